Source: an optimization exercise on an open RTL-to-GDS flow (aim: small area, a short achievable clock period and few clock cycles per item). Production flows keep margins and buffers that such runs may drop.
At most, simulation tests tie the RTL to the original design; equivalence was not proved.
Order is by start time. A run may have started before the one above it ended, and the first run may already hold edits.
Not every run is shown, and edits may drop behaviour that the tests do not exercise.
For runs 1, 3, 8 to 12, 14 and 15, only the layout was checked, not whether the RTL still works.
Power and IR drop assume default switching activity.

**design/flow/config.mk**
```make
export PLATFORM = sky130hd
export DESIGN_NAME = hsw_split
export DESIGN_NICKNAME = hsw_split
export VERILOG_FILES = /design/flow/design.v
export SDC_FILE = /design/flow/constraint.sdc
export NUM_CORES = 4
export LEC_CHECK = 0
export CAP_MARGIN = 20
export CORE_MARGIN = 2
export CORE_UTILIZATION = 40
export SLEW_MARGIN = 20
```
**design/flow/constraint.sdc**
```tcl
create_clock -name core_clock -period 10.0 [get_ports {clk}]
set_input_delay 2.0000 -clock core_clock [delete_from_list [all_inputs] [get_ports {clk}]]
set_output_delay 2.0000 -clock core_clock [all_outputs]
set_load 0.01 [all_outputs]
```
**design/flow/design.v**
```verilog
module hsw_split (
    input  wire         clk,
    input  wire         rst,         
    input  wire         start,
    input  wire [15:0]  len,         
    output wire         busy,
    input  wire         in_valid,
    input  wire [31:0]  in_data,
    output wire         in_ready,
    output reg          done,
    output reg  [255:0] pen,
    output reg  [255:0] init,
    output reg  [31:0]  mw,
    output reg  [255:0] digest
);
    localparam [1:0] S_IDLE  = 2'd0,
                     S_LOAD  = 2'd1,
                     S_ROUND = 2'd2,
                     S_ADD   = 2'd3;
    reg [1:0]   state;
    reg [15:0]  msg_len;
    reg [10:0]  blk;         
    reg [10:0]  last_blk;    
    reg [3:0]   slot;        
    reg [5:0]   rnd;         
    reg [31:0]  H [0:7];     
    reg [31:0]  V [0:7];     
    reg [31:0]  W [0:15];    
    integer i;
    function [31:0] rotr(input [31:0] x, input integer n);
        rotr = (x >> n) | (x << (32 - n));
    endfunction
    function [31:0] bsig0(input [31:0] x);
        bsig0 = rotr(x, 2) ^ rotr(x, 13) ^ rotr(x, 22);
    endfunction
    function [31:0] bsig1(input [31:0] x);
        bsig1 = rotr(x, 6) ^ rotr(x, 11) ^ rotr(x, 25);
    endfunction
    function [31:0] ssig0(input [31:0] x);
        ssig0 = rotr(x, 7) ^ rotr(x, 18) ^ (x >> 3);
    endfunction
    function [31:0] ssig1(input [31:0] x);
        ssig1 = rotr(x, 17) ^ rotr(x, 19) ^ (x >> 10);
    endfunction
    localparam [2047:0] KTAB = {
        32'hc67178f2, 32'hbef9a3f7, 32'ha4506ceb, 32'h90befffa,    
        32'h8cc70208, 32'h84c87814, 32'h78a5636f, 32'h748f82ee,    
        32'h682e6ff3, 32'h5b9cca4f, 32'h4ed8aa4a, 32'h391c0cb3,    
        32'h34b0bcb5, 32'h2748774c, 32'h1e376c08, 32'h19a4c116,    
        32'h106aa070, 32'hf40e3585, 32'hd6990624, 32'hd192e819,    
        32'hc76c51a3, 32'hc24b8b70, 32'ha81a664b, 32'ha2bfe8a1,    
        32'h92722c85, 32'h81c2c92e, 32'h766a0abb, 32'h650a7354,    
        32'h53380d13, 32'h4d2c6dfc, 32'h2e1b2138, 32'h27b70a85,    
        32'h14292967, 32'h06ca6351, 32'hd5a79147, 32'hc6e00bf3,    
        32'hbf597fc7, 32'hb00327c8, 32'ha831c66d, 32'h983e5152,    
        32'h76f988da, 32'h5cb0a9dc, 32'h4a7484aa, 32'h2de92c6f,    
        32'h240ca1cc, 32'h0fc19dc6, 32'hefbe4786, 32'he49b69c1,    
        32'hc19bf174, 32'h9bdc06a7, 32'h80deb1fe, 32'h72be5d74,    
        32'h550c7dc3, 32'h243185be, 32'h12835b01, 32'hd807aa98,    
        32'hab1c5ed5, 32'h923f82a4, 32'h59f111f1, 32'h3956c25b,    
        32'he9b5dba5, 32'hb5c0fbcf, 32'h71374491, 32'h428a2f98    
    };
    wire [16:0] pos      = {blk, slot, 2'b00};
    wire        is_last  = (blk == last_blk);
    wire        need_in  = (pos < {1'b0, msg_len});
    reg  [31:0] pad_word;
    always @(*) begin : padding
        integer k;
        reg [16:0] q;
        pad_word = 32'd0;
        if (is_last && slot == 4'd15) begin
            pad_word = {13'd0, msg_len, 3'd0};       
        end else if (is_last && slot == 4'd14) begin
            pad_word = 32'd0;                        
        end else begin
            for (k = 0; k < 4; k = k + 1) begin
                q = pos + k;
                if (q < {1'b0, msg_len})
                    pad_word[31-8*k -: 8] = in_data[31-8*k -: 8];
                else if (q == {1'b0, msg_len})
                    pad_word[31-8*k -: 8] = 8'h80;
                else
                    pad_word[31-8*k -: 8] = 8'h00;
            end
        end
    end
    wire [31:0] t1 = V[7] + bsig1(V[4]) + ((V[4] & V[5]) ^ (~V[4] & V[6]))
                   + KTAB[32*rnd +: 32] + W[0];
    wire [31:0] t2 = bsig0(V[0]) + ((V[0] & V[1]) ^ (V[0] & V[2]) ^ (V[1] & V[2]));
    wire [31:0] w_next = ssig1(W[14]) + W[9] + ssig0(W[1]) + W[0];
    assign busy     = (state != S_IDLE);
    assign in_ready = (state == S_LOAD) && need_in;
    wire [16:0] len_p72 = {1'b0, len} + 17'd72;
    always @(posedge clk) begin
        if (rst) begin
            state <= S_IDLE;
            done  <= 1'b0;
        end else begin
            case (state)
                S_IDLE: begin
                    if (start) begin
                        done     <= 1'b0;
                        msg_len  <= len;
                        blk      <= 11'd0;
                        last_blk <= len_p72[16:6] - 11'd1;
                        slot     <= 4'd0;
                        H[0] <= 32'h6a09e667; H[1] <= 32'hbb67ae85;
                        H[2] <= 32'h3c6ef372; H[3] <= 32'ha54ff53a;
                        H[4] <= 32'h510e527f; H[5] <= 32'h9b05688c;
                        H[6] <= 32'h1f83d9ab; H[7] <= 32'h5be0cd19;
                        state <= S_LOAD;
                    end
                end
                S_LOAD: begin
                    if (!need_in || in_valid) begin
                        W[slot] <= pad_word;
                        slot    <= slot + 4'd1;
                        if (slot == 4'd15) begin
                            for (i = 0; i < 8; i = i + 1)
                                V[i] <= H[i];
                            rnd   <= 6'd0;
                            state <= S_ROUND;
                        end
                    end
                end
                S_ROUND: begin
                    if (is_last && rnd == 6'd63) begin
                        for (i = 0; i < 8; i = i + 1)
                            pen[255-32*i -: 32] <= V[i];
                        mw <= W[0];
                    end
                    V[0] <= t1 + t2;
                    V[1] <= V[0];
                    V[2] <= V[1];
                    V[3] <= V[2];
                    V[4] <= V[3] + t1;
                    V[5] <= V[4];
                    V[6] <= V[5];
                    V[7] <= V[6];
                    for (i = 0; i < 15; i = i + 1)
                        W[i] <= W[i+1];
                    W[15] <= w_next;
                    rnd <= rnd + 6'd1;
                    if (rnd == 6'd63)
                        state <= S_ADD;
                end
                S_ADD: begin
                    for (i = 0; i < 8; i = i + 1)
                        H[i] <= H[i] + V[i];
                    if (is_last) begin
                        for (i = 0; i < 8; i = i + 1) begin
                            init[255-32*i -: 32]   <= H[i];
                            digest[255-32*i -: 32] <= H[i] + V[i];
                        end
                        done  <= 1'b1;
                        state <= S_IDLE;
                    end else begin
                        blk   <= blk + 11'd1;
                        slot  <= 4'd0;
                        state <= S_LOAD;
                    end
                end
            endcase
        end
    end
endmodule
```
**design/flow/run.sh**
```bash
#!/bin/bash
# synth_recipe.tcl (not shown) runs the flow's synth.tcl, then flattens the netlist and writes it again
# the make line also repeats each setting of config.mk as NAME=value (left out here)
make -C /OpenROAD-flow-scripts/flow DESIGN_CONFIG=/design/flow/config.mk WORK_HOME=/design/flow/orfs CLKGATE_MAP_FILE= SYNTH_SCRIPT=/design/flow/synth_recipe.tcl finish
```
==> results.yml, run 1 <==
status:
  status: "finished clean"
flow_run:
  maxCapViolations: 0
worst_setup_path:
  end_kind: "register"
  cp_max_fo: 8
  cpMostUsedCell: "inv_1"
  cp.required_ns: 10.59
  start_kind: "register"
  max_stage_delay_ns: 0.55
  cp_slowest_cell: "fa_1"
  cp.arrival_ns: 10.04
  path_class: "reg -> reg"
  rr_worst_depth: 39
floorplan:
  die_x_um: 491
  die_h_um: 491
  die-area_mm2: 0.241
  num_rows: 178
  core_mm2: 0.236
  initial_utilization_pct: 40.3
  io_pins: 855
sta:
  slew_headroom_pct: 15.9
  finalCritPeriodShare_pct: 94.4
  drv_slew: 0
  setup_viol: 0
  fmax_mhz: 106
  post-route-min-period_ns: 9.44
  worst_pin_slew_ns: 1.25
  rsz0062_at_grt: "false"
  hold_viol: 0
  layout_setup_ws_ns: 0.557
  clock_skew_ns: 0.0412
routing:
  via_count: 63300
  wire_per_inst_um: 30.4
  drc: 0
  drtAntennaViolNets: 0
  totalWireLength_um: 343000
  firstDrtPassIters: 6
  via_per_inst: 5.62
  drt-initial-drc-count: 6746
synth:
  synthFlopType: "edfxtp_1"
  yosysSeqAreaShare_pct: 59.2
  synth.avg_cell_area_um2: 13.5
  synth_cell_type_count: 99
  synth-seq-cells: 1875
  async_reset_ff_share_pct: 0
  synth_cells: 7043
  synth_edf_count: 1872
  ys_warn_count: 3
  synth_fp_nets: 7704
  post_synth_instance_area_mm2: 0.0950
global_routing:
  met3_usage_pct: 4.32
  use_met1_pct: 36.7
  grt-busiest-layer: "met2"
  grt-ovfl-total: 0
  grt_max_degree: 229
  grt_pass1_wl_um: 478000
  grtUsageTotal_pct: 27.7
  grt_pass1_vias: 61800
  grt_use_met2_pct: 44.9
  antenna_found_initial: 12
clock_network:
  cts.sinks: 1875
  cts-root-buf: "clkbuf_16"
  cts.htree.levels: 4
  cts_made_buffers: 203
  cts_tree: "done"
  clk_latency_ns: 0.85
  clk_path_buf_depth: 3
  cts_hold_buf: 0
  path_clk_slew_ns: 0.08
final_layout:
  fillers: 20800
  drive_above_1_share_pct: 9.59
  post-route-util_pct: 48.4
  final_common_cell: "edfxtp_1"
  nets: 8599
  final_cell_mix: "edfxtp_1 (1,872), clkdlybuf4s50_1 (854), a21o_1 (724)"
  areaGrowthSynthToFinish_pct: 20.0
place:
  gp_congestion: 0.953
  io_buffer_count: 854
  place_ws_ns: 0.673
  dp_hpwl_um: 261000
min_path:
  hold_class: "reg -> reg"
  hold_depth: 0
## worst paths after layout
check,from,to,slack (ns)
max,rnd[1],V[0][30],0.56
min,H[1][26],init[218],0.48
max reg2reg,rnd[1],V[0][30],0.56
min reg2reg,H[1][26],init[218],0.48
## sequential cells by signal (all words and copies together) (netlist names)
| signal | count |
|---|---|
| init | 256 |
| W | 512 |
| last_blk | 11 |
| H | 256 |
| mw | 32 |
| done | 1 |
| digest | 256 |
| blk | 11 |
| V | 256 |
| msg_len | 16 |
| pen | 256 |
| state | 2 |
| rnd | 6 |
| slot | 4 |
## area by class of cell
cell class                      instances  area, um^2  share of cell area (%)
Tap cell                             3150        3940                    3.46
Clock buffer                          240        5280                    4.63
Inverter                              377        1420                    1.24
Sequential cell                      1875       56300                    49.3
Clock inverter                        130        1140                    1.00
Multi-Input combinational cell       4516       36500                    32.0
Antenna cell                            8        20.0                  0.0176
Timing Repair Buffer                  965        9520                    8.35
## cell families (layout without fill, tap and decap cells)
| logic type | after synthesis | after routing | share of synthesized area (%) |
|---|---|---|---|
| AO/OA/AOI/OAI | 1755 | 1755 | 12.6 |
| XOR/XNOR | 625 | 625 | 5.76 |
| adder cells (fa/ha/maj) | 612 | 612 | 9.59 |
| flip-flops | 1875 | 1875 | 59.2 |
| other | 0 | 8 | 0 |
| multiplexers | 300 | 300 | 3.65 |
| buffers and inverters | 652 | 1712 | 2.59 |
| AND/OR/NAND/NOR | 1224 | 1224 | 6.57 |
## what timing repair did
| action | in CTS | in global routing |
|---|---|---|
| endpoints found under the setup margin | 0 | 1 |
| resized for setup | 0 | 2 |
| setup buffers | 0 | 0 |
## per-stage QoR
| step | TNS [ns] | instance area, um^2 | hold slack, ns | instances |
|---|---|---|---|---|
| global placement | 0 | 108000 | 0.467 | 10900 |
| detailed placement | 0 | 108000 | 0.467 | 10900 |
| floorplan | -4174.72 | 95100 | 0.424 | 7043 |
| CTS | 0 | 114000 | 0.481 | 11300 |
| finish | 0 | 114000 | 0.482 | 11300 |
| global route | 0 | 114000 | 0.494 | 11300 |
## worst max-delay path: cells and delay by family (launching register included)
kind                     cells  cell delay [ns]
AO/OA/AOI/OAI               14             2.99
XOR/XNOR                     2             0.37
adder cells (fa/ha/maj)      6             2.36
buffers and inverters        8             0.97
flip-flops                   1             0.43
multiplexers                 2             0.72
AND/OR/NAND/NOR              7             1.32
## routing by layer
layer  vias up  part of all wire [%]
met3       549                   6.5
met2      2663                    47
met4         0                   5.3
met5         -                     0
met1     32300                    41
li1      27800                     -
## synth_stat cells (all sizes together), types with 80 or more instances
master,count,share of area (%)
nand3,84,0.44
nor2,273,1.1
nand2b,157,1.0
nor3,80,0.43
nand2,245,0.97
edfxtp,1872,59
clkbuf,247,0.98
fa,195,4.1
a21o,724,5.7
ha,414,5.5
o21ai,235,1.2
xnor2,462,4.3
a21oi,358,1.9
mux2,261,3.1
xor2,163,1.5
inv,374,1.5
and2,153,1.0
Power of run 1 is not shown: the default activity estimate is doubtful for this run.
==> run 2: changes to the inputs <==
==> design/flow/design.v (replaced) <==
module hsw_split (
    input  wire         clk,
    input  wire         rst,         
    input  wire         start,
    input  wire [15:0]  len,         
    output wire         busy,
    input  wire         in_valid,
    input  wire [31:0]  in_data,
    output wire         in_ready,
    output reg          done,
    output wire [255:0] pen,
    output wire [255:0] init,
    output wire [31:0]  mw,
    output wire [255:0] digest
);
    reg         running;
    reg         pre;         
    reg [5:0]   rnd;         
    reg [10:0]  bleft;       
    reg [13:0]  wcnt;        
    reg         tail;        
    reg [15:0]  msg_len;
    reg [31:0]  H [0:7];     
    reg [31:0]  V [0:7];     
    reg [31:0]  w [0:15];    
    reg [31:0]  pa;          
    reg [31:0]  pe;          
    integer i;
    function [31:0] rotr(input [31:0] x, input integer n);
        rotr = (x >> n) | (x << (32 - n));
    endfunction
    function [31:0] bsig0(input [31:0] x);
        bsig0 = rotr(x, 2) ^ rotr(x, 13) ^ rotr(x, 22);
    endfunction
    function [31:0] bsig1(input [31:0] x);
        bsig1 = rotr(x, 6) ^ rotr(x, 11) ^ rotr(x, 25);
    endfunction
    function [31:0] ssig0(input [31:0] x);
        ssig0 = rotr(x, 7) ^ rotr(x, 18) ^ (x >> 3);
    endfunction
    function [31:0] ssig1(input [31:0] x);
        ssig1 = rotr(x, 17) ^ rotr(x, 19) ^ (x >> 10);
    endfunction
    localparam [2047:0] KTAB = {
        32'hc67178f2, 32'hbef9a3f7, 32'ha4506ceb, 32'h90befffa,    
        32'h8cc70208, 32'h84c87814, 32'h78a5636f, 32'h748f82ee,    
        32'h682e6ff3, 32'h5b9cca4f, 32'h4ed8aa4a, 32'h391c0cb3,    
        32'h34b0bcb5, 32'h2748774c, 32'h1e376c08, 32'h19a4c116,    
        32'h106aa070, 32'hf40e3585, 32'hd6990624, 32'hd192e819,    
        32'hc76c51a3, 32'hc24b8b70, 32'ha81a664b, 32'ha2bfe8a1,    
        32'h92722c85, 32'h81c2c92e, 32'h766a0abb, 32'h650a7354,    
        32'h53380d13, 32'h4d2c6dfc, 32'h2e1b2138, 32'h27b70a85,    
        32'h14292967, 32'h06ca6351, 32'hd5a79147, 32'hc6e00bf3,    
        32'hbf597fc7, 32'hb00327c8, 32'ha831c66d, 32'h983e5152,    
        32'h76f988da, 32'h5cb0a9dc, 32'h4a7484aa, 32'h2de92c6f,    
        32'h240ca1cc, 32'h0fc19dc6, 32'hefbe4786, 32'he49b69c1,    
        32'hc19bf174, 32'h9bdc06a7, 32'h80deb1fe, 32'h72be5d74,    
        32'h550c7dc3, 32'h243185be, 32'h12835b01, 32'hd807aa98,    
        32'hab1c5ed5, 32'h923f82a4, 32'h59f111f1, 32'h3956c25b,    
        32'he9b5dba5, 32'hb5c0fbcf, 32'h71374491, 32'h428a2f98    
    };
    localparam [31:0] IV0 = 32'h6a09e667, IV1 = 32'hbb67ae85,
                      IV2 = 32'h3c6ef372, IV3 = 32'ha54ff53a,
                      IV4 = 32'h510e527f, IV5 = 32'h9b05688c,
                      IV6 = 32'h1f83d9ab, IV7 = 32'h5be0cd19;
    localparam [31:0] PA0 = 32'h2b1ec7e9, PE0 = 32'h53e151a4;
    wire is_last  = (bleft == 11'd0);
    wire r62      = (rnd == 6'd62);
    wire r63      = (rnd == 6'd63);
    wire loading  = running & ((r62 | r63) ? (pre | ~is_last) : (rnd <= 6'd13));
    wire lenword  = is_last & (rnd == 6'd12 || rnd == 6'd13);
    wire partial  = (wcnt == 14'd0) & ~tail;
    wire need_in  = loading & ((wcnt != 14'd0) | (partial & (msg_len[1:0] != 2'd0)));
    wire stall    = need_in & ~in_valid;
    wire adv      = running & ~stall;
    wire fold     = r63 & ~pre;             
    wire finish   = fold & is_last;
    wire start_ok = start & ~running;
    wire [16:0] len_p8 = {1'b0, len} + 17'd8;
    assign busy     = running;
    assign in_ready = need_in;
    reg [31:0] pad_word;
    always @(*) begin : padding
        integer k;
        pad_word = 32'd0;
        if (lenword) begin
            if (rnd[0])
                pad_word = {13'd0, msg_len, 3'd0};
        end else if (wcnt != 14'd0) begin
            pad_word = in_data;
        end else if (!tail) begin
            for (k = 0; k < 4; k = k + 1) begin
                if (k < msg_len[1:0])
                    pad_word[31-8*k -: 8] = in_data[31-8*k -: 8];
                else if (k == msg_len[1:0])
                    pad_word[31-8*k -: 8] = 8'h80;
            end
        end
    end
    wire [31:0] a = V[0], b = V[1], c = V[2], d = V[3];
    wire [31:0] e = V[4], f = V[5], g = V[6], h = V[7];
    wire [31:0] a_new = pa + bsig1(e) + ((e & f) ^ (~e & g))
                      + bsig0(a) + ((a & b) ^ (a & c) ^ (b & c));
    wire [31:0] e_new = pe + bsig1(e) + ((e & f) ^ (~e & g));
    wire [31:0] Hg [0:7];
    genvar gi;
    generate
        for (gi = 0; gi < 8; gi = gi + 1) begin : g_hg
            assign Hg[gi] = fold ? H[gi] : 32'd0;
        end
    endgenerate
    reg [31:0] nV [0:7];
    always @(*) begin
        nV[0] = a_new;
        nV[1] = a + Hg[1];
        nV[2] = b + Hg[2];
        nV[3] = c + Hg[3];
        nV[4] = e_new;
        nV[5] = e + Hg[5];
        nV[6] = f + Hg[6];
        nV[7] = g + Hg[7];
    end
    wire [31:0] w_calc = ssig1(w[14]) + w[9] + ssig0(w[1]) + w[0];
    wire        sched  = (rnd >= 6'd14) && (rnd <= 6'd61);
    wire [31:0] w_in   = sched ? w_calc : pad_word;
    wire [5:0]  rnx  = rnd + 6'd1;
    wire [31:0] kx   = KTAB[32*rnx +: 32];
    wire [31:0] xa   = (fold ? H[7] : 32'd0) | ((r62 & ~pre) ? H[0] : 32'd0);
    wire [31:0] xe1  = (fold ? H[3] : 32'd0) | ((r62 & ~pre) ? H[4] : 32'd0);
    wire [31:0] xe2  = fold ? H[7] : 32'd0;
    wire [31:0] pa_n = g + kx + w[15] + xa;
    wire [31:0] pe_n = c + g + kx + w[15] + xe1 + xe2;
    wire step = adv & ~(pre & r62);      
    always @(posedge clk) begin
        if (rst) begin
            running <= 1'b0;
            done    <= 1'b0;
        end else if (start_ok) begin
            running <= 1'b1;
            done    <= 1'b0;
            pre     <= 1'b1;
            rnd     <= 6'd62;
            msg_len <= len;
            wcnt    <= len[15:2];
            tail    <= 1'b0;
            bleft   <= len_p8[16:6];
            V[0] <= IV1; V[1] <= IV2; V[2] <= IV3; V[3] <= 32'd0;
            V[4] <= IV5; V[5] <= IV6; V[6] <= IV7; V[7] <= 32'd0;
            pa   <= PA0;
            pe   <= PE0;
        end else if (adv) begin
            rnd <= rnd + 6'd1;
            if (r63)
                pre <= 1'b0;
            if (loading && !lenword) begin
                if (wcnt != 14'd0)
                    wcnt <= wcnt - 14'd1;
                else
                    tail <= 1'b1;
            end
            if (step && !finish) begin
                for (i = 0; i < 8; i = i + 1)
                    V[i] <= nV[i];
                pa <= pa_n;
                pe <= pe_n;
            end
            if (r63)
                for (i = 0; i < 8; i = i + 1)
                    H[i] <= nV[i];
            if (fold && !is_last)
                bleft <= bleft - 11'd1;
            if (finish) begin
                for (i = 0; i < 8; i = i + 1)
                    w[i] <= H[i];
                running <= 1'b0;
                done    <= 1'b1;
            end else begin
                for (i = 0; i < 15; i = i + 1)
                    w[i] <= w[i+1];
                w[15] <= w_in;
            end
        end
    end
    assign pen    = {V[0], V[1], V[2], V[3], V[4], V[5], V[6], V[7]};
    assign digest = {H[0], H[1], H[2], H[3], H[4], H[5], H[6], H[7]};
    assign init   = {w[0], w[1], w[2], w[3], w[4], w[5], w[6], w[7]};
    assign mw     = w[14];
endmodule
==> results.yml, run 2 <==
routing:
  via_per_inst: 5.86
  drc: 0
  wire_per_inst_um: 34.7
  drtAntennaViolNets: 0
  totalWireLength_um: 348000
  via_count: 58700
  firstDrtPassIters: 7
  drt-initial-drc-count: 6727
synth:
  synth_most_common_cell: "edfxtp_1"
  async_reset_ff_share_pct: 0
  yosysSeqAreaShare_pct: 46.0
  synth-seq-cells: 1139
  synth.area.top_cells: "edfxtp_1 (46%), fa_1 (9.6%), ha_1 (6.4%)"
  synth_fp_nets: 7207
  ys_warn_count: 5
  synth_top_area_share_pct: 46.0
  ys_top_cells_by_count: "edfxtp_1 (1,137), inv_1 (491), xnor2_1 (451)"
  synth_cells: 6422
  synth_cell_type_count: 86
  synth_area_leader_cell: "edfxtp_1"
  synthFlopType: "edfxtp_1"
  synth.avg_cell_area_um2: 11.6
  synth_edf_count: 1137
  post_synth_instance_area_mm2: 0.0743
final_layout:
  postLayoutCellArea_mm2: 0.0916
  reg_top3: "w x512, H x256, V x256"
  final_cell_mix: "edfxtp_1 (1,137), clkdlybuf4s50_1 (854), inv_1 (489)"
  regMostFlops: "w"
  largest_reg_flops: 512
  fillers: 16700
  nets: 8222
  areaGrowthSynthToFinish_pct: 23.3
  drive_above_1_share_pct: 11.4
  final_common_cell: "edfxtp_1"
place:
  gp_congestion: 1.03
  dp_hpwl_um: 276000
  place_area_mm2: 0.0872
  io_buffer_count: 854
floorplan:
  io_pins: 855
  die_h_um: 435
  die_x_um: 435
  core_mm2: 0.185
  num_rows: 158
  initial_utilization_pct: 40.2
  die-area_mm2: 0.189
sta:
  setup_viol: 0
  post-route-min-period_ns: 8.06
  fmax_mhz: 124
  whs_ns: 0.396
  finalCritPeriodShare_pct: 80.6
  clock_skew_ns: 0.0540
  drv_slew: 0
  slew_headroom_pct: 16.1
  rsz0062_at_grt: "false"
  worst_pin_slew_ns: 1.24
  hold_viol: 0
worst_setup_path:
  cp_slowest_cell: "ha_1"
  cpMostUsedCell: "fa_1"
  path_class: "reg -> reg"
  cp_max_fo: 13
  cp.required_ns: 10.55
  cp.arrival_ns: 8.61
  start_kind: "register"
  end_kind: "register"
  max_stage_delay_ns: 0.80
status:
  status: "finished clean"
clock_network:
  cts.htree.levels: 4
  clk_path_buf_depth: 3
  cts.repair.resized: 0
  cts_tree: "done"
  cts-root-buf: "clkbuf_16"
  cts_made_buffers: 137
  cts_hold_buf: 0
  path_clk_slew_ns: 0.06
  clk_latency_ns: 0.86
  cts.sinks: 1139
  postCtsSetupBuffers: 0
global_routing:
  grtUsageTotal_pct: 36.1
  grt-ovfl-total: 0
  grt_pass1_vias: 56900
  grt_max_degree: 157
  grt_pass1_wl_um: 473000
  antenna_found_initial: 37
min_path:
  hold_class: "reg -> reg"
flow_run:
  maxCapViolations: 0
-- run 2: cell count changes in the layout (fill, tap and decap cells not counted), sizes merged, moves of 72 or more --
cell    delta
edfxtp   -735
o21ai    +102
fa       +160
nand2b    -91
and2     +185
buf      +134
inv      +116
clkbuf    -72
a21o     -492
nand2    +110
-- run 2: metal layers --
| layer | global-route usage (%) | vias up | part of all wire [%] |
|---|---|---|---|
| li1 | - | 25000 | - |
| met1 | 48.7 | 29900 | 41 |
| met2 | 54.6 | 3155 | 44 |
| met3 | 7.46 | 602 | 8.7 |
| met4 | 18.9 | 8 | 6.2 |
| met5 | 0 | - | 0.017 |
-- run 2: cells by family (layout without fill, tap and decap cells) --
| logic type | Yosys count | in the layout | share of synthesized area [%] |
|---|---|---|---|
| fa+ha+maj | 735 | 735 | 16.0 |
| xor+xnor | 614 | 614 | 7.24 |
| compound gates | 1450 | 1450 | 12.5 |
| simple gates | 1469 | 1469 | 10.0 |
| buf+inv | 715 | 1835 | 3.76 |
| mux | 300 | 300 | 4.56 |
| flops | 1139 | 1139 | 46.0 |
| other cells | 0 | 6 | 0 |
-- run 2: worst paths after layout --
kind,start,end,slack [ns],depth (start not counted)
setup / recovery,rnd[1],pe[30],1.94,28
hold / removal,w[13][0],w[12][0],0.40,0
setup reg to reg,rnd[1],pe[30],1.94,28
hold reg to reg,w[13][0],w[12][0],0.40,0
-- run 2: stage by stage --
step / utilization [%] / setup WS, ns / cells / TNS (ns)
after global routing: 49.5 / 1.54 / 10000 / 0
after floorplan: - / -1.14 / 6422 / -292.67
after CTS: 49.5 / 2.10 / 10000 / 0
final: 49.5 / 1.94 / 10000 / 0
after global placement: 47.1 / 2.26 / 9776 / 0
after detailed placement: 47.1 / 2.18 / 9777 / 0
-- run 2: layout make-up --
type | instances | area (um^2) | area share (%)
Multi-Input combinational cell | 4568 | 37500 | 41.0
Sequential cell | 1139 | 34200 | 37.3
Timing Repair Buffer | 1099 | 10600 | 11.6
Clock buffer | 168 | 3540 | 3.87
Tap cell | 2480 | 3100 | 3.39
Inverter | 492 | 1860 | 2.03
Clock inverter | 76 | 811 | 0.885
Antenna cell | 6 | 15.0 | 0.0164
-- run 2: critical path: cells and delay by family (launching register included) --
family                   cells  cell delay [ns]
AO/OA/AOI/OAI               10             2.32
flip-flops                   1             0.59
buffers and inverters        7             1.24
AND/OR/NAND/NOR              5             0.68
XOR/XNOR                     1             0.14
adder cells (fa/ha/maj)      5             2.76
Testbench counts for the RTL of run 2, summed over its fixed seeds: cycles 334,976, blocks 5,219.
Power of run 2 is not shown: the default activity estimate is doubtful for this run.
==> run 3: changes to the inputs <==
--- a/design/flow/design.v
+++ b/design/flow/design.v
@@ -20,6 +20,7 @@
     reg [13:0]  wcnt;        
     reg         tail;        
     reg [15:0]  msg_len;
+    reg         f62, f63;    
     reg [31:0]  H [0:7];     
     reg [31:0]  V [0:7];     
     reg [31:0]  w [0:15];    
@@ -59,6 +60,7 @@
         32'hab1c5ed5, 32'h923f82a4, 32'h59f111f1, 32'h3956c25b,    
         32'he9b5dba5, 32'hb5c0fbcf, 32'h71374491, 32'h428a2f98    
     };
+    localparam [2047:0] KROT = {KTAB[31:0], KTAB[2047:32]};
     localparam [31:0] IV0 = 32'h6a09e667, IV1 = 32'hbb67ae85,
                       IV2 = 32'h3c6ef372, IV3 = 32'ha54ff53a,
                       IV4 = 32'h510e527f, IV5 = 32'h9b05688c,
@@ -73,7 +75,7 @@
     wire need_in  = loading & ((wcnt != 14'd0) | (partial & (msg_len[1:0] != 2'd0)));
     wire stall    = need_in & ~in_valid;
     wire adv      = running & ~stall;
-    wire fold     = r63 & ~pre;             
+    wire fold     = f63;                    
     wire finish   = fold & is_last;
     wire start_ok = start & ~running;
     wire [16:0] len_p8 = {1'b0, len} + 17'd8;
@@ -123,10 +125,9 @@
     wire [31:0] w_calc = ssig1(w[14]) + w[9] + ssig0(w[1]) + w[0];
     wire        sched  = (rnd >= 6'd14) && (rnd <= 6'd61);
     wire [31:0] w_in   = sched ? w_calc : pad_word;
-    wire [5:0]  rnx  = rnd + 6'd1;
-    wire [31:0] kx   = KTAB[32*rnx +: 32];
-    wire [31:0] xa   = (fold ? H[7] : 32'd0) | ((r62 & ~pre) ? H[0] : 32'd0);
-    wire [31:0] xe1  = (fold ? H[3] : 32'd0) | ((r62 & ~pre) ? H[4] : 32'd0);
+    wire [31:0] kx   = KROT[32*rnd +: 32];
+    wire [31:0] xa   = (fold ? H[7] : 32'd0) | (f62 ? H[0] : 32'd0);
+    wire [31:0] xe1  = (fold ? H[3] : 32'd0) | (f62 ? H[4] : 32'd0);
     wire [31:0] xe2  = fold ? H[7] : 32'd0;
     wire [31:0] pa_n = g + kx + w[15] + xa;
     wire [31:0] pe_n = c + g + kx + w[15] + xe1 + xe2;
@@ -139,6 +140,8 @@
             running <= 1'b1;
             done    <= 1'b0;
             pre     <= 1'b1;
+            f62     <= 1'b0;
+            f63     <= 1'b0;
             rnd     <= 6'd62;
             msg_len <= len;
             wcnt    <= len[15:2];
@@ -150,6 +153,8 @@
             pe   <= PE0;
         end else if (adv) begin
             rnd <= rnd + 6'd1;
+            f62 <= (rnd == 6'd61);
+            f63 <= f62;
             if (r63)
                 pre <= 1'b0;
             if (loading && !lenword) begin
--- a/design/flow/config.mk
+++ b/design/flow/config.mk
@@ -5,7 +5,9 @@
 export SDC_FILE = /design/flow/constraint.sdc
 export NUM_CORES = 4
 export LEC_CHECK = 0
+export ABC_CLOCK_PERIOD_IN_PS = 4000
 export CAP_MARGIN = 20
 export CORE_MARGIN = 2
 export CORE_UTILIZATION = 40
+export SETUP_SLACK_MARGIN = 5
 export SLEW_MARGIN = 20
==> results.yml, run 3 <==
status:
  status: "finished clean"
worst_setup_path:
  crit_chain: "buf_6 > clkinvlp_4 > ha_4 > buf_4 > nor2_4 > nand2_4 > nand2_1 > o21ai_0 > mux2i_1 > nand2_1 > o21ai_0 > inv_1 > fa_1 > inv_1 > fa_1 > fa_1 > inv_1 > ha_1 > o31ai_1 > a211oi_2 > o31a_1 > or3_1 > a21oi_2"
  cp_max_fo: 8
  rrSetupSlack_ns: 3.89
  r2r-start: "rnd[0]"
  r2r_end: "pe[31]"
  max_stage_delay_ns: 0.76
  cp.arrival_ns: 6.77
  end_kind: "register"
  critPathLaunch: "rnd[0]"
  cp_slowest_cell: "o21ai_0"
  cp.required_ns: 10.66
  start_kind: "register"
  path_class: "reg -> reg"
  rr_worst_depth: 23
synth:
  ys_warn_count: 5
  synth_top_area_share_pct: 46.4
  synth_cells: 6295
  yosysSeqAreaShare_pct: 46.4
  synth_fp_nets: 7084
  ys_top_cells_by_count: "edfxtp_1 (1,139), inv_1 (515), xnor2_1 (451)"
  synth_most_common_cell: "edfxtp_1"
  synth_edf_count: 1139
  async_reset_ff_share_pct: 0
  synthFlopType: "edfxtp_1"
  synth.avg_cell_area_um2: 11.7
  synth.area.top_cells: "edfxtp_1 (46%), fa_1 (9.9%), ha_1 (6.3%)"
  synth_area_leader_cell: "edfxtp_1"
  synth-seq-cells: 1141
  post_synth_instance_area_mm2: 0.0738
  synth_cell_type_count: 104
routing:
  drc: 0
  via_per_inst: 5.79
  firstDrtPassIters: 5
  via_count: 58200
  drtAntennaViolNets: 0
  wire_per_inst_um: 33.9
  totalWireLength_um: 341000
  drt-initial-drc-count: 6775
clock_network:
  clk_latency_ns: 0.82
  cts.htree.levels: 4
  path_clk_slew_ns: 0.07
  cts_hold_buf: 0
  cts_made_buffers: 135
  cts_tree: "done"
  clk_path_buf_depth: 3
  cts.sinks: 1141
  cts-root-buf: "clkbuf_16"
min_path:
  hold_depth: 0
  hold_class: "reg -> reg"
  hold_end: "w[10][31]"
  min_from: "w[11][31]"
global_routing:
  grt_pass1_wl_um: 457000
  grt-ovfl-total: 0
  antenna_found_initial: 31
  grtUsageTotal_pct: 35.5
  grt_max_degree: 134
  grt_pass1_vias: 55600
sta:
  worst_pin_slew_ns: 1.34
  drv_slew: 0
  setup_viol: 0
  post-route-min-period_ns: 6.11
  layout_setup_ws_ns: 3.89
  finalCritPeriodShare_pct: 61.1
  fmax_mhz: 164
  slew_headroom_pct: 10.9
  final.setup.tns_ns: 0
  rsz0062_at_grt: "true"
  clock_skew_ns: 0.0401
  hold_viol: 0
floorplan:
  initial_utilization_pct: 40.3
  die_x_um: 433
  die_h_um: 433
  core_mm2: 0.183
  io_pins: 855
  num_rows: 157
  die-area_mm2: 0.188
place:
  place_ws_ns: 2.23
  place_area_mm2: 0.0854
  gp_congestion: 1.02
  io_buffer_count: 854
  dp_hpwl_um: 266000
final_layout:
  final_cell_mix: "edfxtp_1 (1,139), clkdlybuf4s50_1 (852), inv_1 (506)"
  drive_above_1_share_pct: 17.3
  final_common_cell: "edfxtp_1"
  areaGrowthSynthToFinish_pct: 28.4
  nets: 8233
  reg_top3: "w x512, H x256, V x256"
  fillers: 16400
  post-route-util_pct: 51.8
  largest_reg_flops: 512
  regMostFlops: "w"
  postLayoutCellArea_mm2: 0.0947
flow_run:
  maxCapViolations: 0
==> run 3: cell families after synthesis <==
logic type      synth area share, %
mux                            4.77
xor+xnor                       7.04
buf+inv                        3.62
simple gates                   10.2
fa+ha+maj                      16.2
compound gates                 11.7
flops                          46.4
==> run 3: cell type report <==
class	count	area (um^2)	share of cell area, %
multi-input combinational	4452	39300	41.5
inverter	517	1970	2.08
antenna	37	92.6	0.0977
clock buffer	169	3590	3.79
sequential	1141	34200	36.1
clock inverter	73	772	0.815
timing repair buffer	1197	11700	12.4
tap	2464	3080	3.25
==> run 3: routing by layer <==
| layer | vias up | wire (um) | track usage (%) |
|---|---|---|---|
| met5 | - | 8 | 0 |
| met4 | 2 | 26500 | 23.4 |
| met3 | 624 | 27900 | 6.53 |
| met2 | 3055 | 153000 | 54.3 |
| met1 | 29700 | 133000 | 46.1 |
| li1 | 24900 | - | - |
==> run 3: worst max-delay path by stage <==
stage / endpoint / slack, ns / depth (start not counted)
2_1_floorplan: V[0][0] / -3.79 / 4
3_3_place_gp: pe[31] / 2.39 / 22
3_5_place_dp: pe[31] / 2.23 / 22
4_1_cts: pe[23] / 3.98 / 23
5_1_grt: pe[30] / 3.80 / 24
6_report: pe[31] / 3.89 / 23
==> run 3: timing repair <==
item | CTS | global route
setup endpoints to repair | 1293 | 264
pin swaps | 117 | 118
setup buffers | 209 | 62
resized for setup | 340 | 202
cloned | 7 | 2
==> run 3: worst max-delay path, delay by kind of cell (launching register included) <==
kind / cells / cell delay [ns]
AOI/OAI and AO/OA: 6 / 1.95
adders and majority gates: 5 / 2.00
buffers and inverters: 6 / 0.69
DFF: 1 / 0.41
muxes: 1 / 0.15
and+or+nand+nor: 5 / 0.73
==> run 3: per-stage QoR <==
stage | hold slack [ns] | cells
2_1_floorplan | 0.400 | 6295
3_3_place_gp | 0.400 | 9489
3_5_place_dp | 0.405 | 9490
4_1_cts | 0.404 | 9948
5_1_grt | 0.417 | 10000
6_report | 0.414 | 10100
Power of run 3 is left out: the tool's default activity adds up to more than one toggle a clock period on the data nets, which glitch-free logic cannot reach.
==> run 4: changes to the inputs <==
--- a/design/flow/design.v
+++ b/design/flow/design.v
@@ -16,16 +16,15 @@
     reg         running;
     reg         pre;         
     reg [5:0]   rnd;         
+    reg         f61, f62, f63;   
     reg [10:0]  bleft;       
     reg [13:0]  wcnt;        
     reg         tail;        
     reg [15:0]  msg_len;
-    reg         f62, f63;    
     reg [31:0]  H [0:7];     
     reg [31:0]  V [0:7];     
     reg [31:0]  w [0:15];    
     reg [31:0]  pa;          
-    reg [31:0]  pe;          
     integer i;
     function [31:0] rotr(input [31:0] x, input integer n);
         rotr = (x >> n) | (x << (32 - n));
@@ -61,22 +60,20 @@
         32'he9b5dba5, 32'hb5c0fbcf, 32'h71374491, 32'h428a2f98    
     };
     localparam [2047:0] KROT = {KTAB[31:0], KTAB[2047:32]};
-    localparam [31:0] IV0 = 32'h6a09e667, IV1 = 32'hbb67ae85,
-                      IV2 = 32'h3c6ef372, IV3 = 32'ha54ff53a,
-                      IV4 = 32'h510e527f, IV5 = 32'h9b05688c,
-                      IV6 = 32'h1f83d9ab, IV7 = 32'h5be0cd19;
-    localparam [31:0] PA0 = 32'h2b1ec7e9, PE0 = 32'h53e151a4;
+    localparam [255:0] IV = {
+        32'h6a09e667, 32'hbb67ae85, 32'h3c6ef372, 32'ha54ff53a,
+        32'h510e527f, 32'h9b05688c, 32'h1f83d9ab, 32'h5be0cd19
+    };
+    localparam [31:0] PA0 = 32'h2b1ec7e9, D0 = 32'h28c289bb;
     wire is_last  = (bleft == 11'd0);
-    wire r62      = (rnd == 6'd62);
-    wire r63      = (rnd == 6'd63);
-    wire loading  = running & ((r62 | r63) ? (pre | ~is_last) : (rnd <= 6'd13));
+    wire r6x      = (rnd[5:1] == 5'b11111);     
+    wire loading  = running & (r6x ? (pre | ~is_last) : (rnd <= 6'd13));
     wire lenword  = is_last & (rnd == 6'd12 || rnd == 6'd13);
     wire partial  = (wcnt == 14'd0) & ~tail;
     wire need_in  = loading & ((wcnt != 14'd0) | (partial & (msg_len[1:0] != 2'd0)));
     wire stall    = need_in & ~in_valid;
     wire adv      = running & ~stall;
-    wire fold     = f63;                    
-    wire finish   = fold & is_last;
+    wire finish   = f63 & is_last;
     wire start_ok = start & ~running;
     wire [16:0] len_p8 = {1'b0, len} + 17'd8;
     assign busy     = running;
@@ -101,37 +98,27 @@
     end
     wire [31:0] a = V[0], b = V[1], c = V[2], d = V[3];
     wire [31:0] e = V[4], f = V[5], g = V[6], h = V[7];
-    wire [31:0] a_new = pa + bsig1(e) + ((e & f) ^ (~e & g))
-                      + bsig0(a) + ((a & b) ^ (a & c) ^ (b & c));
-    wire [31:0] e_new = pe + bsig1(e) + ((e & f) ^ (~e & g));
-    wire [31:0] Hg [0:7];
-    genvar gi;
-    generate
-        for (gi = 0; gi < 8; gi = gi + 1) begin : g_hg
-            assign Hg[gi] = fold ? H[gi] : 32'd0;
-        end
-    endgenerate
-    reg [31:0] nV [0:7];
-    always @(*) begin
-        nV[0] = a_new;
-        nV[1] = a + Hg[1];
-        nV[2] = b + Hg[2];
-        nV[3] = c + Hg[3];
-        nV[4] = e_new;
-        nV[5] = e + Hg[5];
-        nV[6] = f + Hg[6];
-        nV[7] = g + Hg[7];
-    end
+    wire [31:0] s1  = bsig1(e);
+    wire [31:0] ch  = (e & f) ^ (~e & g);
+    wire [31:0] s0  = bsig0(a);
+    wire [31:0] maj = (a & b) ^ (a & c) ^ (b & c);
+    wire [31:0] x4  = f63 ? H[4]  : 32'd0;
+    wire [31:0] xn0 = f63 ? ~H[0] : 32'd0;
+    wire [31:0] a_new = pa + s1 + ch + s0 + maj;
+    wire [31:0] e_new = d + pa + s1 + ch + x4 + xn0 + {31'd0, f63};
+    wire [31:0] hsa = f61 ? H[3] : f62 ? H[2] : H[1];
+    wire [31:0] hse = f61 ? H[7] : f62 ? H[6] : H[5];
+    wire [31:0] sum_a = hsa + a;
+    wire [31:0] sum_e = hse + e;
     wire [31:0] w_calc = ssig1(w[14]) + w[9] + ssig0(w[1]) + w[0];
     wire        sched  = (rnd >= 6'd14) && (rnd <= 6'd61);
     wire [31:0] w_in   = sched ? w_calc : pad_word;
-    wire [31:0] kx   = KROT[32*rnd +: 32];
-    wire [31:0] xa   = (fold ? H[7] : 32'd0) | (f62 ? H[0] : 32'd0);
-    wire [31:0] xe1  = (fold ? H[3] : 32'd0) | (f62 ? H[4] : 32'd0);
-    wire [31:0] xe2  = fold ? H[7] : 32'd0;
-    wire [31:0] pa_n = g + kx + w[15] + xa;
-    wire [31:0] pe_n = c + g + kx + w[15] + xe1 + xe2;
-    wire step = adv & ~(pre & r62);      
+    wire [31:0] kx   = KROT[32*rnd +: 32];          
+    wire [31:0] hx   = f63 ? H[7] : g;               
+    wire [31:0] x0   = f62 ? H[0] : 32'd0;
+    wire [31:0] pa_n = hx + kx + w[15] + x0;
+    wire step    = adv & ~(pre & ~rnd[0]) & ~finish;    
+    wire lo_hold = is_last & (f62 | f63);              
     always @(posedge clk) begin
         if (rst) begin
             running <= 1'b0;
@@ -140,22 +127,27 @@
             running <= 1'b1;
             done    <= 1'b0;
             pre     <= 1'b1;
+            rnd     <= 6'd62;
+            f61     <= 1'b0;
             f62     <= 1'b0;
             f63     <= 1'b0;
-            rnd     <= 6'd62;
             msg_len <= len;
             wcnt    <= len[15:2];
             tail    <= 1'b0;
             bleft   <= len_p8[16:6];
-            V[0] <= IV1; V[1] <= IV2; V[2] <= IV3; V[3] <= 32'd0;
-            V[4] <= IV5; V[5] <= IV6; V[6] <= IV7; V[7] <= 32'd0;
+            for (i = 0; i < 8; i = i + 1)
+                H[i] <= IV[255-32*i -: 32];
+            V[0] <= IV[223:192]; V[1] <= IV[191:160];
+            V[2] <= IV[159:128]; V[3] <= D0;
+            V[4] <= IV[95:64];   V[5] <= IV[63:32];
+            V[6] <= IV[31:0];    V[7] <= 32'd0;
             pa   <= PA0;
-            pe   <= PE0;
         end else if (adv) begin
             rnd <= rnd + 6'd1;
-            f62 <= (rnd == 6'd61);
+            f61 <= (rnd == 6'd60);
+            f62 <= f61;
             f63 <= f62;
-            if (r63)
+            if (rnd[0])
                 pre <= 1'b0;
             if (loading && !lenword) begin
                 if (wcnt != 14'd0)
@@ -163,24 +155,47 @@
                 else
                     tail <= 1'b1;
             end
-            if (step && !finish) begin
-                for (i = 0; i < 8; i = i + 1)
-                    V[i] <= nV[i];
-                pa <= pa_n;
-                pe <= pe_n;
-            end
-            if (r63)
-                for (i = 0; i < 8; i = i + 1)
-                    H[i] <= nV[i];
-            if (fold && !is_last)
-                bleft <= bleft - 11'd1;
+            if (step) begin
+                V[0] <= a_new;
+                V[1] <= f63 ? sum_a : a;
+                V[2] <= f63 ? H[2]  : b;
+                V[3] <= f63 ? H[3]  : c;
+                V[4] <= e_new;
+                V[5] <= f63 ? sum_e : e;
+                V[6] <= f63 ? H[6]  : f;
+                V[7] <= f63 ? H[7]  : g;
+                pa   <= pa_n;
+            end
+            if (f61) begin
+                H[3] <= sum_a;
+                H[7] <= sum_e;
+            end
+            if (f62) begin
+                H[2] <= sum_a;
+                H[6] <= sum_e;
+            end
+            if (f63) begin
+                H[0] <= a_new;
+                H[1] <= sum_a;
+                H[4] <= e_new;
+                H[5] <= sum_e;
+                if (is_last)
+                    bleft <= bleft;
+                else
+                    bleft <= bleft - 11'd1;
+            end
             if (finish) begin
-                for (i = 0; i < 8; i = i + 1)
-                    w[i] <= H[i];
                 running <= 1'b0;
                 done    <= 1'b1;
             end else begin
-                for (i = 0; i < 15; i = i + 1)
+                if (f61 && is_last) begin
+                    for (i = 0; i < 8; i = i + 1)
+                        w[i] <= H[i];
+                end else if (!lo_hold) begin
+                    for (i = 0; i < 8; i = i + 1)
+                        w[i] <= w[i+1];
+                end
+                for (i = 8; i < 15; i = i + 1)
                     w[i] <= w[i+1];
                 w[15] <= w_in;
             end
--- a/design/flow/config.mk
+++ b/design/flow/config.mk
@@ -5,7 +5,6 @@
 export SDC_FILE = /design/flow/constraint.sdc
 export NUM_CORES = 4
 export LEC_CHECK = 0
-export ABC_CLOCK_PERIOD_IN_PS = 4000
 export CAP_MARGIN = 20
 export CORE_MARGIN = 2
 export CORE_UTILIZATION = 40
==> results.yml, run 4 <==
status:
  status: "finished clean"
global_routing:
  grt-ovfl-total: 0
  antenna_found_initial: 9
  grtUsageTotal_pct: 34.7
  grt_pass1_wl_um: 402000
  grt_max_degree: 129
  grt_pass1_vias: 48400
sta:
  worst_pin_slew_ns: 1.38
  finalCritPeriodShare_pct: 55.5
  slew_headroom_pct: 8.32
  setup_viol: 0
  rsz0062_at_grt: "true"
  post-route-min-period_ns: 5.55
  whs_ns: 0.365
  drv_slew: 0
  fmax_mhz: 180
  hold_viol: 0
  final.setup.tns_ns: 0
  clock_skew_ns: 0.0599
floorplan:
  die_h_um: 408
  initial_utilization_pct: 40.2
  die_x_um: 408
  num_rows: 148
  io_pins: 855
  die-area_mm2: 0.167
  core_mm2: 0.163
final_layout:
  final_common_cell: "edfxtp_1"
  drive_above_1_share_pct: 17.6
  regMostFlops: "w"
  final_cell_mix: "edfxtp_1 (1,108), clkdlybuf4s50_1 (853), nand2_1 (441)"
  fillers: 14300
  areaGrowthSynthToFinish_pct: 31.0
  reg_top3: "w x512, H x256, V x256"
  nets: 7021
  largest_reg_flops: 512
worst_setup_path:
  path_class: "reg -> reg"
  cp.arrival_ns: 6.07
  cp_max_fo: 6
  start_kind: "register"
  cp.required_ns: 10.51
  end_kind: "register"
synth:
  synth_area_leader_cell: "edfxtp_1"
  synth.area.top_cells: "edfxtp_1 (51%), fa_1 (9.6%), mux2_2 (4.7%)"
  synth_cell_type_count: 84
  synth_edf_count: 1108
  synth_cells: 5417
  synth.avg_cell_area_um2: 12.1
  synthFlopType: "edfxtp_1"
  ys_top_cells_by_count: "edfxtp_1 (1,108), nand2_1 (457), inv_1 (406)"
  async_reset_ff_share_pct: 0
  post_synth_instance_area_mm2: 0.0654
  yosysSeqAreaShare_pct: 51.0
  synth_top_area_share_pct: 50.9
  synth-seq-cells: 1110
  synth_most_common_cell: "edfxtp_1"
  synth_fp_nets: 5986
  ys_warn_count: 4
place:
  dp_hpwl_um: 222000
  io_buffer_count: 854
  gp_congestion: 0.982
flow_run:
  maxCapViolations: 0
clock_network:
  cts_made_buffers: 133
  path_clk_slew_ns: 0.06
  cts.htree.levels: 4
  clk_path_buf_depth: 3
  cts.sinks: 1110
  clk_latency_ns: 0.80
  cts-root-buf: "clkbuf_16"
  cts_tree: "done"
routing:
  drtAntennaViolNets: 0
  firstDrtPassIters: 6
  wire_per_inst_um: 34.1
  via_per_inst: 5.79
  totalWireLength_um: 298000
  drt-initial-drc-count: 5960
  drc: 0
  via_count: 50700
min_path:
  hold_class: "reg -> reg"
[run 4: changes by cell type in the layout (fill, tap and decap cells not counted), sizes merged, moves of 52 or more]
cell / delta
ha: -169
and2: -252
inv: -114
xnor2: -151
a21o: -129
a21oi: -107
nor2: +84
or2: -75
nand3: -52
nand2: +112
mux2i: +184
[run 4: path summary, 6_finish.rpt]
path | cells past startpoint | to | slack (ns) | start
setup / recovery | 26 | pa[23] | 4.45 | rnd[0]
setup reg to reg | 26 | pa[23] | 4.45 | rnd[0]
hold / removal | 0 | w[10][3] | 0.37 | w[11][3]
hold reg to reg | 0 | w[10][3] | 0.37 | w[11][3]
[run 4: kinds of logic (layout without fill, tap and decap cells)]
kind of cell	after synthesis	after routing	share of synthesized area, %
AO/OA/AOI/OAI	936	937	8.88
XOR/XNOR	445	445	5.96
adder cells (fa/ha/maj)	539	539	13.8
buffers and inverters	689	1832	3.97
flip-flops	1110	1110	51.0
multiplexers	491	491	8.10
other	0	7	0
AND/OR/NAND/NOR	1207	1207	8.30
[run 4: final cells by class]
cell class	count	area, um^2	area share (%)
Antenna cell	7	17.5	0.0205
Clock buffer	153	3420	4.00
Clock inverter	91	908	1.06
Inverter	408	1600	1.87
Multi-Input combinational cell	3619	31700	37.0
Sequential cell	1110	33300	38.9
Tap cell	2175	2720	3.18
Timing Repair Buffer	1179	11900	13.9
Timing Repair inverter	1	16.3	0.0190
[run 4: metrics by stage]
step	setup slack, ns	util (%)	std cells	area [um^2]
2_1_floorplan	-0.805	-	5417	65400
3_3_place_gp	2.10	47.0	8246	76400
3_5_place_dp	2.04	47.0	8246	76400
4_1_cts	4.51	52.0	8690	84500
5_1_grt	4.27	52.7	8740	85600
6_report	4.45	52.7	8743	85600
[run 4: timing repair]
action | 4_1_cts | 5_1_grt
resized for setup | 408 | 143
gates cloned | 12 | 2
hold buffers | 0 | 0
endpoints found under the setup margin | 1013 | 446
setup buffers | 188 | 44
pin swaps | 140 | 118
[run 4: per-layer routing]
layer | vias to the layer above | routed length, um | global-route usage, % | share of wire [%]
met2 | 2846 | 135000 | 54.3 | 45
met1 | 26000 | 118000 | 45.9 | 40
met3 | 531 | 26400 | 7.14 | 8.9
li1 | 21300 | - | - | -
met4 | 4 | 18400 | 17.6 | 6.2
met5 | - | 27 | 0 | 0.0091
[run 4: critical path: stages, from the launching register on]
cell and delay (ns):
edfxtp_1 0.40, buf_12 0.14, clkinvlp_4 0.12, buf_6 0.14, ha_4 0.31, nor2b_4 0.24, buf_6 0.14, buf_4 0.10
nor3_1 0.03, a211oi_1 0.24, a21oi_1 0.09, o21ai_2 0.28, fa_1 0.48, fa_2 0.53, inv_1 0.06, ha_4 0.23
o21ai_1 0.26, o21ai_2 0.12, nand3b_1 0.11, buf_6 0.14, a31oi_4 0.10, nor4_1 0.29, o21bai_1 0.13, a21o_1 0.21
a31oi_1 0.19, xor2_1 0.16, nor2_1 0.05
Testbench counts for the RTL of run 4, summed over its fixed seeds: cycles 334,976, blocks 5,219.
Power of run 4 is left out for the same reason.
==> run 5: changes to the inputs <==
--- a/design/flow/config.mk
+++ b/design/flow/config.mk
@@ -5,6 +5,7 @@
 export SDC_FILE = /design/flow/constraint.sdc
 export NUM_CORES = 4
 export LEC_CHECK = 0
+export ABC_AREA = 1
 export CAP_MARGIN = 20
 export CORE_MARGIN = 2
 export CORE_UTILIZATION = 40
==> results.yml, run 5 <==
status:
  status: "finished clean"
worst_setup_path:
  r2r-start: "V[4][18]"
  cp_max_fo: 50
  cp.required_ns: 10.55
  cp_num_buf_inv: 7
  cp_slowest_cell: "clkinv_2"
  path_class: "in -> reg"
  start_kind: "primary input"
  crit_chain: "clkdlybuf4s50_1 > inv_1 > nor2_4 > buf_6 > nor2_4 > buf_4 > clkinv_2 > buf_6 > o22ai_1 > inv_1"
  critPathTopFamily: "buffers and inverters"
  crit_end: "V[1][6]"
  critPathLaunch: "start"
  end_kind: "register"
  rrSetupSlack_ns: 5.05
  cp.arrival_ns: 5.51
  max_stage_delay_ns: 0.77
  r2r_end: "H[4][30]"
  rr_worst_depth: 16
  crit_cells: 10
final_layout:
  nets: 9152
  areaGrowthSynthToFinish_pct: 24.9
  drive_above_1_share_pct: 8.77
  final_cell_mix: "nand2_1 (1,709), inv_1 (1,266), edfxtp_1 (1,108)"
  fillers: 16700
  seqCellArea_mm2: 0.0333
  reg_top3: "w x512, H x256, V x256"
  largest_reg_flops: 512
  regMostFlops: "w"
  final_common_cell: "nand2_1"
  multi_input_area_mm2: 0.0324
routing:
  via_count: 62200
  firstDrtPassIters: 6
  wire_per_inst_um: 33.5
  drtAntennaViolNets: 0
  via_per_inst: 5.64
  drt-initial-drc-count: 8103
  totalWireLength_um: 369000
  drc: 0
flow_run:
  maxCapViolations: 0
global_routing:
  grt_pass1_vias: 59200
  grt_pass1_wl_um: 492000
  antenna_found_initial: 28
  grt-ovfl-total: 0
  grtUsageTotal_pct: 39.9
  grt_max_degree: 149
sta:
  layout_setup_ws_ns: 5.04
  finalCritPeriodShare_pct: 49.6
  setup_viol: 0
  drv_slew: 0
  clock_skew_ns: 0.0350
  final.setup.tns_ns: 0
  fmax_mhz: 201
  rsz0062_at_grt: "true"
  worst_pin_slew_ns: 1.19
  hold_viol: 0
  slew_headroom_pct: 20.2
  post-route-min-period_ns: 4.96
floorplan:
  core_mm2: 0.176
  num_rows: 154
  initial_utilization_pct: 40.2
  io_pins: 855
  die_x_um: 424
  die_h_um: 424
  die-area_mm2: 0.180
synth:
  synth_cell_type_count: 62
  yosysSeqAreaShare_pct: 47.2
  synth_most_common_cell: "nand2_1"
  synthFlopType: "edfxtp_1"
  async_reset_ff_share_pct: 0
  synth_cells: 7636
  synth.area.top_cells: "edfxtp_1 (47%), nand2_1 (9.3%), fa_1 (8.8%)"
  synth_edf_count: 1108
  synth_area_leader_cell: "edfxtp_1"
  synth.avg_cell_area_um2: 9.25
  ys_warn_count: 4
  synth_fp_nets: 8205
  synth-seq-cells: 1110
  post_synth_instance_area_mm2: 0.0706
  synth_top_area_share_pct: 47.1
  ys_top_cells_by_count: "nand2_1 (1,740), inv_1 (1,278), edfxtp_1 (1,108)"
clock_network:
  path_clk_slew_ns: 0.06
  cts.htree.levels: 4
  cts-root-buf: "clkbuf_16"
  cts.sinks: 1110
  cts_tree: "done"
  cts_made_buffers: 134
  clk_latency_ns: 0.80
  clk_path_buf_depth: 3
place:
  dp_hpwl_um: 289000
  io_buffer_count: 854
  place_ws_ns: 3.59
  gp_congestion: 1.02
min_path:
  hold_class: "reg -> reg"
  hold_depth: 0
==> run 5: how the worst min path moves through the flow <==
stage | start | slack (ns) | end
6_report | w[13][3] | 0.42 | w[12][3]
5_1_grt | w[11][27] | 0.42 | w[10][27]
4_1_cts | w[12][23] | 0.41 | w[11][23]
3_5_place_dp | w[11][18] | 0.40 | w[10][18]
3_3_place_gp | w[11][24] | 0.40 | w[10][24]
2_1_floorplan | w[11][0] | 0.40 | w[10][0]
==> run 5: routing by layer <==
layer	GRT usage [%]	routed length, um
met1	51.2	142000
met4	23.0	26000
met5	0	225
met2	62.3	166000
met3	8.57	34300
==> run 5: what timing repair did <==
| action | CTS | global route |
|---|---|---|
| cloned | 2 | 4 |
| resized for setup | 154 | 148 |
| setup endpoints to repair | 405 | 333 |
| pin swaps | 8 | 23 |
| hold buffers | 0 | 0 |
| setup buffers | 80 | 44 |
==> run 5: worst register-to-register path, delay by kind of cell (launching register included) <==
kind	cells	cell delay [ns]
AOI/OAI and AO/OA	3	0.75
xor gates and xnor gates	2	0.66
adders and majority gates	4	1.82
buffers and inverters	2	0.40
DFF	1	0.50
and+or+nand+nor	5	0.51
==> run 5: logic make-up after synthesis <==
logic type / share of synthesized area (%)
fa+ha+maj: 12.6
buf+inv: 8.41
xor+xnor: 3.61
compound gates: 9.28
flops: 47.2
simple gates: 16.5
mux: 2.44
==> run 5: area by class of cell <==
| class | instances | area share [%] |
|---|---|---|
| tap | 2340 | 3.32 |
| multi-input combinational | 4992 | 36.7 |
| sequential | 1110 | 37.8 |
| timing repair buffer | 1057 | 11.9 |
| clock inverter | 68 | 0.769 |
| inverter | 1288 | 5.54 |
| antenna | 7 | 0.0199 |
| clock buffer | 158 | 3.95 |
==> run 5: metrics by stage <==
| stage | std cells | instance area [um^2] | utilization (%) | hold slack [ns] |
|---|---|---|---|---|
| 6_report | 11000 | 88100 | 50.2 | 0.417 |
| 5_1_grt | 11000 | 88100 | 50.2 | 0.421 |
| 4_1_cts | 11000 | 87100 | 49.6 | 0.409 |
| 3_5_place_dp | 10700 | 81800 | 46.5 | 0.405 |
| 3_3_place_gp | 10700 | 81800 | 46.5 | 0.400 |
| 2_1_floorplan | 7636 | 70600 | - | 0.400 |
Power of run 5 is left out for the same reason.
==> run 6: changes to the inputs <==
--- a/design/flow/config.mk
+++ b/design/flow/config.mk
@@ -8,6 +8,6 @@
 export ABC_AREA = 1
 export CAP_MARGIN = 20
 export CORE_MARGIN = 2
-export CORE_UTILIZATION = 40
+export CORE_UTILIZATION = 60
 export SETUP_SLACK_MARGIN = 5
 export SLEW_MARGIN = 20
==> results.yml, run 6 <==
status:
  status: "finished clean"
synth:
  synth_fp_nets: 8205
  synth_edf_count: 1108
  synth.avg_cell_area_um2: 9.25
  async_reset_ff_share_pct: 0
  synth_area_leader_cell: "edfxtp_1"
  synth_cells: 7636
  synth_top_area_share_pct: 47.1
  ys_warn_count: 4
  synth_cell_type_count: 62
  ys_top_cells_by_count: "nand2_1 (1,740), inv_1 (1,278), edfxtp_1 (1,108)"
  synth-seq-cells: 1110
  synth.area.top_cells: "edfxtp_1 (47%), nand2_1 (9.3%), fa_1 (8.8%)"
  synth_most_common_cell: "nand2_1"
  synthFlopType: "edfxtp_1"
  yosysSeqAreaShare_pct: 47.2
  post_synth_instance_area_mm2: 0.0706
worst_setup_path:
  cp.required_ns: 10.56
  path_class: "reg -> reg"
  start_kind: "register"
  cp_max_fo: 8
  cp.arrival_ns: 5.66
  rrSetupSlack_ns: 4.90
  end_kind: "register"
final_layout:
  fillers: 7604
  seqCellArea_mm2: 0.0333
  nets: 9085
  drive_above_1_share_pct: 7.75
  multi_input_area_mm2: 0.0321
  final_cell_mix: "nand2_1 (1,725), inv_1 (1,267), edfxtp_1 (1,108)"
  reg_top3: "w x512, H x256, V x256"
  postLayoutCellArea_mm2: 0.0863
  final-instance-count-excl-fill: 10200
  regMostFlops: "w"
  largest_reg_flops: 512
  final_common_cell: "nand2_1"
  areaGrowthSynthToFinish_pct: 22.2
global_routing:
  antenna_found_initial: 33
  grt_pass1_wl_um: 483000
  grtUsageTotal_pct: 57.4
  grt_max_degree: 184
  grt_pass1_vias: 64900
  grt-ovfl-total: 0
sta:
  hold_viol: 0
  setup_viol: 0
  rsz0062_at_grt: "true"
  final.setup.tns_ns: 0
  finalCritPeriodShare_pct: 51.0
  worst_pin_slew_ns: 1.27
  fmax_mhz: 196
  post-route-min-period_ns: 5.10
  drv_slew: 0
  whs_ns: 0.391
  slew_headroom_pct: 15.6
  clock_skew_ns: 0.0759
clock_network:
  cts_made_buffers: 115
  cts.sinks: 1110
  path_clk_slew_ns: 0.08
  clk_path_buf_depth: 3
  clk_latency_ns: 0.80
  cts_hold_buf: 0
  cts.htree.levels: 3
  cts-root-buf: "clkbuf_16"
  cts_tree: "done"
floorplan:
  die-area_mm2: 0.120
  num_rows: 125
  core_mm2: 0.117
  die_x_um: 347
  initial_utilization_pct: 60.6
  die_h_um: 347
  io_pins: 855
flow_run:
  maxCapViolations: 0
place:
  place_area_mm2: 0.0806
  gp_congestion: 1.09
  placedCellCount: 9832
  dp_hpwl_um: 258000
  io_buffer_count: 854
routing:
  drt-initial-drc-count: 14000
  firstDrtPassIters: 14
  via_count: 69100
  drt-met1-wl_um: 105000
  via_per_inst: 6.79
  totalWireLength_um: 356000
  wire_per_inst_um: 35.0
  drc: 0
  routed-wl-met3_um: 66400
  highest_layer: "met5"
  dr_wl_met2_um: 138000
  drtAntennaViolNets: 0
min_path:
  hold_class: "reg -> reg"
-- run 6: cell counts after synthesis --
No cell type changed its count.
-- run 6: repair_timing --
action / CTS / global route
pin swaps: 1 / 11
endpoints found under the setup margin: 219 / 339
gates resized for setup: 75 / 141
setup buffers: 17 / 69
cloned: 1 / 2
-- run 6: final timing paths --
kind                            cells past startpoint       from        end
worst min register to register                      0  w[13][31]  w[12][31]
worst max-delay path                               16    V[4][0]   V[4][23]
worst max register to register                     16    V[4][0]   V[4][23]
worst min-delay path                                0  w[13][31]  w[12][31]
-- run 6: cells by family (layout without fill, tap and decap cells) --
kind of cell,count (synthesis),in the layout,synth area share [%]
AOI/OAI and AO/OA,1206,1206,9.28
xor gates and xnor gates,291,291,3.61
adders and majority gates,522,522,12.6
buffers and inverters,1536,2515,8.41
DFF,1110,1110,47.2
muxes,120,120,2.44
other,0,35,0
and+or+nand+nor,2851,2852,16.5
-- run 6: area by class of cell --
class	count	share of cell area, %
clock inverters	87	1.23
repair buffers	1010	11.6
well taps	1524	2.21
flip-flops and latches	1110	38.6
inverters	1288	5.66
clock buffers	130	3.43
diodes	35	0.102
multi-input cells	4991	37.2
-- run 6: per-stage QoR --
step	util, %	worst slack [ns]
final	74.0	4.90
after global routing	74.0	4.85
after floorplan	-	1.13
after global placement	69.2	4.09
after CTS	73.0	4.78
after detailed placement	69.2	4.06
-- run 6: routing by layer --
metal	track usage (%)	vias to the layer above
met1	63.6	31600
met4	53.3	36
met3	30.9	2641
met2	77.9	8019
met5	3.52	-
li1	-	26900
-- run 6: worst max-delay path, cell delays in order (launching register included) --
cell,delay (ns)
edfxtp_1,0.83
xnor2_1,0.21
xor2_1,0.43
fa_1,0.50
inv_1,0.15
fa_1,0.45
fa_1,0.45
ha_1,0.36
nand2_1,0.16
inv_1,0.06
a21oi_1,0.27
nand2_1,0.13
nor2_1,0.14
o21ai_0,0.24
nand2_1,0.14
nand2_1,0.06
nor2_1,0.30
Power of run 6 is left out for the same reason.
==> run 7: changes to the inputs <==
==> design/flow/flow/run.sh (new file) <==
#!/bin/bash
set -euo pipefail
export BUFFER_PORTS_ARGS="-buffer_cell sky130_fd_sc_hd__buf_1"
export SETUP_SLACK_MARGIN=${OWN_SETUP_MARGIN:-5}
bash standard.sh > flow_make.log 2>&1
==> design/flow/standard.sh (new file) <==
#!/bin/bash
# synth_recipe.tcl (not shown) runs the flow's synth.tcl, then flattens the netlist and writes it again
# the make line also repeats each setting of config.mk as NAME=value (left out here)
make -C /OpenROAD-flow-scripts/flow DESIGN_CONFIG=/design/flow/config.mk WORK_HOME=/design/flow/orfs CLKGATE_MAP_FILE= SYNTH_SCRIPT=/design/flow/synth_recipe.tcl "${@:-finish}"
--- a/design/flow/config.mk
+++ b/design/flow/config.mk
@@ -8,6 +8,5 @@
 export ABC_AREA = 1
 export CAP_MARGIN = 20
 export CORE_MARGIN = 2
-export CORE_UTILIZATION = 60
-export SETUP_SLACK_MARGIN = 5
+export CORE_UTILIZATION = 40
 export SLEW_MARGIN = 20
removed: design/flow/run.sh
==> results.yml, run 7 <==
routing:
  totalWireLength_um: 363000
  drtAntennaViolNets: 0
  via_per_inst: 5.67
  drt-initial-drc-count: 7976
  wire_per_inst_um: 32.9
  firstDrtPassIters: 6
  via_count: 62500
  drc: 0
global_routing:
  grt_pass1_wl_um: 484000
  grt_max_degree: 165
  grt-ovfl-total: 0
  grtUsageTotal_pct: 39.2
  antenna_found_initial: 24
  grt_pass1_vias: 58900
worst_setup_path:
  start_kind: "register"
  cpMostUsedCell: "nand2_1"
  path_class: "reg -> reg"
  end_kind: "register"
  cp_num_buf_inv: 2
  cp_slowest_cell: "o21ai_1"
  max_stage_delay_ns: 0.67
  cp_max_fo: 6
  critPathTopFamily: "adder cells"
  crit_chain: "buf_4 > o21ai_1 > fa_1 > inv_1 > fa_1 > fa_1 > ha_1 > a21oi_1 > o21ai_0 > a21oi_1 > nand2_1 > nand2_1 > nand2_1 > nand2_1 > nand3_1"
  cp.required_ns: 10.47
  cp.arrival_ns: 5.47
sta:
  post-route-min-period_ns: 5.00
  hold_viol: 0
  slew_headroom_pct: 17.4
  finalCritPeriodShare_pct: 50.0
  final.setup.tns_ns: 0
  clock_skew_ns: 0.0462
  rsz0062_at_grt: "true"
  setup_viol: 0
  drv_slew: 0
  worst_pin_slew_ns: 1.23
  fmax_mhz: 200
floorplan:
  num_rows: 154
  io_pins: 855
  die_h_um: 424
  core_mm2: 0.176
  die-area_mm2: 0.180
  initial_utilization_pct: 40.2
  die_x_um: 424
final_layout:
  final-instance-count-excl-fill: 11000
  areaGrowthSynthToFinish_pct: 17.8
  post-route-util_pct: 47.3
  reg_top3: "w x512, H x256, V x256"
  final_cell_mix: "nand2_1 (1,710), inv_1 (1,265), edfxtp_1 (1,108)"
  nets: 9131
  regMostFlops: "w"
  drive_above_1_share_pct: 8.97
  final_common_cell: "nand2_1"
  largest_reg_flops: 512
place:
  io_buffer_count: 854
  gp_congestion: 1.01
  dp_hpwl_um: 286000
  placedCellCount: 10700
synth:
  synth_cells: 7636
  ys_top_cells_by_count: "nand2_1 (1,740), inv_1 (1,278), edfxtp_1 (1,108)"
  synth_most_common_cell: "nand2_1"
  async_reset_ff_share_pct: 0
  synth_fp_nets: 8205
  synth_cell_type_count: 62
  synth-seq-cells: 1110
  synth_top_area_share_pct: 47.1
  synth.area.top_cells: "edfxtp_1 (47%), nand2_1 (9.3%), fa_1 (8.8%)"
  yosysSeqAreaShare_pct: 47.2
  ys_warn_count: 4
  synth.avg_cell_area_um2: 9.25
  synth_edf_count: 1108
  synth_area_leader_cell: "edfxtp_1"
  synthFlopType: "edfxtp_1"
  post_synth_instance_area_mm2: 0.0706
clock_network:
  path_clk_slew_ns: 0.06
  cts_tree: "done"
  cts_made_buffers: 133
  clk_path_buf_depth: 3
  cts-root-buf: "clkbuf_16"
  cts.sinks: 1110
  clk_latency_ns: 0.82
  cts.htree.levels: 4
min_path:
  hold_class: "reg -> reg"
flow_run:
  maxCapViolations: 0
status:
  status: "finished clean"
run 7: cell counts after synthesis:
No cell type changed its count.
run 7: path summary, 6_finish.rpt:
path,start,depth (start not counted),slack (ns),endpoint
worst min-delay path,w[12][22],0,0.40,w[11][22]
worst max-delay path,V[4][9],15,5.00,H[0][30]
worst max register to register,V[4][9],15,5.00,H[0][30]
worst min register to register,w[12][22],0,0.40,w[11][22]
run 7: cell families (layout without fill, tap and decap cells):
group                    after synthesis  count (layout)  synth area share (%)
multiplexers                         120             120                  2.44
buffers and inverters               1536            2565                  8.41
AND/OR/NAND/NOR                     2851            2851                  16.5
AO/OA/AOI/OAI                       1206            1206                  9.28
adder cells (fa/ha/maj)              522             522                  12.6
XOR/XNOR                             291             291                  3.61
other                                  0              18                     0
flip-flops                          1110            1110                  47.2
run 7: final cells by class:
type,instances,area (um^2)
clock inverter,85,1080
fill,17300,92500
sequential,1110,33300
antenna,18,45.0
clock buffer,153,3450
inverter,1288,4900
multi-input combinational,4990,32500
timing repair buffer,1039,4990
tap,2340,2930
run 7: worst register-to-register path: cells and delay by family (launching register included):
family,cells,cell delay [ns]
buffers and inverters,2,0.30
AO/OA/AOI/OAI,4,1.38
AND/OR/NAND/NOR,5,0.72
adder cells (fa/ha/maj),4,1.86
flip-flops,1,0.40
run 7: per-layer routing:
layer  vias up  routed length [um]  track usage [%]
met2      3753              164000             61.8
met5         -                  81                0
met3       771               32400             7.21
met4        14               25400             22.0
met1     31000              141000             50.7
li1      27000                   -                -
run 7: what timing repair did:
item                                    in CTS  in global routing
pin swaps                                   16                 25
setup buffers                               46                 59
resized for setup                          169                169
endpoints found under the setup margin     132                155
gates cloned                                 2                  4
hold buffers                                 0                  0
run 7: through the flow:
stage / worst slack [ns] / instance area (um^2) / hold slack, ns
final: 5.00 / 83200 / 0.403
after CTS: 4.97 / 81900 / 0.393
after global placement: 3.74 / 76400 / 0.400
after floorplan: 1.13 / 70600 / 0.400
after global routing: 4.94 / 83200 / 0.405
after detailed placement: 3.80 / 76400 / 0.405
Power of run 7 is left out for the same reason.
==> run 8: changes to the inputs <==
--- a/design/flow/design.v
+++ b/design/flow/design.v
@@ -40,6 +40,9 @@
     endfunction
     function [31:0] ssig1(input [31:0] x);
         ssig1 = rotr(x, 17) ^ rotr(x, 19) ^ (x >> 10);
+    endfunction
+    function [63:0] csa(input [31:0] x, input [31:0] y, input [31:0] z);
+        csa = {((x & y) | (x & z) | (y & z)) << 1, x ^ y ^ z};
     endfunction
     localparam [2047:0] KTAB = {
         32'hc67178f2, 32'hbef9a3f7, 32'ha4506ceb, 32'h90befffa,    
@@ -104,19 +107,34 @@
     wire [31:0] maj = (a & b) ^ (a & c) ^ (b & c);
     wire [31:0] x4  = f63 ? H[4]  : 32'd0;
     wire [31:0] xn0 = f63 ? ~H[0] : 32'd0;
-    wire [31:0] a_new = pa + s1 + ch + s0 + maj;
-    wire [31:0] e_new = d + pa + s1 + ch + x4 + xn0 + {31'd0, f63};
+    wire [31:0] a1s, a1c, a2s, a2c, a3s, a3c;
+    assign {a1c, a1s} = csa(s1, ch, pa);
+    assign {a2c, a2s} = csa(s0, maj, a1s);
+    assign {a3c, a3s} = csa(a2s, a2c, a1c);
+    wire [31:0] a_new = a3s + a3c;
+    wire [31:0] e1s, e1c, e1bs, e1bc, e2s, e2c, e3s, e3c;
+    assign {e1c, e1s}   = csa(d, pa, x4);
+    assign {e1bc, e1bs} = csa(s1, ch, xn0);
+    assign {e2c, e2s}   = csa(e1s, e1c | {31'd0, f63}, e1bs);    
+    assign {e3c, e3s}   = csa(e2s, e2c, e1bc);
+    wire [31:0] e_new = e3s + e3c;
     wire [31:0] hsa = f61 ? H[3] : f62 ? H[2] : H[1];
     wire [31:0] hse = f61 ? H[7] : f62 ? H[6] : H[5];
     wire [31:0] sum_a = hsa + a;
     wire [31:0] sum_e = hse + e;
-    wire [31:0] w_calc = ssig1(w[14]) + w[9] + ssig0(w[1]) + w[0];
+    wire [31:0] w1s, w1c, w2s, w2c;
+    assign {w1c, w1s} = csa(w[9], w[0], ssig0(w[1]));
+    assign {w2c, w2s} = csa(w1s, w1c, ssig1(w[14]));
+    wire [31:0] w_calc = w2s + w2c;
     wire        sched  = (rnd >= 6'd14) && (rnd <= 6'd61);
     wire [31:0] w_in   = sched ? w_calc : pad_word;
     wire [31:0] kx   = KROT[32*rnd +: 32];          
     wire [31:0] hx   = f63 ? H[7] : g;               
     wire [31:0] x0   = f62 ? H[0] : 32'd0;
-    wire [31:0] pa_n = hx + kx + w[15] + x0;
+    wire [31:0] p1s, p1c, p2s, p2c;
+    assign {p1c, p1s} = csa(hx, w[15], x0);
+    assign {p2c, p2s} = csa(p1s, p1c, kx);
+    wire [31:0] pa_n = p2s + p2c;
     wire step    = adv & ~(pre & ~rnd[0]) & ~finish;    
     wire lo_hold = is_last & (f62 | f63);              
     always @(posedge clk) begin
--- a/design/flow/config.mk
+++ b/design/flow/config.mk
@@ -9,4 +9,5 @@
 export CAP_MARGIN = 20
 export CORE_MARGIN = 2
 export CORE_UTILIZATION = 40
+export CTS_BUF_LIST = sky130_fd_sc_hd__clkbuf_4 sky130_fd_sc_hd__clkbuf_8
 export SLEW_MARGIN = 20
==> results.yml, run 8 <==
worst_setup_path:
  r2r-start: "V[4][21]"
  end_kind: "register"
  start_kind: "register"
  rr_worst_depth: 17
  cp.required_ns: 10.60
  cp.arrival_ns: 5.52
  path_class: "reg -> reg"
  cp_max_fo: 5
  rrSetupSlack_ns: 5.08
  r2r_end: "V[0][27]"
synth:
  synthFlopType: "edfxtp_1"
  synth-seq-cells: 1110
  ys_warn_count: 4
  post_synth_instance_area_mm2: 0.0703
  synth_most_common_cell: "nand2_1"
  synth_top_area_share_pct: 47.3
  ys_top_cells_by_count: "nand2_1 (1,678), inv_1 (1,309), edfxtp_1 (1,108)"
  synth_cells: 7517
  synth_fp_nets: 8111
  synth_cell_type_count: 57
  async_reset_ff_share_pct: 0
  yosysSeqAreaShare_pct: 47.4
  synth.avg_cell_area_um2: 9.35
  synth.area.top_cells: "edfxtp_1 (47%), fa_1 (9.8%), nand2_1 (9.0%)"
  synth_edf_count: 1108
  synth_area_leader_cell: "edfxtp_1"
global_routing:
  grt_max_degree: 188
  grt-ovfl-total: 0
  antenna_found_initial: 31
  grt_pass1_wl_um: 502000
  grtUsageTotal_pct: 41.2
  grt_pass1_vias: 58800
routing:
  via_per_inst: 5.71
  drt-initial-drc-count: 9210
  drc: 0
  firstDrtPassIters: 6
  wire_per_inst_um: 34.2
  totalWireLength_um: 379000
  via_count: 63100
  drtAntennaViolNets: 0
min_path:
  hold_end: "w[10][12]"
  min_from: "w[11][12]"
  hold_class: "reg -> reg"
  hold_depth: 0
sta:
  whs_ns: 0.383
  fmax_mhz: 203
  final.setup.tns_ns: 0
  worst_pin_slew_ns: 1.39
  setup_viol: 0
  post-route-min-period_ns: 4.92
  finalCritPeriodShare_pct: 49.2
  rsz0062_at_grt: "true"
  slew_headroom_pct: 7.58
  hold_viol: 0
  clock_skew_ns: 0.0736
  drv_slew: 0
clock_network:
  cts_tree: "done"
  clk_latency_ns: 1.02
  cts.htree.levels: 4
  path_clk_slew_ns: 0.07
  cts_made_buffers: 198
  cts_hold_buf: 0
  clk_path_buf_depth: 3
  cts-root-buf: "clkbuf_8"
  cts.sinks: 1110
floorplan:
  die_x_um: 423
  initial_utilization_pct: 40.3
  core_mm2: 0.174
  die_h_um: 423
  num_rows: 153
  die-area_mm2: 0.179
  io_pins: 855
status:
  status: "finished clean"
final_layout:
  regMostFlops: "w"
  largest_reg_flops: 512
  final_common_cell: "nand2_1"
  nets: 9141
  areaGrowthSynthToFinish_pct: 17.2
  final_cell_mix: "nand2_1 (1,658), inv_1 (1,295), edfxtp_1 (1,108)"
  seqCellArea_mm2: 0.0333
  multi_input_area_mm2: 0.0320
  reg_top3: "w x512, H x256, V x256"
  fillers: 17000
  drive_above_1_share_pct: 9.60
flow_run:
  maxCapViolations: 0
place:
  gp_congestion: 1.02
  dp_hpwl_um: 303000
  io_buffer_count: 854
-- run 8: cell count changes after synthesis, sizes merged, moves of 8 or more --
cell / delta
a21oi: +8
buf: -18
clkbuf: -14
fa: +31
inv: +27
nand2: -65
nand3: -46
nand3b: +8
o21ai: -34
or2: -13
xor2: +21
-- run 8: what timing repair did --
| item | 4_1_cts | 5_1_grt |
|---|---|---|
| endpoints found under the hold margin | 0 | 0 |
| pin swaps | 8 | 14 |
| setup buffers | 47 | 54 |
| cloned | 1 | 1 |
| setup endpoints to repair | 123 | 124 |
| gates resized for setup | 99 | 152 |
-- run 8: layout make-up --
type	instances	area share, %
clock buffers	257	3.85
diodes	24	0.0729
flip-flops and latches	1110	40.4
well taps	2325	3.53
multi-input cells	4874	38.9
repair buffers	1046	6.05
inverters	1317	6.06
clock inverters	106	1.12
-- run 8: critical path, stage by stage (launching register included) --
cell and delay (ns):
edfxtp_1 0.57, xnor2_4 0.26, xnor2_4 0.30, inv_1 0.10, fa_1 0.49, inv_1 0.09, fa_1 0.54, inv_1 0.06
fa_1 0.49, inv_1 0.05, ha_1 0.35, a21oi_1 0.23, nand2_1 0.14, nand3b_1 0.30, nand3_1 0.19, nand3_1 0.09
nand2_1 0.08, nand3_1 0.18
-- run 8: metrics by stage --
stage	cells	setup WS (ns)	utilization (%)	instance area, um^2
detailed placement	10600	4.28	43.8	76300
finish	11100	5.08	47.3	82400
floorplan	7517	2.22	-	70300
global route	11000	4.95	47.3	82300
CTS	11000	4.99	46.6	81200
global placement	10600	4.26	43.8	76300
-- run 8: routing by layer --
| layer | up-vias | routed length, um | global-route usage [%] |
|---|---|---|---|
| li1 | 26800 | - | - |
| met1 | 31300 | 149000 | 55.3 |
| met3 | 717 | 41100 | 10.0 |
| met4 | 6 | 27300 | 23.9 |
| met5 | - | 42 | 0 |
| met2 | 4326 | 161000 | 60.6 |
-- run 8: kinds of logic (layout without fill, tap and decap cells) --
logic type / count (synthesis) / after routing / share of synthesized area [%]
and+or+nand+nor: 2713 / 2713 / 15.7
AOI/OAI and AO/OA: 1193 / 1193 / 9.23
buffers and inverters: 1533 / 2726 / 8.43
other: 0 / 24 / 0
muxes: 115 / 115 / 2.03
adders and majority gates: 544 / 544 / 13.3
xor gates and xnor gates: 309 / 309 / 3.85
DFF: 1110 / 1110 / 47.4
-- run 8: worst max path at each step --
stage / startpoint / to / slack, ns / cells past startpoint
6_report: V[4][21] / V[0][27] / 5.08 / 17
5_1_grt: rnd[0] / pa[31] / 4.95 / 22
4_1_cts: V[4][27] / H[0][30] / 4.99 / 14
3_5_place_dp: f63 / V[4][16] / 4.28 / 18
3_3_place_gp: f63 / V[4][16] / 4.26 / 19
2_1_floorplan: start / V[0][0] / 2.22 / 5
Power of run 8 is left out for the same reason.
==> run 9: changes to the inputs <==
--- a/design/flow/design.v
+++ b/design/flow/design.v
@@ -43,6 +43,26 @@
     endfunction
     function [63:0] csa(input [31:0] x, input [31:0] y, input [31:0] z);
         csa = {((x & y) | (x & z) | (y & z)) << 1, x ^ y ^ z};
+    endfunction
+    function [31:0] add_bk(input [31:0] x, input [31:0] y);
+        integer l, j;
+        reg [31:0] gg, pp, c;
+        begin
+            gg = x & y;
+            pp = x ^ y;
+            for (l = 0; l < 5; l = l + 1)
+                for (j = (2 << l) - 1; j < 32; j = j + (2 << l)) begin
+                    gg[j] = gg[j] | (pp[j] & gg[j - (1 << l)]);
+                    pp[j] = pp[j] & pp[j - (1 << l)];
+                end
+            for (l = 3; l >= 0; l = l - 1)
+                for (j = (3 << l) - 1; j < 32; j = j + (2 << l)) begin
+                    gg[j] = gg[j] | (pp[j] & gg[j - (1 << l)]);
+                    pp[j] = pp[j] & pp[j - (1 << l)];
+                end
+            c = {gg[30:0], 1'b0};
+            add_bk = x ^ y ^ c;
+        end
     endfunction
     localparam [2047:0] KTAB = {
         32'hc67178f2, 32'hbef9a3f7, 32'ha4506ceb, 32'h90befffa,    
@@ -120,12 +140,12 @@
     wire [31:0] e_new = e3s + e3c;
     wire [31:0] hsa = f61 ? H[3] : f62 ? H[2] : H[1];
     wire [31:0] hse = f61 ? H[7] : f62 ? H[6] : H[5];
-    wire [31:0] sum_a = hsa + a;
-    wire [31:0] sum_e = hse + e;
+    wire [31:0] sum_a = add_bk(hsa, a);
+    wire [31:0] sum_e = add_bk(hse, e);
     wire [31:0] w1s, w1c, w2s, w2c;
     assign {w1c, w1s} = csa(w[9], w[0], ssig0(w[1]));
     assign {w2c, w2s} = csa(w1s, w1c, ssig1(w[14]));
-    wire [31:0] w_calc = w2s + w2c;
+    wire [31:0] w_calc = add_bk(w2s, w2c);
     wire        sched  = (rnd >= 6'd14) && (rnd <= 6'd61);
     wire [31:0] w_in   = sched ? w_calc : pad_word;
     wire [31:0] kx   = KROT[32*rnd +: 32];          
==> results.yml, run 9 <==
sta:
  final.setup.tns_ns: 0
  slew_headroom_pct: 17.9
  rsz0062_at_grt: "true"
  setup_viol: 0
  hold_viol: 0
  fmax_mhz: 202
  drv_slew: 0
  post-route-min-period_ns: 4.96
  finalCritPeriodShare_pct: 49.6
  worst_pin_slew_ns: 1.22
  clock_skew_ns: 0.0763
routing:
  drt-initial-drc-count: 7101
  totalWireLength_um: 319000
  via_per_inst: 5.67
  drc: 0
  via_count: 55900
  firstDrtPassIters: 7
  wire_per_inst_um: 32.3
  drtAntennaViolNets: 0
synth:
  synth.avg_cell_area_um2: 10.5
  synth_area_leader_cell: "edfxtp_1"
  synth_fp_nets: 7122
  synthFlopType: "edfxtp_1"
  synth.area.top_cells: "edfxtp_1 (49%), fa_1 (11%), nand2_1 (6.1%)"
  synth_top_area_share_pct: 49.1
  synth-seq-cells: 1110
  yosysSeqAreaShare_pct: 49.1
  post_synth_instance_area_mm2: 0.0678
  ys_warn_count: 4
  async_reset_ff_share_pct: 0
  synth_cell_type_count: 58
  synth_cells: 6474
  synth_edf_count: 1108
  ys_top_cells_by_count: "edfxtp_1 (1,108), nand2_1 (1,095), inv_1 (998)"
  synth_most_common_cell: "edfxtp_1"
clock_network:
  cts.htree.levels: 4
  clk_path_buf_depth: 3
  path_clk_slew_ns: 0.07
  clk_latency_ns: 1.04
  cts_made_buffers: 198
  cts-root-buf: "clkbuf_8"
  cts.sinks: 1110
  cts_tree: "done"
flow_run:
  maxCapViolations: 0
final_layout:
  reg_top3: "w x512, H x256, V x256"
  largest_reg_flops: 512
  regMostFlops: "w"
  final-instance-count-excl-fill: 9870
  areaGrowthSynthToFinish_pct: 16.5
  drive_above_1_share_pct: 9.36
  final_common_cell: "edfxtp_1"
  final_cell_mix: "edfxtp_1 (1,108), nand2_1 (1,081), inv_1 (990)"
  nets: 8133
floorplan:
  io_pins: 855
  die_h_um: 416
  die_x_um: 416
  initial_utilization_pct: 40.1
  num_rows: 151
  die-area_mm2: 0.173
  core_mm2: 0.169
global_routing:
  grt_pass1_vias: 52700
  antenna_found_initial: 34
  grt-ovfl-total: 0
  grtUsageTotal_pct: 36.0
  grt_max_degree: 129
  grt_pass1_wl_um: 428000
place:
  io_buffer_count: 854
  gp_congestion: 1.01
  placedCellCount: 9402
  dp_hpwl_um: 251000
worst_setup_path:
  rrSetupSlack_ns: 5.04
  cpMostUsedCell: "fa_1"
  crit_chain: "xnor2_1 > xor2_2 > buf_4 > fa_1 > inv_1 > fa_1 > fa_1 > ha_1 > nand2_1 > nor2_1 > inv_1 > nor3_2 > o21ai_0 > nand4_1 > nand3_1"
  end_kind: "register"
  cp.arrival_ns: 5.60
  max_stage_delay_ns: 0.55
  cp_max_fo: 6
  cp_slowest_cell: "fa_1"
  start_kind: "register"
  cp.required_ns: 10.64
  critPathTopFamily: "adder cells"
  cp_num_buf_inv: 3
  path_class: "reg -> reg"
status:
  status: "finished clean"
min_path:
  hold_class: "reg -> reg"
## run 9: logic make-up after synthesis
| logic type | after synthesis | share of synthesized area [%] |
|---|---|---|
| buffers and inverters | 1257 | 7.47 |
| adder cells (fa/ha/maj) | 596 | 15.3 |
| AND/OR/NAND/NOR | 1910 | 11.6 |
| AO/OA/AOI/OAI | 1073 | 8.87 |
| multiplexers | 220 | 3.65 |
| XOR/XNOR | 308 | 3.98 |
| flip-flops | 1110 | 49.1 |
## run 9: worst paths after layout
| kind | cells past startpoint | end | start |
|---|---|---|---|
| setup / recovery | 15 | H[0][27] | V[4][16] |
| hold / removal | 0 | w[9][21] | w[10][21] |
| hold reg to reg | 0 | w[9][21] | w[10][21] |
| setup reg to reg | 15 | H[0][27] | V[4][16] |
## run 9: routing by layer
| metal | global-route usage (%) | vias up | share of wire, % |
|---|---|---|---|
| li1 | - | 23700 | - |
| met1 | 44.2 | 27900 | 36 |
| met2 | 58.2 | 3639 | 47 |
| met3 | 7.01 | 765 | 9.1 |
| met4 | 22.8 | 10 | 7.9 |
| met5 | 0 | - | 0.018 |
## run 9: what timing repair did
action	CTS	global route
gates cloned	2	2
hold endpoints to repair	0	0
pin swaps	2	12
setup buffers	74	23
hold buffers	0	0
gates resized for setup	69	102
setup endpoints to repair	157	265
## run 9: area by class of cell
class / count / area, um^2
diodes: 17 / 42.5
clock buffers: 259 / 3180
clock inverters: 91 / 687
fillers: 16000 / 89900
inverters: 1011 / 3840
multi-input cells: 4107 / 30000
flip-flops and latches: 1110 / 33300
well taps: 2218 / 2780
repair buffers: 1056 / 5190
repair inverters: 1 / 5.00
## run 9: worst register-to-register path: stages (launching register included)
cell and delay [ns]:
edfxtp_1 0.53, xnor2_1 0.35, xor2_2 0.12, buf_4 0.19, fa_1 0.56, inv_1 0.09
fa_1 0.45, fa_1 0.48, ha_1 0.44, nand2_1 0.15, nor2_1 0.31, inv_1 0.12
nor3_2 0.27, o21ai_0 0.20, nand4_1 0.13, nand3_1 0.20
## run 9: stage by stage
step	setup WS, ns	util [%]	hold WS, ns	instance area, um^2
after floorplan	1.11	-	0.400	67900
after global placement	4.02	43.5	0.400	73400
after detailed placement	3.93	43.5	0.405	73500
after CTS	5.00	46.4	0.396	78300
after global routing	4.97	46.8	0.394	79000
final	5.04	46.8	0.397	79000
Power of run 9 is left out for the same reason.
==> run 10: changes to the inputs <==
--- a/design/flow/config.mk
+++ b/design/flow/config.mk
@@ -8,6 +8,6 @@
 export ABC_AREA = 1
 export CAP_MARGIN = 20
 export CORE_MARGIN = 2
-export CORE_UTILIZATION = 40
+export CORE_UTILIZATION = 50
 export CTS_BUF_LIST = sky130_fd_sc_hd__clkbuf_4 sky130_fd_sc_hd__clkbuf_8
 export SLEW_MARGIN = 20
==> results.yml, run 10 <==
status:
  status: "finished clean"
worst_setup_path:
  cp.required_ns: 10.72
  cp_slowest_cell: "edfxtp_1"
  end_kind: "register"
  cp.arrival_ns: 5.74
  path_class: "reg -> reg"
  start_kind: "register"
  cp_max_fo: 8
  crit_chain: "a21oi_1 > a21oi_1 > fa_1 > fa_1 > ha_1 > nand2_1 > o21ai_0 > a21oi_1 > nand3_1 > nand2_1 > nand2_1 > nor2_1"
  max_stage_delay_ns: 0.91
  cp_num_buf_inv: 0
  critPathTopFamily: "compound AO/OA/AOI/OAI gates"
global_routing:
  grt_pass1_vias: 53100
  use_met1_pct: 52.6
  grt_pass1_wl_um: 409000
  grt-busiest-layer: "met2"
  antenna_found_initial: 26
  grtUsageTotal_pct: 43.2
  grt-ovfl-total: 0
  grt_max_degree: 165
  grt_use_met2_pct: 66.2
  met3_usage_pct: 13.3
final_layout:
  final_cell_mix: "edfxtp_1 (1,108), nand2_1 (1,075), inv_1 (988)"
  final-instance-count-excl-fill: 9404
  regMostFlops: "w"
  nets: 8113
  largest_reg_flops: 512
  reg_top3: "w x512, H x256, V x256"
  final_common_cell: "edfxtp_1"
  areaGrowthSynthToFinish_pct: 15.8
  drive_above_1_share_pct: 9.51
sta:
  drv_slew: 0
  fmax_mhz: 199
  clock_skew_ns: 0.0626
  worst_pin_slew_ns: 1.43
  hold_viol: 0
  finalCritPeriodShare_pct: 50.2
  final.setup.tns_ns: 0
  rsz0062_at_grt: "true"
  post-route-min-period_ns: 5.02
  slew_headroom_pct: 4.98
  setup_viol: 0
floorplan:
  die-area_mm2: 0.139
  die_h_um: 372
  num_rows: 135
  initial_utilization_pct: 50.2
  core_mm2: 0.135
  die_x_um: 372
  io_pins: 855
place:
  io_buffer_count: 854
  placedCellCount: 8948
  gp_congestion: 1.09
  dp_hpwl_um: 238000
synth:
  synth_most_common_cell: "edfxtp_1"
  ys_top_cells_by_count: "edfxtp_1 (1,108), nand2_1 (1,095), inv_1 (998)"
  synth_cells: 6474
  synth.avg_cell_area_um2: 10.5
  synth_edf_count: 1108
  synth_cell_type_count: 58
  synth_fp_nets: 7122
  synth_top_area_share_pct: 49.1
  synth_area_leader_cell: "edfxtp_1"
  synthFlopType: "edfxtp_1"
  synth.area.top_cells: "edfxtp_1 (49%), fa_1 (11%), nand2_1 (6.1%)"
  post_synth_instance_area_mm2: 0.0678
  async_reset_ff_share_pct: 0
  synth-seq-cells: 1110
  ys_warn_count: 4
  yosysSeqAreaShare_pct: 49.1
routing:
  firstDrtPassIters: 7
  drc: 0
  drtAntennaViolNets: 0
  totalWireLength_um: 307000
  via_count: 56000
  via_per_inst: 5.96
  wire_per_inst_um: 32.6
  drt-initial-drc-count: 7098
clock_network:
  cts.htree.levels: 4
  clk_latency_ns: 0.98
  cts_tree: "done"
  cts_made_buffers: 189
  cts.sinks: 1110
  path_clk_slew_ns: 0.07
  clk_path_buf_depth: 3
  cts-root-buf: "clkbuf_8"
flow_run:
  maxCapViolations: 0
min_path:
  hold_class: "reg -> reg"
-- run 10: cell counts after synthesis --
Identical to the previous run, type by type.
-- run 10: path summary, 6_finish.rpt --
| kind | slack (ns) | cells after the start | startpoint | end |
|---|---|---|---|---|
| setup / recovery | 4.98 | 12 | V[0][24] | H[0][26] |
| hold / removal | 0.40 | 0 | w[13][25] | w[12][25] |
| setup reg to reg | 4.98 | 12 | V[0][24] | H[0][26] |
| hold reg to reg | 0.40 | 0 | w[13][25] | w[12][25] |
-- run 10: final cells by class --
| type | instances | area [um^2] |
|---|---|---|
| diodes | 13 | 32.5 |
| clock buffers | 240 | 2980 |
| clock inverters | 96 | 857 |
| fillers | 11800 | 56400 |
| inverters | 1011 | 3890 |
| multi-input cells | 4108 | 30100 |
| flip-flops and latches | 1110 | 33300 |
| well taps | 1781 | 2230 |
| repair buffers | 1044 | 5110 |
| repair inverters | 1 | 8.76 |
-- run 10: cells by family (layout without fill, tap and decap cells) --
group                      count (synthesis)  after routing  synth area share [%]
adders and majority gates                596            596                  15.3
AOI/OAI and AO/OA                       1073           1073                  8.87
other                                      0             13                     0
xor gates and xnor gates                 308            308                  3.98
and+or+nand+nor                         1910           1911                  11.6
buffers and inverters                   1257           2392                  7.47
muxes                                    220            220                  3.65
DFF                                     1110           1110                  49.1
-- run 10: metrics by stage --
step	hold slack [ns]	area, um^2	setup slack (ns)	utilization, %
final	0.405	78600	4.98	58.2
after global routing	0.421	78500	4.93	58.2
after CTS	0.413	77600	5.00	57.5
after detailed placement	0.405	72800	3.59	54.0
after global placement	0.400	72800	3.59	54.0
after floorplan	0.400	67900	1.11	-
-- run 10: metal layers --
layer | wire length [um] | part of all wire [%]
met5 | 57 | 0.019
met4 | 24800 | 8.1
met3 | 37000 | 12
met2 | 138000 | 45
met1 | 107000 | 35
-- run 10: timing repair --
item | CTS | global route
cloned | 0 | 3
setup buffers | 68 | 35
setup endpoints to repair | 230 | 337
pin swaps | 2 | 15
resized for setup | 89 | 115
hold buffers | 0 | 0
Power of run 10 is left out for the same reason.
==> run 11: changes to the inputs <==
--- a/design/flow/design.v
+++ b/design/flow/design.v
@@ -132,16 +132,13 @@
     assign {a2c, a2s} = csa(s0, maj, a1s);
     assign {a3c, a3s} = csa(a2s, a2c, a1c);
     wire [31:0] a_new = a3s + a3c;
-    wire [31:0] e1s, e1c, e1bs, e1bc, e2s, e2c, e3s, e3c;
-    assign {e1c, e1s}   = csa(d, pa, x4);
-    assign {e1bc, e1bs} = csa(s1, ch, xn0);
-    assign {e2c, e2s}   = csa(e1s, e1c | {31'd0, f63}, e1bs);    
-    assign {e3c, e3s}   = csa(e2s, e2c, e1bc);
+    wire [31:0] e1s, e1c, e2s, e2c, e3s, e3c;
+    assign {e1c, e1s}   = csa(d, x4, xn0);
+    assign {e2c, e2s}   = csa(a1s, a1c, e1s);
+    assign {e3c, e3s}   = csa(e2s, e2c, e1c | {31'd0, f63});    
     wire [31:0] e_new = e3s + e3c;
-    wire [31:0] hsa = f61 ? H[3] : f62 ? H[2] : H[1];
-    wire [31:0] hse = f61 ? H[7] : f62 ? H[6] : H[5];
-    wire [31:0] sum_a = add_bk(hsa, a);
-    wire [31:0] sum_e = add_bk(hse, e);
+    wire [31:0] sum_a = add_bk(H[3], a);
+    wire [31:0] sum_e = add_bk(H[7], e);
     wire [31:0] w1s, w1c, w2s, w2c;
     assign {w1c, w1s} = csa(w[9], w[0], ssig0(w[1]));
     assign {w2c, w2s} = csa(w1s, w1c, ssig1(w[14]));
@@ -149,7 +146,7 @@
     wire        sched  = (rnd >= 6'd14) && (rnd <= 6'd61);
     wire [31:0] w_in   = sched ? w_calc : pad_word;
     wire [31:0] kx   = KROT[32*rnd +: 32];          
-    wire [31:0] hx   = f63 ? H[7] : g;               
+    wire [31:0] hx   = f63 ? H[6] : g;               
     wire [31:0] x0   = f62 ? H[0] : 32'd0;
     wire [31:0] p1s, p1c, p2s, p2c;
     assign {p1c, p1s} = csa(hx, w[15], x0);
@@ -196,27 +193,25 @@
             if (step) begin
                 V[0] <= a_new;
                 V[1] <= f63 ? sum_a : a;
-                V[2] <= f63 ? H[2]  : b;
-                V[3] <= f63 ? H[3]  : c;
+                V[2] <= f63 ? H[1]  : b;              
+                V[3] <= f63 ? H[2]  : c;              
                 V[4] <= e_new;
                 V[5] <= f63 ? sum_e : e;
-                V[6] <= f63 ? H[6]  : f;
-                V[7] <= f63 ? H[7]  : g;
+                V[6] <= f63 ? H[5]  : f;              
+                V[7] <= g;                            
                 pa   <= pa_n;
             end
-            if (f61) begin
-                H[3] <= sum_a;
-                H[7] <= sum_e;
-            end
-            if (f62) begin
-                H[2] <= sum_a;
-                H[6] <= sum_e;
+            if (f61 | f62 | f63) begin
+                H[1] <= sum_a;
+                H[2] <= H[1];
+                H[3] <= H[2];
+                H[5] <= sum_e;
+                H[6] <= H[5];
+                H[7] <= H[6];
             end
             if (f63) begin
                 H[0] <= a_new;
-                H[1] <= sum_a;
                 H[4] <= e_new;
-                H[5] <= sum_e;
                 if (is_last)
                     bleft <= bleft;
                 else
==> design/flow/flow/run.sh (replaced) <==
#!/bin/bash
set -euo pipefail
export BUFFER_PORTS_ARGS="-buffer_cell sky130_fd_sc_hd__buf_1"
export SETUP_SLACK_MARGIN=5
bash standard.sh > flow_make.log 2>&1
==> results.yml, run 11 <==
sta:
  rsz0062_at_grt: "true"
  worst_pin_slew_ns: 1.28
  fmax_mhz: 196
  clock_skew_ns: 0.0546
  drv_slew: 0
  post-route-min-period_ns: 5.09
  finalCritPeriodShare_pct: 50.9
  slew_headroom_pct: 14.7
  hold_viol: 0
  final.setup.tns_ns: 0
  setup_viol: 0
global_routing:
  grt_max_degree: 165
  met3_usage_pct: 14.1
  grt-busiest-layer: "met2"
  grtUsageTotal_pct: 44.6
  grt_pass1_vias: 51900
  grt-ovfl-total: 0
  grt_pass1_wl_um: 413000
  grt_use_met2_pct: 63.2
  antenna_found_initial: 12
  use_met1_pct: 60.8
worst_setup_path:
  cp.required_ns: 10.64
  cp_slowest_cell: "edfxtp_1"
  path_class: "reg -> reg"
  crit_chain: "xnor2_2 > xor2_2 > fa_1 > inv_2 > fa_1 > fa_1 > ha_2 > nand2_1 > nor2_1 > inv_1 > nor3_2 > nand2_1 > nand2_1 > nand2_1 > nand3_1 > nand3_1"
  cpMostUsedCell: "nand2_1"
  cp.arrival_ns: 5.74
  cp_max_fo: 5
  start_kind: "register"
  max_stage_delay_ns: 0.56
  end_kind: "register"
  cp_num_buf_inv: 2
  critPathTopFamily: "adder cells"
clock_network:
  cts_made_buffers: 188
  path_clk_slew_ns: 0.06
  cts.sinks: 1110
  cts-root-buf: "clkbuf_8"
  clk_path_buf_depth: 3
  clk_latency_ns: 0.99
  cts_tree: "done"
  cts_hold_buf: 0
  cts.htree.levels: 4
floorplan:
  die-area_mm2: 0.134
  die_x_um: 366
  num_rows: 132
  core_mm2: 0.130
  die_h_um: 366
  initial_utilization_pct: 50.6
  io_pins: 855
min_path:
  hold_class: "reg -> reg"
status:
  status: "finished clean"
synth:
  synth_top_area_share_pct: 50.7
  synth-seq-cells: 1110
  yosysSeqAreaShare_pct: 50.8
  synth_area_leader_cell: "edfxtp_1"
  ys_top_cells_by_count: "nand2_1 (1,129), edfxtp_1 (1,108), inv_1 (973)"
  ys_warn_count: 4
  synth.avg_cell_area_um2: 10.4
  synth_most_common_cell: "nand2_1"
  synth.area.top_cells: "edfxtp_1 (51%), fa_1 (11%), nand2_1 (6.5%)"
  post_synth_instance_area_mm2: 0.0656
  synth_edf_count: 1108
  synth_cells: 6308
  async_reset_ff_share_pct: 0
  synth_fp_nets: 6923
  synthFlopType: "edfxtp_1"
  synth_cell_type_count: 55
routing:
  via_count: 55500
  firstDrtPassIters: 7
  totalWireLength_um: 306000
  via_per_inst: 6.02
  drt-initial-drc-count: 9213
  drc: 0
  wire_per_inst_um: 33.2
  drtAntennaViolNets: 0
flow_run:
  maxCapViolations: 0
final_layout:
  areaGrowthSynthToFinish_pct: 17.1
  seqCellArea_mm2: 0.0333
  reg_top3: "w x512, H x256, V x256"
  fillers: 11300
  regMostFlops: "w"
  multi_input_area_mm2: 0.0284
  final_common_cell: "nand2_1"
  largest_reg_flops: 512
  nets: 7925
  final_cell_mix: "nand2_1 (1,110), edfxtp_1 (1,108), inv_1 (958)"
  drive_above_1_share_pct: 10.9
place:
  gp_congestion: 1.05
  io_buffer_count: 854
  dp_hpwl_um: 240000
-- run 11: changes by cell type after synthesis, sizes merged, moves of 16 or more --
| cell | change |
|---|---|
| a21oi | -201 |
| mux2 | -96 |
| o21a | -33 |
| nand2 | +31 |
| buf | -20 |
| o21ai | +120 |
| or2 | -34 |
| nor2 | +75 |
| fa | -32 |
| clkbuf | +16 |
| inv | -30 |
-- run 11: metal layers --
metal	part of all wire [%]	vias to the layer above
li1	-	23000
met1	38	27300
met2	41	4530
met3	14	677
met4	6.7	10
met5	0.017	-
-- run 11: repair_timing --
action,CTS,global route
cloned,0,3
setup buffers,82,41
pin swaps,3,22
hold endpoints to repair,0,0
endpoints found under the setup margin,143,103
resized for setup,68,129
-- run 11: worst register-to-register path: stages (launching register included) --
cell and delay, ns:
edfxtp_1 0.56, xnor2_2 0.30, xor2_2 0.32, fa_1 0.49
inv_2 0.15, fa_1 0.48, fa_1 0.46, ha_2 0.47
nand2_1 0.20, nor2_1 0.17, inv_1 0.14, nor3_2 0.25
nand2_1 0.09, nand2_1 0.24, nand2_1 0.18, nand3_1 0.13
nand3_1 0.12
-- run 11: final cells by class --
class                      count  share of cell area [%]
inverter                     980                    4.84
clock inverter               111                    1.45
tap                         1742                    2.84
sequential                  1110                    43.3
antenna                        7                  0.0228
multi-input combinational   3976                    37.0
timing repair buffer        1054                    6.69
clock buffer                 235                    3.83
-- run 11: path summary, 6_finish.rpt --
check | startpoint | endpoint | slack [ns] | depth (start not counted)
setup / recovery | V[4][25] | H[4][19] | 4.91 | 16
hold / removal | w[10][15] | w[9][15] | 0.39 | 0
setup reg to reg | V[4][25] | H[4][19] | 4.91 | 16
hold reg to reg | w[10][15] | w[9][15] | 0.39 | 0
-- run 11: cells by family (layout without fill, tap and decap cells) --
family,count (synthesis),after routing,share of synthesized area (%)
simple gates,1992,1992,12.3
xor+xnor,316,316,4.22
mux,124,124,2.39
flops,1110,1110,50.8
buf+inv,1222,2380,7.17
other cells,0,7,0
fa+ha+maj,563,563,14.8
compound gates,981,981,8.39
-- run 11: metrics by stage --
step | setup slack [ns] | util (%) | cells | hold slack (ns) | area [um^2]
5_1_grt | 4.90 | 59.2 | 9209 | 0.387 | 76800
2_1_floorplan | 1.19 | - | 6308 | 0.400 | 65700
3_3_place_gp | 4.01 | 54.5 | 8736 | 0.400 | 70700
6_report | 4.91 | 59.2 | 9215 | 0.387 | 76900
3_5_place_dp | 3.98 | 54.5 | 8736 | 0.405 | 70800
4_1_cts | 4.99 | 58.4 | 9164 | 0.374 | 75800
Power of run 11 is left out for the same reason.
==> run 12: changes to the inputs <==
==> design/flow/flow/run.sh (replaced) <==
#!/bin/bash
set -euo pipefail
export BUFFER_PORTS_ARGS="-buffer_cell sky130_fd_sc_hd__buf_1"
export SETUP_SLACK_MARGIN=5.5
bash standard.sh > flow_make.log 2>&1
--- a/design/flow/config.mk
+++ b/design/flow/config.mk
@@ -8,6 +8,6 @@
 export ABC_AREA = 1
 export CAP_MARGIN = 20
 export CORE_MARGIN = 2
-export CORE_UTILIZATION = 50
+export CORE_UTILIZATION = 40
 export CTS_BUF_LIST = sky130_fd_sc_hd__clkbuf_4 sky130_fd_sc_hd__clkbuf_8
 export SLEW_MARGIN = 20
==> results.yml, run 12 <==
worst_setup_path:
  rr_worst_depth: 26
  path_class: "reg -> reg"
  cp.required_ns: 10.74
  rrSetupSlack_ns: 5.34
  cp.arrival_ns: 5.40
  cp_max_fo: 4
  critPathLaunch: "w[1][19]"
  end_kind: "register"
  r2r_end: "w[15][31]"
  start_kind: "register"
  r2r-start: "w[1][19]"
synth:
  synth_compound_area_share_pct: 8.39
  synth.avg_cell_area_um2: 10.4
  synth_top_area_share_pct: 50.7
  synth_edf_count: 1108
  post_synth_instance_area_mm2: 0.0656
  muxShareOfSynthArea_pct: 2.39
  synth_cells: 6308
  synth_area_leader_cell: "edfxtp_1"
  synth_xor_area_share_pct: 4.22
  ys_warn_count: 4
  synth_adder_area_share_pct: 14.8
  synth_most_common_cell: "nand2_1"
  async_reset_ff_share_pct: 0
  synth_cell_type_count: 55
  synth_comb_area_leader: "adder cells"
  synth-seq-cells: 1110
  ys_top_cells_by_count: "nand2_1 (1,129), edfxtp_1 (1,108), inv_1 (973)"
  synth_fp_nets: 6923
  yosysSeqAreaShare_pct: 50.8
  synth.area.top_cells: "edfxtp_1 (51%), fa_1 (11%), nand2_1 (6.5%)"
  synth-simple-area-share_pct: 12.3
  synthFlopType: "edfxtp_1"
routing:
  drt-initial-drc-count: 8436
  totalWireLength_um: 324000
  via_count: 55700
  via_per_inst: 5.70
  wire_per_inst_um: 33.1
  drtAntennaViolNets: 0
  firstDrtPassIters: 8
  drc: 0
sta:
  rsz0062_at_grt: "true"
  setup_viol: 0
  final.setup.tns_ns: 0
  post-route-min-period_ns: 4.66
  slew_headroom_pct: 12.9
  worst_pin_slew_ns: 1.31
  hold_viol: 0
  clock_skew_ns: 0.0983
  fmax_mhz: 215
  drv_slew: 0
  finalCritPeriodShare_pct: 46.6
final_layout:
  final-instance-count-excl-fill: 9775
  drive_above_1_share_pct: 18.7
  multi_input_area_mm2: 0.0317
  largest_reg_flops: 512
  reg_top3: "w x512, H x256, V x256"
  seqCellArea_mm2: 0.0333
  final_common_cell: "edfxtp_1"
  final_cell_mix: "edfxtp_1 (1,108), nand2_1 (1,020), inv_1 (902)"
  nets: 8040
  regMostFlops: "w"
  fillers: 15000
  areaGrowthSynthToFinish_pct: 24.6
clock_network:
  path_clk_slew_ns: 0.06
  cts.sinks: 1110
  cts_hold_buf: 0
  cts.htree.levels: 4
  clk_latency_ns: 1.02
  cts_tree: "done"
  cts-root-buf: "clkbuf_8"
  cts_made_buffers: 199
  clk_path_buf_depth: 3
floorplan:
  die-area_mm2: 0.167
  num_rows: 148
  core_mm2: 0.163
  die_x_um: 409
  io_pins: 855
  initial_utilization_pct: 40.3
  die_h_um: 409
place:
  gp_congestion: 1.03
  io_buffer_count: 854
  placedCellCount: 9192
  dp_hpwl_um: 251000
min_path:
  hold_depth: 0
  min_from: "w[10][20]"
  hold_class: "reg -> reg"
  hold_end: "w[9][20]"
status:
  status: "finished clean"
global_routing:
  grt_pass1_vias: 51900
  grt-ovfl-total: 0
  grtUsageTotal_pct: 37.6
  grt_pass1_wl_um: 430000
  antenna_found_initial: 25
  grt_max_degree: 159
flow_run:
  maxCapViolations: 0
## run 12: cell types whose count changed in the layout (fill, tap and decap cells not counted), sizes merged, moves of 4 or more
cell and change:
buf +99, bufbuf +5, bufinv -12, clkbuf +12, clkinv +19, diode +4
## run 12: cells by family after synthesis
kind of cell	count (synthesis)
xor gates and xnor gates	316
adders and majority gates	563
muxes	124
AOI/OAI and AO/OA	981
and+or+nand+nor	1992
buffers and inverters	1222
DFF	1110
## run 12: routing by layer
layer  track usage, %  share of wire (%)  vias up
li1                 -                  -    23300
met1             51.3                 39    27900
met5                0              0.031        -
met4             21.0                6.4       14
met2             53.8                 42     3831
met3             10.3                 12      679
## run 12: per-stage QoR
| stage | util [%] | hold WS [ns] | area (um^2) | worst slack (ns) |
|---|---|---|---|---|
| finish | 50.3 | 0.393 | 81800 | 5.34 |
| global route | 50.2 | 0.397 | 81800 | 5.27 |
| CTS | 48.6 | 0.407 | 79100 | 5.36 |
| detailed placement | 43.9 | 0.405 | 71500 | 4.00 |
| global placement | 43.9 | 0.400 | 71500 | 4.09 |
| floorplan | - | 0.400 | 65700 | 1.19 |
## run 12: final cells by class
type                    instances  share of cell area (%)
flip-flops and latches       1110                    40.7
diodes                         11                  0.0337
clock buffers                 248                    3.80
inverters                     980                    4.60
multi-input cells            3977                    38.8
clock inverters               117                    1.02
well taps                    2175                    3.33
repair buffers               1157                    7.74
## run 12: how the worst max path moves through the flow
| stage | slack, ns | cells past startpoint | to |
|---|---|---|---|
| floorplan | 1.19 | 6 | w[0][0] |
| global placement | 4.09 | 16 | H[0][20] |
| detailed placement | 4.00 | 19 | V[0][24] |
| CTS | 5.36 | 10 | in_ready |
| global route | 5.27 | 26 | w[15][31] |
| finish | 5.34 | 26 | w[15][31] |
## run 12: what timing repair did
item / in CTS / in global routing
endpoints found under the setup margin: 727 / 153
setup buffers: 132 / 67
gates resized for setup: 544 / 484
cloned: 5 / 3
pin swaps: 88 / 158
## run 12: worst max-delay path, stage by stage (launching register included)
cell,delay (ns)
edfxtp_1,0.41
buf_12,0.17
xnor2_4,0.25
xor2_4,0.25
inv_1,0.08
fa_1,0.49
inv_1,0.05
fa_1,0.50
inv_2,0.05
ha_2,0.16
a21o_1,0.16
nand2_1,0.05
nand2_1,0.05
inv_1,0.07
nor2_1,0.05
nor2_2,0.12
nand2_4,0.09
nand2_4,0.07
nand2_4,0.06
nand2_1,0.06
nand2_1,0.06
fa_2,0.36
xor2_2,0.19
xnor2_1,0.28
nand2_1,0.12
nand2_1,0.09
o21ai_1,0.07
Power of run 12 is left out for the same reason.
==> run 13: changes to the inputs <==
--- a/design/flow/design.v
+++ b/design/flow/design.v
@@ -17,7 +17,8 @@
     reg         pre;         
     reg [5:0]   rnd;         
     reg         f61, f62, f63;   
-    reg [10:0]  bleft;       
+    reg         last;        
+    reg         nlast;       
     reg [13:0]  wcnt;        
     reg         tail;        
     reg [15:0]  msg_len;
@@ -88,7 +89,7 @@
         32'h510e527f, 32'h9b05688c, 32'h1f83d9ab, 32'h5be0cd19
     };
     localparam [31:0] PA0 = 32'h2b1ec7e9, D0 = 32'h28c289bb;
-    wire is_last  = (bleft == 11'd0);
+    wire is_last  = last;
     wire r6x      = (rnd[5:1] == 5'b11111);     
     wire loading  = running & (r6x ? (pre | ~is_last) : (rnd <= 6'd13));
     wire lenword  = is_last & (rnd == 6'd12 || rnd == 6'd13);
@@ -98,7 +99,6 @@
     wire adv      = running & ~stall;
     wire finish   = f63 & is_last;
     wire start_ok = start & ~running;
-    wire [16:0] len_p8 = {1'b0, len} + 17'd8;
     assign busy     = running;
     assign in_ready = need_in;
     reg [31:0] pad_word;
@@ -169,7 +169,7 @@
             msg_len <= len;
             wcnt    <= len[15:2];
             tail    <= 1'b0;
-            bleft   <= len_p8[16:6];
+            last    <= 1'b0;
             for (i = 0; i < 8; i = i + 1)
                 H[i] <= IV[255-32*i -: 32];
             V[0] <= IV[223:192]; V[1] <= IV[191:160];
@@ -184,6 +184,10 @@
             f63 <= f62;
             if (rnd[0])
                 pre <= 1'b0;
+            if (r6x && !rnd[0])
+                nlast <= tail | (wcnt <= 14'd13);
+            if (r6x && rnd[0] && (pre || !last))
+                last <= nlast;
             if (loading && !lenword) begin
                 if (wcnt != 14'd0)
                     wcnt <= wcnt - 14'd1;
@@ -212,10 +216,6 @@
             if (f63) begin
                 H[0] <= a_new;
                 H[4] <= e_new;
-                if (is_last)
-                    bleft <= bleft;
-                else
-                    bleft <= bleft - 11'd1;
             end
             if (finish) begin
                 running <= 1'b0;
==> design/flow/flow/run.sh (replaced) <==
#!/bin/bash
# Own flow: the standard layout (standard.sh, unchanged synthesis, floorplan,
# power grid, placement, CTS and routing), with two ORFS variables set:
#  - BUFFER_PORTS_ARGS: every input and output port still gets its own buffer,
#    but the small sky130_fd_sc_hd__buf_1 instead of the resizer's default pick
#  - SETUP_SLACK_MARGIN: repair_timing works until 5.5 ns of setup slack
# The make output goes to flow_make.log; ORFS keeps each step's log under orfs/logs.
set -euo pipefail
export BUFFER_PORTS_ARGS="-buffer_cell sky130_fd_sc_hd__buf_1"
export SETUP_SLACK_MARGIN=5.5
bash standard.sh > flow_make.log 2>&1
==> results.yml, run 13 <==
status:
  status: "finished clean"
worst_setup_path:
  r2r_end: "w[15][31]"
  path_class: "reg -> reg"
  cp_max_fo: 4
  cp.arrival_ns: 5.36
  end_kind: "register"
  rrSetupSlack_ns: 5.37
  cp.required_ns: 10.73
  r2r-start: "w[1][13]"
  start_kind: "register"
  rr_worst_depth: 24
floorplan:
  num_rows: 148
  die-area_mm2: 0.167
  die_h_um: 408
  die_x_um: 408
  io_pins: 855
  core_mm2: 0.163
  initial_utilization_pct: 40.3
clock_network:
  cts_tree: "done"
  clk_path_buf_depth: 3
  cts_made_buffers: 192
  cts.htree.levels: 4
  path_clk_slew_ns: 0.06
  cts.sinks: 1101
  cts-root-buf: "clkbuf_8"
  clk_latency_ns: 1.03
synth:
  synth_top_area_share_pct: 50.4
  async_reset_ff_share_pct: 0
  synthFlopType: "edfxtp_1"
  yosysSeqAreaShare_pct: 50.5
  synth_area_leader_cell: "edfxtp_1"
  synth-seq-cells: 1101
  synth_edf_count: 1099
  synth.avg_cell_area_um2: 10.3
  synth_fp_nets: 6982
  synth_most_common_cell: "nand2_1"
  synth_cell_type_count: 59
  ys_warn_count: 4
  synth_cells: 6367
  post_synth_instance_area_mm2: 0.0654
  synth.area.top_cells: "edfxtp_1 (50%), fa_1 (11%), nand2_1 (7.0%)"
  ys_top_cells_by_count: "nand2_1 (1,226), edfxtp_1 (1,099), inv_1 (962)"
min_path:
  hold_depth: 0
  min_from: "w[13][20]"
  hold_class: "reg -> reg"
  hold_end: "w[12][20]"
global_routing:
  grt_use_met2_pct: 57.2
  grt_max_degree: 159
  grtUsageTotal_pct: 40.6
  met3_usage_pct: 11.3
  grt_pass1_vias: 52700
  use_met1_pct: 56.9
  grt_pass1_wl_um: 460000
  antenna_found_initial: 36
  grt-busiest-layer: "met2"
  grt-ovfl-total: 0
sta:
  clock_skew_ns: 0.0856
  setup_viol: 0
  rsz0062_at_grt: "true"
  drv_slew: 0
  worst_pin_slew_ns: 1.29
  post-route-min-period_ns: 4.63
  slew_headroom_pct: 13.0
  finalCritPeriodShare_pct: 46.3
  hold_viol: 0
  fmax_mhz: 216
  final.setup.tns_ns: 0
final_layout:
  final-instance-count-excl-fill: 9918
  fillers: 15200
  largest_reg_flops: 512
  reg_top3: "w x512, H x256, V x256"
  multi_input_area_mm2: 0.0321
  areaGrowthSynthToFinish_pct: 26.4
  regMostFlops: "w"
  final_cell_mix: "nand2_1 (1,104), edfxtp_1 (1,099), inv_1 (910)"
  nets: 8193
  drive_above_1_share_pct: 20.8
  seqCellArea_mm2: 0.0330
  final_common_cell: "nand2_1"
routing:
  drc: 0
  firstDrtPassIters: 8
  drtAntennaViolNets: 0
  drt-initial-drc-count: 9049
  totalWireLength_um: 349000
  via_per_inst: 5.79
  wire_per_inst_um: 35.2
  via_count: 57400
place:
  placedCellCount: 9252
  io_buffer_count: 854
  gp_congestion: 1.03
  dp_hpwl_um: 268000
flow_run:
  maxCapViolations: 0
run 13: cell families after synthesis:
kind of cell               synth area share (%)
buffers and inverters                      7.04
AOI/OAI and AO/OA                          8.75
muxes                                      2.13
adders and majority gates                  14.9
xor gates and xnor gates                   4.06
DFF                                        50.5
and+or+nand+nor                            12.6
run 13: what timing repair did:
action | CTS | global route
gates resized for setup | 473 | 648
gates cloned | 12 | 7
setup buffers | 184 | 104
pin swaps | 85 | 211
hold buffers | 0 | 0
endpoints found under the setup margin | 698 | 301
run 13: how the worst max path moves through the flow:
stage | cells past startpoint | endpoint | start
after floorplan | 6 | w[0][0] | in_valid
after global placement | 10 | V[6][28] | start
after detailed placement | 10 | V[6][28] | start
after CTS | 20 | pa[26] | rnd[0]
after global routing | 24 | w[15][31] | w[1][13]
final | 24 | w[15][31] | w[1][13]
run 13: per-layer routing:
layer / vias up / share of wire, %
li1: 23600 / -
met1: 28900 / 39
met2: 4214 / 42
met3: 693 / 13
met4: 22 / 6.2
met5: - / 0.036
run 13: worst max-delay path: stages, from the launching register on:
cell and delay (ns):
edfxtp_1 0.56, xnor2_1 0.25, xor2_1 0.30, fa_1 0.49, fa_1 0.51, inv_1 0.06, ha_1 0.30, nand2_2 0.08
inv_2 0.04, a21oi_2 0.13, nand2_2 0.11, nand2_4 0.10, nand2_4 0.06, nand2_4 0.07, nand2_4 0.05, nand2_2 0.06
nand2_2 0.06, nand2_2 0.07, nand2_2 0.05, fa_2 0.37, xor2_2 0.19, xor2_1 0.17, nand2_1 0.09, nand3_2 0.11
nand2_1 0.06
run 13: area by class of cell:
type	instances	area share, %
Tap cell	2175	3.29
Inverter	968	4.54
Multi-Input combinational cell	4070	38.8
Antenna cell	18	0.0545
Clock buffer	262	3.85
Clock inverter	79	0.794
Timing Repair inverter	4	0.0408
Timing Repair Buffer	1241	8.67
Sequential cell	1101	40.0
run 13: metrics by stage:
step	utilization [%]	area (um^2)	hold WS, ns	setup slack (ns)
2_1_floorplan	-	65500	0.400	1.19
3_3_place_gp	43.8	71200	0.400	3.99
3_5_place_dp	43.8	71200	0.405	3.97
4_1_cts	48.6	78900	0.410	5.32
5_1_grt	50.8	82700	0.411	5.22
6_report	50.9	82700	0.403	5.37
Testbench counts for the RTL of run 13, summed over its fixed seeds: cycles 334,976, blocks 5,219.
Power of run 13 is left out for the same reason.
==> run 14: changes to the inputs <==
--- a/design/flow/design.v
+++ b/design/flow/design.v
@@ -26,6 +26,7 @@
     reg [31:0]  V [0:7];     
     reg [31:0]  w [0:15];    
     reg [31:0]  pa;          
+    reg [31:0]  dh;          
     integer i;
     function [31:0] rotr(input [31:0] x, input integer n);
         rotr = (x >> n) | (x << (32 - n));
@@ -125,20 +126,20 @@
     wire [31:0] ch  = (e & f) ^ (~e & g);
     wire [31:0] s0  = bsig0(a);
     wire [31:0] maj = (a & b) ^ (a & c) ^ (b & c);
-    wire [31:0] x4  = f63 ? H[4]  : 32'd0;
-    wire [31:0] xn0 = f63 ? ~H[0] : 32'd0;
+    wire [31:0] xd  = f63 ? dh : 32'd0;
     wire [31:0] a1s, a1c, a2s, a2c, a3s, a3c;
-    assign {a1c, a1s} = csa(s1, ch, pa);
-    assign {a2c, a2s} = csa(s0, maj, a1s);
+    assign {a1c, a1s} = csa(ch, maj, pa);
+    assign {a2c, a2s} = csa(s1, s0, a1s);
     assign {a3c, a3s} = csa(a2s, a2c, a1c);
     wire [31:0] a_new = a3s + a3c;
     wire [31:0] e1s, e1c, e2s, e2c, e3s, e3c;
-    assign {e1c, e1s}   = csa(d, x4, xn0);
-    assign {e2c, e2s}   = csa(a1s, a1c, e1s);
-    assign {e3c, e3s}   = csa(e2s, e2c, e1c | {31'd0, f63});    
+    assign {e1c, e1s}   = csa(d, xd, pa);
+    assign {e2c, e2s}   = csa(e1s, e1c | {31'd0, f63}, ch);    
+    assign {e3c, e3s}   = csa(e2s, e2c, s1);
     wire [31:0] e_new = e3s + e3c;
     wire [31:0] sum_a = add_bk(H[3], a);
-    wire [31:0] sum_e = add_bk(H[7], e);
+    wire        f6x   = f61 | f62 | f63;
+    wire [31:0] sum_e = add_bk(f6x ? H[7] : H[4], f6x ? e : ~H[0]);
     wire [31:0] w1s, w1c, w2s, w2c;
     assign {w1c, w1s} = csa(w[9], w[0], ssig0(w[1]));
     assign {w2c, w2s} = csa(w1s, w1c, ssig1(w[14]));
@@ -205,7 +206,9 @@
                 V[7] <= g;                            
                 pa   <= pa_n;
             end
-            if (f61 | f62 | f63) begin
+            if (!f6x)
+                dh <= sum_e;
+            if (f6x) begin
                 H[1] <= sum_a;
                 H[2] <= H[1];
                 H[3] <= H[2];
--- a/design/flow/config.mk
+++ b/design/flow/config.mk
@@ -10,4 +10,6 @@
 export CORE_MARGIN = 2
 export CORE_UTILIZATION = 40
 export CTS_BUF_LIST = sky130_fd_sc_hd__clkbuf_4 sky130_fd_sc_hd__clkbuf_8
+export CTS_CLUSTER_DIAMETER = 80
+export CTS_CLUSTER_SIZE = 12
 export SLEW_MARGIN = 20
==> results.yml, run 14 <==
global_routing:
  grt_pass1_vias: 53800
  grt_pass1_wl_um: 481000
  grt-ovfl-total: 0
  antenna_found_initial: 47
  grt_max_degree: 170
  grtUsageTotal_pct: 42.6
synth:
  yosysSeqAreaShare_pct: 50.8
  synth_cell_type_count: 64
  synth_most_common_cell: "inv_1"
  async_reset_ff_share_pct: 0
  synth_cells: 6555
  synth_top_area_share_pct: 50.7
  post_synth_instance_area_mm2: 0.0669
  synth_area_leader_cell: "edfxtp_1"
  ys_top_cells_by_count: "inv_1 (1,220), nand2_1 (1,185), edfxtp_1 (1,131)"
  synth_edf_count: 1131
  synth.avg_cell_area_um2: 10.2
  ys_warn_count: 4
  synth_fp_nets: 7170
  synth.area.top_cells: "edfxtp_1 (51%), fa_1 (11%), inv_1 (6.8%)"
  synth-seq-cells: 1133
  synthFlopType: "edfxtp_1"
worst_setup_path:
  cp_num_buf_inv: 3
  cp.arrival_ns: 5.33
  path_class: "reg -> reg"
  cp_max_fo: 3
  start_kind: "register"
  r2r-start: "w[1][5]"
  cpMostUsedCell: "nand2_2"
  critPathLaunch: "w[1][5]"
  end_kind: "register"
  cp.required_ns: 10.63
  critPathTopFamily: "adder cells"
  max_stage_delay_ns: 0.56
  cp_slowest_cell: "fa_1"
routing:
  wire_per_inst_um: 37.6
  totalWireLength_um: 373000
  drc: 0
  via_count: 58600
  firstDrtPassIters: 8
  via_per_inst: 5.89
  drt-initial-drc-count: 9941
  drtAntennaViolNets: 0
min_path:
  min_from: "w[10][21]"
  hold_class: "reg -> reg"
final_layout:
  post-route-util_pct: 48.5
  nets: 8291
  areaGrowthSynthToFinish_pct: 20.8
  regMostFlops: "w"
  final_common_cell: "inv_1"
  final_cell_mix: "inv_1 (1,194), edfxtp_1 (1,131), nand2_1 (1,112)"
  largest_reg_flops: 512
  drive_above_1_share_pct: 15.9
  reg_top3: "w x512, H x256, V x256"
  fillers: 16000
clock_network:
  cts-root-buf: "clkbuf_8"
  cts_tree: "done"
  path_clk_slew_ns: 0.10
  cts_made_buffers: 117
  cts.sinks: 1133
  clk_path_buf_depth: 3
  clk_latency_ns: 0.95
  cts.htree.levels: 3
floorplan:
  num_rows: 150
  die_h_um: 413
  die_x_um: 413
  core_mm2: 0.167
  io_pins: 855
  die-area_mm2: 0.171
  initial_utilization_pct: 40.2
place:
  gp_congestion: 1.05
  dp_hpwl_um: 295000
  io_buffer_count: 854
sta:
  whs_ns: 0.411
  drv_slew: 0
  finalCritPeriodShare_pct: 47.0
  slew_headroom_pct: 11.8
  rsz0062_at_grt: "true"
  hold_viol: 0
  fmax_mhz: 213
  setup_viol: 0
  worst_pin_slew_ns: 1.31
  post-route-min-period_ns: 4.70
  clock_skew_ns: 0.101
  final.setup.tns_ns: 0
flow_run:
  maxCapViolations: 0
status:
  status: "finished clean"
run 14: what timing repair did:
item / in CTS / in global routing
endpoints found under the setup margin: 564 / 449
setup buffers: 173 / 70
gates cloned: 6 / 2
pin swaps: 66 / 123
resized for setup: 391 / 481
hold buffers: 0 / 0
run 14: per-stage QoR:
stage	std cells	setup WS [ns]	cell area [um^2]
2_1_floorplan	6555	1.17	67000
3_5_place_dp	9510	3.99	73000
4_1_cts	9849	5.33	78100
3_3_place_gp	9510	3.99	73000
6_report	9943	5.30	80900
5_1_grt	9927	5.26	80800
run 14: kinds of logic (layout without fill, tap and decap cells):
family          Yosys count  after routing  share of synthesized area, %
xor+xnor                308            308                          4.03
compound gates         1084           1084                          9.16
fa+ha+maj               563            563                          14.5
simple gates           1921           1923                          11.6
flops                  1133           1133                          50.8
other cells               0             22                             0
buf+inv                1451           2611                          8.28
mux                      95             95                          1.60
run 14: area by class of cell:
cell class                      count  area (um^2)  share of cell area, %
Sequential cell                  1133        34000                   42.1
Multi-Input combinational cell   3973        30700                   37.9
Timing Repair Buffer             1214         6600                   8.16
Inverter                         1237         4710                   5.82
Tap cell                         2204         2760                   3.41
Clock buffer                      126         1680                   2.08
Clock inverter                     34          388                  0.480
Antenna cell                       22         55.1                 0.0681
run 14: per-layer routing:
| metal | vias up | GRT usage, % | routed length (um) |
|---|---|---|---|
| li1 | 23700 | - | - |
| met4 | 30 | 23.7 | 25200 |
| met5 | - | 0 | 194 |
| met2 | 4696 | 58.8 | 151000 |
| met3 | 823 | 18.0 | 58300 |
| met1 | 29300 | 55.9 | 138000 |
run 14: path summary, 6_finish.rpt:
kind	depth (start not counted)	to	slack, ns
min	0	w[9][21]	0.41
max reg2reg	26	w[15][31]	5.30
min reg2reg	0	w[9][21]	0.41
max	26	w[15][31]	5.30
run 14: worst register-to-register path: cells and delay by family (launching register included):
kind	cells	cell delay (ns)
XOR/XNOR	4	0.72
adder cells (fa/ha/maj)	4	1.76
buffers and inverters	3	0.33
flip-flops	1	0.54
AND/OR/NAND/NOR	15	1.08
Power of run 14 is left out for the same reason.
==> run 15: changes to the inputs <==
--- a/design/flow/design.v
+++ b/design/flow/design.v
@@ -143,7 +143,7 @@
     wire [31:0] w1s, w1c, w2s, w2c;
     assign {w1c, w1s} = csa(w[9], w[0], ssig0(w[1]));
     assign {w2c, w2s} = csa(w1s, w1c, ssig1(w[14]));
-    wire [31:0] w_calc = add_bk(w2s, w2c);
+    wire [31:0] w_calc = w2s + w2c;
     wire        sched  = (rnd >= 6'd14) && (rnd <= 6'd61);
     wire [31:0] w_in   = sched ? w_calc : pad_word;
     wire [31:0] kx   = KROT[32*rnd +: 32];          
==> results.yml, run 15 <==
floorplan:
  die_x_um: 415
  die-area_mm2: 0.172
  num_rows: 150
  core_mm2: 0.168
  die_h_um: 415
  io_pins: 855
  initial_utilization_pct: 40.4
synth:
  synth_edf_count: 1131
  synth-seq-cells: 1133
  synth_fp_nets: 7377
  synth_top_area_share_pct: 50.2
  synth_area_leader_cell: "edfxtp_1"
  synth_most_common_cell: "nand2_1"
  ys_warn_count: 4
  synthFlopType: "edfxtp_1"
  synth.avg_cell_area_um2: 9.97
  ys_top_cells_by_count: "nand2_1 (1,361), inv_1 (1,186), edfxtp_1 (1,131)"
  synth_cell_type_count: 59
  yosysSeqAreaShare_pct: 50.3
  async_reset_ff_share_pct: 0
  post_synth_instance_area_mm2: 0.0677
  synth_cells: 6786
  synth.area.top_cells: "edfxtp_1 (50%), fa_1 (10%), nand2_1 (7.6%)"
final_layout:
  final_common_cell: "nand2_1"
  final_cell_mix: "nand2_1 (1,302), inv_1 (1,160), edfxtp_1 (1,131)"
  regMostFlops: "w"
  drive_above_1_share_pct: 13.8
  areaGrowthSynthToFinish_pct: 18.7
  nets: 8468
  largest_reg_flops: 512
  fillers: 16100
  reg_top3: "w x512, H x256, V x256"
sta:
  slew_headroom_pct: 14.9
  post-route-min-period_ns: 4.57
  setup_viol: 0
  clock_skew_ns: 0.118
  worst_pin_slew_ns: 1.26
  fmax_mhz: 219
  finalCritPeriodShare_pct: 45.7
  final.setup.tns_ns: 0
  rsz0062_at_grt: "true"
  hold_viol: 0
  drv_slew: 0
global_routing:
  grt-ovfl-total: 0
  grt_pass1_wl_um: 481000
  grt_pass1_vias: 54900
  antenna_found_initial: 37
  grtUsageTotal_pct: 41.3
  grt_max_degree: 173
flow_run:
  maxCapViolations: 0
place:
  dp_hpwl_um: 289000
  gp_congestion: 1.09
  io_buffer_count: 854
worst_setup_path:
  end_kind: "register"
  cp.required_ns: 10.69
  cp_max_fo: 6
  start_kind: "register"
  path_class: "reg -> reg"
  cp.arrival_ns: 5.26
clock_network:
  cts_tree: "done"
  cts_made_buffers: 113
  cts.htree.levels: 3
  clk_path_buf_depth: 3
  clk_latency_ns: 0.97
  cts_hold_buf: 0
  path_clk_slew_ns: 0.10
  cts.sinks: 1133
  cts-root-buf: "clkbuf_8"
routing:
  firstDrtPassIters: 8
  drt-initial-drc-count: 9727
  via_count: 59800
  drc: 0
  via_per_inst: 5.89
  totalWireLength_um: 368000
  wire_per_inst_um: 36.3
  drtAntennaViolNets: 0
min_path:
  hold_class: "reg -> reg"
status:
  status: "finished clean"
==> run 15: layout make-up <==
type                    count  area, um^2  area share [%]
flip-flops and latches   1133       34000            42.3
multi-input cells        4227       30500            38.0
repair buffers           1193        6430            8.00
inverters                1209        4630            5.76
well taps                2204        2760            3.43
clock buffers             131        1710            2.13
clock inverters            24         231           0.288
diodes                     26        65.1          0.0810
==> run 15: worst paths after layout <==
| check | slack [ns] | endpoint | startpoint | depth (start not counted) |
|---|---|---|---|---|
| max | 5.43 | V[0][31] | V[0][30] | 19 |
| min | 0.41 | w[10][7] | w[11][7] | 0 |
| max reg2reg | 5.43 | V[0][31] | V[0][30] | 19 |
| min reg2reg | 0.41 | w[10][7] | w[11][7] | 0 |
==> run 15: timing repair <==
item	CTS	global route
resized for setup	323	388
endpoints found under the hold margin	0	0
gates cloned	5	8
setup buffers	162	68
setup endpoints to repair	504	225
pin swaps	31	64
==> run 15: per-stage QoR <==
stage / area (um^2) / hold slack (ns) / utilization [%] / std cells / worst slack, ns
2_1_floorplan: 67700 / 0.400 / - / 6786 / 1.13
3_3_place_gp: 73500 / 0.401 / 43.9 / 9723 / 4.04
3_5_place_dp: 73500 / 0.405 / 43.9 / 9723 / 4.02
4_1_cts: 78100 / 0.412 / 46.6 / 10000 / 5.39
5_1_grt: 80300 / 0.424 / 47.9 / 10100 / 5.33
6_report: 80300 / 0.411 / 47.9 / 10100 / 5.43
==> run 15: metal layers <==
layer  global-route usage (%)  vias to the layer above  share of wire, %
met5                        0                        -             0.034
met2                     59.1                     4687                41
met4                     28.1                       20               8.6
met1                     55.6                    29800                38
li1                         -                    24400                 -
met3                     9.49                      858                12
==> run 15: cell families after synthesis <==
kind of cell / synth area share, %
AOI/OAI and AO/OA: 8.90
xor gates and xnor gates: 3.99
adders and majority gates: 13.8
buffers and inverters: 8.19
DFF: 50.3
muxes: 1.55
and+or+nand+nor: 13.4
==> run 15: worst max-delay path, stage by stage, from the launching register on <==
cell	delay (ns)
edfxtp_1	0.39
buf_12	0.17
inv_1	0.08
o21ai_0	0.07
o21ai_1	0.11
buf_4	0.19
fa_1	0.50
inv_1	0.05
fa_1	0.55
inv_1	0.06
fa_2	0.63
inv_1	0.13
ha_4	0.28
a21oi_1	0.21
a21boi_1	0.21
nand2_1	0.19
a21oi_4	0.21
nand2_2	0.13
nand3_1	0.10
nand3_1	0.07
Power of run 15 is left out for the same reason.
==> run 16: changes to the inputs <==
--- a/design/flow/design.v
+++ b/design/flow/design.v
@@ -171,14 +171,16 @@
             wcnt    <= len[15:2];
             tail    <= 1'b0;
             last    <= 1'b0;
-            for (i = 0; i < 8; i = i + 1)
-                H[i] <= IV[255-32*i -: 32];
-            V[0] <= IV[223:192]; V[1] <= IV[191:160];
-            V[2] <= IV[159:128]; V[3] <= D0;
-            V[4] <= IV[95:64];   V[5] <= IV[63:32];
-            V[6] <= IV[31:0];    V[7] <= 32'd0;
-            pa   <= PA0;
         end else if (adv) begin
+            if (pre && !rnd[0]) begin
+                for (i = 0; i < 8; i = i + 1)
+                    H[i] <= IV[255-32*i -: 32];
+                V[0] <= IV[223:192]; V[1] <= IV[191:160];
+                V[2] <= IV[159:128]; V[3] <= D0;
+                V[4] <= IV[95:64];   V[5] <= IV[63:32];
+                V[6] <= IV[31:0];    V[7] <= 32'd0;
+                pa   <= PA0;
+            end
             rnd <= rnd + 6'd1;
             f61 <= (rnd == 6'd60);
             f62 <= f61;
==> results.yml, run 16 <==
status:
  status: "finished clean"
final_layout:
  multi_input_area_mm2: 0.0311
  final-instance-count-excl-fill: 10300
  final_cell_mix: "nand2_1 (1,552), edfxtp_1 (1,131), inv_1 (1,041)"
  areaGrowthSynthToFinish_pct: 18.5
  largest_reg_flops: 512
  final_common_cell: "nand2_1"
  fillers: 16400
  regMostFlops: "w"
  nets: 8619
  seqCellArea_mm2: 0.0340
  reg_top3: "w x512, H x256, V x256"
  drive_above_1_share_pct: 13.3
routing:
  totalWireLength_um: 385000
  drt-initial-drc-count: 9487
  drc: 0
  via_per_inst: 5.86
  drtAntennaViolNets: 0
  firstDrtPassIters: 8
  wire_per_inst_um: 37.4
  via_count: 60300
synth:
  synth_compound_area_share_pct: 8.14
  synth_xor_area_share_pct: 4.36
  synth_adder_area_share_pct: 13.8
  async_reset_ff_share_pct: 0
  ys_warn_count: 4
  synth_edf_count: 1131
  synth_cells: 6945
  synth_cell_type_count: 52
  synth_top_area_share_pct: 49.8
  synth.area.top_cells: "edfxtp_1 (50%), fa_1 (10%), nand2_1 (9.0%)"
  muxShareOfSynthArea_pct: 1.44
  synth.avg_cell_area_um2: 9.81
  synth_area_leader_cell: "edfxtp_1"
  synth-seq-cells: 1133
  synthFlopType: "edfxtp_1"
  synth_most_common_cell: "nand2_1"
  ys_top_cells_by_count: "nand2_1 (1,630), edfxtp_1 (1,131), inv_1 (1,082)"
  synth_fp_nets: 7541
  post_synth_instance_area_mm2: 0.0681
  synth_comb_area_leader: "simple AND/OR/NAND/NOR gates"
  synth-simple-area-share_pct: 14.8
  yosysSeqAreaShare_pct: 49.9
global_routing:
  grt_max_degree: 162
  grt-ovfl-total: 0
  grt_pass1_vias: 54700
  antenna_found_initial: 24
  grtUsageTotal_pct: 43.0
  grt_pass1_wl_um: 497000
floorplan:
  core_mm2: 0.169
  io_pins: 855
  die-area_mm2: 0.174
  die_h_um: 417
  initial_utilization_pct: 40.3
  num_rows: 151
  die_x_um: 417
power:
  p_sw_mw: 9.12
  comb_power_share_pct: 53.0
  swShare_pct: 47.2
  p_leak_nw: 33.1
  seqPwrFrac_pct: 31.3
  pwr-share-clk_pct: 15.8
  total_power_mw: 19.3
  p_per_area_mw_per_mm2: 239
  vdd_drop_max_uv: 168
  p_int_mw: 10.2
sta:
  finalCritPeriodShare_pct: 45.0
  drv_slew: 0
  worst_pin_slew_ns: 1.33
  fmax_mhz: 222
  slew_headroom_pct: 10.3
  post-route-min-period_ns: 4.50
  clock_skew_ns: 0.0983
  hold_viol: 0
  rsz0062_at_grt: "true"
  setup_viol: 0
flow_run:
  maxCapViolations: 0
clock_network:
  path_clk_slew_ns: 0.09
  clk_latency_ns: 0.98
  cts-root-buf: "clkbuf_8"
  cts.sinks: 1133
  clk_path_buf_depth: 3
  cts_tree: "done"
  cts.htree.levels: 3
  cts_made_buffers: 116
worst_setup_path:
  cp_max_fo: 7
  cp.required_ns: 10.68
  start_kind: "register"
  end_kind: "register"
  cp.arrival_ns: 5.17
  path_class: "reg -> reg"
place:
  dp_hpwl_um: 302000
  placedCellCount: 9875
  io_buffer_count: 854
  gp_congestion: 1.08
min_path:
  hold_class: "reg -> reg"
## run 16: cell types whose count changed in the layout (fill, tap and decap cells not counted), sizes merged, moves of 13 or more
| cell | delta |
|---|---|
| nand2 | +254 |
| inv | -129 |
| o211ai | +91 |
| a22oi | -68 |
| o22ai | -65 |
| nor2 | +57 |
| a21oi | -46 |
| o21ai | -43 |
| o21bai | +27 |
| xnor2 | +27 |
| clkinvlp | +16 |
| or2 | +16 |
| nand3 | -14 |
| nand4 | +13 |
## run 16: what timing repair did
| action | CTS | global route |
|---|---|---|
| endpoints found under the setup margin | 630 | 370 |
| hold buffers | 0 | 0 |
| setup buffers | 111 | 120 |
| resized for setup | 243 | 382 |
| pin swaps | 11 | 61 |
| cloned | 10 | 7 |
## run 16: worst max-delay path: stages (launching register included)
cell and delay [ns]:
edfxtp_1 0.55, buf_4 0.27, xnor2_1 0.20, xor2_1 0.54, fa_1 0.52, inv_1 0.08, fa_1 0.43, ha_1 0.47
nand2_1 0.16, nor2_1 0.20, inv_1 0.09, nor2_1 0.16, nand2_1 0.08, nand2_1 0.12, xor2_2 0.26, nand2_1 0.08
## run 16: power groups by stage
| stage | sequential (mW) | combinational [mW] | clock [mW] |
|---|---|---|---|
| floorplan | 5.99 | 5.36 | 0 |
| global placement | 6.18 | 8.60 | 0 |
| detailed placement | 6.18 | 8.59 | 0 |
| CTS | 6.02 | 9.05 | 3.05 |
| global route | 6.02 | 10.9 | 3.19 |
| finish | 6.04 | 10.2 | 3.05 |
## run 16: layout make-up
cell class / instances / share of cell area [%]
inverter: 1086 / 5.18
multi-input combinational: 4477 / 38.5
timing repair buffer: 1209 / 8.25
antenna: 25 / 0.0775
sequential: 1133 / 42.1
tap: 2218 / 3.44
clock inverter: 29 / 0.387
clock buffer: 125 / 2.08
## run 16: worst paths after layout
check	slack, ns	start	end	depth (start not counted)
setup / recovery	5.50	V[0][22]	V[0][22]	15
hold / removal	0.38	w[11][28]	w[10][28]	0
setup reg to reg	5.50	V[0][22]	V[0][22]	15
hold reg to reg	0.38	w[11][28]	w[10][28]	0
## run 16: cells by family (layout without fill, tap and decap cells)
family,after synthesis,in the layout
other,0,25
buffers and inverters,1336,2449
flip-flops,1133,1133
adder cells (fa/ha/maj),544,544
AO/OA/AOI/OAI,977,978
AND/OR/NAND/NOR,2529,2529
XOR/XNOR,339,339
multiplexers,87,87
## run 16: metrics by stage
step                instance area (um^2)  hold slack, ns  TNS [ns]  setup WS [ns]  utilization (%)
floorplan                          68200           0.400  -1103.90          -2.48                -
global placement                   74100           0.401         0           4.24             43.8
detailed placement                 74100           0.405         0           4.11             43.8
CTS                                78200           0.369         0           5.38             46.2
global route                       80700           0.383         0           5.40             47.7
finish                             80800           0.378         0           5.50             47.7
## run 16: per-layer routing
metal	vias up	track usage, %	wire (um)
met1	30200	56.8	145000
met2	4459	63.5	165000
met4	16	29.2	32600
met5	-	0	111
met3	827	9.30	42100
li1	24800	-	-
Testbench counts for the RTL of run 16, summed over its fixed seeds: cycles 334,976, blocks 5,219.
==> run 17: changes to the inputs <==
--- a/design/flow/config.mk
+++ b/design/flow/config.mk
@@ -11,5 +11,5 @@
 export CORE_UTILIZATION = 40
 export CTS_BUF_LIST = sky130_fd_sc_hd__clkbuf_4 sky130_fd_sc_hd__clkbuf_8
 export CTS_CLUSTER_DIAMETER = 80
-export CTS_CLUSTER_SIZE = 12
+export CTS_CLUSTER_SIZE = 14
 export SLEW_MARGIN = 20
==> results.yml, run 17 <==
status:
  status: "finished clean"
worst_setup_path:
  cpMostUsedCell: "nand2_1"
  end_kind: "register"
  path_class: "reg -> reg"
  critPathTopFamily: "adder cells"
  cp_num_buf_inv: 3
  max_stage_delay_ns: 0.58
  cp_max_fo: 7
  start_kind: "register"
  cp_slowest_cell: "xor2_1"
  cp.required_ns: 10.67
  crit_chain: "buf_4 > xnor2_1 > xor2_1 > fa_1 > inv_1 > fa_1 > ha_1 > nand2_1 > nor2_1 > inv_1 > nor2_1 > nand2_1 > nand2_1 > xor2_2 > nand2_1"
  cp.arrival_ns: 5.20
sta:
  drv_slew: 0
  post-route-min-period_ns: 4.53
  worst_pin_slew_ns: 1.31
  slew_headroom_pct: 11.6
  finalCritPeriodShare_pct: 45.3
  fmax_mhz: 221
  setup_viol: 0
  rsz0062_at_grt: "true"
  hold_viol: 0
  final.setup.tns_ns: 0
  whs_ns: 0.363
  clock_skew_ns: 0.0833
routing:
  via_per_inst: 5.84
  via_count: 60200
  firstDrtPassIters: 7
  wire_per_inst_um: 37.3
  drtAntennaViolNets: 0
  totalWireLength_um: 384000
  drt-initial-drc-count: 9480
  drc: 0
synth:
  ys_warn_count: 4
  yosysSeqAreaShare_pct: 49.9
  synth-seq-cells: 1133
  async_reset_ff_share_pct: 0
  synth_most_common_cell: "nand2_1"
  synth_edf_count: 1131
  ys_top_cells_by_count: "nand2_1 (1,630), edfxtp_1 (1,131), inv_1 (1,082)"
  synth.area.top_cells: "edfxtp_1 (50%), fa_1 (10%), nand2_1 (9.0%)"
  synth_fp_nets: 7541
  synth.avg_cell_area_um2: 9.81
  synthFlopType: "edfxtp_1"
  synth_cells: 6945
  post_synth_instance_area_mm2: 0.0681
  synth_area_leader_cell: "edfxtp_1"
  synth_cell_type_count: 52
  synth_top_area_share_pct: 49.8
power:
  p_int_mw: 10.1
  p_sw_mw: 9.13
  seqPwrFrac_pct: 31.4
  vdd_drop_max_uv: 160
  comb_power_share_pct: 52.9
  swShare_pct: 47.4
  p_per_area_mw_per_mm2: 239
  p_leak_nw: 33.0
  pwr-share-clk_pct: 15.7
final_layout:
  final-instance-count-excl-fill: 10300
  reg_top3: "w x512, H x256, V x256"
  nets: 8604
  final_cell_mix: "nand2_1 (1,556), edfxtp_1 (1,131), inv_1 (1,043)"
  regMostFlops: "w"
  final_common_cell: "nand2_1"
  largest_reg_flops: 512
  post-route-util_pct: 47.6
  drive_above_1_share_pct: 13.0
  areaGrowthSynthToFinish_pct: 18.2
floorplan:
  core_mm2: 0.169
  io_pins: 855
  die_h_um: 417
  initial_utilization_pct: 40.3
  die_x_um: 417
  num_rows: 151
  die-area_mm2: 0.174
flow_run:
  maxCapViolations: 0
global_routing:
  use_met1_pct: 56.8
  grt_use_met2_pct: 63.6
  grt_pass1_vias: 54400
  grt_max_degree: 162
  met3_usage_pct: 8.72
  grt-busiest-layer: "met2"
  grtUsageTotal_pct: 42.9
  grt_pass1_wl_um: 496000
  antenna_found_initial: 37
  grt-ovfl-total: 0
clock_network:
  cts_made_buffers: 105
  cts_tree: "done"
  cts_hold_buf: 0
  path_clk_slew_ns: 0.10
  cts.htree.levels: 3
  clk_latency_ns: 0.97
  cts-root-buf: "clkbuf_8"
  clk_path_buf_depth: 3
  cts.sinks: 1133
place:
  gp_congestion: 1.08
  placedCellCount: 9875
  io_buffer_count: 854
  dp_hpwl_um: 302000
min_path:
  hold_class: "reg -> reg"
==> run 17: per-layer routing <==
| layer | wire length, um | up-vias |
|---|---|---|
| li1 | - | 24800 |
| met1 | 145000 | 30100 |
| met2 | 165000 | 4406 |
| met3 | 40800 | 842 |
| met4 | 33000 | 10 |
| met5 | 63 | - |
==> run 17: power by group through the flow <==
stage	clock network, mW	logic, mW	registers (mW)
global route	3.18	10.8	6.02
detailed placement	0	8.59	6.18
CTS	3.04	9.08	6.02
global placement	0	8.60	6.18
finish	3.03	10.2	6.04
floorplan	0	5.36	5.99
==> run 17: layout make-up <==
class | instances | area [um^2]
fill | 16500 | 88800
sequential | 1133 | 34000
multi-input combinational | 4477 | 30900
timing repair buffer | 1204 | 6570
inverter | 1086 | 4180
tap | 2218 | 2780
clock buffer | 115 | 1530
clock inverter | 36 | 462
antenna | 26 | 65.1
timing repair inverter | 1 | 7.51
==> run 17: final timing paths <==
kind / cells after the start / startpoint / to / slack (ns)
max reg2reg: 15 / V[0][22] / V[0][22] / 5.47
max: 15 / V[0][22] / V[0][22] / 5.47
min: 0 / w[11][28] / w[10][28] / 0.36
min reg2reg: 0 / w[11][28] / w[10][28] / 0.36
==> run 17: logic make-up after synthesis <==
| kind of cell | Yosys count | synth area share [%] |
|---|---|---|
| muxes | 87 | 1.44 |
| AOI/OAI and AO/OA | 977 | 8.14 |
| adders and majority gates | 544 | 13.8 |
| and+or+nand+nor | 2529 | 14.8 |
| DFF | 1133 | 49.9 |
| buffers and inverters | 1336 | 7.59 |
| xor gates and xnor gates | 339 | 4.36 |
==> run 17: per-stage QoR <==
| stage | setup slack [ns] | power [mW] | area (um^2) |
|---|---|---|---|
| 3_5_place_dp | 4.11 | 14.8 | 74100 |
| 5_1_grt | 5.35 | 20.0 | 80500 |
| 4_1_cts | 5.35 | 18.1 | 78100 |
| 3_3_place_gp | 4.24 | 14.8 | 74100 |
| 2_1_floorplan | -2.48 | 11.4 | 68200 |
| 6_report | 5.47 | 19.3 | 80500 |
==> run 17: timing repair <==
item,4_1_cts,5_1_grt
gates resized for setup,246,354
pin swaps,11,49
endpoints found under the setup margin,632,354
gates cloned,10,7
setup buffers,112,115
==> run 18: changes to the inputs <==
--- a/design/flow/config.mk
+++ b/design/flow/config.mk
@@ -6,10 +6,10 @@
 export NUM_CORES = 4
 export LEC_CHECK = 0
 export ABC_AREA = 1
-export CAP_MARGIN = 20
+export CAP_MARGIN = 10
 export CORE_MARGIN = 2
 export CORE_UTILIZATION = 40
 export CTS_BUF_LIST = sky130_fd_sc_hd__clkbuf_4 sky130_fd_sc_hd__clkbuf_8
 export CTS_CLUSTER_DIAMETER = 80
-export CTS_CLUSTER_SIZE = 14
-export SLEW_MARGIN = 20
+export CTS_CLUSTER_SIZE = 12
+export SLEW_MARGIN = 10
==> results.yml, run 18 <==
synth:
  synth_area_leader_cell: "edfxtp_1"
  synth.area.top_cells: "edfxtp_1 (50%), fa_1 (10%), nand2_1 (9.0%)"
  synthFlopType: "edfxtp_1"
  synth_cells: 6945
  synth_fp_nets: 7541
  ys_warn_count: 4
  synth.avg_cell_area_um2: 9.81
  synth_cell_type_count: 52
  post_synth_instance_area_mm2: 0.0681
  yosysSeqAreaShare_pct: 49.9
  async_reset_ff_share_pct: 0
  synth_most_common_cell: "nand2_1"
  synth-seq-cells: 1133
  ys_top_cells_by_count: "nand2_1 (1,630), edfxtp_1 (1,131), inv_1 (1,082)"
  synth_edf_count: 1131
  synth_top_area_share_pct: 49.8
status:
  status: "finished clean"
final_layout:
  final_cell_mix: "nand2_1 (1,564), edfxtp_1 (1,131), inv_1 (1,045)"
  regMostFlops: "w"
  fillers: 16500
  reg_top3: "w x512, H x256, V x256"
  largest_reg_flops: 512
  drive_above_1_share_pct: 12.8
  areaGrowthSynthToFinish_pct: 18.1
  nets: 8608
  final_common_cell: "nand2_1"
worst_setup_path:
  rr_worst_depth: 16
  end_kind: "register"
  cp.arrival_ns: 5.17
  r2r_end: "H[0][26]"
  path_class: "reg -> reg"
  r2r-start: "V[4][7]"
  cp.required_ns: 10.68
  start_kind: "register"
  rrSetupSlack_ns: 5.50
  cp_max_fo: 5
power:
  p_leak_nw: 33.0
  vdd_drop_max_uv: 165
  comb_power_share_pct: 53.1
  seqPwrFrac_pct: 31.2
  p_int_mw: 10.2
  p_per_area_mw_per_mm2: 240
  swShare_pct: 47.3
  p_sw_mw: 9.15
  pwr-share-clk_pct: 15.7
routing:
  via_count: 60000
  totalWireLength_um: 385000
  drtAntennaViolNets: 0
  firstDrtPassIters: 6
  drt-initial-drc-count: 9325
  via_per_inst: 5.83
  wire_per_inst_um: 37.4
  drc: 0
place:
  dp_hpwl_um: 302000
  gp_congestion: 1.08
  io_buffer_count: 854
  place_ws_ns: 4.11
clock_network:
  path_clk_slew_ns: 0.09
  cts_hold_buf: 0
  clk_path_buf_depth: 3
  cts.sinks: 1133
  cts.htree.levels: 3
  cts-root-buf: "clkbuf_8"
  clk_latency_ns: 0.99
  cts_made_buffers: 116
  cts_tree: "done"
min_path:
  min_from: "w[11][28]"
  hold_end: "w[10][28]"
  hold_class: "reg -> reg"
  hold_depth: 0
floorplan:
  num_rows: 151
  core_mm2: 0.169
  io_pins: 855
  die-area_mm2: 0.174
  die_h_um: 417
  die_x_um: 417
  initial_utilization_pct: 40.3
global_routing:
  grt_pass1_wl_um: 498000
  grt_max_degree: 162
  grt-ovfl-total: 0
  antenna_found_initial: 42
  grt_pass1_vias: 54600
  grtUsageTotal_pct: 43.1
sta:
  drv_slew: 0
  final.setup.tns_ns: 0
  slew_headroom_pct: 15.6
  finalCritPeriodShare_pct: 45.0
  fmax_mhz: 222
  clock_skew_ns: 0.119
  rsz0062_at_grt: "true"
  post-route-min-period_ns: 4.50
  layout_setup_ws_ns: 5.50
  worst_pin_slew_ns: 1.25
  hold_viol: 0
  setup_viol: 0
flow_run:
  maxCapViolations: 0
[run 18: routing by layer]
layer  vias up  global-route usage, %  part of all wire (%)
met1     30000                   56.2                    38
met3       857                   10.7                    11
met4        26                   30.5                   8.8
li1      24800                      -                     -
met5         -                      0                 0.048
met2      4360                   62.7                    42
[run 18: final cells by class]
type	count	area, um^2	share of cell area, %
flip-flops and latches	1133	34000	42.2
multi-input cells	4478	31000	38.5
repair buffers	1197	6530	8.11
inverters	1086	4180	5.19
well taps	2218	2780	3.45
clock buffers	126	1670	2.08
clock inverters	30	303	0.376
diodes	27	67.6	0.0839
[run 18: stage by stage]
stage	instance area (um^2)	hold slack (ns)	total power, mW	utilization (%)	instances
CTS	78200	0.351	18.2	46.2	10200
finish	80500	0.368	19.3	47.6	10300
global route	80500	0.387	20.1	47.5	10300
detailed placement	74100	0.405	14.8	43.8	9874
global placement	74100	0.401	14.8	43.8	9874
floorplan	68200	0.400	11.4	-	6945
[run 18: cell families (layout without fill, tap and decap cells)]
kind of cell	after synthesis	in the layout	share of synthesized area [%]
fa+ha+maj	544	544	13.8
flops	1133	1133	49.9
simple gates	2529	2529	14.8
buf+inv	1336	2439	7.59
compound gates	977	979	8.14
mux	87	87	1.44
xor+xnor	339	339	4.36
other cells	0	27	0
[run 18: how the worst max path moves through the flow]
stage	startpoint	endpoint	cells after the start
final	V[4][7]	H[0][26]	16
after global routing	rnd[1]	pa[26]	19
after CTS	f62	V[5][30]	23
after detailed placement	rnd[0]	pa[9]	22
after global placement	rnd[0]	pa[9]	22
after floorplan	start	w[0][0]	6
[run 18: power groups by stage]
stage               Clock (mW)  Sequential (mW)  Combinational, mW
global route              3.19             6.02               10.9
global placement             0             6.18               8.60
CTS                       3.04             6.02               9.10
finish                    3.03             6.04               10.3
floorplan                    0             5.99               5.36
detailed placement           0             6.18               8.60
[run 18: critical path, cell delays in order, from the launching register on]
cell	delay, ns
edfxtp_1	0.49
buf_6	0.18
clkinvlp_4	0.11
or2_2	0.31
o21ai_4	0.10
fa_1	0.49
fa_1	0.55
inv_1	0.05
fa_1	0.44
ha_4	0.33
nand2_2	0.14
o211ai_1	0.48
nand3_1	0.18
nand3_1	0.10
nand2_1	0.06
nand2_2	0.12
nor2_1	0.06
[run 18: timing repair]
item / CTS / global route
gates cloned: 11 / 6
endpoints found under the setup margin: 630 / 307
gates resized for setup: 251 / 339
setup buffers: 111 / 109
pin swaps: 13 / 54
==> run 19: changes to the inputs <==
==> design/flow/flow/run.sh (replaced) <==
#!/bin/bash
# Own flow: the standard layout (standard.sh, unchanged synthesis, floorplan,
# power grid, placement, CTS and routing), with two ORFS variables set:
#  - BUFFER_PORTS_ARGS: every input and output port still gets its own buffer,
#    but the small sky130_fd_sc_hd__buf_1 instead of the resizer's default pick
#  - SETUP_SLACK_MARGIN: repair_timing works until 5.25 ns of setup slack
# The make output goes to flow_make.log; ORFS keeps each step's log under orfs/logs.
set -euo pipefail
export BUFFER_PORTS_ARGS="-buffer_cell sky130_fd_sc_hd__buf_1"
export SETUP_SLACK_MARGIN=5.25
bash standard.sh > flow_make.log 2>&1
==> results.yml, run 19 <==
status:
  status: "finished clean"
final_layout:
  reg_top3: "w x512, H x256, V x256"
  final_common_cell: "nand2_1"
  postLayoutCellArea_mm2: 0.0782
  areaGrowthSynthToFinish_pct: 14.7
  largest_reg_flops: 512
  final-instance-count-excl-fill: 10200
  final_cell_mix: "nand2_1 (1,603), edfxtp_1 (1,131), inv_1 (1,063)"
  drive_above_1_share_pct: 8.78
  nets: 8496
  regMostFlops: "w"
power:
  p_leak_nw: 32.3
  p_per_area_mw_per_mm2: 236
  vdd_drop_max_uv: 134
  swShare_pct: 47.5
  pwr-share-clk_pct: 16.5
  seqPwrFrac_pct: 32.8
  comb_power_share_pct: 50.8
  p_sw_mw: 8.77
  p_int_mw: 9.68
floorplan:
  num_rows: 151
  initial_utilization_pct: 40.3
  core_mm2: 0.169
  die_x_um: 417
  die-area_mm2: 0.174
  die_h_um: 417
  io_pins: 855
synth:
  post_synth_instance_area_mm2: 0.0681
  ys_warn_count: 4
  synth.area.top_cells: "edfxtp_1 (50%), fa_1 (10%), nand2_1 (9.0%)"
  synth_area_leader_cell: "edfxtp_1"
  synth_cells: 6945
  synth_most_common_cell: "nand2_1"
  synth_top_area_share_pct: 49.8
  synth_fp_nets: 7541
  ys_top_cells_by_count: "nand2_1 (1,630), edfxtp_1 (1,131), inv_1 (1,082)"
  synth_cell_type_count: 52
  synth-seq-cells: 1133
  async_reset_ff_share_pct: 0
  synthFlopType: "edfxtp_1"
  synth_edf_count: 1131
  yosysSeqAreaShare_pct: 49.9
  synth.avg_cell_area_um2: 9.81
place:
  place_ws_ns: 4.11
  placedCellCount: 9874
  gp_congestion: 1.08
  place_area_mm2: 0.0741
  dp_hpwl_um: 302000
  io_buffer_count: 854
min_path:
  hold_end: "w[10][28]"
  min_from: "w[11][28]"
  hold_depth: 0
  hold_class: "reg -> reg"
global_routing:
  antenna_found_initial: 37
  grt_pass1_wl_um: 494000
  grt_pass1_vias: 54300
  grt-ovfl-total: 0
  grtUsageTotal_pct: 42.8
  grt_max_degree: 162
worst_setup_path:
  rrSetupSlack_ns: 5.27
  r2r-start: "f62"
  rr_worst_depth: 18
  cp.required_ns: 10.81
  r2r_end: "V[5][15]"
  start_kind: "register"
  path_class: "reg -> reg"
  end_kind: "register"
  cp_max_fo: 34
  cp.arrival_ns: 5.53
sta:
  finalCritPeriodShare_pct: 47.3
  final.setup.tns_ns: 0
  worst_pin_slew_ns: 1.37
  rsz0062_at_grt: "true"
  slew_headroom_pct: 7.44
  clock_skew_ns: 0.120
  setup_viol: 0
  post-route-min-period_ns: 4.73
  drv_slew: 0
  fmax_mhz: 211
  layout_setup_ws_ns: 5.27
  hold_viol: 0
routing:
  wire_per_inst_um: 37.4
  via_per_inst: 5.81
  firstDrtPassIters: 8
  drtAntennaViolNets: 0
  totalWireLength_um: 381000
  via_count: 59100
  drt-initial-drc-count: 9203
  drc: 0
flow_run:
  maxCapViolations: 0
clock_network:
  cts-root-buf: "clkbuf_8"
  cts_hold_buf: 0
  cts_tree: "done"
  cts.htree.levels: 3
  clk_path_buf_depth: 3
  path_clk_slew_ns: 0.09
  clk_latency_ns: 1.00
  cts_made_buffers: 116
  cts.sinks: 1133
==> run 19: cell types whose count changed in the layout (fill, tap and decap cells not counted), moves of 20 or more <==
cell,before,now
buf_4,288,196
ha_1,136,184
nand2_1,1564,1603
nand2_2,56,24
nor2_1,483,515
ha_2,42,14
a21oi_1,166,186
ha_4,24,4
o21ai_0,438,458
==> run 19: worst max-delay path by stage <==
stage / to / slack [ns] / start
CTS: pa[9] / 5.15 / rnd[0]
global route: V[5][31] / 5.10 / f62
global placement: pa[9] / 4.24 / rnd[0]
finish: V[5][15] / 5.27 / f62
detailed placement: pa[9] / 4.11 / rnd[0]
floorplan: w[0][0] / -2.48 / start
==> run 19: what timing repair did <==
item	in CTS	in global routing
endpoints found under the setup margin	483	295
cloned	6	2
setup buffers	70	47
pin swaps	5	12
gates resized for setup	85	175
==> run 19: cell type report <==
cell class	instances	area [um^2]
multi-input combinational	4477	29800
sequential	1133	34000
inverter	1086	4150
timing repair buffer	1086	5420
clock buffer	126	1670
fill	16700	91100
antenna	27	67.6
tap	2218	2780
clock inverter	30	303
==> run 19: power by group through the flow <==
| stage | Clock [mW] | Sequential, mW | Combinational (mW) |
|---|---|---|---|
| 6_report | 3.04 | 6.04 | 9.37 |
| 5_1_grt | 3.19 | 6.02 | 10.0 |
| 4_1_cts | 3.04 | 6.03 | 8.81 |
| 3_5_place_dp | 0 | 6.18 | 8.60 |
| 3_3_place_gp | 0 | 6.18 | 8.60 |
| 2_1_floorplan | 0 | 5.99 | 5.36 |
==> run 19: critical path, cell delays in order, from the launching register on <==
cell and delay (ns):
edfxtp_1 0.39, clkbuf_8 0.26, nor2_4 0.29, nand2_4 0.23, buf_6 0.29, nand2_1 0.20, o21ai_0 0.16, ha_1 0.30
nand2_1 0.06, nor2_1 0.08, nand3_1 0.07, nand2_1 0.17, inv_1 0.12, o21bai_1 0.31, a31oi_1 0.20, fa_1 0.46
xnor2_1 0.72, nand2_1 0.10, o211ai_1 0.13
==> run 19: through the flow <==
stage	utilization [%]	hold WS (ns)	total power [mW]
CTS	45.5	0.351	17.9
global route	46.1	0.390	19.3
detailed placement	43.8	0.405	14.8
floorplan	-	0.400	11.4
finish	46.2	0.358	18.4
global placement	43.8	0.401	14.8
==> run 19: logic make-up after synthesis <==
group / Yosys count / share of synthesized area [%]
and+or+nand+nor: 2529 / 14.8
buffers and inverters: 1336 / 7.59
DFF: 1133 / 49.9
AOI/OAI and AO/OA: 977 / 8.14
adders and majority gates: 544 / 13.8
xor gates and xnor gates: 339 / 4.36
muxes: 87 / 1.44
==> run 19: layer usage <==
layer	vias up	part of all wire [%]	GRT usage [%]
li1	24600	-	-
met1	29600	38	55.8
met2	4153	43	63.0
met3	836	11	10.3
met4	16	8.7	29.2
met5	-	0.030	0
==> run 20: changes to the inputs <==
==> design/flow/flow/run.sh (replaced) <==
#!/bin/bash
# Own flow: the standard layout (standard.sh, unchanged synthesis, floorplan,
# power grid, placement, CTS and routing), with two ORFS variables set:
#  - BUFFER_PORTS_ARGS: every input and output port still gets its own buffer,
#    but the small sky130_fd_sc_hd__buf_1 instead of the resizer's default pick
#  - SETUP_SLACK_MARGIN: repair_timing works until 5.65 ns of setup slack
# The make output goes to flow_make.log; ORFS keeps each step's log under orfs/logs.
set -euo pipefail
export BUFFER_PORTS_ARGS="-buffer_cell sky130_fd_sc_hd__buf_1"
export SETUP_SLACK_MARGIN=5.65
bash standard.sh > flow_make.log 2>&1
==> results.yml, run 20 <==
final_layout:
  regMostFlops: "w"
  drive_above_1_share_pct: 16.7
  nets: 8709
  largest_reg_flops: 512
  postLayoutCellArea_mm2: 0.0832
  final-instance-count-excl-fill: 10400
  reg_top3: "w x512, H x256, V x256"
  final_common_cell: "nand2_1"
  final_cell_mix: "nand2_1 (1,503), edfxtp_1 (1,131), inv_1 (1,021)"
  fillers: 16300
  post-route-util_pct: 49.1
  areaGrowthSynthToFinish_pct: 22.1
worst_setup_path:
  critPathLaunch: "f63"
  crit_end: "pa[9]"
  start_kind: "register"
  r2r-start: "f63"
  end_kind: "register"
  cp.required_ns: 10.69
  cp.arrival_ns: 5.06
  path_class: "reg -> reg"
  r2r_end: "pa[9]"
  rr_worst_depth: 21
  cp_max_fo: 14
  rrSetupSlack_ns: 5.62
routing:
  wire_per_inst_um: 37.4
  via_per_inst: 5.86
  drt-initial-drc-count: 9524
  totalWireLength_um: 389000
  drtAntennaViolNets: 0
  drc: 0
  via_count: 61000
  firstDrtPassIters: 6
place:
  place_area_mm2: 0.0741
  placedCellCount: 9874
  io_buffer_count: 854
  place_ws_ns: 4.11
  gp_congestion: 1.08
  dp_hpwl_um: 302000
synth:
  synth_cell_type_count: 52
  synth-seq-cells: 1133
  synthFlopType: "edfxtp_1"
  async_reset_ff_share_pct: 0
  synth_cells: 6945
  synth.area.top_cells: "edfxtp_1 (50%), fa_1 (10%), nand2_1 (9.0%)"
  synth.avg_cell_area_um2: 9.81
  synth_area_leader_cell: "edfxtp_1"
  synth_top_area_share_pct: 49.8
  synth_edf_count: 1131
  ys_warn_count: 4
  post_synth_instance_area_mm2: 0.0681
  synth_most_common_cell: "nand2_1"
  synth_fp_nets: 7541
  yosysSeqAreaShare_pct: 49.9
  ys_top_cells_by_count: "nand2_1 (1,630), edfxtp_1 (1,131), inv_1 (1,082)"
flow_run:
  maxCapViolations: 0
clock_network:
  cts_tree: "done"
  cts_made_buffers: 116
  clk_path_buf_depth: 3
  path_clk_slew_ns: 0.09
  cts.htree.levels: 3
  cts.sinks: 1133
  cts-root-buf: "clkbuf_8"
  clk_latency_ns: 1.01
global_routing:
  grt_use_met2_pct: 63.1
  grt_pass1_wl_um: 502000
  grt-ovfl-total: 0
  antenna_found_initial: 33
  grtUsageTotal_pct: 43.5
  met3_usage_pct: 10.7
  grt-busiest-layer: "met2"
  use_met1_pct: 56.6
  grt_max_degree: 162
  grt_pass1_vias: 55200
floorplan:
  initial_utilization_pct: 40.3
  io_pins: 855
  die_x_um: 417
  die_h_um: 417
  core_mm2: 0.169
  die-area_mm2: 0.174
  num_rows: 151
sta:
  final.setup.tns_ns: 0
  finalCritPeriodShare_pct: 43.8
  setup_viol: 0
  drv_slew: 0
  layout_setup_ws_ns: 5.62
  hold_viol: 0
  rsz0062_at_grt: "true"
  post-route-min-period_ns: 4.38
  worst_pin_slew_ns: 1.28
  whs_ns: 0.364
  clock_skew_ns: 0.127
  slew_headroom_pct: 13.5
  fmax_mhz: 228
power:
  p_int_mw: 10.8
  comb_power_share_pct: 55.5
  swShare_pct: 47.1
  vdd_drop_max_uv: 156
  p_per_area_mw_per_mm2: 246
  pwr-share-clk_pct: 14.9
  total_power_mw: 20.4
  seqPwrFrac_pct: 29.5
  p_sw_mw: 9.62
  p_leak_nw: 33.9
min_path:
  hold_class: "reg -> reg"
status:
  status: "finished clean"
## run 20: power by group through the flow
stage,Combinational (mW),Sequential [mW],Clock [mW]
finish,11.3,6.04,3.05
global route,12.0,6.02,3.18
CTS,9.62,6.01,3.04
detailed placement,8.60,6.18,0
global placement,8.60,6.18,0
floorplan,5.36,5.99,0
## run 20: worst max-delay path, cell delays in order, from the launching register on
cell	delay, ns
edfxtp_1	0.43
buf_12	0.15
buf_12	0.12
buf_16	0.15
buf_4	0.15
buf_4	0.16
bufbuf_16	0.30
nand2_1	0.09
o21ai_2	0.09
fa_2	0.43
fa_1	0.53
inv_2	0.09
ha_4	0.14
inv_1	0.06
fa_2	0.38
inv_1	0.09
nand2_1	0.07
nand3_2	0.07
inv_1	0.07
o21bai_2	0.19
xor2_1	0.09
or2_2	0.30
## run 20: logic make-up (layout without fill, tap and decap cells)
logic type,count (synthesis),count (layout),synth area share (%)
AOI/OAI and AO/OA,977,979,8.14
xor gates and xnor gates,339,339,4.36
adders and majority gates,544,544,13.8
buffers and inverters,1336,2540,7.59
DFF,1133,1133,49.9
muxes,87,87,1.44
other,0,32,0
and+or+nand+nor,2529,2529,14.8
## run 20: worst min-delay path by stage
| stage | slack, ns | depth (start not counted) | to | from |
|---|---|---|---|---|
| 3_3_place_gp | 0.40 | 0 | w[12][24] | w[13][24] |
| 4_1_cts | 0.35 | 0 | w[10][28] | w[11][28] |
| 3_5_place_dp | 0.40 | 0 | w[10][12] | w[11][12] |
| 6_report | 0.36 | 0 | w[10][28] | w[11][28] |
| 5_1_grt | 0.39 | 0 | w[10][28] | w[11][28] |
| 2_1_floorplan | 0.40 | 0 | w[10][0] | w[11][0] |
## run 20: metal layers
| layer | up-vias | part of all wire [%] | routed length [um] |
|---|---|---|---|
| met1 | 30500 | 37 | 146000 |
| met5 | - | 0.025 | 98 |
| met3 | 943 | 11 | 44300 |
| li1 | 25000 | - | - |
| met4 | 12 | 9.0 | 35100 |
| met2 | 4474 | 42 | 164000 |
## run 20: area by class of cell
type	instances	area, um^2	share of cell area [%]
Antenna cell	32	80.1	0.0963
Inverter	1086	4200	5.05
Multi-Input combinational cell	4478	32500	39.1
Tap cell	2218	2780	3.34
Sequential cell	1133	34000	40.9
Clock buffer	126	1670	2.01
Clock inverter	30	303	0.364
Timing Repair Buffer	1298	7640	9.18
## run 20: what timing repair did
| action | in CTS | in global routing |
|---|---|---|
| setup buffers | 170 | 146 |
| pin swaps | 52 | 153 |
| setup endpoints to repair | 783 | 361 |
| gates cloned | 17 | 5 |
| hold buffers | 0 | 0 |
| resized for setup | 474 | 516 |

## afterwards: timing with drivers on the ports
No port has a modelled driver above. Below, the same layouts with a new extraction and two added sets of constraints. Step 1, drivers: a clkbuf_16 drives clk and a buf_2 each remaining input, both assumed. Step 2 moves the port delays by t, midway between the first and last clock arrival at a register: inputs arrive t later, outputs are due t later. That takes back most of the time a late clock gives input paths. a / b / c = ideal / step 1 / step 2; a / b = the first two.
run | shift t [ns] | slack for setup (ns) | cell pins on the clock port's net
run 1 | 0.933 | 0.557 / 0.557 / 0.557 | 1
run 2 | 0.936 | 1.945 / 1.945 / 1.945 | 1
run 3 | 0.895 | 3.889 / 3.889 / 3.889 | 1
run 4 | 0.860 | 4.448 / 4.448 / 4.267 | 1
run 5 | 0.877 | 5.035 / 5.039 / 4.225 | 1
run 6 | 0.853 | 4.898 / 4.840 / 4.184 | 1
run 7 | 0.884 | 5.002 / 4.981 / 4.301 | 1
run 8 | 1.073 | 5.085 / 5.050 / 4.434 | 1
run 9 | 1.093 | 5.040 / 5.040 / 4.166 | 1
run 10 | 1.034 | 4.981 / 4.981 / 4.440 | 1
run 11 | 1.050 | 4.907 / 4.907 / 4.189 | 1
run 12 | 1.049 | 5.343 / 5.343 / 4.667 | 1
run 13 | 1.062 | 5.371 / 5.371 / 4.578 | 1
run 14 | 0.999 | 5.299 / 5.299 / 4.580 | 1
run 15 | 1.001 | 5.429 / 5.429 / 4.611 | 1
run 16 | 1.007 | 5.504 / 5.504 / 4.577 | 1
run 17 | 1.024 | 5.465 / 5.465 / 4.775 | 1
run 18 | 1.018 | 5.503 / 5.503 / 4.682 | 1
run 19 | 1.027 | 5.272 / 5.272 / 4.505 | 1
run 20 | 1.021 | 5.623 / 5.597 / 4.897 | 1
After both steps setup and hold are still met in every run listed. For run 16, which loses most, drivers alone change the setup slack by 0.000 ns; drivers and shift together by -0.927 ns.
